From an optimization exercise on the open Yosys and OpenROAD flow, aimed at small area, a short achievable clock period and few clock cycles per item; shortcuts taken in it are not production practice.
Where RTL was checked, it was by simulation tests only, not by an equivalence proof against the original.
Order is by start time. A run may have started before the one above it ended, and the first run may already hold edits.
Not every run is shown, and edits may drop behaviour that the tests do not exercise.
No functional check of the RTL was part of run 2.
The clock port is modelled as an ideal driver; clocking choices that lean on that would not hold on a real chip.
Power and IR drop assume default switching activity.

==> flow/design.v <==
module tlb_core (
    input  wire        clk,
    input  wire        rst,           
    input  wire        req_valid,
    output wire        req_ready,
    input  wire [71:0] req_data,
    output reg         resp_valid,
    output reg  [66:0] resp_data,
    output reg         pt_en,
    output reg         pt_we,
    output reg  [19:0] pt_addr,
    output wire [32:0] pt_wdata,      
    input  wire [32:0] pt_rdata
);
    localparam OP_CFG   = 3'd1;
    localparam OP_SET   = 3'd2;
    localparam OP_XLATE = 3'd3;
    localparam OP_HITS  = 3'd4;
    localparam ST_OK         = 3'd0;
    localparam ST_BAD_CFG    = 3'd1;
    localparam ST_BAD_VPN    = 3'd2;
    localparam ST_XLATE_FLT  = 3'd3;
    localparam ST_BAD_STATE  = 3'd4;
    localparam ST_BAD_CMD    = 3'd5;
    localparam LC_UNCONF = 2'd0;
    localparam LC_READY  = 2'd1;
    localparam LC_DEAD   = 2'd2;
    localparam S_IDLE     = 3'd0;
    localparam S_EXEC     = 3'd1;
    localparam S_PF_LOOK  = 3'd2;
    localparam S_PF_WAIT  = 3'd3;
    localparam S_OWN_RD   = 3'd4;
    localparam S_OWN_WAIT = 3'd5;
    reg  [2:0]  state;
    reg  [1:0]  lifecycle;
    reg         cfg_ps;           
    reg  [1:0]  cfg_rows;         
    reg  [63:0] hits;
    reg  [2:0]  cmd_op;
    reg         cmd_p;
    reg  [31:0] cmd_a;
    reg  [31:0] cmd_b;
    reg  [16*4-1:0]   valid_q;
    reg  [16*72-1:0]  key_q;
    reg  [16*128-1:0] ppn_q;
    assign req_ready = (state == S_IDLE);
    wire [19:0] vpn      = cfg_ps ? {1'b0, cmd_a[31:13]} : cmd_a[31:12];
    wire [12:0] off      = cfg_ps ? cmd_a[12:0] : {1'b0, cmd_a[11:0]};
    wire [19:0] pt_last  = cfg_ps ? 20'h7ffff : 20'hfffff;    
    wire        va_oor   = (vpn == pt_last);
    wire [19:0] vpn_next = vpn + 20'd1;
    wire        nxt_oor  = (vpn_next == pt_last);
    wire [3:0]  row_mask = (cfg_rows == 2'd0) ? 4'd3 : (cfg_rows == 2'd1) ? 4'd7 : 4'd15;
    wire [3:0]  row_own  = vpn[3:0] & row_mask;
    wire [3:0]  row_nxt  = vpn_next[3:0] & row_mask;
    wire        set_oor  = (cmd_a[31:20] != 12'd0) || (cmd_a[19:0] >= pt_last);
    function [63:0] compose;
        input [31:0] ppn;
        input [12:0] o;
        input        ps;
        begin
            if (ps) compose = {19'd0, ppn, o[12:0]};
            else    compose = {20'd0, ppn, o[11:0]};
        end
    endfunction
    reg  [3:0]  ru_row;
    reg  [17:0] ru_key;
    reg  [31:0] ru_ppn_in;
    wire [3:0]   cur_v   = valid_q[ru_row*4 +: 4];
    wire [71:0]  cur_k   = key_q[ru_row*72 +: 72];
    wire [127:0] cur_p   = ppn_q[ru_row*128 +: 128];
    reg          ru_hit;
    reg  [1:0]   ru_way;
    reg  [31:0]  ru_hit_ppn;
    reg  [3:0]   prom_v;
    reg  [71:0]  prom_k;
    reg  [127:0] prom_p;
    reg  [3:0]   ins_v;
    reg  [71:0]  ins_k;
    reg  [127:0] ins_p;
    integer i;
    always @(*) begin
        ru_hit     = 1'b0;
        ru_way     = 2'd0;
        for (i = 3; i >= 0; i = i - 1) begin
            if (cur_v[i] && cur_k[i*18 +: 18] == ru_key) begin
                ru_hit = 1'b1;
                ru_way = i[1:0];
            end
        end
        ru_hit_ppn = cur_p[ru_way*32 +: 32];
        prom_v = cur_v;
        prom_k = cur_k;
        prom_p = cur_p;
        for (i = 1; i < 4; i = i + 1) begin
            if (i <= ru_way) begin
                prom_v[i]         = cur_v[i-1];
                prom_k[i*18 +: 18] = cur_k[(i-1)*18 +: 18];
                prom_p[i*32 +: 32] = cur_p[(i-1)*32 +: 32];
            end
        end
        prom_v[0]     = cur_v[ru_way];
        prom_k[17:0]  = cur_k[ru_way*18 +: 18];
        prom_p[31:0]  = cur_p[ru_way*32 +: 32];
        ins_v = {cur_v[2:0], 1'b1};
        ins_k = {cur_k[53:0], ru_key};
        ins_p = {cur_p[95:0], ru_ppn_in};
    end
    reg          row_we;
    reg          row_ins;    
    wire cmd_legal_state =
        (cmd_op == OP_CFG) ? (lifecycle == LC_UNCONF) : (lifecycle == LC_READY);
    wire cfg_a_ok = (cmd_a == 32'd4096) || (cmd_a == 32'd8192);
    wire cfg_b_ok = (cmd_b == 32'd4) || (cmd_b == 32'd8) || (cmd_b == 32'd16);
    assign pt_wdata = {cmd_p, cmd_b};
    always @(*) begin
        pt_en   = 1'b0;
        pt_we   = 1'b0;
        pt_addr = vpn;
        case (state)
            S_EXEC: begin
                if (cmd_op == OP_SET && cmd_legal_state && !set_oor) begin
                    pt_en   = 1'b1;
                    pt_we   = 1'b1;
                    pt_addr = cmd_a[19:0];
                end
            end
            S_PF_LOOK: begin
                pt_en   = !ru_hit;
                pt_addr = vpn_next;
            end
            S_OWN_RD: pt_en = 1'b1;
            default: ;
        endcase
    end
    always @(*) begin
        ru_row    = row_own;
        ru_key    = vpn[19:2];
        ru_ppn_in = pt_rdata[31:0];
        row_we    = 1'b0;
        row_ins   = 1'b0;
        case (state)
            S_EXEC: begin
                if (cmd_op == OP_XLATE && cmd_legal_state && !va_oor && ru_hit)
                    row_we = 1'b1;
            end
            S_PF_LOOK: begin
                ru_row = row_nxt;
                ru_key = vpn_next[19:2];
                if (ru_hit) row_we = 1'b1;        
            end
            S_PF_WAIT: begin
                ru_row = row_nxt;
                ru_key = vpn_next[19:2];
                if (pt_rdata[32]) begin
                    row_we  = 1'b1;
                    row_ins = !ru_hit;
                end
            end
            S_OWN_WAIT: begin
                if (pt_rdata[32]) begin
                    row_we  = 1'b1;
                    row_ins = !ru_hit;
                end
            end
            default: ;
        endcase
    end
    always @(posedge clk) begin
        if (rst) begin
            state      <= S_IDLE;
            lifecycle  <= LC_UNCONF;
            cfg_ps     <= 1'b0;
            cfg_rows   <= 2'd0;
            hits       <= 64'd0;
            valid_q    <= {16*4{1'b0}};
            resp_valid <= 1'b0;
            resp_data  <= 67'd0;
            cmd_op     <= 3'd0;
            cmd_p      <= 1'b0;
            cmd_a      <= 32'd0;
            cmd_b      <= 32'd0;
        end else begin
            resp_valid <= 1'b0;
            if (row_we) begin
                valid_q[ru_row*4 +: 4]     <= row_ins ? ins_v : prom_v;
                key_q[ru_row*72 +: 72]     <= row_ins ? ins_k : prom_k;
                ppn_q[ru_row*128 +: 128]   <= row_ins ? ins_p : prom_p;
            end
            case (state)
                S_IDLE: begin
                    if (req_valid) begin
                        cmd_op <= req_data[2:0];
                        cmd_p  <= req_data[3];
                        cmd_a  <= req_data[39:8];
                        cmd_b  <= req_data[71:40];
                        state  <= S_EXEC;
                    end
                end
                S_EXEC: begin
                    state      <= S_IDLE;
                    resp_valid <= 1'b1;
                    resp_data  <= 67'd0;
                    if (cmd_op == 3'd0 || cmd_op > OP_HITS) begin
                        resp_data[2:0] <= ST_BAD_CMD;
                    end else if (!cmd_legal_state) begin
                        resp_data[2:0] <= ST_BAD_STATE;
                    end else begin
                        case (cmd_op)
                            OP_CFG: begin
                                if (cfg_a_ok && cfg_b_ok) begin
                                    cfg_ps    <= (cmd_a == 32'd8192);
                                    cfg_rows  <= (cmd_b == 32'd4) ? 2'd0 :
                                                 (cmd_b == 32'd8) ? 2'd1 : 2'd2;
                                    valid_q   <= {16*4{1'b0}};
                                    hits      <= 64'd0;
                                    lifecycle <= LC_READY;
                                    resp_data[2:0] <= ST_OK;
                                end else begin
                                    lifecycle <= LC_DEAD;
                                    resp_data[2:0] <= ST_BAD_CFG;
                                end
                            end
                            OP_SET: begin
                                if (set_oor) begin
                                    resp_data[2:0] <= ST_BAD_VPN;
                                end else begin
                                    resp_data[2:0] <= ST_OK;
                                end
                            end
                            OP_XLATE: begin
                                if (va_oor) begin
                                    resp_data[2:0] <= ST_XLATE_FLT;
                                end else if (ru_hit) begin
                                    if (hits != {64{1'b1}})
                                        hits <= hits + 64'd1;
                                    resp_data <= {compose(ru_hit_ppn, off, cfg_ps), ST_OK};
                                end else begin
                                    resp_valid <= 1'b0;
                                    state      <= nxt_oor ? S_OWN_RD : S_PF_LOOK;
                                end
                            end
                            default: begin  
                                resp_data <= {hits, ST_OK};
                            end
                        endcase
                    end
                end
                S_PF_LOOK: begin
                    if (ru_hit) begin
                        state <= S_OWN_RD;
                    end else begin
                        state   <= S_PF_WAIT;
                    end
                end
                S_PF_WAIT: begin
                    state <= S_OWN_RD;
                end
                S_OWN_RD: begin
                    state   <= S_OWN_WAIT;
                end
                S_OWN_WAIT: begin
                    state      <= S_IDLE;
                    resp_valid <= 1'b1;
                    if (pt_rdata[32])
                        resp_data <= {compose(pt_rdata[31:0], off, cfg_ps), ST_OK};
                    else
                        resp_data <= {64'd0, ST_XLATE_FLT};
                end
                default: state <= S_IDLE;
            endcase
        end
    end
endmodule
==> flow/run.sh <==
#!/bin/bash
# synth_recipe.tcl (not shown) runs the flow's synth.tcl, then flattens the netlist and writes it again
# the make line also repeats each setting of config.mk as NAME=value (left out here)
make -C /OpenROAD-flow-scripts/flow DESIGN_CONFIG=/design/flow/config.mk WORK_HOME=/design/flow/orfs CLKGATE_MAP_FILE= SYNTH_SCRIPT=/design/flow/synth_recipe.tcl finish
==> flow/config.mk <==
export PLATFORM = sky130hd
export DESIGN_NAME = tlb_core
export DESIGN_NICKNAME = tlb_core
export VERILOG_FILES = /design/flow/design.v
export SDC_FILE = /design/flow/constraint.sdc
export NUM_CORES = 4
export LEC_CHECK = 0
export CAP_MARGIN = 20
export CORE_MARGIN = 2
export CORE_UTILIZATION = 22
export PLACE_DENSITY = 0.25
export SLEW_MARGIN = 20
==> flow/constraint.sdc <==
create_clock -name core_clock -period 14.0 [get_ports {clk}]
set_input_delay 2.8000 -clock core_clock [delete_from_list [all_inputs] [get_ports {clk}]]
set_output_delay 2.8000 -clock core_clock [all_outputs]
set_load 0.01 [all_outputs]
==> results of run 1 <==
==> cells in the final DEF (no fill, tap or decap), types with 134 or more instances in the layout <==
cell type        count
a21oi_1            273
a22o_1            1979
a22oi_1            356
a31oi_1            150
and3_1             158
buf_4              772
clkbuf_16          480
clkdlybuf4s50_1    226
dfxtp_1            271
edfxtp_1          3200
mux2i_1            195
mux4_2             818
nand2_1           2213
nand3_1            134
nor2_1             526
o21ai_0            606
o221ai_1           630
==> logic make-up after synthesis <==
family / synth area share [%]
AO/OA/AOI/OAI: 20.8
XOR/XNOR: 0.736
adder cells (fa/ha/maj): 0.0950
buffers and inverters: 3.37
flip-flops: 55.1
multiplexers: 11.6
AND/OR/NAND/NOR: 8.34
==> through the flow <==
step | utilization [%] | setup slack (ns) | hold slack [ns] | total power (W)
after floorplan | - | -37.97 | 0.432 | 0.0127
after global placement | 24.3 | 2.78 | 0.446 | 0.0149
after detailed placement | 24.4 | 3.14 | 0.459 | 0.0149
after CTS | 26.2 | 2.11 | 0.467 | 0.0272
after global routing | 26.2 | 2.02 | 0.485 | 0.0275
final | 26.2 | 2.02 | 0.461 | 0.0270
==> registers in the layout, summed over array words and instances, names as in the netlist <==
name	count
cfg_rows	2
cmd_b	32
cmd_op	3
ppn_q	2048
hits	64
resp_valid	1
cfg_ps	1
cmd_a	32
state	3
lifecycle	2
key_q	1152
resp_data	67
valid_q	64
cmd_p	1
==> worst min-delay path, cell delays in order, from the launching register on <==
cell     delay [ns]
dfxtp_1        0.31
nand2_1        0.05
a21oi_1        0.05
==> routing by layer <==
| layer | global-route usage (%) | part of all wire (%) | up-vias | wire length (um) |
|---|---|---|---|---|
| met3 | 5.26 | 7.0 | 2251 | 91400 |
| met5 | 0 | 0.014 | - | 186 |
| met2 | 46.9 | 45 | 9230 | 592000 |
| met1 | 37.6 | 40 | 85700 | 527000 |
| li1 | - | - | 60400 | - |
| met4 | 19.5 | 7.8 | 22 | 102000 |
==> how the worst max path moves through the flow <==
stage	startpoint	to	slack (ns)	depth (start not counted)
global placement	cmd_a[12]$_SDFFE_PP0P_	key_q[398]$_DFFE_PP_	2.78	19
global route	cmd_a[12]$_SDFFE_PP0P_	pt_en	2.02	18
floorplan	cfg_ps$_SDFFE_PP0P_	key_q[0]$_DFFE_PP_	-37.97	19
CTS	cmd_a[12]$_SDFFE_PP0P_	pt_en	2.11	18
finish	cmd_a[12]$_SDFFE_PP0P_	pt_en	2.02	18
detailed placement	cmd_a[12]$_SDFFE_PP0P_	key_q[477]$_DFFE_PP_	3.14	20
==> where the power goes <==
group          leakage [nW]  total (W)  switching, W  internal, W
Clock                  7.29     0.0123       0.00530      0.00696
Combinational          34.1    0.00354       0.00279     0.000750
Sequential             30.5     0.0112     0.0000266       0.0112
==> cell type report <==
| type | instances | area, um2 |
|---|---|---|
| Antenna cell | 96 | 240 |
| Clock buffer | 626 | 12800 |
| Clock inverter | 250 | 2140 |
| Fill cell | 86100 | 617000 |
| Inverter | 45 | 190 |
| Multi-Input combinational cell | 9791 | 78600 |
| Sequential cell | 3472 | 102000 |
| Tap cell | 11200 | 14000 |
| Timing Repair Buffer | 1079 | 9660 |
==> reports/results.tsv, run 1 <==
stage	metric	value	unit
floorplan	rows	336	
drt	drc	0	
clocking	cts_tree	done	
placed_design	dpl.cell_count	25500	
setup_path	r2r_slack	2.87	ns
synth	syn_avg_cell_area	12.5	um2
timing	period_minus_slack	11.98	ns
drt	vias_per_cell	5.94	
timing	slew_violations	0	
setup_path	critPathKind	reg -> out	
synth	synthTopCellsByArea	edfxtp_1 52%, mux4_2 10%, a22o_1 9.4%	
cells_and_area	drive_gt1_share	18.4	%
synth	synth_top_area_share	52.1	%
placed_design	routabilityCongestion	0.963	
timing	setup-tns-final	0	ns
setup_path	cp.arrival	9.18	ns
drt	vias	158000	
global_routing	grt_overflow	0	
clocking	clock_sink_count	3472	
clocking	cts_buffers	470	
setup_path	critical_path_required	11.20	ns
flow_run	maxCapViolCount	0	
clocking	htreeDepth	5	
timing	hold_violations	0	
cells_and_area	fin_area	219000	um2
global_routing	grt_pass1_vias	152000	
clocking	cts_buffer_depth	4	
worst_hold_path	worstHoldEndpoint	resp_data[0]$_SDFFE_PP0P_	
floorplan	core-area	836000	um2
floorplan	die_area	845000	um2
timing	finalClockSkew	0.0748	ns
setup_path	path_cells	mux2i_4 > inv_2 > ha_4 > nand3b_1 > xor2_4 > nor4_4 > buf_4 > a22o_1 > a221o_1 > xor2_1 > nor4bb_1 > and4_1 > nor2_2 > nand2_8 > nor2_1 > a21oi_1 > o21bai_1 > clkdlybuf4s50_1	
power_and_ir_drop	p_per_area	123	nW/um2
clocking	clock_latency	1.13	ns
setup_path	path_max_fanout	41	
global_routing	antenna_found_initial	147	
worst_hold_path	hp-class	reg -> reg	
setup_path	regToRegStartpoint	cmd_a[12]$_SDFFE_PP0P_	
drt	ant_nets	0	
setup_path	crit_path_max_incr_delay	1.02	ns
timing	tightest_slew	1.38	ns
timing	final-setup-viol-count	0	
clocking	cts_setup_buffers	0	
drt	drt_iter0_drc	20700	
timing	fin_crit_sh	85.6	%
run_status	outcome	timing/DRC/antenna clean	
placed_design	io_buffers	227	
floorplan	io_pins	232	
global_routing	grt_max_degree	154	
setup_path	end_kind	output pin	
placed_design	place_hpwl	856	mm
power_and_ir_drop	leakagePower	71.9	nW
cells_and_area	layout.cells.non_filler	26500	
synth	synth_cell_types	123	
timing	rsz0062_at_grt	false	
clocking	clkTransAtPathRegs	0.06	ns
placed_design	placed_cell_area	204000	um2
clocking	hold_buffers	0	
synth	synthCells	14800	
power_and_ir_drop	vdd_drop_max	0.109	mV
global_routing	grt_usage	29.8	%
global_routing	grt_pass1_wl	1680	mm
synth	ys_top_cells_by_count	3200 x edfxtp_1, 2266 x nand2_1, 1979 x a22o_1	
setup_path	r2r_cells	20	
synth	yosysMostFrequentCell	edfxtp_1	
setup_path	cp-start-kind	flop	
floorplan	dieHeight	919	um
floorplan	start_util	22.0	%
clocking	cts_resized	0	
synth	synth_top_area_cell	edfxtp_1	
timing	maxSlewHeadroom	7.67	%
synth	synth.net_count	14900	
synth	synth_top_flop_cell	edfxtp_1	
worst_hold_path	hold_depth	2	
synth	ys_async_sr_fraction	0	%
worst_hold_path	min_from	resp_data[0]$_SDFFE_PP0P_	
setup_path	critical-path-top-delay-family	simple AND/OR/NAND/NOR gates	
drt	wirelength	1310	mm
setup_path	reg2reg_to	key_q[603]$_DFFE_PP_	
synth	ys_ff_latch	3472	
cells_and_area	nets	15000	
synth	synthesis.area	184000	um2
drt	routedWlPerCell	49.5	um
synth	yosys_warnings	1	
cells_and_area	syn2layout_area_growth	18.9	%
drt	dr.pass1.iters	6	
setup_path	worst-path-buf-inv	3	
synth	seq_area_frac_synth	55.1	%
floorplan	die_x	919	um
synth	synth_edf_count	3200	
setup_path	slowest_stage	nor4_4	
clocking	cts-root-buf	clkbuf_16	
timing	fmax	0.0835	GHz
Testbench counts, summed over its fixed seeds: cycles 112,823, items 31,896.
==> run 2: changes to the inputs <==
==> flow/design.v (replaced) <==
module tlb_core (
    input  wire        clk,
    input  wire        rst,           
    input  wire        req_valid,
    output wire        req_ready,
    input  wire [71:0] req_data,
    output reg         resp_valid,
    output reg  [66:0] resp_data,
    output reg         pt_en,
    output reg         pt_we,
    output reg  [19:0] pt_addr,
    output wire [32:0] pt_wdata,      
    input  wire [32:0] pt_rdata
);
    localparam OP_CFG   = 3'd1;
    localparam OP_SET   = 3'd2;
    localparam OP_XLATE = 3'd3;
    localparam OP_HITS  = 3'd4;
    localparam ST_OK         = 3'd0;
    localparam ST_BAD_CFG    = 3'd1;
    localparam ST_BAD_VPN    = 3'd2;
    localparam ST_XLATE_FLT  = 3'd3;
    localparam ST_BAD_STATE  = 3'd4;
    localparam ST_BAD_CMD    = 3'd5;
    localparam LC_UNCONF = 2'd0;
    localparam LC_READY  = 2'd1;
    localparam LC_DEAD   = 2'd2;
    reg  [1:0]  lifecycle;
    reg         cfg_ps;           
    reg  [1:0]  cfg_rows;         
    reg  [63:0] hits;
    reg         cv;
    reg  [2:0]  cmd_op;
    reg         cmd_p;
    reg  [31:0] cmd_a;
    reg  [31:0] cmd_b;
    reg         rdy;
    reg         m1;               
    reg         m2;               
    reg  [3:0]  m_row;
    reg  [17:0] m_key;
    reg  [12:0] m_off;
    reg  [19:0] m_v2;
    reg         m_v2ok;
    reg  [3:0]  m_row2;
    reg  [17:0] m_key2;
    reg         hz;               
    reg         fwd;              
    reg  [3:0]  valid_q [0:15];
    reg  [5:0]  ord_q   [0:15];   
    reg  [17:0] key_q   [0:63];
    reg  [31:0] ppn_q   [0:63];
    assign req_ready = rdy;
    assign pt_wdata  = {cmd_p, cmd_b};
    wire [19:0] vpn      = cfg_ps ? {1'b0, cmd_a[31:13]} : cmd_a[31:12];
    wire [12:0] off      = cfg_ps ? cmd_a[12:0] : {1'b0, cmd_a[11:0]};
    wire [19:0] pt_last  = cfg_ps ? 20'h7ffff : 20'hfffff;    
    wire        va_oor   = (vpn == pt_last);
    wire [19:0] vpn_next = vpn + 20'd1;
    wire        nxt_oor  = (vpn_next == pt_last);
    wire [3:0]  row_mask = (cfg_rows == 2'd0) ? 4'd3 : (cfg_rows == 2'd1) ? 4'd7 : 4'd15;
    wire [3:0]  row_own  = vpn[3:0] & row_mask;
    wire [3:0]  row_nxt  = vpn_next[3:0] & row_mask;
    wire        set_oor  = (cmd_a[31:20] != 12'd0) || (cmd_a[19:0] >= pt_last);
    function [63:0] compose;
        input [31:0] ppn;
        input [12:0] o;
        input        ps;
        begin
            if (ps) compose = {19'd0, ppn, o[12:0]};
            else    compose = {20'd0, ppn, o[11:0]};
        end
    endfunction
    wire is_xlate = (cmd_op == OP_XLATE);
    wire cmd_legal_state =
        (cmd_op == OP_CFG) ? (lifecycle == LC_UNCONF) : (lifecycle == LC_READY);
    wire cfg_a_ok = (cmd_a == 32'd4096) || (cmd_a == 32'd8192);
    wire cfg_b_ok = (cmd_b == 32'd4) || (cmd_b == 32'd8) || (cmd_b == 32'd16);
    wire ex = cv && !m1 && !hz;
    wire [3:0]  lk_row = m1 ? m_row2 : row_own;
    wire [17:0] lk_key = m1 ? m_key2 : vpn[19:2];
    wire [3:0]  lk_v = valid_q[lk_row];
    reg  [3:0]  lk_hv;
    integer i;
    always @(*) begin
        for (i = 0; i < 4; i = i + 1)
            lk_hv[i] = lk_v[i] && (key_q[{lk_row, i[1:0]}] == lk_key);
    end
    wire        lk_hit = |lk_hv;
    wire [1:0]  lk_way = {lk_hv[3] | lk_hv[2], lk_hv[3] | lk_hv[1]};
    wire [31:0] lk_ppn = ppn_q[{lk_row, lk_way}];
    wire x_go   = ex && is_xlate && cmd_legal_state && !va_oor;
    wire x_fhit = fwd && pt_rdata[32];              
    wire x_hit  = x_go && (lk_hit || x_fhit);
    wire x_miss = x_go && !(lk_hit || x_fhit);
    wire [31:0] x_ppn = fwd ? pt_rdata[31:0] : lk_ppn;
    wire        pr_en  = (x_hit && !fwd) || (m1 && m_v2ok && lk_hit);
    wire [3:0]  pr_row = lk_row;
    wire [1:0]  pr_way = lk_way;
    wire        in_en  = (m1 || m2) && pt_rdata[32];
    wire [3:0]  in_row = m1 ? m_row : m_row2;
    wire [17:0] in_key = m1 ? m_key : m_key2;
    wire [3:0]  in_v   = valid_q[in_row];
    wire [5:0]  in_o   = ord_q[in_row];
    reg  [1:0]  in_way;
    always @(*) begin
        if (!in_v[0])      in_way = 2'd0;
        else if (!in_v[1]) in_way = 2'd1;
        else if (!in_v[2]) in_way = 2'd2;
        else if (!in_v[3]) in_way = 2'd3;
        else if (!in_o[0] && !in_o[1] && !in_o[2]) in_way = 2'd0;
        else if ( in_o[0] && !in_o[3] && !in_o[4]) in_way = 2'd1;
        else if ( in_o[1] &&  in_o[3] && !in_o[5]) in_way = 2'd2;
        else               in_way = 2'd3;
    end
    function [5:0] make_mru;
        input [5:0] o;
        input [1:0] w;
        begin
            make_mru = o;
            case (w)
                2'd0: begin make_mru[0] = 1'b1; make_mru[1] = 1'b1; make_mru[2] = 1'b1; end
                2'd1: begin make_mru[0] = 1'b0; make_mru[3] = 1'b1; make_mru[4] = 1'b1; end
                2'd2: begin make_mru[1] = 1'b0; make_mru[3] = 1'b0; make_mru[5] = 1'b1; end
                default: begin make_mru[2] = 1'b0; make_mru[4] = 1'b0; make_mru[5] = 1'b0; end
            endcase
        end
    endfunction
    always @(*) begin
        pt_en   = 1'b0;
        pt_we   = 1'b0;
        pt_addr = vpn;
        if (m1) begin
            pt_en   = m_v2ok;
            pt_addr = m_v2;
        end else if (cv && !hz) begin
            if (cmd_op == OP_SET) begin
                pt_en   = cmd_legal_state && !set_oor;
                pt_we   = 1'b1;
                pt_addr = cmd_a[19:0];
            end else begin
                pt_en   = is_xlate;
            end
        end
    end
    wire m2_next = m1 && m_v2ok && !lk_hit;
    wire [3:0]  cmd_row = row_own;
    wire hz_next  = m2_next && cv && is_xlate && (cmd_row == m_row2) && (vpn != m_v2);
    wire fwd_next = m2_next && cv && (vpn == m_v2);
    wire accept   = req_valid && rdy;
    integer r, s;
    always @(posedge clk) begin
        if (rst) begin
            lifecycle  <= LC_UNCONF;
            cfg_ps     <= 1'b0;
            cfg_rows   <= 2'd0;
            hits       <= 64'd0;
            resp_valid <= 1'b0;
            resp_data  <= 67'd0;
            cv         <= 1'b0;
            rdy        <= 1'b1;
            m1         <= 1'b0;
            m2         <= 1'b0;
            hz         <= 1'b0;
            fwd        <= 1'b0;
            for (r = 0; r < 16; r = r + 1) valid_q[r] <= 4'd0;
        end else begin
            resp_valid <= 1'b0;
            if (ex || !cv) begin
                cv <= accept;
                if (accept) begin
                    cmd_op <= req_data[2:0];
                    cmd_p  <= req_data[3];
                    cmd_a  <= req_data[39:8];
                    cmd_b  <= req_data[71:40];
                end
            end
            m1  <= x_miss;
            m2  <= m2_next;
            hz  <= hz_next;
            fwd <= fwd_next;
            rdy <= !x_miss && !hz_next;
            if (x_miss) begin
                m_row  <= row_own;
                m_key  <= vpn[19:2];
                m_off  <= off;
                m_v2   <= vpn_next;
                m_v2ok <= !nxt_oor;
                m_row2 <= row_nxt;
                m_key2 <= vpn_next[19:2];
            end
            for (r = 0; r < 16; r = r + 1) begin
                if (in_en && in_row == r[3:0]) begin
                    valid_q[r][in_way] <= 1'b1;
                    ord_q[r]           <= make_mru(ord_q[r], in_way);
                end else if (pr_en && pr_row == r[3:0]) begin
                    ord_q[r]           <= make_mru(ord_q[r], pr_way);
                end
            end
            if (in_en) begin
                key_q[{in_row, in_way}] <= in_key;
                ppn_q[{in_row, in_way}] <= pt_rdata[31:0];
            end
            if (m1) begin
                resp_valid <= 1'b1;
                if (pt_rdata[32])
                    resp_data <= {compose(pt_rdata[31:0], m_off, cfg_ps), ST_OK};
                else
                    resp_data <= {64'd0, ST_XLATE_FLT};
            end
            if (ex) begin
                resp_valid <= !x_miss;
                resp_data  <= 67'd0;
                if (cmd_op == 3'd0 || cmd_op > OP_HITS) begin
                    resp_data[2:0] <= ST_BAD_CMD;
                end else if (!cmd_legal_state) begin
                    resp_data[2:0] <= ST_BAD_STATE;
                end else begin
                    case (cmd_op)
                        OP_CFG: begin
                            if (cfg_a_ok && cfg_b_ok) begin
                                cfg_ps    <= (cmd_a == 32'd8192);
                                cfg_rows  <= (cmd_b == 32'd4) ? 2'd0 :
                                             (cmd_b == 32'd8) ? 2'd1 : 2'd2;
                                for (r = 0; r < 16; r = r + 1) valid_q[r] <= 4'd0;
                                hits      <= 64'd0;
                                lifecycle <= LC_READY;
                                resp_data[2:0] <= ST_OK;
                            end else begin
                                lifecycle <= LC_DEAD;
                                resp_data[2:0] <= ST_BAD_CFG;
                            end
                        end
                        OP_SET: begin
                            resp_data[2:0] <= set_oor ? ST_BAD_VPN : ST_OK;
                        end
                        OP_XLATE: begin
                            if (va_oor) begin
                                resp_data[2:0] <= ST_XLATE_FLT;
                            end else begin
                                if (x_hit && hits != {64{1'b1}})
                                    hits <= hits + 64'd1;
                                resp_data <= {compose(x_ppn, off, cfg_ps), ST_OK};
                            end
                        end
                        default: begin  
                            resp_data <= {hits, ST_OK};
                        end
                    endcase
                end
            end
        end
    end
endmodule
==> run 2 against run 1 <==
Against the previous run: non-clock buffer count shrank 378; fmax grew 22%; final cell count shrank 23%; via count shrank 39%; register-to-register slack gained 1.3 ns; first-iteration DRC count shrank 59%; highest routed layer is now met4; critical endpoint is now resp_data[43]$_SDFFE_PP0P_; clock power shrank 7%; synthesized area shrank 19%; die area shrank 19%; cell area shrank 18%; wire length shrank 46%.
==> reports/results.tsv, run 2 <==
stage	metric	value	unit	change
run_status	outcome	timing/DRC/antenna clean		
cells_and_area	reg_top3	ppn_q (2048), key_q (1152), ord_q (96)		
cells_and_area	drive_gt1_share	13.5	%	-4.9 points
timing	maxSlewHeadroom	15.0	%	+7.3 points
setup_path	cp.arrival	10.76	ns	+1.58 ns
floorplan	die_x	830	um	-9.8%
global_routing	grt_max_degree	122		-21%
clocking	clkTransAtPathRegs	0.06	ns	about the same
clocking	cts_buffers	464		-1.3%
drt	dr.pass1.iters	6		unchanged
setup_path	path_max_fanout	50		+22%
cells_and_area	largest_register_ffs	2048		unchanged
synth	synth-simple-area-share	9.28	%	+0.94 points
timing	rsz0062_at_grt	false		
clocking	cts_buffer_depth	4		unchanged
timing	worst_slack	4.18	ns	+2.16 ns
cells_and_area	nets	11100		-26%
floorplan	core-area	680000	um2	-19%
timing	fin_crit_sh	70.1	%	-15 points
synth	synth_cell_types	102		-17%
synth	synth-xor-area-share	0.870	%	+0.13 points
synth	synthCells	10600		-28%
cells_and_area	top_register	ppn_q		
drt	drt_iter0_drc	8584		-59%
setup_path	critical_path_required	14.94	ns	+3.74 ns
drt	vias_per_cell	4.75		-20%
clocking	cts_resized	0		unchanged
global_routing	grt_pass1_vias	97600		-36%
timing	tightest_slew	1.28	ns	-0.104 ns
synth	synth_top_area_share	68.5	%	+16 points
placed_design	place_hpwl	419	mm	-51%
power_and_ir_drop	leakagePower	57.9	nW	-19%
placed_design	preCtsSetupSlack	3.95	ns	+0.808 ns
synth	synth_compound_area_share	9.70	%	-11 points
cells_and_area	final_common_cell	edfxtp_1		
cells_and_area	fin_util	26.3	%	+0.11 points
timing	slew_violations	0		unchanged
power_and_ir_drop	p_sw	0.00543	W	-33%
clocking	clock_sink_count	3629		+4.5%
timing	finalClockSkew	0.0570	ns	-0.0177 ns
synth	ys_async_sr_fraction	0	%	unchanged
flow_run	maxCapViolCount	0		unchanged
power_and_ir_drop	p_int	0.0185	W	-2.0%
floorplan	dieHeight	830	um	-9.8%
synth	synthesis.area	150000	um2	-19%
power_and_ir_drop	clockPowerShare	47.6	%	+2.2 points
setup_path	end_kind	flop		
power_and_ir_drop	power	0.0240	W	-11%
synth	synth.net_count	10700		-28%
clocking	clock_latency	1.07	ns	-0.06 ns
timing	period_minus_slack	9.82	ns	-2.16 ns
power_and_ir_drop	vdd_drop_max	0.0991	mV	-8.8%
setup_path	critPathKind	reg -> reg		
power_and_ir_drop	p_per_area	134	nW/um2	+8.5%
floorplan	start_util	22.1	%	about the same
floorplan	rows	303		-9.8%
power_and_ir_drop	p_comb_share	3.1	%	-10 points
clocking	hold_buffers	0		unchanged
timing	fmax	0.102	GHz	+22%
timing	setup-tns-final	0	ns	unchanged
synth	synthAdderAreaFrac	0.100	%	+0.0051 points
power_and_ir_drop	p_seq_share	49.4	%	+7.9 points
clocking	cts_tree	done		
drt	routedWlPerCell	35.0	um	-29%
synth	ys_top_cells_by_count	3422 x edfxtp_1, 1150 x nand2_1, 954 x nor2_1		
power_and_ir_drop	switching_share	22.7	%	-7.4 points
cells_and_area	syn2layout_area_growth	19.3	%	
cells_and_area	final_cell_mix	3422 x edfxtp_1, 1139 x nand2_1, 898 x nor2_1, 481 x a21oi_1, 474 x clkbuf_16		
global_routing	grt_usage	20.0	%	-9.8 points
drt	vias	96800		-39%
floorplan	io_pins	232		unchanged
drt	ant_nets	0		unchanged
synth	seq_area_frac_synth	71.3	%	+16 points
synth	synth_edf_count	3422		+6.9%
drt	drc	0		unchanged
timing	hold_violations	0		unchanged
global_routing	antenna_found_initial	83		-44%
drt	wirelength	713	mm	-46%
timing	final-setup-viol-count	0		unchanged
synth	syn_avg_cell_area	14.2	um2	+14%
synth	ys_ff_latch	3629		+4.5%
placed_design	io_buffers	227		unchanged
worst_hold_path	hp-class	reg -> reg		
setup_path	cp-start-kind	flop		
placed_design	routabilityCongestion	0.749		-22%
synth	synthMuxAreaShare	6.06	%	-5.5 points
synth	yosys_warnings	3		+2
synth	yosysMostFrequentCell	edfxtp_1		
floorplan	die_area	688000	um2	-19%
global_routing	grt_overflow	0		unchanged
synth	synthTopCellsByArea	edfxtp_1 69%, nand2_1 2.9%, mux2i_1 2.8%		
synth	synth_comb_area_leader	compound AO/OA/AOI/OAI gates		
timing	hold_ws	0.464	ns	+0.00292 ns
global_routing	grt_pass1_wl	944	mm	-44%
clocking	cts-root-buf	clkbuf_16		
synth	synth_top_flop_cell	edfxtp_1		
clocking	htreeDepth	5		unchanged
synth	synth_top_area_cell	edfxtp_1		
clocking	cts_setup_buffers	0		unchanged
-- run 2: changes by cell type after synthesis, sizes merged, moves of 222 or more --
| cell | previous run | this run |
|---|---|---|
| o221ai | 632 | 7 |
| nor2 | 623 | 954 |
| o21ai | 699 | 229 |
| edfxtp | 3200 | 3422 |
| a22o | 1979 | 19 |
| nand2 | 2267 | 1153 |
| clkbuf | 1139 | 459 |
| mux4 | 818 | 163 |
-- run 2: layout make-up --
type	count	area (um2)
fill	69800	501000
sequential	3629	107000
multi-input combinational	6057	40000
clock buffer	641	12600
tap	8997	11300
timing repair buffer	701	6170
clock inverter	201	1490
inverter	125	482
antenna	15	37.5
-- run 2: worst paths after layout --
| kind | from | end | slack [ns] | depth (start not counted) |
|---|---|---|---|---|
| worst max-delay path | cfg_ps$_SDFFE_PP0P_ | resp_data[43]$_SDFFE_PP0P_ | 4.18 | 22 |
| worst min-delay path | lifecycle[0]$_SDFFE_PP0P_ | lifecycle[0]$_SDFFE_PP0P_ | 0.46 | 2 |
| worst max register to register | cfg_ps$_SDFFE_PP0P_ | resp_data[43]$_SDFFE_PP0P_ | 4.18 | 22 |
| worst min register to register | lifecycle[0]$_SDFFE_PP0P_ | lifecycle[0]$_SDFFE_PP0P_ | 0.46 | 2 |
-- run 2: critical path, stage by stage (launching register included) --
cell and delay, ns:
dfxtp_4 0.62, mux2i_4 0.46, inv_2 0.13, o21ai_4 0.85, buf_4 0.56, buf_4 0.63, a221oi_1 0.10, o32ai_1 0.52
a211o_1 0.27, xor2_1 0.19, nand4_1 0.19, nor4_4 0.91, nand2_4 0.43, nand2_2 0.58, inv_8 0.32, buf_4 0.43
nand2_1 0.48, o221ai_1 0.31, a311o_1 0.43, nor4_2 0.27, buf_4 0.26, a22oi_1 0.13, a211oi_1 0.27
-- run 2: power groups by stage --
stage | Clock [W] | Sequential [W] | Combinational, W
after floorplan | 0 | 0.0121 | 0.000321
after global placement | 0 | 0.0121 | 0.000758
after detailed placement | 0 | 0.0121 | 0.000762
after CTS | 0.0118 | 0.0118 | 0.000763
after global routing | 0.0121 | 0.0118 | 0.000789
final | 0.0114 | 0.0118 | 0.000737
-- run 2: routing by layer --
| metal | vias to the layer above | wire, um | track usage, % |
|---|---|---|---|
| li1 | 41800 | - | - |
| met1 | 52000 | 328000 | 27.8 |
| met2 | 2343 | 345000 | 34.1 |
| met3 | 693 | 25500 | 1.88 |
| met4 | 0 | 14800 | 3.86 |
| met5 | - | 0 | 0 |
-- run 2: logic make-up (layout without fill, tap and decap cells) --
family / Yosys count / count (layout)
AO/OA/AOI/OAI: 2098 / 2098
AND/OR/NAND/NOR: 3111 / 3111
other: 0 / 15
multiplexers: 687 / 687
flip-flops: 3629 / 3629
XOR/XNOR: 149 / 149
buffers and inverters: 900 / 1668
adder cells (fa/ha/maj): 12 / 12
-- run 2: per-stage QoR --
stage	cells	cell area, um2
6_report	20400	179000
2_1_floorplan	10600	150000
4_1_cts	20400	179000
5_1_grt	20400	179000
3_3_place_gp	19500	165000
3_5_place_dp	19500	165000
==> run 3: changes to the inputs <==
==> flow/design.v (replaced) <==
module tlb_core (
    input  wire        clk,
    input  wire        rst,           
    input  wire        req_valid,
    output wire        req_ready,
    input  wire [71:0] req_data,
    output reg         resp_valid,
    output reg  [66:0] resp_data,
    output reg         pt_en,
    output reg         pt_we,
    output reg  [19:0] pt_addr,
    output wire [32:0] pt_wdata,      
    input  wire [32:0] pt_rdata
);
    localparam OP_CFG   = 3'd1;
    localparam OP_SET   = 3'd2;
    localparam OP_XLATE = 3'd3;
    localparam OP_HITS  = 3'd4;
    localparam ST_OK         = 3'd0;
    localparam ST_BAD_CFG    = 3'd1;
    localparam ST_BAD_VPN    = 3'd2;
    localparam ST_XLATE_FLT  = 3'd3;
    localparam ST_BAD_STATE  = 3'd4;
    localparam ST_BAD_CMD    = 3'd5;
    localparam LC_UNCONF = 2'd0;
    localparam LC_READY  = 2'd1;
    localparam LC_DEAD   = 2'd2;
    reg  [1:0]  lifecycle;
    reg         cfg_ps;           
    reg  [1:0]  cfg_rows;         
    reg  [63:0] hits;
    reg         cv;
    reg  [2:0]  cmd_op;
    reg         cmd_p;
    reg  [31:0] cmd_a;
    reg  [31:0] cmd_b;
    reg         rdy;
    reg  [15:0] l_oh;
    reg  [17:0] l_key;
    reg         w_v;
    reg  [2:0]  w_st;
    reg  [1:0]  w_src;            
    reg  [3:0]  w_row;
    reg  [1:0]  w_way;
    reg  [12:0] w_off;
    reg         m1;               
    reg         m2;               
    reg  [12:0] m_off;
    reg  [19:0] m_v2;
    reg         m_v2ok;
    reg  [3:0]  m_row2;
    reg  [15:0] ins_oh;
    reg  [3:0]  ins_wv;
    reg  [17:0] ins_key;
    reg         hz;               
    reg         fwd;              
    reg  [3:0]  valid_q [0:15];
    reg  [5:0]  ord_q   [0:15];   
    reg  [17:0] key_q   [0:63];
    reg  [31:0] ppn_q   [0:63];
    assign req_ready = rdy;
    assign pt_wdata  = {cmd_p, cmd_b};
    function [63:0] compose;
        input [31:0] ppn;
        input [12:0] o;
        input        ps;
        begin
            if (ps) compose = {19'd0, ppn, o[12:0]};
            else    compose = {20'd0, ppn, o[11:0]};
        end
    endfunction
    function [3:0] row_of;
        input [31:0] a;
        input        ps;
        input [1:0]  rows;
        reg   [3:0]  v;
        begin
            v = ps ? a[16:13] : a[15:12];
            row_of = v & ((rows == 2'd0) ? 4'd3 : (rows == 2'd1) ? 4'd7 : 4'd15);
        end
    endfunction
    function [15:0] onehot;
        input [3:0] r;
        begin
            onehot = 16'd1 << r;
        end
    endfunction
    wire [19:0] vpn      = cfg_ps ? {1'b0, cmd_a[31:13]} : cmd_a[31:12];
    wire [12:0] off      = cfg_ps ? cmd_a[12:0] : {1'b0, cmd_a[11:0]};
    wire [19:0] pt_last  = cfg_ps ? 20'h7ffff : 20'hfffff;    
    wire        va_oor   = (vpn == pt_last);
    wire [19:0] vpn_next = vpn + 20'd1;
    wire        nxt_oor  = (vpn_next == pt_last);
    wire [3:0]  row_mask = (cfg_rows == 2'd0) ? 4'd3 : (cfg_rows == 2'd1) ? 4'd7 : 4'd15;
    wire [3:0]  row_own  = vpn[3:0] & row_mask;
    wire [3:0]  row_nxt  = vpn_next[3:0] & row_mask;
    wire        set_oor  = (cmd_a[31:20] != 12'd0) || (cmd_a[19:0] >= pt_last);
    wire is_xlate = (cmd_op == OP_XLATE);
    wire bad_op   = (cmd_op == 3'd0) || (cmd_op > OP_HITS);
    wire cmd_legal_state =
        (cmd_op == OP_CFG) ? (lifecycle == LC_UNCONF) : (lifecycle == LC_READY);
    wire cfg_a_ok = (cmd_a == 32'd4096) || (cmd_a == 32'd8192);
    wire cfg_b_ok = (cmd_b == 32'd4) || (cmd_b == 32'd8) || (cmd_b == 32'd16);
    wire ex     = cv && !m1 && !hz;
    wire cfg_ok = ex && !bad_op && (cmd_op == OP_CFG) && cmd_legal_state && cfg_a_ok && cfg_b_ok;
    wire        ps_next   = cfg_ok ? (cmd_a == 32'd8192) : cfg_ps;
    wire [1:0]  rows_next = cfg_ok ? ((cmd_b == 32'd4) ? 2'd0 : (cmd_b == 32'd8) ? 2'd1 : 2'd2)
                                   : cfg_rows;
    reg  [3:0]  lk_v;
    reg  [5:0]  lk_o;
    reg  [71:0] lk_k;
    integer i, r;
    always @(*) begin
        lk_v = 4'd0;
        lk_o = 6'd0;
        lk_k = 72'd0;
        for (r = 0; r < 16; r = r + 1) begin
            lk_v = lk_v | (valid_q[r] & {4{l_oh[r]}});
            lk_o = lk_o | (ord_q[r] & {6{l_oh[r]}});
            for (i = 0; i < 4; i = i + 1)
                lk_k[i*18 +: 18] = lk_k[i*18 +: 18] | (key_q[r*4+i] & {18{l_oh[r]}});
        end
    end
    reg  [3:0]  lk_hv;
    always @(*) begin
        for (i = 0; i < 4; i = i + 1)
            lk_hv[i] = lk_v[i] && (lk_k[i*18 +: 18] == l_key);
    end
    wire        lk_hit = |lk_hv;
    wire [1:0]  lk_way = {lk_hv[3] | lk_hv[2], lk_hv[3] | lk_hv[1]};
    wire x_go   = ex && is_xlate && cmd_legal_state && !va_oor;
    wire x_hit  = x_go && (lk_hit || (fwd && pt_rdata[32]));
    wire x_miss = x_go && !(lk_hit || (fwd && pt_rdata[32]));
    wire        pr_en  = (x_hit && !fwd) || (m1 && m_v2ok && lk_hit);
    wire [1:0]  pr_way = lk_way;
    wire        in_en  = (m1 || m2) && pt_rdata[32];
    wire [1:0]  in_way = {ins_wv[3] | ins_wv[2], ins_wv[3] | ins_wv[1]};
    reg  [3:0]  lk_vict;
    always @(*) begin
        if (!lk_v[0])      lk_vict = 4'b0001;
        else if (!lk_v[1]) lk_vict = 4'b0010;
        else if (!lk_v[2]) lk_vict = 4'b0100;
        else if (!lk_v[3]) lk_vict = 4'b1000;
        else if (!lk_o[0] && !lk_o[1] && !lk_o[2]) lk_vict = 4'b0001;
        else if ( lk_o[0] && !lk_o[3] && !lk_o[4]) lk_vict = 4'b0010;
        else if ( lk_o[1] &&  lk_o[3] && !lk_o[5]) lk_vict = 4'b0100;
        else               lk_vict = 4'b1000;
    end
    function [5:0] make_mru;
        input [5:0] o;
        input [1:0] w;
        begin
            make_mru = o;
            case (w)
                2'd0: begin make_mru[0] = 1'b1; make_mru[1] = 1'b1; make_mru[2] = 1'b1; end
                2'd1: begin make_mru[0] = 1'b0; make_mru[3] = 1'b1; make_mru[4] = 1'b1; end
                2'd2: begin make_mru[1] = 1'b0; make_mru[3] = 1'b0; make_mru[5] = 1'b1; end
                default: begin make_mru[2] = 1'b0; make_mru[4] = 1'b0; make_mru[5] = 1'b0; end
            endcase
        end
    endfunction
    function [21:0] port_of;       
        input [2:0]  op;
        input [31:0] a;
        input        ready;        
        input        ps;
        reg   [19:0] v;
        reg          oor;
        begin
            v   = ps ? {1'b0, a[31:13]} : a[31:12];
            oor = (a[31:20] != 12'd0) || (a[19:0] >= (ps ? 20'h7ffff : 20'hfffff));
            if (op == OP_SET) port_of = {ready && !oor, 1'b1, a[19:0]};
            else              port_of = {op == OP_XLATE, 1'b0, v};
        end
    endfunction
    wire m2_next  = m1 && m_v2ok && !lk_hit;
    wire hz_next  = m2_next && cv && is_xlate && (row_own == m_row2) && (vpn != m_v2);
    wire fwd_next = m2_next && cv && (vpn == m_v2);
    wire accept   = req_valid && rdy;
    wire take     = ex || !cv;                
    wire [3:0]  req_row = row_of(req_data[39:8], ps_next, rows_next);
    wire        lc_ready_next = cfg_ok || (lifecycle == LC_READY);
    wire [21:0] port_req = port_of(req_data[2:0], req_data[39:8], lc_ready_next, ps_next);
    wire [21:0] port_cmd = port_of(cmd_op, cmd_a, lifecycle == LC_READY, cfg_ps);
    wire [17:0] req_key = ps_next ? {1'b0, req_data[39:23]} : req_data[39:22];
    always @(posedge clk) begin
        if (rst) begin
            lifecycle  <= LC_UNCONF;
            cfg_ps     <= 1'b0;
            cfg_rows   <= 2'd0;
            hits       <= 64'd0;
            resp_valid <= 1'b0;
            resp_data  <= 67'd0;
            cv         <= 1'b0;
            rdy        <= 1'b1;
            m1         <= 1'b0;
            m2         <= 1'b0;
            pt_en      <= 1'b0;
            hz         <= 1'b0;
            fwd        <= 1'b0;
            w_v        <= 1'b0;
            for (r = 0; r < 16; r = r + 1) valid_q[r] <= 4'd0;
        end else begin
            if (take) begin
                cv <= accept;
                if (accept) begin
                    cmd_op <= req_data[2:0];
                    cmd_p  <= req_data[3];
                    cmd_a  <= req_data[39:8];
                    cmd_b  <= req_data[71:40];
                end
            end
            if (x_miss) begin
                l_oh  <= onehot(row_nxt);
                l_key <= vpn_next[19:2];
            end else if (take) begin
                l_oh  <= onehot(req_row);
                l_key <= req_key;
            end else begin
                l_oh  <= onehot(row_own);
                l_key <= vpn[19:2];
            end
            m1  <= x_miss;
            m2  <= m2_next;
            hz  <= hz_next;
            fwd <= fwd_next;
            rdy <= !x_miss && !hz_next;
            if (ex) begin
                m_off  <= off;
                m_v2   <= vpn_next;
                m_v2ok <= !nxt_oor;
                m_row2 <= row_nxt;
            end
            if (x_miss)
                {pt_en, pt_we, pt_addr} <= {!nxt_oor, 1'b0, vpn_next};
            else if (!take)
                {pt_en, pt_we, pt_addr} <= port_cmd;
            else if (accept)
                {pt_en, pt_we, pt_addr} <= port_req;
            else
                pt_en <= 1'b0;
            ins_oh  <= l_oh;
            ins_wv  <= lk_vict;
            ins_key <= l_key;
            for (r = 0; r < 16; r = r + 1) begin
                if (in_en && ins_oh[r]) begin
                    valid_q[r][in_way] <= 1'b1;
                    ord_q[r]           <= make_mru(ord_q[r], in_way);
                end else if (pr_en && l_oh[r]) begin
                    ord_q[r]           <= make_mru(ord_q[r], pr_way);
                end
            end
            for (r = 0; r < 16; r = r + 1)
                for (i = 0; i < 4; i = i + 1)
                    if (in_en && ins_oh[r] && ins_wv[i]) begin
                        key_q[r*4+i] <= ins_key;
                        ppn_q[r*4+i] <= pt_rdata[31:0];
                    end
            w_v   <= ex && !x_miss;
            w_st  <= ST_OK;
            w_src <= 2'd0;
            w_row <= row_own;
            w_way <= fwd ? in_way : lk_way;
            w_off <= off;
            if (bad_op) begin
                w_st <= ST_BAD_CMD;
            end else if (!cmd_legal_state) begin
                w_st <= ST_BAD_STATE;
            end else begin
                case (cmd_op)
                    OP_CFG: w_st <= (cfg_a_ok && cfg_b_ok) ? ST_OK : ST_BAD_CFG;
                    OP_SET: w_st <= set_oor ? ST_BAD_VPN : ST_OK;
                    OP_XLATE: begin
                        if (va_oor) w_st <= ST_XLATE_FLT;
                        else        w_src <= 2'd2;
                    end
                    default: w_src <= 2'd1;    
                endcase
            end
            if (ex && !bad_op && cmd_legal_state && cmd_op == OP_CFG) begin
                if (cfg_a_ok && cfg_b_ok) begin
                    cfg_ps    <= ps_next;
                    cfg_rows  <= rows_next;
                    for (r = 0; r < 16; r = r + 1) valid_q[r] <= 4'd0;
                    hits      <= 64'd0;
                    lifecycle <= LC_READY;
                end else begin
                    lifecycle <= LC_DEAD;
                end
            end
            if (x_hit && hits != {64{1'b1}})
                hits <= hits + 64'd1;
            resp_valid <= m1 || w_v;
            if (m1) begin
                if (pt_rdata[32])
                    resp_data <= {compose(pt_rdata[31:0], m_off, cfg_ps), ST_OK};
                else
                    resp_data <= {64'd0, ST_XLATE_FLT};
            end else begin
                case (w_src)
                    2'd1:    resp_data <= {hits, w_st};
                    2'd2:    resp_data <= {compose(ppn_q[{w_row, w_way}], w_off, cfg_ps), w_st};
                    default: resp_data <= {64'd0, w_st};
                endcase
            end
        end
    end
endmodule
==> run 3 against run 2 <==
Against the previous run: power increased by 3.7%; clock-buffer cell count decreased by 47; via count is 7.4% lower; register-to-register slack gained 3.3 ns; utilization up 0.47 points; cell area fell by 4.9%; largest cell class unchanged; still clean on timing, DRC and antenna; synthesized area shrank 6.5%; sequential share of layout area is 4.7 points higher; critical path type unchanged; critical endpoint is now l_key[5]$_DFFE_PN_; setup slack improved by 3.3 ns; global-route usage rose by 3.8 points.
==> reports/results.tsv, run 3 <==
stage	metric	value	unit	change
run_status	outcome	timing/DRC/antenna clean		
floorplan	die_area	644000	um2	-6.5%
floorplan	die_x	802	um	-3.3%
power_and_ir_drop	leakagePower	52.5	nW	-9.4%
synth	ys_top_cells_by_count	3517 x edfxtp_1, 994 x a22oi_1, 414 x clkbuf_1		
drt	dr.pass1.iters	6		unchanged
drt	ant_nets	0		unchanged
floorplan	rows	293		-3.3%
global_routing	grt_overflow	0		unchanged
cells_and_area	reg_top3	ppn_q (2048), key_q (1152), ord_q (96)		
global_routing	grt_pass1_wl	1000	mm	+6.1%
setup_path	critical_path_required	14.76	ns	-0.18 ns
power_and_ir_drop	p_per_area	146	nW/um2	+9.0%
clocking	cts_resized	0		unchanged
timing	maxSlewHeadroom	17.7	%	+2.8 points
clocking	cts_buffer_depth	4		unchanged
synth	ys_ff_latch	3726		+2.7%
cells_and_area	multi_input_area	29100	um2	-27%
clocking	clock_latency	1.06	ns	about the same
clocking	cts_setup_buffers	0		unchanged
drt	wirelength	794	mm	+11%
placed_design	routabilityCongestion	0.741		-1.1%
floorplan	io_pins	232		unchanged
cells_and_area	drive_gt1_share	14.0	%	+0.48 points
drt	drt_iter0_drc	10800		+26%
synth	synth.net_count	8517		-20%
timing	final-setup-viol-count	0		unchanged
synth	synthCells	8395		-21%
synth	seq_area_frac_synth	78.3	%	+7.0 points
synth	synth_top_area_share	75.3	%	+6.8 points
timing	tightest_slew	1.23	ns	-0.0414 ns
synth	ys_async_sr_fraction	0	%	unchanged
setup_path	critPathKind	reg -> reg		
timing	period_minus_slack	6.56	ns	-3.26 ns
placed_design	place_hpwl	443	mm	+5.8%
cells_and_area	final_common_cell	edfxtp_1		
cells_and_area	largest_register_ffs	2048		unchanged
flow_run	maxCapViolCount	0		unchanged
setup_path	cp.arrival	7.32	ns	-3.44 ns
timing	hold_violations	0		unchanged
global_routing	grt_max_degree	71		-42%
drt	routedWlPerCell	44.7	um	+28%
timing	rsz0062_at_grt	false		
clocking	htreeDepth	5		unchanged
clocking	hold_buffers	0		unchanged
setup_path	cp-start-kind	flop		
timing	fin_crit_sh	46.8	%	-23 points
clocking	clkTransAtPathRegs	0.06	ns	about the same
worst_hold_path	hp-class	reg -> reg		
setup_path	end_kind	flop		
setup_path	path_max_fanout	33		-34%
drt	drc	0		unchanged
synth	synthesis.area	140000	um2	-6.5%
cells_and_area	seq_area	110000	um2	+2.7%
synth	syn_avg_cell_area	16.7	um2	+18%
cells_and_area	fin_util	26.8	%	+0.47 points
clocking	cts-root-buf	clkbuf_16		
synth	synth_top_area_cell	edfxtp_1		
synth	synth_top_flop_cell	edfxtp_1		
cells_and_area	nets	9086		-18%
global_routing	antenna_found_initial	124		+49%
global_routing	grt_pass1_vias	87200		-11%
clocking	cts_buffers	463		-0.22%
drt	vias	89600		-7.4%
power_and_ir_drop	vdd_drop_max	0.105	mV	+6.1%
floorplan	core-area	636000	um2	-6.5%
floorplan	start_util	22.1	%	about the same
timing	setup-tns-final	0	ns	unchanged
drt	vias_per_cell	5.04		+6.1%
synth	synthTopCellsByArea	edfxtp_1 75%, a22oi_1 5.3%, dfxtp_1 3.0%		
timing	finalClockSkew	0.0752	ns	+0.0181 ns
clocking	clock_sink_count	3726		+2.7%
cells_and_area	syn2layout_area_growth	21.4	%	
placed_design	io_buffers	227		unchanged
timing	fmax	0.152	GHz	+50%
global_routing	grt_usage	23.9	%	+3.8 points
cells_and_area	top_register	ppn_q		
timing	slew_violations	0		unchanged
clocking	cts_tree	done		
floorplan	dieHeight	802	um	-3.3%
cells_and_area	nFillCells	64500		-7.7%
synth	yosysMostFrequentCell	edfxtp_1		
synth	yosys_warnings	5		+2
synth	synth_cell_types	77		-25%
cells_and_area	final_cell_mix	3517 x edfxtp_1, 994 x a22oi_1, 471 x clkbuf_16, 384 x buf_4, 365 x a22o_1		
synth	synth_edf_count	3517		+2.8%
[run 3: cell types whose count changed after synthesis, moves of 105 or more]
| cell | change |
|---|---|
| nand3_1 | -105 |
| nand4_1 | +253 |
| a31oi_1 | -141 |
| a21oi_1 | -243 |
| mux4_2 | -161 |
| o211ai_1 | -126 |
| mux2i_1 | -288 |
| a22o_1 | +346 |
| nor2_1 | -664 |
| nand2_1 | -856 |
| nor3_1 | -203 |
| a22oi_1 | +808 |
| o31ai_1 | -107 |
| a221oi_1 | +277 |
[run 3: power breakdown]
group	total, W	switching [W]	leakage (nW)	internal [W]
Sequential	0.0123	0.0000410	33.4	0.0122
Clock	0.0117	0.00503	7.08	0.00670
Combinational	0.000865	0.000673	12.0	0.000192
[run 3: cell type report]
type,count,share of cell area (%)
sequential,3726,64.5
multi-input combinational,4040,17.1
clock buffer,594,7.27
tap,8407,6.18
timing repair buffer,656,3.52
clock inverter,255,1.23
inverter,77,0.173
antenna,22,0.0323
[run 3: worst max-delay path, cell delays in order (launching register included)]
cell and delay [ns]:
edfxtp_1 0.88, buf_4 0.51, buf_4 0.50, a22o_1 0.24, a221oi_1 0.10, nand3_1 0.31, nor2_1 0.15, nor4_1 0.84
nand2_1 0.26, o32ai_4 0.76, a211oi_4 0.03, buf_4 0.27, nand2_2 0.28, buf_4 0.54, mux2_2 0.44
[run 3: path summary, 6_finish.rpt]
kind / startpoint / to / slack, ns / depth (start not counted)
worst max-delay path: l_oh[1]$_SDFFCE_PP0N_ / l_key[5]$_DFFE_PN_ / 7.44 / 14
worst min-delay path: m_off[8]$_DFFE_PP_ / resp_data[11]$_SDFF_PP0_ / 0.44 / 2
worst max register to register: l_oh[1]$_SDFFCE_PP0N_ / l_key[5]$_DFFE_PN_ / 7.44 / 14
worst min register to register: m_off[8]$_DFFE_PP_ / resp_data[11]$_SDFF_PP0_ / 0.44 / 2
[run 3: stage by stage]
stage	cells	hold slack [ns]	setup slack, ns	cell area, um2	power [W]
floorplan	8395	0.411	5.39	140000	0.0128
global placement	16900	0.438	6.41	156000	0.0134
detailed placement	16900	0.432	6.42	156000	0.0134
CTS	17800	0.444	6.82	170000	0.0252
global route	17800	0.463	7.24	170000	0.0256
finish	17800	0.441	7.44	170000	0.0248
[run 3: kinds of logic (layout without fill, tap and decap cells)]
family,after synthesis,after routing,share of synthesized area (%)
flops,3726,3726,78.3
compound gates,2283,2283,12.4
simple gates,1463,1463,5.50
buf+inv,629,1582,1.76
mux,157,157,1.15
xor+xnor,123,123,0.768
fa+ha+maj,14,14,0.125
other cells,0,22,0
[run 3: routing by layer]
metal / wire length [um] / track usage (%)
met1: 354000 / 33.0
met2: 389000 / 41.0
met3: 37300 / 2.63
met4: 13600 / 3.63
met5: 43 / 0
Testbench counts for the RTL of run 3, summed over its fixed seeds: cycles 46,253, items 31,896.
==> run 4: changes to the inputs <==
--- a/flow/config.mk
+++ b/flow/config.mk
@@ -7,6 +7,6 @@
 export LEC_CHECK = 0
 export CAP_MARGIN = 20
 export CORE_MARGIN = 2
-export CORE_UTILIZATION = 22
-export PLACE_DENSITY = 0.25
+export CORE_UTILIZATION = 45
+export PLACE_DENSITY = 0.55
 export SLEW_MARGIN = 20
==> run 4 against run 3 <==
Against the previous run: synthesized cell count is the same; via count grew 3.5%; utilization grew 25 points; fmax shrank 6.8%; synthesized area is the same; clock power shrank 15%; die area shrank 51%.
==> reports/results.tsv, run 4 <==
stage	metric	value	unit	change
run_status	outcome	timing/DRC/antenna clean		
drt	drt_iter0_drc	19700		+82%
clocking	cts_buffer_depth	4		unchanged
flow_run	maxCapViolCount	0		unchanged
floorplan	io_pins	232		unchanged
power_and_ir_drop	power	0.0229	W	-7.7%
synth	synth_top_flop_cell	edfxtp_1		
timing	final-setup-viol-count	0		unchanged
synth	seq_area_frac_synth	78.3	%	unchanged
timing	period_minus_slack	7.04	ns	+0.480 ns
global_routing	grt_overflow	0		unchanged
power_and_ir_drop	leakagePower	50.8	nW	-3.1%
drt	wirelength	558	mm	-30%
clocking	htreeDepth	5		unchanged
clocking	hold_buffers	0		unchanged
cells_and_area	syn2layout_area_growth	15.0	%	
synth	syn_avg_cell_area	16.7	um2	unchanged
power_and_ir_drop	vdd_drop_max	0.0996	mV	-5.3%
setup_path	slowest_stage	nor2_4		
floorplan	dieHeight	562	um	-30%
synth	ys_top_cells_by_count	3517 x edfxtp_1, 994 x a22oi_1, 414 x clkbuf_1		
timing	maxSlewHeadroom	10.9	%	-6.9 points
cells_and_area	reg_top3	ppn_q (2048), key_q (1152), ord_q (96)		
cells_and_area	nets	8952		-1.5%
drt	ant_nets	0		unchanged
floorplan	die_x	562	um	-30%
clocking	clock_sink_count	3726		unchanged
placed_design	routabilityCongestion	0.886		+20%
timing	rsz0062_at_grt	false		
cells_and_area	largest_register_ffs	2048		unchanged
setup_path	regToRegStartpoint	l_oh[10]$_SDFFCE_PN0N_		
floorplan	rows	204		-30%
synth	synthesis.area	140000	um2	unchanged
cells_and_area	top_register	ppn_q		
clocking	cts_tree	done		
cells_and_area	drive_gt1_share	12.5	%	-1.6 points
floorplan	start_util	45.3	%	+23 points
global_routing	grt_pass1_vias	84800		-2.7%
synth	ys_async_sr_fraction	0	%	unchanged
setup_path	cp.arrival	7.60	ns	+0.28 ns
synth	synth.net_count	8517		unchanged
setup_path	cp-start-kind	input pin		
drt	dr.pass1.iters	6		unchanged
synth	synth_top_area_share	75.3	%	unchanged
drt	vias	92800		+3.5%
placed_design	dpl.cell_count	12600		-26%
drt	met1_length	208	mm	-41%
synth	synthCells	8395		unchanged
clocking	cts_resized	0		unchanged
clocking	cts-root-buf	clkbuf_16		
synth	synth_top_area_cell	edfxtp_1		
setup_path	startpoint	pt_rdata[32]		
global_routing	grt_usage	34.4	%	+11 points
global_routing	grt_pass1_wl	741	mm	-26%
cells_and_area	final_cell_mix	3517 x edfxtp_1, 994 x a22oi_1, 379 x clkbuf_16, 378 x buf_4, 365 x a22o_1		
setup_path	worst-path-buf-inv	3		-1
power_and_ir_drop	p_per_area	142	nW/um2	-2.6%
timing	setup-tns-final	0	ns	unchanged
cells_and_area	layout.cells.non_filler	13300		-25%
floorplan	core-area	309000	um2	-51%
synth	yosys_warnings	5		unchanged
drt	vias_per_cell	6.99		+39%
clocking	clkTransAtPathRegs	0.06	ns	about the same
placed_design	place_hpwl	308	mm	-31%
worst_hold_path	hp-class	reg -> reg		
drt	top_layer	met5		
timing	fmax	0.142	GHz	-6.8%
timing	fin_crit_sh	50.3	%	+3.4 points
timing	hold_ws	0.438	ns	-0.00294 ns
clocking	cts_setup_buffers	0		unchanged
synth	synth_cell_types	77		unchanged
setup_path	crit_path_max_incr_delay	0.92	ns	+0.04 ns
setup_path	path_common_cell	buf_4		
drt	drc	0		unchanged
clocking	clock_latency	0.97	ns	-0.09 ns
cells_and_area	nFillCells	25100		-61%
setup_path	path_max_fanout	32		-3.0%
setup_path	critical-path-top-delay-family	buffers and inverters		
synth	synthTopCellsByArea	edfxtp_1 75%, a22oi_1 5.3%, dfxtp_1 3.0%		
timing	hold_violations	0		unchanged
timing	tightest_slew	1.34	ns	+0.103 ns
cells_and_area	final_common_cell	edfxtp_1		
setup_path	critical_path_required	14.56	ns	-0.20 ns
setup_path	critPathKind	in -> reg		
setup_path	end_kind	flop		
clocking	cts_buffers	374		-19%
worst_hold_path	min_from	w_v$_SDFF_PP0_		
drt	routedWlPerCell	42.0	um	-5.9%
placed_design	io_buffers	227		unchanged
synth	yosysMostFrequentCell	edfxtp_1		
synth	synth_edf_count	3517		unchanged
setup_path	path_cells	clkdlybuf4s50_1 > o21a_1 > nand2_1 > nor2_4 > buf_4 > buf_4		
drt	wl_met2	243	mm	-38%
synth	ys_ff_latch	3726		unchanged
drt	dr_wl_met3	83.1	mm	+120%
global_routing	antenna_found_initial	45		-64%
global_routing	grt_max_degree	85		+20%
floorplan	die_area	316000	um2	-51%
timing	finalClockSkew	0.0438	ns	-0.0314 ns
timing	slew_violations	0		unchanged
## run 4: cell count changes in the layout (fill, tap and decap cells not counted), moves of 6 or more
cell / change
and2_2: +6
and2_4: -6
buf_12: -43
buf_2: +6
buf_4: -6
clkbuf_1: -32
clkbuf_16: -92
clkinv_1: -17
clkinv_2: -31
diode_2: -8
o22ai_1: +10
o22ai_2: -10
## run 4: routing by layer
metal | global-route usage [%] | up-vias
li1 | - | 35600
met1 | 48.6 | 48000
met2 | 51.3 | 7909
met3 | 9.56 | 1278
met4 | 12.0 | 28
met5 | 0 | -
## run 4: worst paths after layout
| kind | endpoint | slack (ns) | cells after the start |
|---|---|---|---|
| max reg2reg | ord_q[2][2]$_DFFE_PP_ | 7.19 | 13 |
| min reg2reg | resp_valid$_SDFF_PP0_ | 0.44 | 2 |
| max | ppn_q[54][25]$_DFFE_PP_ | 6.96 | 6 |
| min | resp_valid$_SDFF_PP0_ | 0.44 | 2 |
## run 4: kinds of logic (layout without fill, tap and decap cells)
group | Yosys count | count (layout) | synth area share, %
buf+inv | 629 | 1377 | 1.76
compound gates | 2283 | 2283 | 12.4
xor+xnor | 123 | 123 | 0.768
flops | 3726 | 3726 | 78.3
simple gates | 1463 | 1463 | 5.50
fa+ha+maj | 14 | 14 | 0.125
mux | 157 | 157 | 1.15
other cells | 0 | 14 | 0
## run 4: area by class of cell
cell class                      count  area, um2  area share, %
Sequential cell                  3726     110000           68.1
Multi-Input combinational cell   4040      29000           18.0
Clock buffer                      473       9990           6.19
Tap cell                         4120       5150           3.20
Timing Repair Buffer              611       5080           3.15
Clock inverter                    216       1940           1.20
Inverter                           77        292          0.181
Antenna cell                       14       35.0         0.0217
## run 4: worst register-to-register path, delay by kind of cell (launching register included)
family | cells | cell delay, ns
AO/OA/AOI/OAI | 4 | 1.41
flip-flops | 1 | 0.32
AND/OR/NAND/NOR | 5 | 2.75
XOR/XNOR | 1 | 0.18
buffers and inverters | 3 | 1.82
## run 4: metrics by stage
step	setup slack [ns]	utilization [%]	area [um2]
final	6.96	52.1	161000
after global routing	6.99	52.1	161000
after CTS	7.19	52.1	161000
after detailed placement	6.22	48.3	149000
after global placement	6.25	48.2	149000
after floorplan	5.39	-	140000
## run 4: report_power, final
| part | switching, W | internal, W | leakage (nW) | total (W) |
|---|---|---|---|---|
| Sequential | 0.0000361 | 0.0122 | 33.4 | 0.0122 |
| Combinational | 0.000564 | 0.000182 | 11.6 | 0.000747 |
| Clock | 0.00436 | 0.00558 | 5.83 | 0.00994 |
| Total | 0.00496 | 0.0180 | 50.8 | 0.0229 |
==> run 5: changes to the inputs <==
--- a/flow/design.v
+++ b/flow/design.v
@@ -51,6 +51,8 @@
     reg  [3:0]  m_row2;
     reg  [15:0] ins_oh;
     reg  [3:0]  ins_wv;
+    reg  [63:0] ins_sel;          
+    reg         ins_go;           
     reg  [17:0] ins_key;
     reg         hz;               
     reg         fwd;              
@@ -133,7 +135,7 @@
     wire x_miss = x_go && !(lk_hit || (fwd && pt_rdata[32]));
     wire        pr_en  = (x_hit && !fwd) || (m1 && m_v2ok && lk_hit);
     wire [1:0]  pr_way = lk_way;
-    wire        in_en  = (m1 || m2) && pt_rdata[32];
+    wire        in_en  = pt_rdata[32] && ins_go;
     wire [1:0]  in_way = {ins_wv[3] | ins_wv[2], ins_wv[3] | ins_wv[1]};
     reg  [3:0]  lk_vict;
     always @(*) begin
@@ -196,6 +198,8 @@
             m1         <= 1'b0;
             m2         <= 1'b0;
             pt_en      <= 1'b0;
+            ins_oh     <= 16'd0;
+            ins_go     <= 1'b0;
             hz         <= 1'b0;
             fwd        <= 1'b0;
             w_v        <= 1'b0;
@@ -235,11 +239,13 @@
                 {pt_en, pt_we, pt_addr} <= {!nxt_oor, 1'b0, vpn_next};
             else if (!take)
                 {pt_en, pt_we, pt_addr} <= port_cmd;
-            else if (accept)
-                {pt_en, pt_we, pt_addr} <= port_req;
             else
-                pt_en <= 1'b0;
+                {pt_en, pt_we, pt_addr} <= {accept && port_req[21], port_req[20:0]};
             ins_oh  <= l_oh;
+            for (r = 0; r < 16; r = r + 1)
+                for (i = 0; i < 4; i = i + 1)
+                    ins_sel[r*4+i] <= l_oh[r] && lk_vict[i];
+            ins_go  <= x_miss || m2_next;
             ins_wv  <= lk_vict;
             ins_key <= l_key;
             for (r = 0; r < 16; r = r + 1) begin
@@ -252,7 +258,7 @@
             end
             for (r = 0; r < 16; r = r + 1)
                 for (i = 0; i < 4; i = i + 1)
-                    if (in_en && ins_oh[r] && ins_wv[i]) begin
+                    if (in_en && ins_sel[r*4+i]) begin
                         key_q[r*4+i] <= ins_key;
                         ppn_q[r*4+i] <= pt_rdata[31:0];
                     end
==> flow/flow/run.sh (new file) <==
#!/bin/bash
set -uo pipefail
work=$(pwd)
bash standard.sh POST_CTS_TCL="$work/flow/post_cts.tcl" finish > "$work/standard_sh.log" 2>&1
==> flow/flow/post_cts.tcl (new file) <==
# Sourced by ORFS cts.tcl after its own repair and detailed placement, before
# 4_1_cts.odb is written. The clock and constraints are unchanged; only the
# target slack of the repair is larger.
puts "post_cts: extra setup repair"
estimate_parasitics -placement
report_worst_slack
repair_timing -setup -setup_margin 8.5 -repair_tns 100 -max_iterations 3000 -verbose
set result [catch { detailed_placement } msg]
if { $result != 0 } {
  error "post_cts: detailed placement failed: $msg"
}
check_placement -verbose
estimate_parasitics -placement
report_worst_slack
==> flow/standard.sh (new file) <==
#!/bin/bash
# synth_recipe.tcl (not shown) runs the flow's synth.tcl, then flattens the netlist and writes it again
# the make line also repeats each setting of config.mk as NAME=value (left out here)
make -C /OpenROAD-flow-scripts/flow DESIGN_CONFIG=/design/flow/config.mk WORK_HOME=/design/flow/orfs CLKGATE_MAP_FILE= SYNTH_SCRIPT=/design/flow/synth_recipe.tcl "${@:-finish}"
--- a/flow/config.mk
+++ b/flow/config.mk
@@ -7,6 +7,6 @@
 export LEC_CHECK = 0
 export CAP_MARGIN = 20
 export CORE_MARGIN = 2
-export CORE_UTILIZATION = 45
-export PLACE_DENSITY = 0.55
+export CORE_UTILIZATION = 22
+export PLACE_DENSITY = 0.25
 export SLEW_MARGIN = 20
removed: flow/run.sh
==> run 5 against run 4 <==
Against the previous run: clock skew grew 0.0049 ns; largest power group unchanged; critical path depth increased by 7; largest cell class unchanged; highest routed layer is now met4; fmax is 25% higher; sequential power barely moved.
==> reports/results.tsv, run 5 <==
stage	metric	value	unit	change
synth	synthCells	8411		+0.19%
setup_path	cp.arrival	6.57	ns	-1.03 ns
worst_hold_path	worstHoldEndpoint	resp_valid$_SDFF_PP0_		
synth	ys_ff_latch	3789		+1.7%
drt	vias	90800		-2.2%
setup_path	path_max_fanout	15		-53%
cells_and_area	fin_area	174000	um2	+7.6%
setup_path	r2r_cells	13		unchanged
timing	fmax	0.178	GHz	+25%
timing	final-setup-viol-count	0		unchanged
synth	yosys_warnings	5		unchanged
setup_path	cp-start-kind	flop		
timing	tightest_slew	1.15	ns	-0.185 ns
worst_hold_path	min_from	w_v$_SDFF_PP0_		
worst_hold_path	hp-class	reg -> reg		
global_routing	grt_pass1_wl	1010	mm	+37%
setup_path	r2r_slack	8.37	ns	+1.18 ns
cells_and_area	layout.cells.non_filler	18100		+36%
drt	drc	0		unchanged
flow_run	maxCapViolCount	0		unchanged
cells_and_area	largest_register_ffs	2048		unchanged
synth	yosysMostFrequentCell	edfxtp_1		
timing	maxSlewHeadroom	23.2	%	+12 points
synth	synth_top_flop_cell	edfxtp_1		
clocking	clock_sink_count	3789		+1.7%
synth	synth_cell_types	91		+18%
drt	ant_nets	0		unchanged
placed_design	preCtsSetupSlack	6.02	ns	-0.202 ns
placed_design	io_buffers	227		unchanged
synth	ys_top_cells_by_count	3564 x edfxtp_1, 1018 x a22oi_1, 386 x clkbuf_1		
timing	hold_violations	0		unchanged
cells_and_area	final_common_cell	edfxtp_1		
cells_and_area	final_cell_mix	3564 x edfxtp_1, 1018 x a22oi_1, 478 x clkbuf_16, 398 x buf_4, 342 x a22o_1		
timing	period_minus_slack	5.63	ns	-1.41 ns
global_routing	grt_usage	23.7	%	-11 points
setup_path	end_kind	flop		
clocking	clock_latency	1.06	ns	+0.09 ns
timing	finalClockSkew	0.0487	ns	+0.00491 ns
power_and_ir_drop	leakagePower	54.2	nW	+6.6%
synth	seq_area_frac_synth	78.1	%	-0.23 points
synth	synth_top_area_cell	edfxtp_1		
synth	synth_top_area_share	74.9	%	-0.40 points
global_routing	antenna_found_initial	125		+180%
clocking	clkTransAtPathRegs	0.05	ns	about the same
synth	synthTopCellsByArea	edfxtp_1 75%, a22oi_1 5.4%, dfxtp_1 3.2%		
setup_path	startpoint	w_row[1]$_DFFE_PN_		
global_routing	grt_max_degree	93		+9.4%
floorplan	die_x	810	um	+44%
timing	fin_crit_sh	40.2	%	-10 points
setup_path	critPathKind	reg -> reg		
cells_and_area	nFillCells	65500		+160%
setup_path	reg2reg_to	resp_data[41]$_SDFF_PP0_		
setup_path	regToRegStartpoint	w_row[1]$_DFFE_PN_		
setup_path	critical_path_required	14.94	ns	+0.38 ns
worst_hold_path	hold_depth	2		unchanged
cells_and_area	nets	9182		+2.6%
timing	slew_violations	0		unchanged
floorplan	dieHeight	810	um	+44%
cells_and_area	top_register	ppn_q		
floorplan	rows	295		+45%
floorplan	die_area	656000	um2	+110%
power_and_ir_drop	p_per_area	144	nW/um2	+1.2%
timing	setup-tns-final	0	ns	unchanged
global_routing	grt_pass1_vias	89500		+5.6%
placed_design	dpl.cell_count	17200		+36%
power_and_ir_drop	power	0.0250	W	+8.9%
drt	wirelength	802	mm	+44%
run_status	outcome	timing/DRC/antenna clean		
synth	ys_async_sr_fraction	0	%	unchanged
cells_and_area	drive_gt1_share	15.9	%	+3.4 points
clocking	cts_tree	done		
global_routing	grt_overflow	0		unchanged
timing	rsz0062_at_grt	false		
placed_design	place_hpwl	471	mm	+53%
synth	synth_edf_count	3564		+1.3%
drt	drt_iter0_drc	11100		-43%
cells_and_area	reg_top3	ppn_q (2048), key_q (1152), ord_q (96)		
drt	dr.pass1.iters	8		+2
power_and_ir_drop	vdd_drop_max	0.107	mV	+7.5%
timing	worst_slack	8.37	ns	+1.41 ns
synth	synthesis.area	143000	um2	+1.9%
cells_and_area	syn2layout_area_growth	21.5	%	
floorplan	core-area	646000	um2	+110%
placed_design	placed_cell_area	158000	um2	+5.9%
drt	vias_per_cell	5.02		-28%
synth	synth.net_count	8533		+0.19%
floorplan	start_util	22.1	%	-23 points
synth	syn_avg_cell_area	17.0	um2	+1.7%
placed_design	routabilityCongestion	0.747		-16%
drt	routedWlPerCell	44.4	um	+5.5%
floorplan	io_pins	232		unchanged
[run 5: cell types whose count changed after synthesis, moves of 28 or more]
cell       previous run  this run
clkbuf_1            414       386
a21oi_1             239        99
a32o_1                9        47
buf_1                70        42
o311a_1               0        48
or2_2                 6        36
and2_1               37        67
nor2_1              290       209
or3_1               114        18
buf_2                63       110
a2111oi_2             0        37
edfxtp_1           3517      3564
and3_1               29       116
nand2_1             294       257
[run 5: cell families after synthesis]
kind of cell | after synthesis | share of synthesized area, %
muxes | 173 | 1.27
DFF | 3789 | 78.1
adders and majority gates | 14 | 0.123
AOI/OAI and AO/OA | 2258 | 12.5
xor gates and xnor gates | 117 | 0.718
and+or+nand+nor | 1427 | 5.47
buffers and inverters | 633 | 1.80
[run 5: worst max path at each step]
| stage | endpoint | slack (ns) |
|---|---|---|
| 6_report | resp_data[41]$_SDFF_PP0_ | 8.37 |
| 2_1_floorplan | key_q[0][0]$_DFFE_PP_ | 4.05 |
| 3_3_place_gp | ppn_q[16][14]$_DFFE_PP_ | 6.00 |
| 5_1_grt | hits[19]$_SDFFE_PP0P_ | 8.23 |
| 3_5_place_dp | ppn_q[16][14]$_DFFE_PP_ | 6.02 |
[run 5: cell type report]
class / count / area (um2) / share of cell area (%)
clock inverters: 229 / 1620 / 0.931
diodes: 35 / 87.6 / 0.0505
multi-input cells: 3992 / 30000 / 17.3
inverters: 78 / 300 / 0.173
clock buffers: 612 / 12600 / 7.23
flip-flops and latches: 3789 / 112000 / 64.3
repair buffers: 732 / 6660 / 3.84
well taps: 8613 / 10800 / 6.21
[run 5: per-layer routing]
layer | wire, um | GRT usage (%) | vias to the layer above
li1 | - | - | 36500
met1 | 360000 | 32.8 | 50400
met2 | 392000 | 40.6 | 3240
met3 | 35600 | 2.43 | 629
met4 | 14300 | 3.93 | 0
met5 | 0 | 0 | -
[run 5: worst max-delay path, stage by stage (launching register included)]
cell,delay (ns)
edfxtp_1,0.41
buf_12,0.17
buf_4,0.18
nand4bb_1,0.50
nor2_4,1.01
buf_4,0.73
a22oi_1,0.21
nand4_1,0.26
nor4_1,0.14
nand2_1,0.77
o21ai_0,0.40
mux2i_1,0.24
a22oi_1,0.11
o22ai_1,0.29
[run 5: report_power, final]
part           internal (W)  switching (W)  total (W)
sequential           0.0124      0.0000447     0.0125
combinational      0.000199       0.000684   0.000883
clock               0.00661        0.00501     0.0116
[run 5: metrics by stage]
stage                     util (%)  hold slack [ns]
final                         26.9            0.431
after global routing          26.9            0.474
after detailed placement      24.5            0.425
after global placement        24.5            0.447
after floorplan                  -            0.411
Testbench counts for the RTL of run 5, summed over its fixed seeds: cycles 46,253, items 31,896.
==> run 6: changes to the inputs <==
--- a/flow/flow/post_cts.tcl
+++ b/flow/flow/post_cts.tcl
@@ -4,7 +4,7 @@
 puts "post_cts: extra setup repair"
 estimate_parasitics -placement
 report_worst_slack
-repair_timing -setup -setup_margin 8.5 -repair_tns 100 -max_iterations 3000 -verbose
+repair_timing -setup -setup_margin 9.1 -repair_tns 100 -max_iterations 3000 -verbose
 set result [catch { detailed_placement } msg]
 if { $result != 0 } {
   error "post_cts: detailed placement failed: $msg"
==> run 6 against run 5 <==
Against the previous run: non-clock buffer count up 225; first-iteration DRC count down 5.3%; clock skew up 0.0049 ns; synthesized cell count unchanged; worst hold slack worse by 0.00073 ns; wire length up 3.7%; critical endpoint is now ppn_q[36][17]$_DFFE_PP_.
==> reports/results.tsv, run 6 <==
stage	metric	value	unit	change
cells_and_area	top_register	ppn_q		
drt	routedWlPerCell	45.4	um	+2.4%
timing	rsz0062_at_grt	false		
global_routing	grt_pass1_wl	1050	mm	+3.7%
synth	synth_top_flop_cell	edfxtp_1		
setup_path	worst-path-buf-inv	5		+2
drt	wirelength	832	mm	+3.7%
cells_and_area	final_common_cell	edfxtp_1		
setup_path	path_max_fanout	20		+5
cells_and_area	largest_register_ffs	2048		unchanged
synth	synth_top_area_cell	edfxtp_1		
drt	drt_iter0_drc	10500		-5.3%
global_routing	grt_pass1_vias	91200		+1.9%
synth	synth.net_count	8533		unchanged
setup_path	critPathKind	in -> reg		
cells_and_area	final_cell_mix	3564 x edfxtp_1, 1018 x a22oi_1, 508 x clkbuf_16, 479 x buf_4, 341 x a22o_1		
timing	hold_violations	0		unchanged
global_routing	grt_overflow	0		unchanged
synth	synth_top_area_share	74.9	%	unchanged
setup_path	end_kind	flop		
setup_path	slowest_stage	buf_4		
timing	tightest_slew	1.09	ns	-0.0651 ns
worst_hold_path	hp-class	reg -> reg		
global_routing	grt_usage	24.6	%	+0.90 points
clocking	cts_tree	done		
synth	synthesis.area	143000	um2	unchanged
setup_path	path_common_cell	buf_4		
drt	vias	92400		+1.8%
placed_design	io_buffers	227		unchanged
timing	fmax	0.195	GHz	+9.6%
cells_and_area	fin_util	27.5	%	+0.66 points
floorplan	rows	295		unchanged
global_routing	grt_max_degree	94		+1.1%
synth	seq_area_frac_synth	78.1	%	unchanged
synth	yosysMostFrequentCell	edfxtp_1		
cells_and_area	nets	9411		+2.5%
global_routing	antenna_found_initial	109		-13%
timing	setup-tns-final	0	ns	unchanged
synth	synthTopCellsByArea	edfxtp_1 75%, a22oi_1 5.4%, dfxtp_1 3.2%		
cells_and_area	reg_top3	ppn_q (2048), key_q (1152), ord_q (96)		
setup_path	path_cells	clkdlybuf4s50_1 > buf_4 > and2_4 > buf_12 > buf_4 > and3_4 > buf_4		
setup_path	cp.arrival	5.77	ns	-0.80 ns
floorplan	dieHeight	810	um	unchanged
synth	ys_ff_latch	3789		unchanged
setup_path	critical_path_required	14.63	ns	-0.31 ns
setup_path	cp-start-kind	input pin		
synth	syn_avg_cell_area	17.0	um2	unchanged
drt	drc	0		unchanged
power_and_ir_drop	p_per_area	141	nW/um2	-2.0%
timing	fin_crit_sh	36.7	%	-3.5 points
floorplan	core-area	646000	um2	unchanged
timing	period_minus_slack	5.14	ns	-0.491 ns
cells_and_area	drive_gt1_share	18.5	%	+2.6 points
synth	synthCells	8411		unchanged
floorplan	io_pins	232		unchanged
timing	final-setup-viol-count	0		unchanged
setup_path	crit_path_max_incr_delay	0.71	ns	-0.30 ns
cells_and_area	nFillCells	65100		-0.55%
placed_design	routabilityCongestion	0.747		unchanged
synth	yosys_warnings	5		unchanged
placed_design	place_hpwl	471	mm	unchanged
drt	ant_nets	0		unchanged
cells_and_area	syn2layout_area_growth	24.5	%	
floorplan	die_area	656000	um2	unchanged
timing	slew_violations	0		unchanged
drt	vias_per_cell	5.05		+0.58%
clocking	clkTransAtPathRegs	0.05	ns	about the same
setup_path	critical-path-top-delay-family	buffers and inverters		
run_status	outcome	timing/DRC/antenna clean		
timing	maxSlewHeadroom	27.5	%	+4.3 points
clocking	clock_sink_count	3789		unchanged
synth	ys_top_cells_by_count	3564 x edfxtp_1, 1018 x a22oi_1, 386 x clkbuf_1		
clocking	clock_latency	1.06	ns	about the same
floorplan	die_x	810	um	unchanged
power_and_ir_drop	vdd_drop_max	0.106	mV	-0.73%
drt	dr.pass1.iters	6		-2
synth	ys_async_sr_fraction	0	%	unchanged
flow_run	maxCapViolCount	0		unchanged
timing	finalClockSkew	0.0536	ns	+0.00492 ns
synth	synth_cell_types	91		unchanged
synth	synth_edf_count	3564		unchanged
floorplan	start_util	22.1	%	unchanged
power_and_ir_drop	leakagePower	56.1	nW	+3.6%
[run 6: cells by family (layout without fill, tap and decap cells)]
kind of cell / count (synthesis) / count (layout) / synth area share [%]
compound gates: 2258 / 2259 / 12.5
xor+xnor: 117 / 117 / 0.718
fa+ha+maj: 14 / 14 / 0.123
buf+inv: 633 / 1876 / 1.80
flops: 3789 / 3789 / 78.1
mux: 173 / 173 / 1.27
other cells: 0 / 34 / 0
simple gates: 1427 / 1433 / 5.47
[run 6: routing by layer]
layer / wire, um / GRT usage (%) / vias up / share of wire, %
met4: 17800 / 4.68 / 4 / 2.1
li1: - / - / 37000 / -
met2: 405000 / 42.1 / 3038 / 49
met5: 30 / 0 / - / 0.0036
met3: 32000 / 2.08 / 670 / 3.8
met1: 377000 / 34.1 / 51800 / 45
[run 6: layout make-up]
class                   instances  area [um2]  share of cell area [%]
well taps                    8613       10800                    6.06
inverters                      78         312                   0.175
multi-input cells            3996       30500                    17.2
repair buffers                957       10400                    5.83
flip-flops and latches       3789      112000                    62.7
diodes                         34        85.1                  0.0479
clock inverters               229        1620                   0.909
clock buffers                 612       12600                    7.06
[run 6: power breakdown]
part	switching, W	internal, W	leakage, nW
sequential	0.0000441	0.0124	34.2
clock	0.00502	0.00661	6.95
combinational	0.000727	0.000246	15.0
[run 6: path summary, 6_finish.rpt]
path	start	endpoint	slack, ns	cells past startpoint
setup reg to reg	l_oh[5]$_SDFFCE_PP0N_	ord_q[2][5]$_DFFE_PP_	8.92	19
hold / removal	w_v$_SDFF_PP0_	resp_valid$_SDFF_PP0_	0.43	2
setup / recovery	pt_rdata[32]	ppn_q[36][17]$_DFFE_PP_	8.86	7
hold reg to reg	w_v$_SDFF_PP0_	resp_valid$_SDFF_PP0_	0.43	2
[run 6: per-stage QoR]
step	area (um2)	setup slack [ns]	hold WS, ns	cells	total power [W]
detailed placement	158000	6.02	0.425	17200	0.0136
global route	178000	8.78	0.475	18300	0.0258
floorplan	143000	4.05	0.411	8411	0.0130
global placement	158000	6.00	0.447	17100	0.0136
finish	178000	8.86	0.431	18300	0.0251
[run 6: tightest hold or removal path: stages, from the launching register on]
cell and delay, ns:
dfxtp_1 0.30, nor2_1 0.03, nor2_1 0.06
==> run 7: changes to the inputs <==
--- a/flow/design.v
+++ b/flow/design.v
@@ -45,10 +45,6 @@
     reg  [12:0] w_off;
     reg         m1;               
     reg         m2;               
-    reg  [12:0] m_off;
-    reg  [19:0] m_v2;
-    reg         m_v2ok;
-    reg  [3:0]  m_row2;
     reg  [15:0] ins_oh;
     reg  [3:0]  ins_wv;
     reg  [63:0] ins_sel;          
@@ -120,7 +116,9 @@
             lk_v = lk_v | (valid_q[r] & {4{l_oh[r]}});
             lk_o = lk_o | (ord_q[r] & {6{l_oh[r]}});
             for (i = 0; i < 4; i = i + 1)
-                lk_k[i*18 +: 18] = lk_k[i*18 +: 18] | (key_q[r*4+i] & {18{l_oh[r]}});
+                lk_k[i*18 +: 18] = lk_k[i*18 +: 18] |
+                    (((r >= 8) ? {key_q[r*4+i][17:2], l_key[1:0]} :
+                      (r >= 4) ? {key_q[r*4+i][17:1], l_key[0]} : key_q[r*4+i]) & {18{l_oh[r]}});
         end
     end
     reg  [3:0]  lk_hv;
@@ -133,7 +131,7 @@
     wire x_go   = ex && is_xlate && cmd_legal_state && !va_oor;
     wire x_hit  = x_go && (lk_hit || (fwd && pt_rdata[32]));
     wire x_miss = x_go && !(lk_hit || (fwd && pt_rdata[32]));
-    wire        pr_en  = (x_hit && !fwd) || (m1 && m_v2ok && lk_hit);
+    wire        pr_en  = (x_hit && !fwd) || (m1 && pt_en && lk_hit);
     wire [1:0]  pr_way = lk_way;
     wire        in_en  = pt_rdata[32] && ins_go;
     wire [1:0]  in_way = {ins_wv[3] | ins_wv[2], ins_wv[3] | ins_wv[1]};
@@ -175,9 +173,9 @@
             else              port_of = {op == OP_XLATE, 1'b0, v};
         end
     endfunction
-    wire m2_next  = m1 && m_v2ok && !lk_hit;
-    wire hz_next  = m2_next && cv && is_xlate && (row_own == m_row2) && (vpn != m_v2);
-    wire fwd_next = m2_next && cv && (vpn == m_v2);
+    wire m2_next  = m1 && pt_en && !lk_hit;
+    wire hz_next  = m2_next && cv && is_xlate && ((onehot(row_own) & l_oh) != 16'd0) && (vpn != pt_addr);
+    wire fwd_next = m2_next && cv && (vpn == pt_addr);
     wire accept   = req_valid && rdy;
     wire take     = ex || !cv;                
     wire [3:0]  req_row = row_of(req_data[39:8], ps_next, rows_next);
@@ -229,12 +227,6 @@
             hz  <= hz_next;
             fwd <= fwd_next;
             rdy <= !x_miss && !hz_next;
-            if (ex) begin
-                m_off  <= off;
-                m_v2   <= vpn_next;
-                m_v2ok <= !nxt_oor;
-                m_row2 <= row_nxt;
-            end
             if (x_miss)
                 {pt_en, pt_we, pt_addr} <= {!nxt_oor, 1'b0, vpn_next};
             else if (!take)
@@ -299,7 +291,7 @@
             resp_valid <= m1 || w_v;
             if (m1) begin
                 if (pt_rdata[32])
-                    resp_data <= {compose(pt_rdata[31:0], m_off, cfg_ps), ST_OK};
+                    resp_data <= {compose(pt_rdata[31:0], w_off, cfg_ps), ST_OK};
                 else
                     resp_data <= {64'd0, ST_XLATE_FLT};
             end else begin
==> run 7 against run 6 <==
Against the previous run: clock-buffer cell count decreased by 18; still clean; die area decreased by 3.0%; sequential share of layout area increased by 0.48 points; fmax increased by 0.30%; sequential power decreased by 3%; global-route usage increased by 0.18 points; setup slack improved by 0.015 ns; via count decreased by 3.6%; worst hold slack improved by 0.020 ns; sequential cell count decreased by 116; synthesized area decreased by 3.0%; non-clock buffer count decreased by 182.
==> reports/results.tsv, run 7 <==
stage	metric	value	unit	change
timing	final-setup-viol-count	0		unchanged
drt	vias_per_cell	5.02		-0.59%
flow_run	maxCapViolCount	0		unchanged
timing	hold_ws	0.450	ns	+0.0195 ns
placed_design	io_buffers	227		unchanged
synth	seq_area_frac_synth	78.0	%	-0.12 points
setup_path	slowest_stage	buf_4		
synth	yosysMostFrequentCell	edfxtp_1		
power_and_ir_drop	switching_share	23.2	%	+0.13 points
floorplan	dieHeight	798	um	-1.5%
power_and_ir_drop	p_int	0.0189	W	-1.8%
floorplan	die_area	636000	um2	-3.0%
synth	synth_cell_types	88		-3.3%
run_status	outcome	timing/DRC/antenna clean		
drt	wirelength	810	mm	-2.6%
timing	hold_violations	0		unchanged
synth	synth-xor-area-share	0.689	%	-0.029 points
synth	synthTopCellsByArea	edfxtp_1 75%, a22oi_1 5.6%, dfxtp_1 3.3%		
timing	slew_violations	0		unchanged
power_and_ir_drop	p_per_area	144	nW/um2	+2.3%
cells_and_area	final_common_cell	edfxtp_1		
global_routing	grt_overflow	0		unchanged
global_routing	grt_pass1_wl	1020	mm	-2.8%
power_and_ir_drop	p_seq_share	49.0	%	-0.7 points
setup_path	crit_path_max_incr_delay	0.78	ns	+0.07 ns
cells_and_area	syn2layout_area_growth	23.4	%	
power_and_ir_drop	p_comb_share	3.7	%	-0.2 points
synth	synth_comb_area_leader	compound AO/OA/AOI/OAI gates		
clocking	clock_sink_count	3673		-3.1%
cells_and_area	nets	9109		-3.2%
floorplan	start_util	22.1	%	-0.035 points
timing	period_minus_slack	5.12	ns	-0.0152 ns
synth	synth_compound_area_share	12.3	%	-0.26 points
synth	syn_avg_cell_area	16.7	um2	-1.5%
cells_and_area	final_cell_mix	3448 x edfxtp_1, 1034 x a22oi_1, 474 x clkbuf_16, 353 x buf_4, 324 x a22o_1		
synth	ys_ff_latch	3673		-3.1%
timing	setup-tns-final	0	ns	unchanged
placed_design	routabilityCongestion	0.754		+0.90%
setup_path	critPathKind	in -> reg		
setup_path	r2r_slack	9.07	ns	+0.15 ns
setup_path	path_common_cell	buf_4		
timing	fmax	0.195	GHz	+0.30%
floorplan	die_x	798	um	-1.5%
power_and_ir_drop	vdd_drop_max	0.104	mV	-1.9%
timing	tightest_slew	1.25	ns	+0.165 ns
synth	synth-simple-area-share	5.59	%	+0.12 points
synth	synth_top_area_share	74.7	%	-0.22 points
global_routing	grt_usage	24.7	%	+0.18 points
synth	synthesis.area	139000	um2	-3.0%
worst_hold_path	hp-class	reg -> reg		
cells_and_area	largest_register_ffs	2048		unchanged
setup_path	critical_path_required	14.65	ns	+0.02 ns
synth	synthMuxAreaShare	1.51	%	+0.24 points
timing	rsz0062_at_grt	false		
setup_path	path_max_fanout	19		-5.0%
synth	synth_edf_count	3448		-3.3%
floorplan	core-area	628000	um2	-2.8%
placed_design	place_hpwl	460	mm	-2.5%
clocking	clkTransAtPathRegs	0.06	ns	about the same
synth	synthCells	8284		-1.5%
clocking	cts_tree	done		
synth	synth_top_flop_cell	edfxtp_1		
drt	drt_iter0_drc	10300		-2.3%
clocking	clock_latency	1.07	ns	about the same
synth	synthAdderAreaFrac	0.172	%	+0.049 points
global_routing	grt_max_degree	84		-11%
drt	dr.pass1.iters	6		unchanged
global_routing	antenna_found_initial	105		-3.7%
drt	ant_nets	0		unchanged
setup_path	cp.arrival	5.78	ns	about the same
global_routing	grt_pass1_vias	87500		-4.0%
power_and_ir_drop	leakagePower	53.5	nW	-4.6%
power_and_ir_drop	p_sw	0.00573	W	-1.1%
synth	yosys_warnings	5		unchanged
setup_path	cp-start-kind	input pin		
floorplan	io_pins	232		unchanged
synth	synth.net_count	8411		-1.4%
timing	maxSlewHeadroom	15.9	%	-12 points
floorplan	rows	291		-1.4%
drt	drc	0		unchanged
drt	vias	89100		-3.6%
drt	routedWlPerCell	45.6	um	+0.45%
synth	ys_top_cells_by_count	3448 x edfxtp_1, 1034 x a22oi_1, 433 x clkbuf_1		
timing	fin_crit_sh	36.6	%	-0.11 points
cells_and_area	drive_gt1_share	16.4	%	-2.0 points
power_and_ir_drop	clockPowerShare	47.3	%	+0.9 points
cells_and_area	reg_top3	ppn_q (2048), key_q (1072), ord_q (96)		
cells_and_area	top_register	ppn_q		
setup_path	path_cells	clkdlybuf4s50_1 > buf_4 > and2_4 > buf_12 > buf_4 > and3_4 > buf_4		
setup_path	end_kind	flop		
timing	finalClockSkew	0.0608	ns	+0.00716 ns
synth	ys_async_sr_fraction	0	%	unchanged
synth	synth_top_area_cell	edfxtp_1		
## run 7: cell types whose count changed after synthesis, moves of 21 or more
cell       previous run  this run
a2111oi_2            37         1
mux2i_1             122       160
a2111oi_0            15        40
edfxtp_1           3564      3448
nand2_1             257       293
a221oi_1            340       319
buf_2               110        48
clkbuf_1            386       433
a32o_1               47         0
o21ai_0              85       133
## run 7: path summary, 6_finish.rpt
check	endpoint	depth (start not counted)	start
setup reg to reg	hits[29]$_SDFFE_PP0P_	15	l_oh[9]$_DFFE_PN_
hold reg to reg	resp_data[12]$_SDFF_PP0_	1	w_off[9]$_DFFE_PN_
hold / removal	resp_data[12]$_SDFF_PP0_	1	w_off[9]$_DFFE_PN_
setup / recovery	ppn_q[6][14]$_DFFE_PP_	7	pt_rdata[32]
## run 7: power groups by stage
stage          combinational, W  clock, W  sequential [W]
2_1_floorplan          0.000260         0          0.0123
3_3_place_gp           0.000876         0          0.0123
5_1_grt                0.000942    0.0123          0.0121
6_report               0.000906    0.0117          0.0121
3_5_place_dp           0.000878         0          0.0123
## run 7: through the flow
step                      power, W  area (um2)  std cells  utilization (%)  setup WS, ns
after floorplan             0.0126      139000       8284                -          4.08
after global placement      0.0132      153000      16700             24.4          6.15
after detailed placement    0.0132      153000      16700             24.4          6.15
after global routing        0.0254      171000      17700             27.2          8.83
final                       0.0247      171000      17700             27.2          8.88
## run 7: final cells by class
cell class	instances	area [um2]
flip-flops and latches	3673	108000
well taps	8350	10400
multi-input cells	3993	29600
fillers	63300	457000
clock inverters	254	2160
clock buffers	594	12300
inverters	80	313
diodes	29	72.6
repair buffers	775	8000
## run 7: critical path: cells and delay by family
family / cells / cell delay [ns]
buf+inv: 5 / 1.88
simple gates: 2 / 0.88
## run 7: routing by layer
metal / track usage, % / part of all wire (%) / vias to the layer above
met1: 34.0 / 45 / 49700
met4: 4.34 / 1.9 / 4
li1: - / - / 35900
met2: 42.9 / 49 / 2830
met3: 2.19 / 3.9 / 612
met5: 0 / 0.0033 / -
## run 7: cell families (layout without fill, tap and decap cells)
family,count (synthesis),in the layout
DFF,3673,3673
AOI/OAI and AO/OA,2217,2217
and+or+nand+nor,1436,1445
buffers and inverters,627,1703
muxes,203,203
xor gates and xnor gates,109,109
adders and majority gates,19,19
other,0,29
Testbench counts for the RTL of run 7, summed over its fixed seeds: cycles 46,253, items 31,896.
==> run 8: changes to the inputs <==
==> flow/flow/run.sh (replaced) <==
#!/bin/bash
set -uo pipefail
work=$(pwd)
bash standard.sh "CTS_ARGS=-sink_clustering_enable -repair_clock_nets -dont_use_dummy_load" POST_CTS_TCL="$work/flow/post_cts.tcl" finish > "$work/standard_sh.log" 2>&1
==> run 8 against run 7 <==
Against the previous run: worst hold slack worse by 0.038 ns; critical path type unchanged; critical endpoint is now ppn_q[6][19]$_DFFE_PP_; sequential power hardly changed; sequential cell count stayed put; clock skew is 0.037 ns higher; utilization is 0.44 points lower; die area stayed put; synthesized area stayed put; final cell count is 2.1% lower; largest cell class unchanged; setup slack worse by 0.045 ns.
==> reports/results.tsv, run 8 <==
stage	metric	value	unit	change
drt	met1_length	362	mm	-0.12%
clocking	clock_sink_count	3673		unchanged
cells_and_area	drive_gt1_share	15.4	%	-1.1 points
setup_path	cp-start-kind	input pin		
synth	seq_area_frac_synth	78.0	%	unchanged
clocking	clkTransAtPathRegs	0.05	ns	about the same
setup_path	worst-path-buf-inv	5		unchanged
cells_and_area	syn2layout_area_growth	21.4	%	
synth	synth_top_flop_cell	edfxtp_1		
floorplan	die_area	636000	um2	unchanged
synth	yosysMostFrequentCell	edfxtp_1		
floorplan	rows	291		unchanged
setup_path	critical_path_required	14.65	ns	about the same
drt	wirelength	811	mm	+0.17%
placed_design	io_buffers	227		unchanged
drt	wl_met2	400	mm	about the same
global_routing	grt_usage	24.8	%	+0.043 points
clocking	cts_tree	done		
synth	ys_top_cells_by_count	3448 x edfxtp_1, 1034 x a22oi_1, 433 x clkbuf_1		
cells_and_area	nets	9118		+0.099%
cells_and_area	largest_register_ffs	2048		unchanged
synth	synthesis.area	139000	um2	unchanged
timing	maxSlewHeadroom	21.7	%	+5.8 points
clocking	clock_latency	1.03	ns	-0.04 ns
drt	drc	0		unchanged
setup_path	path_max_fanout	19		unchanged
power_and_ir_drop	leakagePower	52.2	nW	-2.5%
power_and_ir_drop	p_per_area	138	nW/um2	-4.6%
drt	ant_nets	0		unchanged
power_and_ir_drop	switching_share	22.6	%	-0.65 points
timing	rsz0062_at_grt	false		
setup_path	critPathKind	in -> reg		
timing	finalClockSkew	0.0983	ns	+0.0375 ns
synth	synth_edf_count	3448		unchanged
synth	synth_top_area_cell	edfxtp_1		
global_routing	grt_max_degree	84		unchanged
drt	vias	88700		-0.42%
flow_run	maxCapViolCount	0		unchanged
drt	dr.pass1.iters	6		unchanged
setup_path	path_common_cell	buf_4		
cells_and_area	final_common_cell	edfxtp_1		
drt	vias_per_cell	5.11		+1.7%
synth	synthCells	8284		unchanged
cells_and_area	final_cell_mix	3448 x edfxtp_1, 1034 x a22oi_1, 466 x clkbuf_16, 359 x buf_4, 324 x a22o_1		
cells_and_area	reg_top3	ppn_q (2048), key_q (1072), ord_q (96)		
timing	period_minus_slack	5.17	ns	+0.0447 ns
timing	hold_violations	0		unchanged
global_routing	antenna_found_initial	108		+2.9%
synth	synth.net_count	8411		unchanged
synth	ys_ff_latch	3673		unchanged
floorplan	core-area	628000	um2	unchanged
placed_design	routabilityCongestion	0.754		unchanged
setup_path	end_kind	flop		
synth	synth_top_area_share	74.7	%	unchanged
worst_hold_path	hp-class	reg -> reg		
floorplan	io_pins	232		unchanged
timing	fin_crit_sh	36.9	%	+0.32 points
timing	worst_slack	8.83	ns	-0.0447 ns
synth	synth_cell_types	88		unchanged
synth	synthTopCellsByArea	edfxtp_1 75%, a22oi_1 5.6%, dfxtp_1 3.3%		
drt	dr_wl_met3	32.5	mm	+3.8%
timing	slew_violations	0		unchanged
floorplan	dieHeight	798	um	unchanged
power_and_ir_drop	p_sw	0.00523	W	-8.7%
setup_path	slowest_stage	buf_4		
placed_design	dpl.cell_count	16700		unchanged
synth	syn_avg_cell_area	16.7	um2	unchanged
setup_path	path_cells	clkdlybuf4s50_1 > buf_4 > and2_4 > buf_12 > buf_4 > and3_4 > buf_4		
floorplan	die_x	798	um	unchanged
cells_and_area	top_register	ppn_q		
power_and_ir_drop	vdd_drop_max	0.0952	mV	-8.7%
setup_path	cp.arrival	5.82	ns	+0.04 ns
cells_and_area	seq_area	108000	um2	unchanged
cells_and_area	fin_util	26.8	%	-0.44 points
worst_hold_path	hold_depth	1		unchanged
power_and_ir_drop	p_comb_share	3.9	%	+0.2 points
run_status	outcome	timing/DRC/antenna clean		
power_and_ir_drop	p_seq_share	52.2	%	+3.2 points
floorplan	start_util	22.1	%	unchanged
placed_design	place_hpwl	460	mm	unchanged
cells_and_area	nFillCells	63300		+0.090%
power_and_ir_drop	clockPowerShare	43.8	%	-3.5 points
global_routing	grt_pass1_wl	1020	mm	about the same
setup_path	crit_path_max_incr_delay	0.78	ns	about the same
synth	yosys_warnings	5		unchanged
setup_path	r2r_cells	16		+1
global_routing	grt_overflow	0		unchanged
timing	final-setup-viol-count	0		unchanged
drt	routedWlPerCell	46.7	um	+2.3%
cells_and_area	multi_input_area	29600	um2	about the same
placed_design	preCtsSetupSlack	6.15	ns	unchanged
timing	fmax	0.193	GHz	-0.86%
drt	drt_iter0_drc	10600		+3.3%
global_routing	grt_pass1_vias	86900		-0.73%
power_and_ir_drop	p_int	0.0179	W	-5.3%
drt	top_layer	met5		
synth	ys_async_sr_fraction	0	%	unchanged
timing	setup-tns-final	0	ns	unchanged
setup_path	critical-path-top-delay-family	buffers and inverters		
cells_and_area	layout.cells.non_filler	17400		-2.1%
setup_path	cp.depth	7		unchanged
timing	tightest_slew	1.17	ns	-0.0774 ns
timing	hold_ws	0.412	ns	-0.0383 ns
==> run 8: cell counts after synthesis <==
No cell type changed its count.
==> run 8: stage by stage <==
stage | total power (W) | cell area [um2]
6_report | 0.0232 | 168000
5_1_grt | 0.0238 | 168000
3_5_place_dp | 0.0132 | 153000
3_3_place_gp | 0.0132 | 153000
2_1_floorplan | 0.0126 | 139000
==> run 8: path summary, 6_finish.rpt <==
path                                            endpoint                from  slack (ns)
worst max-delay path              ppn_q[6][19]$_DFFE_PP_        pt_rdata[32]        8.83
worst min-delay path            resp_data[12]$_SDFF_PP0_  w_off[9]$_DFFE_PN_        0.41
worst max register to register       l_key[17]$_DFFE_PN_   l_oh[3]$_DFFE_PN_        9.09
worst min register to register  resp_data[12]$_SDFF_PP0_  w_off[9]$_DFFE_PN_        0.41
==> run 8: worst reg2reg max path, cell delays in order, from the launching register on <==
cell      delay, ns
edfxtp_1       0.40
buf_4          0.29
buf_6          0.39
a22o_1         0.30
a221oi_1       0.26
nand4_1        0.32
xor2_1         0.60
nor4_1         0.14
nand4_1        0.17
o22ai_4        0.09
buf_12         0.15
buf_4          0.17
a211o_1        0.27
buf_6          0.19
nor2_4         0.09
buf_4          0.47
o21ai_0        0.31
==> run 8: logic make-up (layout without fill, tap and decap cells) <==
| family | count (synthesis) | count (layout) | share of synthesized area (%) |
|---|---|---|---|
| DFF | 3673 | 3673 | 78.0 |
| AOI/OAI and AO/OA | 2217 | 2217 | 12.3 |
| and+or+nand+nor | 1436 | 1445 | 5.59 |
| buffers and inverters | 627 | 1323 | 1.80 |
| muxes | 203 | 203 | 1.51 |
| xor gates and xnor gates | 109 | 109 | 0.689 |
| adders and majority gates | 19 | 19 | 0.172 |
| other | 0 | 35 | 0 |
==> run 8: metal layers <==
metal  vias to the layer above  track usage (%)
met5                         -                0
met4                         4             4.53
met3                       667             2.30
met2                      2977             42.9
met1                     49500             34.0
li1                      35500                -
==> run 8: power groups by stage <==
stage / Sequential, W / Combinational, W / Clock (W)
after floorplan: 0.0123 / 0.000260 / 0
after global routing: 0.0121 / 0.000945 / 0.0108
after global placement: 0.0123 / 0.000876 / 0
final: 0.0121 / 0.000909 / 0.0102
after detailed placement: 0.0123 / 0.000878 / 0
==> run 8: layout make-up <==
class	instances	area share, %
inverter	80	0.188
timing repair buffer	784	4.88
clock buffer	459	6.83
multi-input combinational	3993	17.6
sequential	3673	64.2
tap	8350	6.21
antenna	35	0.0521
==> run 9: changes to the inputs <==
==> flow/flow/run.sh (replaced) <==
#!/bin/bash
set -uo pipefail
work=$(pwd)
bash standard.sh "CTS_ARGS=-sink_clustering_enable -repair_clock_nets -dont_use_dummy_load -sink_clustering_size 20 -sink_clustering_max_diameter 100" POST_CTS_TCL="$work/flow/post_cts.tcl" finish > "$work/standard_sh.log" 2>&1
==> run 9 against run 8 <==
Against the previous run: cell area decreased by 3.4%; non-clock buffer count rose by 13; register-to-register slack about the same; synthesized area is the same; global-route usage is 0.095 points lower.
==> reports/results.tsv, run 9 <==
stage	metric	value	unit	change
placed_design	io_buffers	227		unchanged
drt	ant_nets	0		unchanged
placed_design	preCtsSetupSlack	6.15	ns	unchanged
timing	finalClockSkew	0.136	ns	+0.0376 ns
synth	ys_ff_latch	3673		unchanged
timing	fin_crit_sh	36.9	%	-0.061 points
setup_path	r2r_cells	18		+2
timing	rsz0062_at_grt	false		
floorplan	die_area	636000	um2	unchanged
cells_and_area	nFillCells	63700		+0.68%
timing	period_minus_slack	5.16	ns	-0.00858 ns
cells_and_area	final_cell_mix	3448 x edfxtp_1, 1034 x a22oi_1, 365 x buf_4, 324 x a22o_1, 321 x nand4_1		
power_and_ir_drop	p_comb_share	4.6	%	+0.7 points
floorplan	core-area	628000	um2	unchanged
global_routing	grt_usage	24.7	%	-0.095 points
floorplan	rows	291		unchanged
drt	wirelength	809	mm	-0.29%
cells_and_area	top_register	ppn_q		
synth	synthTopCellsByArea	edfxtp_1 75%, a22oi_1 5.6%, dfxtp_1 3.3%		
setup_path	end_kind	flop		
run_status	outcome	timing/DRC/antenna clean		
setup_path	cp-start-kind	input pin		
synth	synth_cell_types	88		unchanged
global_routing	antenna_found_initial	108		unchanged
timing	fmax	0.194	GHz	+0.17%
synth	yosys_warnings	5		unchanged
global_routing	grt_pass1_wl	1010	mm	-0.57%
synth	synth_top_area_cell	edfxtp_1		
cells_and_area	final_common_cell	edfxtp_1		
setup_path	path_common_cell	buf_4		
setup_path	cp.arrival	5.78	ns	-0.04 ns
clocking	clock_latency	1.02	ns	about the same
cells_and_area	seq_area	108000	um2	unchanged
drt	drc	0		unchanged
timing	hold_ws	0.416	ns	+0.00430 ns
setup_path	critPathKind	in -> reg		
placed_design	routabilityCongestion	0.754		unchanged
clocking	cts_tree	done		
cells_and_area	reg_top3	ppn_q (2048), key_q (1072), ord_q (96)		
placed_design	place_hpwl	460	mm	unchanged
drt	drt_iter0_drc	10600		-0.047%
floorplan	io_pins	232		unchanged
worst_hold_path	hold_depth	1		unchanged
synth	synth.net_count	8411		unchanged
power_and_ir_drop	clockPowerShare	34.1	%	-9.7 points
cells_and_area	multi_input_area	29600	um2	+0.19%
timing	setup-tns-final	0	ns	unchanged
synth	seq_area_frac_synth	78.0	%	unchanged
synth	ys_top_cells_by_count	3448 x edfxtp_1, 1034 x a22oi_1, 433 x clkbuf_1		
cells_and_area	drive_gt1_share	13.2	%	-2.1 points
timing	worst_slack	8.84	ns	+0.00858 ns
global_routing	grt_overflow	0		unchanged
cells_and_area	nets	8893		-2.5%
global_routing	grt_pass1_vias	85100		-2.1%
floorplan	dieHeight	798	um	unchanged
setup_path	crit_path_max_incr_delay	0.77	ns	about the same
timing	final-setup-viol-count	0		unchanged
global_routing	grt_max_degree	84		unchanged
timing	hold_violations	0		unchanged
drt	routedWlPerCell	47.2	um	+1.0%
setup_path	critical_path_required	14.62	ns	-0.03 ns
synth	synth_edf_count	3448		unchanged
power_and_ir_drop	leakagePower	49.3	nW	-5.5%
setup_path	path_max_fanout	19		unchanged
timing	slew_violations	0		unchanged
drt	vias	87400		-1.4%
synth	yosysMostFrequentCell	edfxtp_1		
clocking	clock_sink_count	3673		unchanged
power_and_ir_drop	p_sw	0.00465	W	-11%
floorplan	start_util	22.1	%	unchanged
power_and_ir_drop	p_seq_share	61.3	%	+9.1 points
drt	vias_per_cell	5.10		-0.17%
clocking	clkTransAtPathRegs	0.08	ns	+0.03 ns
floorplan	die_x	798	um	unchanged
timing	maxSlewHeadroom	24.6	%	+2.8 points
cells_and_area	largest_register_ffs	2048		unchanged
drt	dr.pass1.iters	6		unchanged
power_and_ir_drop	p_int	0.0150	W	-16%
power_and_ir_drop	switching_share	23.6	%	+1.1 points
cells_and_area	syn2layout_area_growth	17.2	%	
setup_path	slowest_stage	buf_4		
synth	syn_avg_cell_area	16.7	um2	unchanged
synth	ys_async_sr_fraction	0	%	unchanged
flow_run	maxCapViolCount	0		unchanged
setup_path	path_cells	clkdlybuf4s50_1 > buf_4 > and2_4 > buf_12 > buf_4 > and3_4 > buf_4		
synth	synth_top_flop_cell	edfxtp_1		
power_and_ir_drop	vdd_drop_max	0.0909	mV	-4.5%
worst_hold_path	hp-class	reg -> reg		
synth	synthCells	8284		unchanged
timing	tightest_slew	1.13	ns	-0.0427 ns
power_and_ir_drop	p_per_area	121	nW/um2	-12%
synth	synth_top_area_share	74.7	%	unchanged
synth	synthesis.area	139000	um2	unchanged
run 9: cell count changes in the layout (fill, tap and decap cells not counted), moves of 3 or more:
| cell | delta |
|---|---|
| buf_12 | -5 |
| o21ai_4 | +5 |
| o21ai_2 | -5 |
| diode_2 | +4 |
| clkbuf_16 | -236 |
| xor2_2 | +3 |
| buf_4 | +6 |
| buf_6 | +5 |
| buf_8 | +5 |
run 9: final timing paths:
| kind | startpoint | endpoint | slack (ns) |
|---|---|---|---|
| setup / recovery | pt_rdata[32] | ppn_q[6][15]$_DFFE_PP_ | 8.84 |
| hold / removal | w_off[9]$_DFFE_PN_ | resp_data[12]$_SDFF_PP0_ | 0.42 |
| setup reg to reg | l_oh[1]$_DFFE_PN_ | ord_q[14][4]$_DFFE_PP_ | 9.08 |
| hold reg to reg | w_off[9]$_DFFE_PN_ | resp_data[12]$_SDFF_PP0_ | 0.42 |
run 9: cell families after synthesis:
| group | synth area share, % |
|---|---|
| AO/OA/AOI/OAI | 12.3 |
| XOR/XNOR | 0.689 |
| adder cells (fa/ha/maj) | 0.172 |
| buffers and inverters | 1.80 |
| flip-flops | 78.0 |
| multiplexers | 1.51 |
| AND/OR/NAND/NOR | 5.59 |
run 9: stage by stage:
stage / util, % / power (W) / area, um2 / std cells
final: 25.9 / 0.0197 / 162000 / 17200
after global routing: 25.9 / 0.0202 / 162000 / 17100
after detailed placement: 24.4 / 0.0132 / 153000 / 16700
after global placement: 24.4 / 0.0132 / 153000 / 16700
after floorplan: - / 0.0126 / 139000 / 8284
run 9: power groups by stage:
| stage | sequential (W) | combinational [W] | clock [W] |
|---|---|---|---|
| after floorplan | 0.0123 | 0.000260 | 0 |
| after global placement | 0.0123 | 0.000876 | 0 |
| after detailed placement | 0.0123 | 0.000878 | 0 |
| after global routing | 0.0121 | 0.000949 | 0.00722 |
| final | 0.0121 | 0.000913 | 0.00670 |
run 9: layout make-up:
cell class,count,share of cell area (%)
diodes,39,0.0601
clock buffers,221,3.41
inverters,80,0.193
multi-input cells,3993,18.3
flip-flops and latches,3673,66.5
well taps,8350,6.43
repair buffers,797,5.12
run 9: critical path, delay by kind of cell:
family	cells	cell delay, ns
AND/OR/NAND/NOR	2	0.89
buffers and inverters	5	1.86
run 9: routing by layer:
metal	global-route usage, %	wire length, um
met5	0	27
met3	1.98	28900
met4	4.06	15000
met1	34.1	366000
met2	42.9	400000
==> run 10: changes to the inputs <==
--- a/flow/design.v
+++ b/flow/design.v
@@ -47,7 +47,6 @@
     reg         m2;               
     reg  [15:0] ins_oh;
     reg  [3:0]  ins_wv;
-    reg  [63:0] ins_sel;          
     reg         ins_go;           
     reg  [17:0] ins_key;
     reg         hz;               
@@ -234,9 +233,6 @@
             else
                 {pt_en, pt_we, pt_addr} <= {accept && port_req[21], port_req[20:0]};
             ins_oh  <= l_oh;
-            for (r = 0; r < 16; r = r + 1)
-                for (i = 0; i < 4; i = i + 1)
-                    ins_sel[r*4+i] <= l_oh[r] && lk_vict[i];
             ins_go  <= x_miss || m2_next;
             ins_wv  <= lk_vict;
             ins_key <= l_key;
@@ -250,7 +246,7 @@
             end
             for (r = 0; r < 16; r = r + 1)
                 for (i = 0; i < 4; i = i + 1)
-                    if (in_en && ins_sel[r*4+i]) begin
+                    if (in_en && ins_oh[r] && ins_wv[i]) begin
                         key_q[r*4+i] <= ins_key;
                         ppn_q[r*4+i] <= pt_rdata[31:0];
                     end
==> run 10 against run 9 <==
Against the previous run: combinational power hardly changed; still clean; non-clock buffer count is 7 lower; highest routed layer is now met4; wire length is 2.9% lower; synthesized area is 1.4% lower; clock power is 2% lower; via count is 2.1% lower.
==> reports/results.tsv, run 10 <==
stage	metric	value	unit	change
cells_and_area	final_common_cell	edfxtp_1		
drt	wirelength	785	mm	-2.9%
cells_and_area	multi_input_area	29200	um2	-1.6%
setup_path	cp-start-kind	input pin		
power_and_ir_drop	leakagePower	48.9	nW	-0.82%
cells_and_area	reg_top3	ppn_q (2048), key_q (1072), ord_q (96)		
timing	rsz0062_at_grt	false		
floorplan	rows	289		-0.69%
placed_design	place_hpwl	450	mm	-2.2%
timing	fmax	0.197	GHz	+1.7%
floorplan	dieHeight	792	um	-0.72%
timing	maxSlewHeadroom	18.7	%	-5.9 points
placed_design	io_buffers	227		unchanged
timing	tightest_slew	1.22	ns	+0.0881 ns
synth	ys_top_cells_by_count	3385 x edfxtp_1, 1045 x a22oi_1, 377 x a22o_1		
synth	synth_top_area_share	74.4	%	-0.29 points
placed_design	routabilityCongestion	0.755		about the same
setup_path	path_max_fanout	36		+17
synth	synthCells	8105		-2.2%
floorplan	die_area	627000	um2	-1.4%
floorplan	io_pins	232		unchanged
power_and_ir_drop	vdd_drop_max	0.0988	mV	+8.7%
setup_path	cp.arrival	5.73	ns	-0.05 ns
global_routing	grt_usage	24.3	%	-0.35 points
cells_and_area	nets	8740		-1.7%
global_routing	grt.met2_usage	42.4	%	-0.49 points
worst_hold_path	hp-class	reg -> reg		
timing	setup-tns-final	0	ns	unchanged
placed_design	preCtsSetupSlack	5.64	ns	-0.508 ns
clocking	clock_sink_count	3610		-1.7%
synth	syn_avg_cell_area	16.8	um2	+0.73%
synth	ys_async_sr_fraction	0	%	unchanged
timing	period_minus_slack	5.08	ns	-0.0845 ns
drt	vias	85600		-2.1%
clocking	clkTransAtPathRegs	0.08	ns	about the same
run_status	outcome	timing/DRC/antenna clean		
cells_and_area	seq_area	106000	um2	-1.8%
drt	drt_iter0_drc	9788		-7.9%
floorplan	start_util	22.1	%	about the same
drt	routedWlPerCell	46.3	um	-1.8%
synth	ys_ff_latch	3610		-1.7%
cells_and_area	final_cell_mix	3385 x edfxtp_1, 1045 x a22oi_1, 387 x buf_4, 376 x a22o_1, 345 x nand4_1		
drt	vias_per_cell	5.05		-0.96%
cells_and_area	top_register	ppn_q		
power_and_ir_drop	power	0.0193	W	-1.8%
synth	synth_cell_types	76		-14%
synth	synth_edf_count	3385		-1.8%
timing	hold_violations	0		unchanged
timing	worst_slack	8.92	ns	+0.0845 ns
timing	slew_violations	0		unchanged
global_routing	antenna_found_initial	100		-7.4%
timing	finalClockSkew	0.109	ns	-0.0273 ns
setup_path	critPathKind	in -> reg		
drt	drc	0		unchanged
drt	dr.pass1.iters	5		-1
synth	synth.net_count	8232		-2.1%
synth	yosys_warnings	5		unchanged
synth	synth_top_flop_cell	edfxtp_1		
synth	yosysMostFrequentCell	edfxtp_1		
floorplan	die_x	792	um	-0.72%
global_routing	grt_pass1_wl	990	mm	-2.4%
synth	synth_top_area_cell	edfxtp_1		
clocking	cts_tree	done		
cells_and_area	nFillCells	63100		-0.95%
power_and_ir_drop	p_per_area	121	nW/um2	about the same
timing	final-setup-viol-count	0		unchanged
clocking	clock_latency	1.01	ns	about the same
synth	synthesis.area	137000	um2	-1.4%
synth	synthTopCellsByArea	edfxtp_1 74%, a22oi_1 5.7%, dfxtp_1 3.3%		
global_routing	top_usage_layer	met2		
cells_and_area	syn2layout_area_growth	16.9	%	
floorplan	core-area	619000	um2	-1.4%
global_routing	grt_overflow	0		unchanged
timing	fin_crit_sh	36.3	%	-0.60 points
synth	seq_area_frac_synth	77.7	%	-0.24 points
setup_path	critical_path_required	14.65	ns	+0.03 ns
cells_and_area	drive_gt1_share	13.3	%	+0.096 points
drt	ant_nets	0		unchanged
global_routing	met1_usage	33.9	%	-0.22 points
cells_and_area	largest_register_ffs	2048		unchanged
flow_run	maxCapViolCount	0		unchanged
setup_path	end_kind	flop		
global_routing	grtUsageMet3	1.52	%	-0.46 points
global_routing	grt_pass1_vias	83800		-1.5%
global_routing	grt_max_degree	67		-20%
-- run 10: layout make-up --
| cell class | count | share of cell area (%) |
|---|---|---|
| flip-flops and latches | 3610 | 66.5 |
| multi-input cells | 3919 | 18.3 |
| well taps | 8293 | 6.50 |
| repair buffers | 790 | 5.03 |
| clock buffers | 217 | 3.40 |
| inverters | 75 | 0.184 |
| diodes | 47 | 0.0737 |
-- run 10: logic make-up after synthesis --
| logic type | share of synthesized area, % |
|---|---|
| flops | 77.7 |
| compound gates | 12.7 |
| simple gates | 5.35 |
| buf+inv | 1.94 |
| mux | 1.35 |
| xor+xnor | 0.731 |
| fa+ha+maj | 0.174 |
-- run 10: worst paths after layout --
check        slack (ns)  cells after the start                       end          startpoint
max reg2reg        8.95                     13  resp_data[32]$_SDFF_PP0_  w_row[3]$_DFFE_PN_
min reg2reg        0.46                      2     resp_valid$_SDFF_PP0_      w_v$_SDFF_PP0_
max                8.92                      9    ppn_q[11][9]$_DFFE_PP_        pt_rdata[32]
min                0.46                      2     resp_valid$_SDFF_PP0_      w_v$_SDFF_PP0_
-- run 10: routing by layer --
metal / vias up / wire length [um]
met5: - / 0
met4: 0 / 14700
met3: 463 / 24900
met2: 2334 / 388000
met1: 48400 / 357000
li1: 34400 / -
-- run 10: power by group --
group / internal, W / switching [W] / total (W)
Clock: 0.00274 / 0.00383 / 0.00657
Sequential: 0.0118 / 0.0000360 / 0.0118
Combinational: 0.000213 / 0.000699 / 0.000912
-- run 10: metrics by stage --
step	util, %	area, um2	hold WS, ns	instances
after floorplan	-	137000	0.411	8105
final	25.8	160000	0.460	17000
after global routing	25.8	160000	0.481	16900
after detailed placement	24.4	151000	0.445	16500
after global placement	24.3	151000	0.451	16500
-- run 10: critical path, cell delays in order --
cell	delay, ns
dlymetal6s2s_1	0.40
and2_4	0.34
buf_12	0.24
nand2_2	0.24
nor2_1	0.22
buf_4	0.30
and2_4	0.29
buf_4	0.44
buf_8	0.32
Testbench counts for the RTL of run 10, summed over its fixed seeds: cycles 46,253, items 31,896.
==> run 11: changes to the inputs <==
--- a/flow/config.mk
+++ b/flow/config.mk
@@ -7,6 +7,6 @@
 export LEC_CHECK = 0
 export CAP_MARGIN = 20
 export CORE_MARGIN = 2
-export CORE_UTILIZATION = 22
-export PLACE_DENSITY = 0.25
+export CORE_UTILIZATION = 35
+export PLACE_DENSITY = 0.45
 export SLEW_MARGIN = 20
==> run 11 against run 10 <==
Against the previous run: sequential power about the same; fmax up 0.75%; cell area down 3.5%; global-route usage up 6.1 points; via count up 4.7%.
==> reports/results.tsv, run 11 <==
stage	metric	value	unit	change
cells_and_area	final_cell_mix	3385 x edfxtp_1, 1045 x a22oi_1, 376 x a22o_1, 345 x nand4_1, 316 x buf_4		
global_routing	grt_pass1_vias	82400		-1.7%
floorplan	dieHeight	629	um	-21%
timing	final-setup-viol-count	0		unchanged
setup_path	critPathKind	reg -> reg		
global_routing	top_usage_layer	met2		
setup_path	cp-start-kind	flop		
timing	worst_slack	8.96	ns	+0.0380 ns
global_routing	grt.met2_usage	47.7	%	+5.3 points
setup_path	worst-path-buf-inv	2		-3
placed_design	io_buffers	227		unchanged
global_routing	grt_overflow	0		unchanged
cells_and_area	reg_top3	ppn_q (2048), key_q (1072), ord_q (96)		
cells_and_area	nets	8636		-1.2%
setup_path	end_kind	flop		
synth	yosysMostFrequentCell	edfxtp_1		
power_and_ir_drop	p_int	0.0146	W	-1.2%
placed_design	placed_cell_area	146000	um2	-3.3%
global_routing	grt_max_degree	78		+16%
global_routing	grtUsageMet3	5.35	%	+3.8 points
drt	vias_per_cell	6.53		+29%
synth	ys_async_sr_fraction	0	%	unchanged
power_and_ir_drop	p_seq_share	63.3	%	+2.0 points
placed_design	preCtsSetupSlack	6.56	ns	+0.917 ns
global_routing	antenna_found_initial	45		-55%
clocking	cts_tree	done		
cells_and_area	drive_gt1_share	11.9	%	-1.5 points
synth	ys_top_cells_by_count	3385 x edfxtp_1, 1045 x a22oi_1, 377 x a22o_1		
setup_path	path_max_fanout	17		-53%
global_routing	met1_usage	42.0	%	+8.2 points
timing	hold_violations	0		unchanged
synth	syn_avg_cell_area	16.8	um2	unchanged
floorplan	die_area	395000	um2	-37%
synth	synth_top_flop_cell	edfxtp_1		
placed_design	place_hpwl	325	mm	-28%
drt	ant_nets	0		unchanged
synth	synthesis.area	137000	um2	unchanged
timing	fin_crit_sh	36.0	%	-0.27 points
cells_and_area	fin_area	154000	um2	-3.5%
floorplan	core-area	389000	um2	-37%
power_and_ir_drop	p_comb_share	4.2	%	-0.5 points
timing	slew_violations	0		unchanged
power_and_ir_drop	p_sw	0.00414	W	-9.2%
power_and_ir_drop	clockPowerShare	32.6	%	-1.4 points
setup_path	crit_path_max_incr_delay	0.99	ns	+0.55 ns
floorplan	io_pins	232		unchanged
timing	finalClockSkew	0.113	ns	+0.00468 ns
cells_and_area	syn2layout_area_growth	12.8	%	
synth	synth_top_area_share	74.4	%	unchanged
setup_path	critical_path_required	14.79	ns	+0.14 ns
placed_design	routabilityCongestion	0.846		+12%
flow_run	maxCapViolCount	0		unchanged
synth	synth_cell_types	76		unchanged
drt	dr.pass1.iters	23		+18
cells_and_area	top_register	ppn_q		
clocking	clock_sink_count	3610		unchanged
floorplan	rows	229		-21%
synth	ys_ff_latch	3610		unchanged
cells_and_area	final_common_cell	edfxtp_1		
global_routing	grt_usage	30.5	%	+6.1 points
setup_path	slowest_stage	o22ai_1		
timing	fmax	0.198	GHz	+0.75%
drt	routedWlPerCell	45.3	um	-2.3%
clocking	clock_latency	0.97	ns	-0.04 ns
synth	seq_area_frac_synth	77.7	%	unchanged
timing	setup-tns-final	0	ns	unchanged
global_routing	grt_pass1_wl	807	mm	-18%
power_and_ir_drop	p_per_area	122	nW/um2	+0.43%
setup_path	path_cells	or2_2 > nor2_4 > buf_4 > buf_4 > a22oi_1 > nand4_1 > or4_1 > o22ai_1 > mux2i_1 > a22oi_1 > o22ai_1		
drt	vias	89600		+4.7%
synth	yosys_warnings	5		unchanged
floorplan	start_util	35.1	%	+13 points
setup_path	cp.arrival	5.83	ns	+0.10 ns
drt	drc	0		unchanged
timing	rsz0062_at_grt	false		
timing	period_minus_slack	5.04	ns	-0.0380 ns
cells_and_area	largest_register_ffs	2048		unchanged
synth	synth_edf_count	3385		unchanged
timing	maxSlewHeadroom	14.9	%	-3.8 points
power_and_ir_drop	switching_share	22.1	%	-1.5 points
drt	drt_iter0_drc	15600		+60%
timing	tightest_slew	1.28	ns	+0.0572 ns
clocking	clkTransAtPathRegs	0.09	ns	about the same
drt	wirelength	621	mm	-21%
power_and_ir_drop	vdd_drop_max	0.102	mV	+3.0%
power_and_ir_drop	leakagePower	48.1	nW	-1.7%
synth	synth_top_area_cell	edfxtp_1		
run_status	outcome	timing/DRC/antenna clean		
worst_hold_path	hp-class	reg -> reg		
floorplan	die_x	629	um	-21%
synth	synthTopCellsByArea	edfxtp_1 74%, a22oi_1 5.7%, dfxtp_1 3.3%		
setup_path	critical-path-top-delay-family	simple AND/OR/NAND/NOR gates		
synth	synthCells	8105		unchanged
synth	synth.net_count	8232		unchanged
## run 11: path summary, 6_finish.rpt
kind,startpoint,slack [ns],end,depth (start not counted)
min reg2reg,w_v$_SDFF_PP0_,0.45,resp_valid$_SDFF_PP0_,2
max reg2reg,w_row[3]$_DFFE_PN_,8.96,resp_data[28]$_SDFF_PP0_,11
min,w_v$_SDFF_PP0_,0.45,resp_valid$_SDFF_PP0_,2
max,w_row[3]$_DFFE_PN_,8.96,resp_data[28]$_SDFF_PP0_,11
## run 11: worst min-delay path, cell delays in order, from the launching register on
cell,delay (ns)
dfxtp_1,0.32
nor2_1,0.03
nor2_1,0.07
## run 11: metrics by stage
stage | hold slack [ns] | instances | util, % | power, W
6_report | 0.447 | 13700 | 39.6 | 0.0187
5_1_grt | 0.479 | 13700 | 39.6 | 0.0191
3_5_place_dp | 0.438 | 13300 | 37.6 | 0.0129
3_3_place_gp | 0.446 | 13300 | 37.5 | 0.0128
2_1_floorplan | 0.411 | 8105 | - | 0.0124
## run 11: final cells by class
class                      instances  area, um2
multi-input combinational       3940      29000
tap                             5197       6500
clock buffer                     204       5100
inverter                          75        289
antenna                           14       35.0
fill                           35600     235000
timing repair buffer             678       6860
sequential                      3610     106000
## run 11: cells by family after synthesis
| kind of cell | after synthesis | synth area share [%] |
|---|---|---|
| DFF | 3610 | 77.7 |
| AOI/OAI and AO/OA | 2231 | 12.7 |
| and+or+nand+nor | 1342 | 5.35 |
| buffers and inverters | 609 | 1.94 |
| muxes | 180 | 1.35 |
| xor gates and xnor gates | 114 | 0.731 |
| adders and majority gates | 19 | 0.174 |
## run 11: layer usage
layer	share of wire, %	up-vias
met2	45	5766
met5	0.020	-
met1	40	48500
met3	10	1131
li1	-	34200
met4	5.1	18
## run 11: power groups by stage
stage	clock network, W	logic, W	registers, W
after floorplan	0	0.000275	0.0121
after detailed placement	0	0.000752	0.0121
after global routing	0.00646	0.000800	0.0119
final	0.00610	0.000780	0.0119
after global placement	0	0.000743	0.0121
==> run 12: changes to the inputs <==
--- a/flow/design.v
+++ b/flow/design.v
@@ -47,6 +47,7 @@
     reg         m2;               
     reg  [15:0] ins_oh;
     reg  [3:0]  ins_wv;
+    reg  [63:0] ins_sel;          
     reg         ins_go;           
     reg  [17:0] ins_key;
     reg         hz;               
@@ -233,6 +234,9 @@
             else
                 {pt_en, pt_we, pt_addr} <= {accept && port_req[21], port_req[20:0]};
             ins_oh  <= l_oh;
+            for (r = 0; r < 16; r = r + 1)
+                for (i = 0; i < 4; i = i + 1)
+                    ins_sel[r*4+i] <= l_oh[r] && lk_vict[i];
             ins_go  <= x_miss || m2_next;
             ins_wv  <= lk_vict;
             ins_key <= l_key;
@@ -246,7 +250,7 @@
             end
             for (r = 0; r < 16; r = r + 1)
                 for (i = 0; i < 4; i = i + 1)
-                    if (in_en && ins_oh[r] && ins_wv[i]) begin
+                    if (in_en && ins_sel[r*4+i]) begin
                         key_q[r*4+i] <= ins_key;
                         ppn_q[r*4+i] <= pt_rdata[31:0];
                     end
==> flow/flow/run.sh (replaced) <==
#!/bin/bash
set -uo pipefail
work=$(pwd)
bash standard.sh "CTS_ARGS=-sink_clustering_enable -repair_clock_nets -dont_use_dummy_load -sink_clustering_size 20 -sink_clustering_max_diameter 100" "BUFFER_PORTS_ARGS=-buffer_cell sky130_fd_sc_hd__buf_4" POST_CTS_TCL="$work/flow/post_cts.tcl" finish > "$work/standard_sh.log" 2>&1
--- a/flow/config.mk
+++ b/flow/config.mk
@@ -7,6 +7,6 @@
 export LEC_CHECK = 0
 export CAP_MARGIN = 20
 export CORE_MARGIN = 2
-export CORE_UTILIZATION = 35
-export PLACE_DENSITY = 0.45
+export CORE_UTILIZATION = 22
+export PLACE_DENSITY = 0.25
 export SLEW_MARGIN = 20
==> run 12 against run 11 <==
Against the previous run: critical path depth shrank 6; utilization shrank 14 points; clock-buffer cell count grew 17; wire length grew 30%; synthesized area grew 1.5%; sequential cell count grew 63; clock skew shrank 0.0029 ns; final cell count grew 25%; critical path type is now in -> reg; critical endpoint is now key_q[11][15]$_DFFE_PP_; highest routed layer unchanged.
==> reports/results.tsv, run 12 <==
stage	metric	value	unit	change
synth	synthesis.area	139000	um2	+1.5%
cells_and_area	drive_gt1_share	15.4	%	+3.5 points
power_and_ir_drop	p_sw	0.00465	W	+12%
power_and_ir_drop	p_int	0.0150	W	+3.1%
timing	finalClockSkew	0.110	ns	-0.00291 ns
power_and_ir_drop	p_seq_share	61.3	%	-2.0 points
setup_path	endpoint	key_q[11][15]$_DFFE_PP_		
clocking	cts_tree	done		
setup_path	regToRegStartpoint	l_oh[11]$_DFFE_PN_		
drt	vias_per_cell	5.11		-22%
setup_path	crit_path_max_incr_delay	0.84	ns	-0.15 ns
synth	syn_avg_cell_area	16.7	um2	-0.73%
setup_path	cp.arrival	5.59	ns	-0.24 ns
clocking	clkTransAtPathRegs	0.08	ns	about the same
placed_design	place_hpwl	463	mm	+43%
flow_run	maxCapViolCount	0		unchanged
floorplan	die_area	636000	um2	+61%
cells_and_area	final_common_cell	edfxtp_1		
timing	final-setup-viol-count	0		unchanged
timing	setup-tns-final	0	ns	unchanged
synth	synth_cell_types	88		+16%
timing	fmax	0.198	GHz	-0.18%
synth	synth_top_area_share	74.7	%	+0.29 points
cells_and_area	top_register	ppn_q		
setup_path	startpoint	rst		
cells_and_area	reg_top3	ppn_q (2048), key_q (1072), ord_q (96)		
cells_and_area	syn2layout_area_growth	16.9	%	
synth	seq_area_frac_synth	78.0	%	+0.24 points
floorplan	io_pins	232		unchanged
timing	period_minus_slack	5.05	ns	+0.00919 ns
floorplan	dieHeight	798	um	+27%
cells_and_area	nets	8876		+2.8%
setup_path	critical_path_required	14.54	ns	-0.25 ns
setup_path	slowest_stage	and3_4		
drt	drt_iter0_drc	10200		-34%
setup_path	r2r_cells	17		+6
synth	ys_async_sr_fraction	0	%	unchanged
synth	synth_top_flop_cell	edfxtp_1		
synth	synthTopCellsByArea	edfxtp_1 75%, a22oi_1 5.6%, dfxtp_1 3.3%		
synth	synth.net_count	8411		+2.2%
synth	yosys_warnings	5		unchanged
global_routing	grt_overflow	0		unchanged
setup_path	end_kind	flop		
timing	hold_ws	0.451	ns	+0.00315 ns
floorplan	core-area	628000	um2	+61%
power_and_ir_drop	p_comb_share	4.7	%	+0.5 points
drt	routedWlPerCell	47.2	um	+4.2%
global_routing	grt_pass1_vias	86400		+4.8%
placed_design	io_buffers	227		unchanged
placed_design	placed_cell_area	153000	um2	+4.7%
global_routing	grt_usage	24.7	%	-5.8 points
cells_and_area	fin_area	162000	um2	+5.2%
drt	vias	87500		-2.4%
power_and_ir_drop	leakagePower	49.7	nW	+3.3%
timing	hold_violations	0		unchanged
setup_path	path_cells	buf_4 > inv_8 > buf_8 > and3_4 > buf_6		
clocking	clock_latency	1.00	ns	+0.03 ns
synth	synth_top_area_cell	edfxtp_1		
cells_and_area	final_cell_mix	3448 x edfxtp_1, 1033 x a22oi_1, 587 x buf_4, 324 x a22o_1, 321 x nand4_1		
setup_path	reg2reg_to	l_oh[4]$_DFFE_PN_		
worst_hold_path	hold_depth	1		-1
clocking	clock_sink_count	3673		+1.7%
timing	maxSlewHeadroom	23.9	%	+9.0 points
timing	slew_violations	0		unchanged
setup_path	r2r_slack	9.11	ns	+0.15 ns
run_status	outcome	timing/DRC/antenna clean		
setup_path	cp-start-kind	input pin		
global_routing	grt_max_degree	71		-9.0%
synth	ys_ff_latch	3673		+1.7%
power_and_ir_drop	vdd_drop_max	0.0962	mV	-5.5%
timing	tightest_slew	1.14	ns	-0.138 ns
power_and_ir_drop	p_per_area	122	nW/um2	about the same
floorplan	start_util	22.1	%	-13 points
timing	rsz0062_at_grt	false		
synth	synthCells	8284		+2.2%
floorplan	rows	291		+27%
power_and_ir_drop	clockPowerShare	34.0	%	+1.4 points
synth	yosysMostFrequentCell	edfxtp_1		
drt	dr.pass1.iters	6		-74%
drt	wirelength	808	mm	+30%
setup_path	path_max_fanout	66		+49
cells_and_area	largest_register_ffs	2048		unchanged
global_routing	antenna_found_initial	100		+120%
timing	fin_crit_sh	36.1	%	+0.066 points
placed_design	routabilityCongestion	0.761		-10%
worst_hold_path	hp-class	reg -> reg		
global_routing	grt_pass1_wl	1020	mm	+26%
synth	synth_edf_count	3448		+1.9%
synth	ys_top_cells_by_count	3448 x edfxtp_1, 1034 x a22oi_1, 433 x clkbuf_1		
setup_path	critPathKind	in -> reg		
drt	ant_nets	0		unchanged
floorplan	die_x	798	um	+27%
power_and_ir_drop	switching_share	23.6	%	+1.5 points
drt	drc	0		unchanged
-- run 12: cell count changes after synthesis, moves of 23 or more --
cell	before	now
and3_1	51	114
nor3_1	31	75
nand2_1	231	293
a22o_1	377	324
a221oi_1	296	319
edfxtp_1	3385	3448
o21ai_0	109	133
and2_1	125	66
buf_6	31	2
clkbuf_1	370	433
buf_2	83	48
nand4_1	345	321
-- run 12: worst min path at each step --
stage,end,from,slack (ns)
floorplan,resp_valid$_SDFF_PP0_,w_v$_SDFF_PP0_,0.41
global placement,valid_q[5][2]$_SDFF_PP0_,valid_q[5][2]$_SDFF_PP0_,0.44
detailed placement,valid_q[13][2]$_SDFF_PP0_,valid_q[13][2]$_SDFF_PP0_,0.44
global route,resp_data[13]$_SDFF_PP0_,w_off[10]$_DFFE_PN_,0.48
finish,resp_data[13]$_SDFF_PP0_,w_off[10]$_DFFE_PN_,0.45
-- run 12: per-layer routing --
layer / vias up / wire, um / global-route usage (%)
met3: 561 / 28200 / 1.92
met2: 2603 / 400000 / 42.9
li1: 34900 / - / -
met5: - / 25 / 0
met4: 4 / 18500 / 4.97
met1: 49400 / 361000 / 33.7
-- run 12: layout make-up --
class                      count  area (um2)
sequential                  3673      108000
tap                         8350       10400
multi-input combinational   3987       29700
timing repair buffer         786        7870
fill                       64000      466000
antenna                       19        47.5
clock buffer                 221        5530
inverter                      80         308
-- run 12: cells by family after synthesis --
| logic type | Yosys count | synth area share [%] |
|---|---|---|
| AO/OA/AOI/OAI | 2217 | 12.3 |
| buffers and inverters | 627 | 1.80 |
| adder cells (fa/ha/maj) | 19 | 0.172 |
| multiplexers | 203 | 1.51 |
| XOR/XNOR | 109 | 0.689 |
| AND/OR/NAND/NOR | 1436 | 5.59 |
| flip-flops | 3673 | 78.0 |
-- run 12: through the flow --
step	std cells	power [W]	utilization, %	setup slack, ns
finish	17100	0.0197	25.8	8.95
global route	17100	0.0202	25.8	8.84
detailed placement	16700	0.0132	24.4	7.02
global placement	16700	0.0132	24.3	7.00
floorplan	8284	0.0126	-	4.08
-- run 12: power groups by stage --
stage	Clock (W)	Sequential, W	Combinational, W
3_3_place_gp	0	0.0123	0.000849
6_report	0.00670	0.0121	0.000929
2_1_floorplan	0	0.0123	0.000260
5_1_grt	0.00721	0.0121	0.000966
3_5_place_dp	0	0.0123	0.000857
-- run 12: critical path, delay by kind of cell --
family	cells	cell delay, ns
buffers and inverters	4	1.50
and+or+nand+nor	1	0.84
Testbench counts for the RTL of run 12, summed over its fixed seeds: cycles 46,253, items 31,896.
==> run 13: changes to the inputs <==
--- a/flow/design.v
+++ b/flow/design.v
@@ -47,7 +47,6 @@
     reg         m2;               
     reg  [15:0] ins_oh;
     reg  [3:0]  ins_wv;
-    reg  [63:0] ins_sel;          
     reg         ins_go;           
     reg  [17:0] ins_key;
     reg         hz;               
@@ -234,9 +233,6 @@
             else
                 {pt_en, pt_we, pt_addr} <= {accept && port_req[21], port_req[20:0]};
             ins_oh  <= l_oh;
-            for (r = 0; r < 16; r = r + 1)
-                for (i = 0; i < 4; i = i + 1)
-                    ins_sel[r*4+i] <= l_oh[r] && lk_vict[i];
             ins_go  <= x_miss || m2_next;
             ins_wv  <= lk_vict;
             ins_key <= l_key;
@@ -250,7 +246,7 @@
             end
             for (r = 0; r < 16; r = r + 1)
                 for (i = 0; i < 4; i = i + 1)
-                    if (in_en && ins_sel[r*4+i]) begin
+                    if (in_en && ins_oh[r] && ins_wv[i]) begin
                         key_q[r*4+i] <= ins_key;
                         ppn_q[r*4+i] <= pt_rdata[31:0];
                     end
==> run 13 against run 12 <==
Against the previous run: setup slack better by 0.032 ns; non-clock buffer count is 34 lower; die area is 1.4% lower; critical path type unchanged; critical endpoint is now ppn_q[60][15]$_DFFE_PP_.
==> reports/results.tsv, run 13 <==
stage	metric	value	unit	change
setup_path	cp-start-kind	input pin		
cells_and_area	top_register	ppn_q		
synth	ys_top_cells_by_count	3385 x edfxtp_1, 1045 x a22oi_1, 377 x a22o_1		
worst_hold_path	min_from	w_v$_SDFF_PP0_		
placed_design	routabilityCongestion	0.753		-0.93%
cells_and_area	nets	8688		-2.1%
run_status	outcome	timing/DRC/antenna clean		
synth	seq_area_frac_synth	77.7	%	-0.24 points
cells_and_area	syn2layout_area_growth	16.4	%	
synth	yosysMostFrequentCell	edfxtp_1		
floorplan	start_util	22.1	%	about the same
drt	ant_nets	0		unchanged
setup_path	end_kind	flop		
setup_path	slowest_stage	buf_6		
cells_and_area	largest_register_ffs	2048		unchanged
cells_and_area	layout.cells.non_filler	16900		-1.3%
setup_path	r2r_cells	15		-2
power_and_ir_drop	leakagePower	49.0	nW	-1.3%
timing	finalClockSkew	0.0737	ns	-0.0367 ns
floorplan	dieHeight	792	um	-0.72%
timing	hold_violations	0		unchanged
global_routing	grt_pass1_vias	84000		-2.8%
setup_path	path_max_fanout	26		-61%
drt	wirelength	778	mm	-3.7%
power_and_ir_drop	p_per_area	121	nW/um2	-0.23%
timing	fin_crit_sh	35.8	%	-0.23 points
setup_path	critPathKind	in -> reg		
global_routing	antenna_found_initial	104		+4.0%
timing	period_minus_slack	5.02	ns	-0.0324 ns
floorplan	rows	289		-0.69%
global_routing	grt_overflow	0		unchanged
synth	ys_ff_latch	3610		-1.7%
worst_hold_path	hp-class	reg -> reg		
synth	synthTopCellsByArea	edfxtp_1 74%, a22oi_1 5.7%, dfxtp_1 3.3%		
timing	rsz0062_at_grt	false		
clocking	cts_tree	done		
global_routing	grt_pass1_wl	982	mm	-3.6%
floorplan	die_x	792	um	-0.72%
floorplan	io_pins	232		unchanged
setup_path	r2r_slack	9.08	ns	-0.03 ns
floorplan	core-area	619000	um2	-1.4%
synth	synth_edf_count	3385		-1.8%
cells_and_area	drive_gt1_share	15.1	%	-0.29 points
synth	syn_avg_cell_area	16.8	um2	+0.73%
drt	vias	85600		-2.2%
setup_path	cp.arrival	5.61	ns	+0.02 ns
drt	drc	0		unchanged
placed_design	dpl.cell_count	16500		-1.4%
clocking	clock_latency	1.01	ns	about the same
synth	synth_top_flop_cell	edfxtp_1		
timing	fmax	0.199	GHz	+0.65%
power_and_ir_drop	vdd_drop_max	0.0997	mV	+3.6%
synth	synth_top_area_cell	edfxtp_1		
worst_hold_path	hold_depth	2		+1
clocking	clkTransAtPathRegs	0.09	ns	about the same
synth	ys_async_sr_fraction	0	%	unchanged
global_routing	grt_max_degree	87		+23%
synth	synth_cell_types	76		-14%
synth	synth_top_area_share	74.4	%	-0.29 points
timing	setup-tns-final	0	ns	unchanged
timing	slew_violations	0		unchanged
global_routing	grt_usage	24.1	%	-0.57 points
cells_and_area	final_cell_mix	3385 x edfxtp_1, 1045 x a22oi_1, 547 x buf_4, 376 x a22o_1, 345 x nand4_1		
synth	synthCells	8105		-2.2%
cells_and_area	nFillCells	63300		-1.1%
timing	hold_ws	0.446	ns	-0.00493 ns
setup_path	critical_path_required	14.59	ns	+0.05 ns
worst_hold_path	worstHoldEndpoint	resp_valid$_SDFF_PP0_		
synth	yosys_warnings	5		unchanged
placed_design	place_hpwl	444	mm	-4.1%
power_and_ir_drop	power	0.0193	W	-2.1%
setup_path	regToRegStartpoint	w_way[0]$_DFFE_PN_		
cells_and_area	final_common_cell	edfxtp_1		
drt	drt_iter0_drc	9570		-6.6%
drt	dr.pass1.iters	6		unchanged
cells_and_area	fin_util	25.7	%	-0.13 points
drt	routedWlPerCell	46.0	um	-2.4%
synth	synth.net_count	8232		-2.1%
clocking	clock_sink_count	3610		-1.7%
timing	tightest_slew	1.17	ns	+0.0310 ns
drt	vias_per_cell	5.07		-0.83%
synth	synthesis.area	137000	um2	-1.4%
timing	maxSlewHeadroom	22.1	%	-1.9 points
floorplan	die_area	627000	um2	-1.4%
timing	final-setup-viol-count	0		unchanged
setup_path	reg2reg_to	resp_data[46]$_SDFF_PP0_		
placed_design	io_buffers	227		unchanged
setup_path	crit_path_max_incr_delay	0.67	ns	-0.17 ns
flow_run	maxCapViolCount	0		unchanged
setup_path	path_cells	buf_4 > and2_4 > nand2_1 > nor2_1 > buf_4 > and2_4 > buf_6		
cells_and_area	reg_top3	ppn_q (2048), key_q (1072), ord_q (96)		
run 13: cell count changes after synthesis, sizes merged, moves of 16 or more:
cell	delta
a22o	+53
and2	+56
and3	-64
buf	+52
clkbuf	-63
edfxtp	-63
mux2	-16
nand2	-62
nand4	+23
nor3	-42
o21a	+17
o21ai	-28
run 13: layer usage:
| metal | GRT usage [%] | vias to the layer above | wire length [um] |
|---|---|---|---|
| met5 | 0 | - | 41 |
| met4 | 4.12 | 6 | 14700 |
| met3 | 2.09 | 498 | 28600 |
| met2 | 41.7 | 2532 | 384000 |
| met1 | 33.3 | 48300 | 351000 |
| li1 | - | 34300 | - |
run 13: kinds of logic (layout without fill, tap and decap cells):
logic type	Yosys count	count (layout)	share of synthesized area, %
DFF	3610	3610	77.7
AOI/OAI and AO/OA	2231	2231	12.7
and+or+nand+nor	1342	1364	5.35
buffers and inverters	609	1041	1.94
muxes	180	180	1.35
xor gates and xnor gates	114	114	0.731
adders and majority gates	19	19	0.174
other	0	36	0
run 13: how the worst max path moves through the flow:
stage,start,to,slack (ns),cells past startpoint
final,pt_rdata[32],ppn_q[60][15]$_DFFE_PP_,8.98,7
after global routing,l_oh[3]$_DFFE_PN_,ord_q[0][4]$_DFFE_PP_,8.88,20
after detailed placement,pt_rdata[32],ppn_q[5][25]$_DFFE_PP_,6.16,8
after global placement,pt_rdata[32],ppn_q[5][25]$_DFFE_PP_,5.75,8
after floorplan,rst,cmd_a[0]$_DFFE_PP_,5.34,4
run 13: worst max-delay path: cells and delay by family:
| family | cells | cell delay [ns] |
|---|---|---|
| buf+inv | 3 | 1.12 |
| simple gates | 4 | 1.50 |
run 13: layout make-up:
cell class	count	area (um2)	share of cell area, %
Sequential cell	3610	106000	66.8
Multi-Input combinational cell	3908	29100	18.3
Timing Repair Buffer	752	7550	4.75
Antenna cell	36	90.1	0.0567
Clock buffer	214	5360	3.37
Inverter	75	290	0.183
Tap cell	8293	10400	6.53
run 13: power by group:
group | internal [W] | switching, W
logic | 0.000216 | 0.000695
registers | 0.0118 | 0.0000421
clock network | 0.00271 | 0.00380
total | 0.0147 | 0.00454
run 13: stage by stage:
stage / setup slack [ns] / instance area, um2
floorplan: 5.34 / 137000
global placement: 5.75 / 150000
detailed placement: 6.16 / 150000
global route: 8.88 / 159000
finish: 8.98 / 159000
Testbench counts for the RTL of run 13, summed over its fixed seeds: cycles 46,253, items 31,896.
==> run 14: changes to the inputs <==
--- a/flow/config.mk
+++ b/flow/config.mk
@@ -7,6 +7,6 @@
 export LEC_CHECK = 0
 export CAP_MARGIN = 20
 export CORE_MARGIN = 2
-export CORE_UTILIZATION = 22
-export PLACE_DENSITY = 0.25
+export CORE_UTILIZATION = 35
+export PLACE_DENSITY = 0.45
 export SLEW_MARGIN = 20
==> run 14 against run 13 <==
Against the previous run: critical endpoint is now ppn_q[46][24]$_DFFE_PP_; clock power decreased by 6.3%; non-clock buffer count down 121; sequential share of layout area grew 2.6 points; register-to-register slack worse by 0.39 ns; worst hold slack improved by 0.0049 ns; combinational power shrank 17%; sequential cell count is the same; power down 2.9%; fmax is 6.6% lower; first-iteration DRC count is 70% higher; still clean; via count up 4.5%; sequential power barely moved.
==> reports/results.tsv, run 14 <==
stage	metric	value	unit	change
run_status	outcome	timing/DRC/antenna clean		
timing	tightest_slew	1.29	ns	+0.122 ns
global_routing	grt_usage	30.1	%	+6.0 points
setup_path	critPathKind	in -> reg		
clocking	clock_latency	0.98	ns	-0.03 ns
timing	finalClockSkew	0.0930	ns	+0.0193 ns
drt	dr.pass1.iters	27		+21
timing	slew_violations	0		unchanged
setup_path	cp.arrival	5.89	ns	+0.28 ns
setup_path	cp-start-kind	input pin		
clocking	cts_tree	done		
drt	wirelength	615	mm	-21%
floorplan	rows	229		-21%
synth	synth_top_area_cell	edfxtp_1		
floorplan	die_area	395000	um2	-37%
power_and_ir_drop	p_sw	0.00414	W	-8.9%
placed_design	dpl.cell_count	13300		-19%
drt	vias	89500		+4.5%
power_and_ir_drop	p_comb_share	4.0	%	-0.7 points
floorplan	dieHeight	629	um	-21%
global_routing	grt_overflow	0		unchanged
drt	drt_iter0_drc	16300		+70%
synth	ys_async_sr_fraction	0	%	unchanged
cells_and_area	final_cell_mix	3385 x edfxtp_1, 1045 x a22oi_1, 508 x buf_4, 376 x a22o_1, 345 x nand4_1		
global_routing	grt_max_degree	82		-5.7%
global_routing	grt_pass1_wl	799	mm	-19%
drt	ant_nets	0		unchanged
timing	final-setup-viol-count	0		unchanged
cells_and_area	reg_top3	ppn_q (2048), key_q (1072), ord_q (96)		
flow_run	maxCapViolCount	0		unchanged
floorplan	core-area	389000	um2	-37%
floorplan	io_pins	232		unchanged
power_and_ir_drop	switching_share	22.1	%	-1.5 points
timing	rsz0062_at_grt	false		
cells_and_area	final_common_cell	edfxtp_1		
timing	setup-tns-final	0	ns	unchanged
synth	ys_ff_latch	3610		unchanged
cells_and_area	largest_register_ffs	2048		unchanged
drt	drc	0		unchanged
synth	synth_top_flop_cell	edfxtp_1		
power_and_ir_drop	clockPowerShare	32.6	%	-1.2 points
timing	maxSlewHeadroom	13.9	%	-8.1 points
synth	yosys_warnings	5		unchanged
setup_path	path_max_fanout	51		+96%
timing	fin_crit_sh	38.4	%	+2.5 points
setup_path	end_kind	flop		
cells_and_area	layout.cells.non_filler	13700		-19%
power_and_ir_drop	vdd_drop_max	0.0983	mV	-1.4%
synth	yosysMostFrequentCell	edfxtp_1		
timing	fmax	0.186	GHz	-6.6%
synth	synthCells	8105		unchanged
synth	synth.net_count	8232		unchanged
synth	seq_area_frac_synth	77.7	%	unchanged
placed_design	preCtsSetupSlack	6.81	ns	+0.655 ns
timing	period_minus_slack	5.37	ns	+0.356 ns
timing	worst_slack	8.63	ns	-0.356 ns
timing	hold_violations	0		unchanged
power_and_ir_drop	leakagePower	48.0	nW	-2.1%
worst_hold_path	hp-class	reg -> reg		
placed_design	routabilityCongestion	0.853		+13%
cells_and_area	syn2layout_area_growth	11.9	%	
cells_and_area	drive_gt1_share	13.6	%	-1.5 points
synth	synth_top_area_share	74.4	%	unchanged
synth	syn_avg_cell_area	16.8	um2	unchanged
placed_design	io_buffers	227		unchanged
synth	ys_top_cells_by_count	3385 x edfxtp_1, 1045 x a22oi_1, 377 x a22o_1		
placed_design	place_hpwl	327	mm	-26%
power_and_ir_drop	p_per_area	122	nW/um2	+0.92%
floorplan	die_x	629	um	-21%
clocking	clock_sink_count	3610		unchanged
power_and_ir_drop	power	0.0187	W	-2.9%
drt	routedWlPerCell	45.0	um	-2.3%
synth	synth_cell_types	76		unchanged
synth	synthTopCellsByArea	edfxtp_1 74%, a22oi_1 5.7%, dfxtp_1 3.3%		
cells_and_area	top_register	ppn_q		
power_and_ir_drop	p_seq_share	63.3	%	+1.8 points
power_and_ir_drop	p_int	0.0146	W	-1.1%
setup_path	critical_path_required	14.52	ns	-0.07 ns
floorplan	start_util	35.1	%	+13 points
clocking	clkTransAtPathRegs	0.08	ns	about the same
cells_and_area	nets	8584		-1.2%
cells_and_area	nFillCells	35600		-44%
synth	synth_edf_count	3385		unchanged
global_routing	antenna_found_initial	67		-36%
synth	synthesis.area	137000	um2	unchanged
drt	vias_per_cell	6.54		+29%
global_routing	grt_pass1_vias	82000		-2.3%
run 14: changes by cell type in the layout (fill, tap and decap cells not counted), sizes merged:
cell	before	now
buf	734	629
and2	148	174
clkbuf	232	206
diode	36	27
nor2	208	209
run 14: worst max-delay path, cell delays in order:
cell     delay [ns]
buf_4          0.14
and2_2         0.19
buf_6          0.38
nand2_1        0.42
nor2_1         0.19
buf_4          0.19
and2_4         0.76
buf_6          0.63
run 14: path summary, 6_finish.rpt:
kind,startpoint,endpoint,slack (ns),cells after the start
min,w_v$_SDFF_PP0_,resp_valid$_SDFF_PP0_,0.45,2
max reg2reg,w_way[1]$_DFFE_PN_,resp_data[41]$_SDFF_PP0_,8.69,11
max,pt_rdata[32],ppn_q[46][24]$_DFFE_PP_,8.63,8
min reg2reg,w_v$_SDFF_PP0_,resp_valid$_SDFF_PP0_,0.45,2
run 14: through the flow:
step / util [%] / cell area (um2) / hold slack [ns]
finish: 39.3 / 153000 / 0.451
global route: 39.3 / 153000 / 0.492
detailed placement: 37.4 / 146000 / 0.440
global placement: 37.4 / 145000 / 0.439
floorplan: - / 137000 / 0.411
run 14: logic make-up (layout without fill, tap and decap cells):
| group | Yosys count | count (layout) | synth area share, % |
|---|---|---|---|
| flops | 3610 | 3610 | 77.7 |
| xor+xnor | 114 | 114 | 0.731 |
| compound gates | 2231 | 2231 | 12.7 |
| mux | 180 | 180 | 1.35 |
| fa+ha+maj | 19 | 19 | 0.174 |
| simple gates | 1342 | 1391 | 5.35 |
| buf+inv | 609 | 910 | 1.94 |
| other cells | 0 | 27 | 0 |
run 14: layout make-up:
| cell class | instances | area, um2 | area share, % |
|---|---|---|---|
| flip-flops and latches | 3610 | 106000 | 69.4 |
| inverters | 75 | 290 | 0.190 |
| well taps | 5197 | 6500 | 4.25 |
| multi-input cells | 3935 | 29000 | 19.0 |
| diodes | 27 | 67.6 | 0.0442 |
| clock buffers | 204 | 5100 | 3.34 |
| repair buffers | 631 | 5710 | 3.74 |
run 14: metal layers:
layer  wire (um)  vias to the layer above  global-route usage, %  part of all wire [%]
li1            -                    34100                      -                     -
met1      248000                    48300                   42.6                    40
met2      279000                     6037                   47.1                    45
met3       61100                     1025                   4.47                   9.9
met4       27100                       18                   11.0                   4.4
met5         112                        -                      0                 0.018
run 14: power by group through the flow:
| stage | clock, W | combinational [W] | sequential, W |
|---|---|---|---|
| detailed placement | 0 | 0.000730 | 0.0121 |
| finish | 0.00610 | 0.000755 | 0.0119 |
| floorplan | 0 | 0.000275 | 0.0121 |
| global placement | 0 | 0.000722 | 0.0121 |
| global route | 0.00647 | 0.000779 | 0.0119 |
==> run 15: changes to the inputs <==
--- a/flow/config.mk
+++ b/flow/config.mk
@@ -7,6 +7,6 @@
 export LEC_CHECK = 0
 export CAP_MARGIN = 20
 export CORE_MARGIN = 2
-export CORE_UTILIZATION = 35
-export PLACE_DENSITY = 0.45
+export CORE_UTILIZATION = 45
+export PLACE_DENSITY = 0.55
 export SLEW_MARGIN = 20
==> run 15 against run 14 <==
Against the previous run: worst hold slack lost 0.0055 ns; wire length shrank 6.8%; clock power shrank 1%; clock-buffer cell count grew 1; sequential share of layout area grew 0.88 points; register-to-register slack gained 0.14 ns; critical path type unchanged; largest power group unchanged.
==> reports/results.tsv, run 15 <==
stage	metric	value	unit	change
placed_design	routabilityCongestion	0.883		+3.6%
global_routing	grt_usage	36.3	%	+6.2 points
timing	hold_ws	0.445	ns	-0.00551 ns
synth	synth_top_area_cell	edfxtp_1		
timing	maxSlewHeadroom	16.4	%	+2.5 points
floorplan	core-area	302000	um2	-22%
floorplan	die_area	308000	um2	-22%
global_routing	grt_pass1_vias	81900		-0.16%
power_and_ir_drop	leakagePower	47.8	nW	-0.53%
flow_run	maxCapViolCount	0		unchanged
cells_and_area	seq_area	106000	um2	unchanged
timing	fmax	0.192	GHz	+3.0%
setup_path	critical_path_required	14.54	ns	+0.02 ns
setup_path	reg2reg_to	resp_data[46]$_SDFF_PP0_		
setup_path	path_max_fanout	51		unchanged
power_and_ir_drop	switching_share	21.6	%	-0.51 points
global_routing	grt_overflow	0		unchanged
timing	period_minus_slack	5.21	ns	-0.157 ns
cells_and_area	multi_input_area	29100	um2	about the same
synth	synth_top_flop_cell	edfxtp_1		
power_and_ir_drop	p_comb_share	3.9	%	about the same
clocking	clock_sink_count	3610		unchanged
synth	synthCells	8105		unchanged
cells_and_area	nFillCells	25200		-29%
floorplan	dieHeight	555	um	-12%
worst_hold_path	hp-class	reg -> reg		
cells_and_area	final_common_cell	edfxtp_1		
cells_and_area	reg_top3	ppn_q (2048), key_q (1072), ord_q (96)		
floorplan	io_pins	232		unchanged
worst_hold_path	hold_depth	2		unchanged
setup_path	r2r_slack	8.83	ns	+0.14 ns
cells_and_area	top_register	ppn_q		
synth	ys_top_cells_by_count	3385 x edfxtp_1, 1045 x a22oi_1, 377 x a22o_1		
cells_and_area	final_cell_mix	3385 x edfxtp_1, 1045 x a22oi_1, 464 x buf_4, 376 x a22o_1, 345 x nand4_1		
setup_path	end_kind	flop		
power_and_ir_drop	p_int	0.0146	W	about the same
placed_design	placed_cell_area	144000	um2	-1.4%
setup_path	critPathKind	in -> reg		
power_and_ir_drop	p_seq_share	63.7	%	+0.4 points
cells_and_area	syn2layout_area_growth	10.5	%	
timing	worst_slack	8.79	ns	+0.157 ns
cells_and_area	largest_register_ffs	2048		unchanged
setup_path	crit_path_max_incr_delay	0.60	ns	-0.16 ns
cells_and_area	nets	8535		-0.57%
global_routing	grt_max_degree	82		unchanged
global_routing	grt_pass1_wl	751	mm	-6.0%
placed_design	preCtsSetupSlack	6.89	ns	+0.0733 ns
floorplan	die_x	555	um	-12%
power_and_ir_drop	vdd_drop_max	0.0983	mV	about the same
synth	yosysMostFrequentCell	edfxtp_1		
timing	setup-tns-final	0	ns	unchanged
setup_path	path_common_cell	buf_6		
synth	syn_avg_cell_area	16.8	um2	unchanged
drt	drc	0		unchanged
clocking	clkTransAtPathRegs	0.08	ns	about the same
cells_and_area	drive_gt1_share	13.1	%	-0.50 points
worst_hold_path	min_from	w_v$_SDFF_PP0_		
timing	rsz0062_at_grt	false		
synth	ys_async_sr_fraction	0	%	unchanged
timing	hold_violations	0		unchanged
synth	synth.net_count	8232		unchanged
cells_and_area	fin_area	151000	um2	-1.2%
setup_path	cp-start-kind	input pin		
setup_path	regToRegStartpoint	w_row[0]$_DFFE_PN_		
setup_path	critical-path-top-delay-family	simple AND/OR/NAND/NOR gates		
timing	slew_violations	0		unchanged
drt	vias_per_cell	7.26		+11%
drt	routedWlPerCell	46.2	um	+2.7%
clocking	clock_latency	0.97	ns	about the same
setup_path	r2r_cells	11		unchanged
synth	synthTopCellsByArea	edfxtp_1 74%, a22oi_1 5.7%, dfxtp_1 3.3%		
setup_path	slowest_stage	buf_6		
timing	tightest_slew	1.25	ns	-0.0371 ns
placed_design	place_hpwl	294	mm	-10%
synth	synth_edf_count	3385		unchanged
synth	seq_area_frac_synth	77.7	%	unchanged
synth	ys_ff_latch	3610		unchanged
synth	yosys_warnings	5		unchanged
global_routing	antenna_found_initial	42		-37%
placed_design	io_buffers	227		unchanged
power_and_ir_drop	p_per_area	123	nW/um2	+0.65%
drt	wirelength	573	mm	-6.8%
synth	synth_top_area_share	74.4	%	unchanged
drt	dr.pass1.iters	6		-78%
drt	drt_iter0_drc	18300		+12%
run_status	outcome	timing/DRC/antenna clean		
synth	synth_cell_types	76		unchanged
setup_path	cp.arrival	5.75	ns	-0.14 ns
worst_hold_path	worstHoldEndpoint	resp_valid$_SDFF_PP0_		
synth	synthesis.area	137000	um2	unchanged
setup_path	path_cells	buf_4 > and2_2 > buf_6 > nand2_1 > nor2_4 > buf_12 > and2_4 > buf_6		
floorplan	start_util	45.2	%	+10 points
timing	final-setup-viol-count	0		unchanged
power_and_ir_drop	p_sw	0.00402	W	-2.9%
timing	fin_crit_sh	37.2	%	-1.1 points
drt	vias	90100		+0.64%
drt	ant_nets	0		unchanged
setup_path	worst-path-buf-inv	4		unchanged
power_and_ir_drop	power	0.0186	W	-0.60%
power_and_ir_drop	clockPowerShare	32.4	%	-0.2 points
floorplan	rows	202		-12%
timing	finalClockSkew	0.0924	ns	-0.000592 ns
clocking	cts_tree	done		
==> run 15: cell counts after synthesis <==
Identical to the previous run, type by type.
==> run 15: area by class of cell <==
type	instances	share of cell area [%]
multi-input cells	3939	19.2
well taps	3978	3.30
flip-flops and latches	3610	70.3
diodes	25	0.0414
repair buffers	577	3.51
inverters	75	0.190
clock buffers	205	3.40
==> run 15: worst register-to-register path, delay by kind of cell (launching register included) <==
family          cells  cell delay, ns
mux                 1            0.24
compound gates      4            1.05
simple gates        5            2.27
buf+inv             1            0.66
flops               1            0.85
==> run 15: routing by layer <==
metal | wire, um | vias up | share of wire, % | GRT usage (%)
met1 | 204000 | 46800 | 36 | 48.9
met5 | 158 | - | 0.028 | 0
met3 | 79900 | 1537 | 14 | 9.16
met2 | 253000 | 7694 | 44 | 54.6
met4 | 36300 | 18 | 6.3 | 18.5
li1 | - | 34000 | - | -
==> run 15: through the flow <==
step / util (%) / instances
after floorplan: - / 8105
after global placement: 47.5 / 12000
after detailed placement: 47.5 / 12000
after global routing: 49.9 / 12400
final: 49.9 / 12400
==> run 15: worst max path at each step <==
stage / start / end / slack [ns] / cells past startpoint
2_1_floorplan: rst / cmd_a[0]$_DFFE_PP_ / 5.34 / 4
3_3_place_gp: pt_rdata[32] / ppn_q[45][22]$_DFFE_PP_ / 6.92 / 7
3_5_place_dp: pt_rdata[32] / ppn_q[45][22]$_DFFE_PP_ / 6.89 / 7
5_1_grt: cfg_ps$_SDFFE_PP0P_ / hits[20]$_SDFFE_PP0P_ / 8.76 / 16
6_report: pt_rdata[32] / ppn_q[45][11]$_DFFE_PP_ / 8.79 / 8
==> run 15: power groups by stage <==
stage / logic (W) / clock network [W] / registers [W]
final: 0.000725 / 0.00602 / 0.0119
after global routing: 0.000744 / 0.00635 / 0.0119
after detailed placement: 0.000690 / 0 / 0.0121
after global placement: 0.000680 / 0 / 0.0121
after floorplan: 0.000275 / 0 / 0.0121
==> run 15: cell families after synthesis <==
| family | Yosys count | share of synthesized area [%] |
|---|---|---|
| adder cells (fa/ha/maj) | 19 | 0.174 |
| flip-flops | 3610 | 77.7 |
| AND/OR/NAND/NOR | 1342 | 5.35 |
| buffers and inverters | 609 | 1.94 |
| multiplexers | 180 | 1.35 |
| XOR/XNOR | 114 | 0.731 |
| AO/OA/AOI/OAI | 2231 | 12.7 |

afterwards: timing with drivers on the ports:
Ports are ideal in the flow. The routed layouts listed here were re-timed in OpenROAD.
Step 1 assumes that a clkbuf_16 drives the clock port and a buf_2 every other input.
Step 2 adds t to the input delays and takes it off the output delays; t is the mean of the earliest and latest rising clock arrival at the registers after step 1. Input paths then give back, and output paths get back, about the clock's delay inside the block.
a / b / c = ideal / step 1 / step 2; a / b = the first two.
run | shift t [ns] | slack for setup (ns) | worst setup path at the end | slew at the worst register clock pin (ns) | pins driven straight from the clock port
run 1 | 1.248 | 2.021 / 1.866 / 2.868 | register to register | 0.07 / 0.07 | 1
run 2 | 1.179 | 4.181 / 4.181 / 4.181 | register to register | 0.06 / 0.06 | 1
run 3 | 1.158 | 7.442 / 7.442 / 6.483 | input to register | 0.07 / 0.07 | 1
run 4 | 1.058 | 6.962 / 7.049 / 5.992 | input to register | 0.07 / 0.07 | 1
run 5 | 1.149 | 8.369 / 8.369 / 7.414 | input to register | 0.07 / 0.07 | 1
run 6 | 1.155 | 8.860 / 8.916 / 7.801 | input to register | 0.07 / 0.07 | 1
run 7 | 1.147 | 8.875 / 8.899 / 7.808 | input to register | 0.06 / 0.06 | 1
run 8 | 1.118 | 8.830 / 8.905 / 7.787 | input to register | 0.06 / 0.06 | 1
run 9 | 1.078 | 8.839 / 8.921 / 7.843 | input to register | 0.10 / 0.10 | 1
run 10 | 1.091 | 8.923 / 8.948 / 7.904 | input to register | 0.10 / 0.10 | 1
run 11 | 1.038 | 8.962 / 8.962 / 8.062 | input to register | 0.10 / 0.10 | 1
run 12 | 1.078 | 8.952 / 9.029 / 7.951 | input to register | 0.10 / 0.10 | 1
run 13 | 1.097 | 8.985 / 9.048 / 7.951 | input to register | 0.10 / 0.10 | 1
run 14 | 1.036 | 8.629 / 8.680 / 7.644 | input to register | 0.10 / 0.10 | 1
run 15 | 1.008 | 8.785 / 8.827 / 7.829 | input to register | 0.09 / 0.09 | 1
After both steps setup and hold are still met in every run listed. The setup slack of run 7, which loses most, moves by +0.024 ns with the drivers and by -1.067 ns with both steps.
